This design comes from an exercise in tuning for small area and few clock cycles on the open sky130 flow, not from production work. Only simulation tests tie the RTL to the original design; equivalence was not proved. Runs are listed by start time; runs that overlapped did not see each other's results, and the first one shown may already differ from the original design. The series may have gaps, and a smaller design here may also do less where the tests do not look. In runs 14 to 24 the design's own scripts or RTL, not TritonCTS, make the clock network. The clock input has no modelled driver; a real chip could not lean on it and would need a root buffer or a full tree. No activity file was given, so power comes from the tool's default toggle rates.

## design/flow/config.mk

```make
export PLATFORM = sky130hd
export DESIGN_NAME = frame_codec
export DESIGN_NICKNAME = frame_codec
export VERILOG_FILES = /design/flow/design.v
export SDC_FILE = /design/flow/constraint.sdc
export NUM_CORES = 4
export LEC_CHECK = 0
export CAP_MARGIN = 20
export CORE_MARGIN = 2
export CORE_UTILIZATION = 40
export PLACE_DENSITY = 0.6
export SLEW_MARGIN = 20
```

## design/flow/constraint.sdc

```tcl
create_clock -name core_clock -period 7.0 [get_ports {clk}]
set_input_delay 1.4000 -clock core_clock [delete_from_list [all_inputs] [get_ports {clk}]]
set_output_delay 1.4000 -clock core_clock [all_outputs]
set_load 0.01 [all_outputs]
```

## design/flow/design.v

```verilog
module fc_csum (
    input  wire        clk,
    input  wire        clear,     
    input  wire        update,    
    input  wire [7:0]  data_in,
    output wire [15:0] crc_out,   
    output wire [15:0] frm_out    
);
    reg [15:0] crc_reg;
    reg [15:0] sum_reg;
    reg [7:0]  hi_byte;    
    reg        odd;        
    function [15:0] crc16l_byte;
        input [15:0] crc;
        input [7:0]  d;
        integer i;
        reg [15:0] r;
        begin
            r = crc;
            for (i = 7; i >= 0; i = i - 1)
                r = {r[14:0], 1'b0} ^ ((r[15] ^ d[i]) ? 16'h1021 : 16'h0000);
            crc16l_byte = r;
        end
    endfunction
    function [15:0] add1c;
        input [15:0] s;
        input [15:0] w;
        reg [16:0] t;
        begin
            t = {1'b0, s} + {1'b0, w};
            add1c = t[15:0] + {15'd0, t[16]};
        end
    endfunction
    always @(posedge clk) begin
        if (clear) begin
            crc_reg <= 16'h0000;
            sum_reg <= 16'h0000;
            hi_byte <= 8'h00;
            odd     <= 1'b0;
        end else if (update) begin
            crc_reg <= crc16l_byte(crc_reg, data_in);
            if (odd) begin
                sum_reg <= add1c(sum_reg, {hi_byte, data_in});
                odd     <= 1'b0;
            end else begin
                hi_byte <= data_in;
                odd     <= 1'b1;
            end
        end
    end
    assign crc_out = crc_reg;
    assign frm_out = odd ? ~add1c(sum_reg, {hi_byte, 8'h00}) : ~sum_reg;
endmodule
module fc_encoder (
    input  wire        clk,
    input  wire        rst,
    input  wire        mode,           
    input  wire        tx_valid,
    output wire        tx_ready,
    input  wire [15:0] tx_type,
    input  wire [15:0] tx_len,
    input  wire        txd_valid,
    output wire        txd_ready,
    input  wire [7:0]  txd_data,
    output wire        enc_valid,
    input  wire        enc_ready,
    output wire [7:0]  enc_data,
    output wire        enc_last
);
    localparam [3:0] S_IDLE = 4'd0,
                     S_SOF  = 4'd1,
                     S_H0   = 4'd2,
                     S_H1   = 4'd3,
                     S_H2   = 4'd4,
                     S_H3   = 4'd5,
                     S_PL   = 4'd6,
                     S_C0   = 4'd7,
                     S_C1   = 4'd8,
                     S_EOF  = 4'd9;
    reg [3:0]  state;
    reg        esc_phase;    
    reg [15:0] f_type;
    reg [15:0] f_len;
    reg [15:0] remaining;    
    reg        f_mode;
    wire [15:0] crc_val, frm_val;
    wire [15:0] csum = f_mode ? frm_val : crc_val;
    reg [7:0] cur_byte;
    always @(*) begin
        case (state)
            S_H0:    cur_byte = f_type[15:8];
            S_H1:    cur_byte = f_type[7:0];
            S_H2:    cur_byte = f_len[15:8];
            S_H3:    cur_byte = f_len[7:0];
            S_PL:    cur_byte = txd_data;
            S_C0:    cur_byte = csum[15:8];
            S_C1:    cur_byte = csum[7:0];
            default: cur_byte = 8'h7E;
        endcase
    end
    wire is_flag   = (state == S_SOF) || (state == S_EOF);
    wire needs_esc = !is_flag && (cur_byte == 8'h7E || cur_byte == 8'h7D);
    assign enc_valid = (state != S_IDLE) && (state != S_PL || txd_valid);
    assign enc_data  = needs_esc ? (esc_phase ? (cur_byte ^ 8'h20) : 8'h7D) : cur_byte;
    assign enc_last  = (state == S_EOF);
    wire fire      = enc_valid && enc_ready;
    wire byte_done = fire && (!needs_esc || esc_phase);
    assign tx_ready  = (state == S_IDLE);
    assign txd_ready = (state == S_PL) && enc_ready && (!needs_esc || esc_phase);
    wire cs_update = byte_done && (state == S_H0 || state == S_H1 || state == S_H2 ||
                                   state == S_H3 || state == S_PL);
    fc_csum u_csum (
        .clk     (clk),
        .clear   (tx_valid && tx_ready),
        .update  (cs_update),
        .data_in (cur_byte),
        .crc_out (crc_val),
        .frm_out (frm_val)
    );
    always @(posedge clk) begin
        if (rst) begin
            state     <= S_IDLE;
            esc_phase <= 1'b0;
        end else begin
            if (fire && needs_esc && !esc_phase)
                esc_phase <= 1'b1;
            else if (byte_done)
                esc_phase <= 1'b0;
            case (state)
                S_IDLE: if (tx_valid) begin
                    f_type    <= tx_type;
                    f_len     <= tx_len;
                    remaining <= tx_len;
                    f_mode    <= mode;
                    state     <= S_SOF;
                end
                S_SOF: if (byte_done) state <= S_H0;
                S_H0:  if (byte_done) state <= S_H1;
                S_H1:  if (byte_done) state <= S_H2;
                S_H2:  if (byte_done) state <= S_H3;
                S_H3:  if (byte_done) state <= (f_len == 16'd0) ? S_C0 : S_PL;
                S_PL:  if (byte_done) begin
                    remaining <= remaining - 16'd1;
                    if (remaining == 16'd1) state <= S_C0;
                end
                S_C0:  if (byte_done) state <= S_C1;
                S_C1:  if (byte_done) state <= S_EOF;
                S_EOF: if (byte_done) state <= S_IDLE;
                default: state <= S_IDLE;
            endcase
        end
    end
endmodule
module fc_decoder (
    input  wire        clk,
    input  wire        rst,
    input  wire        mode,           
    input  wire        rx_valid,
    input  wire [7:0]  rx_data,
    input  wire        rx_last,
    output reg         pl_valid,
    output reg  [7:0]  pl_data,
    output reg         done,
    output reg  [2:0]  status,
    output reg  [15:0] type_out,
    output reg  [15:0] len_out,
    output wire        mode_flip       
);
    localparam [2:0] ST_OK       = 3'd0,
                     ST_NOFRAME  = 3'd1,
                     ST_DANGLING = 3'd2,
                     ST_HDRSHORT = 3'd3,
                     ST_LENSHORT = 3'd4,
                     ST_CHECKSUM = 3'd5;
    localparam [1:0] P_HUNT  = 2'd0,    
                     P_IN    = 2'd1,    
                     P_AFTER = 2'd2;    
    reg [1:0]  phase;
    reg        first;          
    reg [7:0]  first_byte;
    reg        esc_pending;
    reg [16:0] idx;            
    reg [15:0] f_type;
    reg [15:0] f_len;
    reg [15:0] rcrc;
    reg        have_crc;
    wire [7:0] byte_first = first ? rx_data : first_byte;
    wire is_flag    = (rx_data == 8'h7E);
    wire        region_byte = rx_valid && (phase == P_IN) && !is_flag;
    wire        u_valid     = region_byte && (esc_pending || rx_data != 8'h7D);
    wire [7:0]  u_data      = esc_pending ? (rx_data ^ 8'h20) : rx_data;
    wire [16:0] pl_end  = {1'b0, f_len} + 17'd4;    
    wire        covered = (idx < 17'd4) || (idx < pl_end);
    wire        in_pl   = (idx >= 17'd4) && (idx < pl_end);
    wire [15:0] crc_val, frm_val;
    fc_csum u_csum (
        .clk     (clk),
        .clear   (rx_valid && phase == P_HUNT && is_flag),
        .update  (u_valid && !have_crc && covered),
        .data_in (u_data),
        .crc_out (crc_val),
        .frm_out (frm_val)
    );
    wire       closed = (phase == P_AFTER) || (phase == P_IN && is_flag);
    reg  [2:0] res_status;
    reg [15:0] res_type;
    reg        res_switch;
    always @(*) begin
        res_status = ST_OK;
        res_type   = f_type;
        res_switch = 1'b0;
        if (!closed) begin
            if (byte_first == 8'h80)      res_type = 16'h0080;
            else if (byte_first == 8'h81) res_type = 16'h0081;
            else if (byte_first == 8'h82) res_type = 16'h0082;
            else                          res_status = ST_NOFRAME;
        end else if (esc_pending) begin
            res_status = ST_DANGLING;
        end else if (idx < 17'd4) begin
            res_status = ST_HDRSHORT;
        end else if (!have_crc) begin
            res_status = ST_LENSHORT;
        end else if ((mode ? frm_val : crc_val) == rcrc) begin
            res_status = ST_OK;
        end else if ((mode ? crc_val : frm_val) == rcrc) begin
            res_switch = 1'b1;
        end else begin
            res_status = ST_CHECKSUM;
        end
    end
    assign mode_flip = rx_valid && rx_last && res_switch;
    always @(posedge clk) begin
        if (rst) begin
            phase       <= P_HUNT;
            first       <= 1'b1;
            esc_pending <= 1'b0;
            pl_valid    <= 1'b0;
            done        <= 1'b0;
        end else begin
            pl_valid <= 1'b0;
            done     <= 1'b0;
            if (rx_valid) begin
                if (first) first_byte <= rx_data;
                first <= rx_last;
                case (phase)
                    P_HUNT: if (is_flag) begin
                        phase       <= P_IN;
                        esc_pending <= 1'b0;
                        idx         <= 17'd0;
                        have_crc    <= 1'b0;
                    end
                    P_IN: if (is_flag) begin
                        phase <= P_AFTER;
                    end else if (esc_pending) begin
                        esc_pending <= 1'b0;
                    end else if (rx_data == 8'h7D) begin
                        esc_pending <= 1'b1;
                    end
                    default: ;
                endcase
                if (u_valid && !have_crc) begin
                    idx <= idx + 17'd1;
                    case (idx)
                        17'd0: f_type[15:8] <= u_data;
                        17'd1: f_type[7:0]  <= u_data;
                        17'd2: f_len[15:8]  <= u_data;
                        17'd3: f_len[7:0]   <= u_data;
                        default: begin
                            if (idx == pl_end)
                                rcrc[15:8] <= u_data;
                            if (idx == pl_end + 17'd1) begin
                                rcrc[7:0] <= u_data;
                                have_crc  <= 1'b1;
                            end
                        end
                    endcase
                    if (in_pl) begin
                        pl_valid <= 1'b1;
                        pl_data  <= u_data;
                    end
                end
                if (rx_last) begin
                    done        <= 1'b1;
                    status      <= res_status;
                    type_out    <= res_type;
                    len_out     <= closed ? f_len : 16'd0;
                    phase       <= P_HUNT;
                end
            end
        end
    end
endmodule
module frame_codec (
    input  wire        clk,
    input  wire        rst,
    input  wire        mode_wr,
    input  wire        mode_wdata,
    output wire        mode,
    input  wire        tx_valid,
    output wire        tx_ready,
    input  wire [15:0] tx_type,
    input  wire [15:0] tx_len,
    input  wire        txd_valid,
    output wire        txd_ready,
    input  wire [7:0]  txd_data,
    output wire        enc_valid,
    input  wire        enc_ready,
    output wire [7:0]  enc_data,
    output wire        enc_last,
    input  wire        rx_valid,
    input  wire [7:0]  rx_data,
    input  wire        rx_last,
    output wire        rxd_valid,
    output wire [7:0]  rxd_data,
    output wire        dec_done,
    output wire [2:0]  dec_status,
    output wire [15:0] dec_type,
    output wire [15:0] dec_len
);
    reg  mode_reg;
    wire mode_flip;
    always @(posedge clk) begin
        if (rst)
            mode_reg <= 1'b0;
        else if (mode_wr)
            mode_reg <= mode_wdata;
        else if (mode_flip)
            mode_reg <= ~mode_reg;
    end
    assign mode = mode_reg;
    fc_encoder u_enc (
        .clk       (clk),
        .rst       (rst),
        .mode      (mode_reg),
        .tx_valid  (tx_valid),
        .tx_ready  (tx_ready),
        .tx_type   (tx_type),
        .tx_len    (tx_len),
        .txd_valid (txd_valid),
        .txd_ready (txd_ready),
        .txd_data  (txd_data),
        .enc_valid (enc_valid),
        .enc_ready (enc_ready),
        .enc_data  (enc_data),
        .enc_last  (enc_last)
    );
    fc_decoder u_dec (
        .clk       (clk),
        .rst       (rst),
        .mode      (mode_reg),
        .rx_valid  (rx_valid),
        .rx_data   (rx_data),
        .rx_last   (rx_last),
        .pl_valid  (rxd_valid),
        .pl_data   (rxd_data),
        .done      (dec_done),
        .status    (dec_status),
        .type_out  (dec_type),
        .len_out   (dec_len),
        .mode_flip (mode_flip)
    );
endmodule
```

## design/flow/run.sh

```bash
#!/bin/bash
# synth_recipe.tcl (not shown) runs the flow's synth.tcl, then flattens the netlist and writes it again
# the make line also repeats each setting of config.mk as NAME=value (left out here)
make -C /OpenROAD-flow-scripts/flow DESIGN_CONFIG=/design/flow/config.mk WORK_HOME=/design/flow/orfs CLKGATE_MAP_FILE= SYNTH_SCRIPT=/design/flow/synth_recipe.tcl finish
```

==> results of run 1 <==
## layer usage
metal | vias to the layer above | track usage [%] | part of all wire, %
met5 | - | 0 | 0
met4 | 0 | 7.14 | 2.8
met3 | 77 | 3.19 | 5.7
met2 | 392 | 33.2 | 44
met1 | 6659 | 31.0 | 47
li1 | 6741 | - | -
## worst min path at each step
stage | start | to | slack (ns) | cells past startpoint
after floorplan | u_enc.u_csum.crc_reg[12]$_SDFFE_PP0P_ | u_enc.u_csum.crc_reg[12]$_SDFFE_PP0P_ | 0.43 | 2
final | u_enc.u_csum.crc_reg[12]$_SDFFE_PP0P_ | u_enc.u_csum.crc_reg[12]$_SDFFE_PP0P_ | 0.47 | 2
after global routing | u_enc.u_csum.hi_byte[0]$_SDFFE_PP0P_ | u_enc.u_csum.hi_byte[0]$_SDFFE_PP0P_ | 0.50 | 2
after CTS | u_enc.u_csum.hi_byte[4]$_SDFFE_PP0P_ | u_enc.u_csum.hi_byte[4]$_SDFFE_PP0P_ | 0.47 | 2
after detailed placement | u_enc.u_csum.hi_byte[4]$_SDFFE_PP0P_ | u_enc.u_csum.hi_byte[4]$_SDFFE_PP0P_ | 0.46 | 2
after global placement | u_enc.u_csum.crc_reg[12]$_SDFFE_PP0P_ | u_enc.u_csum.crc_reg[12]$_SDFFE_PP0P_ | 0.45 | 2
## synthesized netlist by cell type (20+ instances only)
master    number  area (um2)
nand4_1       30         188
dfxtp_1       94        1880
edfxtp_1     166        4980
xor2_1        81         709
nor3_1        35         175
nand3_1       74         370
o21ai_0       74         370
a21oi_1      102         510
and2_1        30         188
nor2b_1       36         225
inv_1         53         199
xnor2_1      130        1140
buf_2         22         110
or3_1         20         125
mux2i_1       54         541
clkbuf_1      52         195
nor4_1        28         175
ha_1          67         838
nand2b_1      23         144
nand2_1      114         428
nor2_1       165         619
## per-stage QoR
| step | worst slack [ns] | total power (W) | hold slack (ns) | util [%] | cell area [um2] |
|---|---|---|---|---|---|
| CTS | 0.0351 | 0.00502 | 0.468 | 47.5 | 19800 |
| global route | 0.00165 | 0.00523 | 0.503 | 47.7 | 19900 |
| floorplan | 0.903 | 0.00266 | 0.435 | - | 16800 |
| finish | 0.443 | 0.00501 | 0.466 | 47.7 | 19900 |
| detailed placement | 0.00739 | 0.00315 | 0.459 | 44.6 | 18600 |
| global placement | 0.111 | 0.00315 | 0.450 | 44.6 | 18600 |
## what timing repair did
action | 4_1_cts | 5_1_grt
pin swaps | 0 | 1
setup endpoints to repair | 2 | 13
resized for setup | 1 | 12
setup buffers | 0 | 2
## final cells by class
| cell class | count | area [um2] | share of cell area, % |
|---|---|---|---|
| Inverter | 55 | 206 | 1.04 |
| Clock buffer | 36 | 815 | 4.09 |
| Sequential cell | 260 | 6870 | 34.5 |
| Timing Repair Buffer | 158 | 1480 | 7.41 |
| Clock inverter | 22 | 365 | 1.84 |
| Multi-Input combinational cell | 1376 | 9500 | 47.7 |
| Tap cell | 539 | 674 | 3.39 |
## power breakdown
part           internal, W  switching [W]
logic             0.000546       0.000790
clock network      0.00117       0.000685
registers          0.00172      0.0000966
total              0.00344        0.00157
## critical path, stage by stage (launching register included)
cell and delay (ns):
dfxtp_1 0.33, ha_1 0.25, fa_1 0.45, a21o_1 0.23
a21oi_2 0.18, o21ai_1 0.13, ha_2 0.24, ha_1 0.27
mux2_2 0.26, a21oi_1 0.14, o32ai_1 0.11, o211a_2 0.24
or3_1 0.32, a21oi_1 0.24, nor4b_4 0.33, nand2_1 0.17
and3_1 0.21, clkdlybuf4s50_1 0.47
## kinds of logic (layout without fill, tap and decap cells)
family	after synthesis	in the layout	share of synthesized area, %
and+or+nand+nor	652	652	20.5
AOI/OAI and AO/OA	373	373	14.7
DFF	260	260	40.8
xor gates and xnor gates	211	211	11.0
buffers and inverters	141	271	3.42
adders and majority gates	71	71	5.45
muxes	69	69	4.21
==> results.json, run 1 <==
{
  "synth_cells": 1777,
  "firstDrtPassIters": 5,
  "cts_buffers": 31,
  "layout.cells.non_filler": 2446,
  "area_growth_pct": 18.2,
  "critPathCaptureType": "primary output",
  "drt_iter0_markers": 903,
  "grt_pass1_wl_um": 74500,
  "clock-skew-final_ns": 0.0152,
  "mostFrequentLayoutCells": "166 x edfxtp_1, 163 x nor2_1, 130 x xnor2_1",
  "setup_violations": 0,
  "power.density_nw_per_um2": 252,
  "wire_per_inst_um": 19.6,
  "worstSkewPairLatency_ns": 0.59,
  "period_needed_ns": 6.56,
  "required_ns": 5.60,
  "cp-start-kind": "flip-flop",
  "gp_routability_congestion": 0.918,
  "tns_ns": 0,
  "critPathLaunch": "u_enc.u_csum.sum_reg[8]$_SDFFE_PP0P_",
  "num_antenna_cells": 0,
  "relSlewSlack_pct": 36.7,
  "ir_drop_v": 0.000205,
  "initial_core_util_pct": 40.3,
  "htreeDepth": 1,
  "leakagePower_nw": 7.17,
  "dpl.cell_count": 2385,
  "r2r-end": "u_enc.u_csum.sum_reg[15]$_SDFFE_PP0P_",
  "min_period_over_period_pct": 93.7,
  "async_flop_share_pct": 0,
  "drive_above_1_share_pct": 8.39,
  "cts.sinks": 260,
  "grt_pass1_vias": 13200,
  "wl_um": 47800,
  "rows": 75,
  "dieArea_um2": 43800,
  "die_h_um": 209,
  "hold_class": "flip-flop to flip-flop",
  "route.detailed.drc": 0,
  "fillers": 3879,
  "path_class": "flip-flop to primary output",
  "r2r_setup_slack_ns": 0.58,
  "fmax_mhz": 153,
  "port_buffers": 114,
  "hold_viol_final": 0,
  "grt_max_degree": 36,
  "antenna_found_initial": 0,
  "outcome": "complete, no violations",
  "top_register": "u_dec.idx",
  "max_cap_violations": 0,
  "path_max_fanout": 7,
  "rr_startpoint": "u_enc.u_csum.sum_reg[8]$_SDFFE_PP0P_",
  "rr_worst_depth": 33,
  "synth_cell_types": 97,
  "overflow": 0,
  "clockBufferDepth": 3,
  "routed_via_density": 5.67,
  "cts_tree": "done",
  "crit_path_end": "txd_ready",
  "die_w_um": 209,
  "io_pins": 115,
  "detailed_place_hpwl_um": 35100,
  "avgSynthCellArea_um2": 9.48,
  "arrival_ns": 5.16,
  "synth-edff-count": 166,
  "yosysWarnings": 4,
  "ys_seq_area_share_pct": 40.8,
  "fp.coreArea_um2": 41800,
  "ys.flop_type": "edfxtp_1",
  "path_clk_slew_ns": 0.06,
  "hold_buffers": 0,
  "netlist_area_um2": 16800,
  "track_usage_pct": 21.6,
  "final_nets": 2010,
  "slew_violations": 0,
  "via_count": 13900,
  "largest_reg_flops": 17,
  "syn-num-nets": 1905,
  "layout_commonest_cell": "edfxtp_1",
  "grt_setup_unrepaired": "false",
  "ys_ff_latch": 260,
  "cts_root_buffer": "clkbuf_16",
  "tightestPinTransition_ns": 0.947,
  "ant_nets": 0
}
Testbench counts, summed over its fixed seeds: cycles 22,351.
==> inputs of run 2 (changes only) <==
==> design/flow/design.v (replaced) <==
module fc_csum (
    input  wire [15:0] crc_in,
    input  wire [15:0] sum_in,
    input  wire        lo,        
    input  wire [7:0]  d,
    output wire [15:0] crc_out,
    output wire [15:0] sum_out
);
    function [15:0] crc16l_byte;
        input [15:0] crc;
        input [7:0]  b;
        integer i;
        reg [15:0] r;
        begin
            r = crc;
            for (i = 7; i >= 0; i = i - 1)
                r = {r[14:0], 1'b0} ^ ((r[15] ^ b[i]) ? 16'h1021 : 16'h0000);
            crc16l_byte = r;
        end
    endfunction
    function [15:0] add1c;
        input [15:0] s;
        input [15:0] w;
        reg [16:0] t;
        begin
            t = {1'b0, s} + {1'b0, w};
            add1c = t[15:0] + {15'd0, t[16]};
        end
    endfunction
    assign crc_out = crc16l_byte(crc_in, d);
    assign sum_out = add1c(sum_in, lo ? {8'h00, d} : {d, 8'h00});
endmodule
module fc_encoder (
    input  wire        clk,
    input  wire        rst,
    input  wire        mode,           
    input  wire        tx_valid,
    output wire        tx_ready,
    input  wire [15:0] tx_type,
    input  wire [15:0] tx_len,
    input  wire        txd_valid,
    output wire        txd_ready,
    input  wire [7:0]  txd_data,
    output wire        enc_valid,
    input  wire        enc_ready,
    output wire [7:0]  enc_data,
    output wire        enc_last
);
    localparam [3:0] S_IDLE = 4'd0,
                     S_SOF  = 4'd1,
                     S_H0   = 4'd2,
                     S_H1   = 4'd3,
                     S_H2   = 4'd4,
                     S_H3   = 4'd5,
                     S_PL   = 4'd6,
                     S_C0   = 4'd7,
                     S_C1   = 4'd8,
                     S_EOF  = 4'd9;
    reg [3:0]  state;
    reg        esc_phase;    
    reg [15:0] f_type;
    reg [15:0] cnt;          
    reg        f_mode;
    reg [15:0] acc;          
    reg        lo;           
    wire [15:0] csum = f_mode ? ~acc : acc;
    reg [7:0] cur_byte;
    always @(*) begin
        case (state)
            S_H0:    cur_byte = f_type[15:8];
            S_H1:    cur_byte = f_type[7:0];
            S_H2:    cur_byte = cnt[15:8];
            S_H3:    cur_byte = cnt[7:0];
            S_PL:    cur_byte = txd_data;
            S_C0:    cur_byte = csum[15:8];
            S_C1:    cur_byte = csum[7:0];
            default: cur_byte = 8'h7E;
        endcase
    end
    wire is_flag   = (state == S_SOF) || (state == S_EOF);
    wire needs_esc = !is_flag && (cur_byte == 8'h7E || cur_byte == 8'h7D);
    assign enc_valid = (state != S_IDLE) && (state != S_PL || txd_valid);
    assign enc_data  = needs_esc ? (esc_phase ? (cur_byte ^ 8'h20) : 8'h7D) : cur_byte;
    assign enc_last  = (state == S_EOF);
    wire fire      = enc_valid && enc_ready;
    wire byte_done = fire && (!needs_esc || esc_phase);
    assign tx_ready  = (state == S_IDLE);
    assign txd_ready = (state == S_PL) && enc_ready && (!needs_esc || esc_phase);
    wire cs_update = byte_done && (state == S_H0 || state == S_H1 || state == S_H2 ||
                                   state == S_H3 || state == S_PL);
    wire [15:0] crc_nx, sum_nx;
    fc_csum u_csum (
        .crc_in  (acc),
        .sum_in  (acc),
        .lo      (lo),
        .d       (cur_byte),
        .crc_out (crc_nx),
        .sum_out (sum_nx)
    );
    always @(posedge clk) begin
        if (state == S_IDLE) begin
            acc <= 16'h0000;
            lo  <= 1'b0;
        end else if (cs_update) begin
            acc <= f_mode ? sum_nx : crc_nx;
            lo  <= ~lo;
        end
    end
    always @(posedge clk) begin
        if (rst) begin
            state     <= S_IDLE;
            esc_phase <= 1'b0;
        end else begin
            if (fire && needs_esc && !esc_phase)
                esc_phase <= 1'b1;
            else if (byte_done)
                esc_phase <= 1'b0;
            case (state)
                S_IDLE: if (tx_valid) begin
                    f_type <= tx_type;
                    cnt    <= tx_len;
                    f_mode <= mode;
                    state  <= S_SOF;
                end
                S_SOF: if (byte_done) state <= S_H0;
                S_H0:  if (byte_done) state <= S_H1;
                S_H1:  if (byte_done) state <= S_H2;
                S_H2:  if (byte_done) state <= S_H3;
                S_H3:  if (byte_done) state <= (cnt == 16'd0) ? S_C0 : S_PL;
                S_PL:  if (byte_done) begin
                    cnt <= cnt - 16'd1;
                    if (cnt == 16'd1) state <= S_C0;
                end
                S_C0:  if (byte_done) state <= S_C1;
                S_C1:  if (byte_done) state <= S_EOF;
                S_EOF: if (byte_done) state <= S_IDLE;
                default: state <= S_IDLE;
            endcase
        end
    end
endmodule
module fc_decoder (
    input  wire        clk,
    input  wire        rst,
    input  wire        mode,           
    input  wire        rx_valid,
    input  wire [7:0]  rx_data,
    input  wire        rx_last,
    output wire        pl_valid,
    output wire [7:0]  pl_data,
    output reg         done,
    output reg  [2:0]  status,
    output wire [15:0] type_out,
    output wire [15:0] len_out,
    output wire        mode_flip       
);
    localparam [2:0] ST_OK       = 3'd0,
                     ST_NOFRAME  = 3'd1,
                     ST_DANGLING = 3'd2,
                     ST_HDRSHORT = 3'd3,
                     ST_LENSHORT = 3'd4,
                     ST_CHECKSUM = 3'd5;
    localparam [1:0] P_HUNT  = 2'd0,    
                     P_IN    = 2'd1,    
                     P_AFTER = 2'd2;    
    localparam [2:0] Q_PAY  = 3'd4,     
                     Q_CS1  = 3'd5,     
                     Q_FULL = 3'd6;     
    reg [1:0]  phase;
    reg        first;          
    reg [1:0]  tcode;          
    reg        esc_pending;
    reg [2:0]  pos;
    reg [15:0] cnt;            
    reg [15:0] f_type;
    reg [15:0] f_len;
    reg [15:0] crc;            
    reg [15:0] sum;            
    reg        lo;
    reg        fm;             
    wire       is_flag     = (rx_data == 8'h7E);
    wire       u_valid     = rx_valid && (phase == P_IN) && !is_flag &&
                             (esc_pending || rx_data != 8'h7D);
    wire [7:0] u_data      = {rx_data[7:6], rx_data[5] ^ esc_pending, rx_data[4:0]};
    wire       take        = u_valid && (pos != Q_FULL);
    wire       hdr         = !pos[2];
    wire       cnt_zero    = (cnt == 16'd0);
    wire       in_pl       = (pos == Q_PAY) && !cnt_zero;
    wire       cs0         = (pos == Q_PAY) && cnt_zero;
    wire [1:0] rcode = (rx_data[7:2] == 6'b100000) ? rx_data[1:0] : 2'd3;
    wire [1:0] code  = first ? rcode : tcode;
    assign pl_valid = take && in_pl;
    assign pl_data  = u_data;
    wire [15:0] crc_nx, sum_nx;
    fc_csum u_csum (
        .crc_in  (crc),
        .sum_in  (sum),
        .lo      (lo),
        .d       (u_data),
        .crc_out (crc_nx),
        .sum_out (sum_nx)
    );
    wire [7:0] sum_byte = (pos == Q_CS1) ? sum[7:0] : sum[15:8];
    wire       byte_fm  = ((u_data ^ sum_byte) == 8'hFF);
    wire closed = (phase == P_AFTER) || (phase == P_IN && is_flag);
    wire crc_ok = (crc == 16'd0);
    wire full   = (pos == Q_FULL);
    wire cs_any = crc_ok || fm;
    reg [2:0] res_status;
    always @(*) begin
        if (!closed)                res_status = (code == 2'd3) ? ST_NOFRAME : ST_OK;
        else if (esc_pending)       res_status = ST_DANGLING;
        else if (hdr)               res_status = ST_HDRSHORT;
        else if (!full)             res_status = ST_LENSHORT;
        else if (cs_any)            res_status = ST_OK;
        else                        res_status = ST_CHECKSUM;
    end
    assign mode_flip = rx_valid && rx_last && closed && !esc_pending && full &&
                       cs_any && (mode ? !fm : !crc_ok);
    assign type_out = f_type;
    assign len_out  = f_len;
    always @(posedge clk) begin
        if (rst) begin
            phase       <= P_HUNT;
            first       <= 1'b1;
            esc_pending <= 1'b0;
            done        <= 1'b0;
        end else begin
            done <= rx_valid && rx_last;
            if (rx_valid) begin
                first <= rx_last;
                case (phase)
                    P_HUNT: if (is_flag) begin
                        phase       <= P_IN;
                        esc_pending <= 1'b0;
                    end
                    P_IN: if (is_flag) begin
                        phase <= P_AFTER;
                    end else if (esc_pending) begin
                        esc_pending <= 1'b0;
                    end else if (rx_data == 8'h7D) begin
                        esc_pending <= 1'b1;
                    end
                    default: ;
                endcase
                if (rx_last) begin
                    status <= res_status;
                    phase  <= P_HUNT;
                end
            end
        end
    end
    always @(posedge clk) begin
        if (rx_valid && first)
            tcode <= rcode;
        if (rx_valid && phase == P_HUNT && is_flag) begin
            pos <= 3'd0;
            crc <= 16'h0000;
            sum <= 16'h0000;
            lo  <= 1'b0;
        end else if (take) begin
            crc <= crc_nx;
            if (hdr || in_pl) begin
                sum <= sum_nx;
                lo  <= ~lo;
            end
            if (!in_pl)
                pos <= pos + 3'd1;
        end
        if (take) begin
            case (pos)
                3'd0: f_type[15:8] <= u_data;
                3'd1: f_type[7:0]  <= u_data;
                3'd2: begin f_len[15:8] <= u_data; cnt[15:8] <= u_data; end
                3'd3: begin f_len[7:0]  <= u_data; cnt[7:0]  <= u_data; end
                default: ;
            endcase
            if (in_pl)
                cnt <= cnt - 16'd1;
            if (cs0)
                fm <= byte_fm;
            if (pos == Q_CS1)
                fm <= fm && byte_fm;
        end
        if (rx_valid && rx_last && !closed) begin
            f_type <= {8'h00, 6'b100000, code};
            f_len  <= 16'h0000;
        end
    end
endmodule
module frame_codec (
    input  wire        clk,
    input  wire        rst,
    input  wire        mode_wr,
    input  wire        mode_wdata,
    output wire        mode,
    input  wire        tx_valid,
    output wire        tx_ready,
    input  wire [15:0] tx_type,
    input  wire [15:0] tx_len,
    input  wire        txd_valid,
    output wire        txd_ready,
    input  wire [7:0]  txd_data,
    output wire        enc_valid,
    input  wire        enc_ready,
    output wire [7:0]  enc_data,
    output wire        enc_last,
    input  wire        rx_valid,
    input  wire [7:0]  rx_data,
    input  wire        rx_last,
    output wire        rxd_valid,
    output wire [7:0]  rxd_data,
    output wire        dec_done,
    output wire [2:0]  dec_status,
    output wire [15:0] dec_type,
    output wire [15:0] dec_len
);
    reg  mode_reg;
    wire mode_flip;
    always @(posedge clk) begin
        if (rst)
            mode_reg <= 1'b0;
        else if (mode_wr)
            mode_reg <= mode_wdata;
        else if (mode_flip)
            mode_reg <= ~mode_reg;
    end
    assign mode = mode_reg;
    fc_encoder u_enc (
        .clk       (clk),
        .rst       (rst),
        .mode      (mode_reg),
        .tx_valid  (tx_valid),
        .tx_ready  (tx_ready),
        .tx_type   (tx_type),
        .tx_len    (tx_len),
        .txd_valid (txd_valid),
        .txd_ready (txd_ready),
        .txd_data  (txd_data),
        .enc_valid (enc_valid),
        .enc_ready (enc_ready),
        .enc_data  (enc_data),
        .enc_last  (enc_last)
    );
    fc_decoder u_dec (
        .clk       (clk),
        .rst       (rst),
        .mode      (mode_reg),
        .rx_valid  (rx_valid),
        .rx_data   (rx_data),
        .rx_last   (rx_last),
        .pl_valid  (rxd_valid),
        .pl_data   (rxd_data),
        .done      (dec_done),
        .status    (dec_status),
        .type_out  (dec_type),
        .len_out   (dec_len),
        .mode_flip (mode_flip)
    );
endmodule
==> run 2 against run 1 <==
Against the previous run: first-iteration DRC count down 16%; global-route usage is 1.4 points higher; critical path depth rose by 5; non-clock buffer count fell by 20; final cell count is 32% lower; clock-buffer cell count is 19 lower; clock skew is 0.0037 ns higher; register-to-register slack gained 0.32 ns; sequential share of layout area decreased by 5.7 points; largest cell class unchanged.
==> results.json, run 2 <==
{
  "outcome": "complete, no violations",
  "arrival_ns": 6.41,
  "avgSynthCellArea_um2": 8.49,
  "cts_root_buffer": "clkbuf_16",
  "p_sw_w": 0.00115,
  "post-cts-setup-buffer-count": 0,
  "grt_pass1_vias": 9048,
  "port_buffers": 114,
  "synth_compound_area_share_pct": 18.0,
  "overflow": 0,
  "fin_hold_ws_ns": 0.456,
  "detailed_place_hpwl_um": 22800,
  "die_h_um": 165,
  "cts_tree": "done",
  "rr_worst_depth": 22,
  "via_count": 9371,
  "cpPeakStageDelay_ns": 0.82,
  "synth_cell_types": 93,
  "die_w_um": 165,
  "synth_simple_gate_area_share_pct": 22.0,
  "mostFrequentLayoutCells": "152 x nand2_1, 118 x nor2_1, 114 x clkdlybuf4s50_1",
  "antenna_found_initial": 0,
  "grt_max_degree": 40,
  "track_usage_pct": 23.0,
  "path_class": "flip-flop to flip-flop",
  "route.detailed.drc": 0,
  "ir_drop_v": 0.000173,
  "hold_class": "flip-flop to flip-flop",
  "drt_iter0_markers": 759,
  "combPwrFrac_pct": 34.8,
  "period_needed_ns": 6.10,
  "io_pins": 115,
  "wl_um": 31300,
  "synth_area_leaders": "dfxtp_1 18%, edfxtp_1 16%, xnor2_1 8.1%",
  "final_nets": 1420,
  "drive_above_1_share_pct": 7.07,
  "layout_commonest_cell": "nand2_1",
  "tns_ns": 0,
  "cp_top_family": "compound AO/OA/AOI/OAI gates",
  "fp.coreArea_um2": 25800,
  "max_cap_violations": 0,
  "leakagePower_nw": 4.59,
  "area_growth_pct": 19.6,
  "syn-num-nets": 1331,
  "clockBufferDepth": 2,
  "firstDrtPassIters": 5,
  "clock-skew-final_ns": 0.0189,
  "routed_via_density": 5.63,
  "crit_cells": 22,
  "cp_cell_sequence": "buf_4 > mux2_2 > a222oi_1 > o211a_1 > nor2b_1 > ha_1 > nand3_1 > o2111a_1 > o311ai_0 > a21o_1 > a21oi_1 > o21bai_1 > a21o_1 > ha_1 > ha_1 > nand4_1 > nor3_1 > o2111ai_1 > nor4_1 > xor2_1 > o21ai_0 > o21ai_1",
  "pwr-share-seq_pct": 34.1,
  "synth_comb_area_leader": "simple AND/OR/NAND/NOR gates",
  "yosysWarnings": 4,
  "slowest_stage": "dfxtp_1",
  "setup_violations": 0,
  "grt_pass1_wl_um": 48900,
  "ys.flop_type": "dfxtp_1",
  "hold_buffers": 0,
  "yosys.area.top_type": "dfxtp_1",
  "yosysMostFrequentCell": "nand2_1",
  "num_antenna_cells": 0,
  "min_period_over_period_pct": 87.1,
  "critPathCaptureType": "flip-flop",
  "relSlewSlack_pct": 33.3,
  "path_clk_slew_ns": 0.08,
  "cts.sinks": 151,
  "required_ns": 7.31,
  "cp-start-kind": "flip-flop",
  "ys_seq_area_share_pct": 34.5,
  "clockPowerShare_pct": 31.1,
  "min_delay_path_depth": 2,
  "power.density_nw_per_um2": 245,
  "rows": 59,
  "cp_common_cell": "ha_1",
  "synth_top_area_share_pct": 18.1,
  "fmax_mhz": 164,
  "worstSkewPairLatency_ns": 0.44,
  "synthTopCellsByCount": "152 x nand2_1, 120 x nor2_1, 109 x a21oi_1",
  "synth_xor_area_share_pct": 11.9,
  "wire_per_inst_um": 18.8,
  "path_max_fanout": 16,
  "tightestPinTransition_ns": 0.999,
  "fin_util_pct": 48.2,
  "critPathBufInv": 1,
  "synth-edff-count": 57,
  "gp_routability_congestion": 0.956,
  "internal_power_w": 0.00190,
  "cts_buffers": 17,
  "slew_violations": 0,
  "synth_cells": 1227,
  "htreeDepth": 4,
  "muxShareOfSynthArea_pct": 3.47,
  "initial_core_util_pct": 40.3,
  "ys_ff_latch": 151,
  "cts_resized": 0,
  "netlist_area_um2": 10400,
  "grt_setup_unrepaired": "false",
  "async_flop_share_pct": 0,
  "synth-adder-area-share_pct": 5.79,
  "dieArea_um2": 27400,
  "ant_nets": 0,
  "swShare_pct": 37.8,
  "hold_viol_final": 0
}
## run 2: cell count changes after synthesis, moves of 21 or more
cell / delta
edfxtp_1: -109
ha_1: -22
xor2_1: -41
nor2_1: -45
o21ai_0: -30
mux2i_1: -28
nand4_1: -21
xnor2_1: -34
nand3_1: -42
nand2_1: +38
## run 2: kinds of logic (layout without fill, tap and decap cells)
kind of cell | count (synthesis) | count (layout)
multiplexers | 34 | 34
XOR/XNOR | 138 | 138
AND/OR/NAND/NOR | 463 | 463
AO/OA/AOI/OAI | 290 | 290
adder cells (fa/ha/maj) | 47 | 47
flip-flops | 151 | 151
buffers and inverters | 104 | 206
## run 2: worst min-delay path, delay by kind of cell, from the launching register on
| kind | cells | cell delay [ns] |
|---|---|---|
| AO/OA/AOI/OAI | 1 | 0.05 |
| flip-flops | 1 | 0.31 |
| AND/OR/NAND/NOR | 1 | 0.05 |
## run 2: stage by stage
step                worst slack [ns]  area, um2  cells  power (W)
CTS                             1.01      12500   1664    0.00305
floorplan                       1.58      10400   1227    0.00175
global placement               0.768      11900   1632    0.00210
global route                   0.418      12500   1664    0.00319
finish                         0.900      12500   1664    0.00305
detailed placement             0.690      11900   1632    0.00210
## run 2: power by group through the flow
stage | Sequential [W] | Clock (W) | Combinational [W]
floorplan | 0.00102 | 0 | 0.000734
global placement | 0.00106 | 0 | 0.00104
detailed placement | 0.00106 | 0 | 0.00104
CTS | 0.00104 | 0.000968 | 0.00105
global route | 0.00105 | 0.00100 | 0.00114
finish | 0.00104 | 0.000948 | 0.00106
## run 2: worst paths after layout
| check | start | endpoint | slack [ns] |
|---|---|---|---|
| worst max register to register | u_enc.state[0]$_SDFFE_PP0P_ | u_enc.acc[14]$_SDFFE_PP0P_ | 0.90 |
| worst max-delay path | u_enc.state[0]$_SDFFE_PP0P_ | u_enc.acc[14]$_SDFFE_PP0P_ | 0.90 |
| worst min register to register | u_dec.f_len[7]$_SDFFE_PP0P_ | u_dec.f_len[7]$_SDFFE_PP0P_ | 0.46 |
| worst min-delay path | u_dec.f_len[7]$_SDFFE_PP0P_ | u_dec.f_len[7]$_SDFFE_PP0P_ | 0.46 |
## run 2: final cells by class
class / instances / area (um2)
fill: 2498 / 13400
multi-input combinational: 972 / 6390
sequential: 151 / 3590
timing repair buffer: 138 / 1320
clock buffer: 17 / 425
tap: 335 / 419
clock inverter: 15 / 181
inverter: 36 / 135
## run 2: layer usage
layer	part of all wire (%)	wire [um]	vias up	global-route usage [%]
li1	-	-	4585	-
met1	44	13700	4432	29.2
met2	48	14900	303	39.4
met3	6.2	1940	51	4.77
met4	2.2	680	0	6.70
met5	0	0	-	0
Testbench counts for the RTL of run 2, summed over its fixed seeds: cycles 22,351.
==> inputs of run 3 (changes only) <==
--- a/design/flow/design.v
+++ b/design/flow/design.v
@@ -1,10 +1,7 @@
-module fc_csum (
+module fc_crc_byte (
     input  wire [15:0] crc_in,
-    input  wire [15:0] sum_in,
-    input  wire        lo,        
     input  wire [7:0]  d,
-    output wire [15:0] crc_out,
-    output wire [15:0] sum_out
+    output wire [15:0] crc_out
 );
     function [15:0] crc16l_byte;
         input [15:0] crc;
@@ -18,17 +15,25 @@
             crc16l_byte = r;
         end
     endfunction
-    function [15:0] add1c;
-        input [15:0] s;
-        input [15:0] w;
-        reg [16:0] t;
-        begin
-            t = {1'b0, s} + {1'b0, w};
-            add1c = t[15:0] + {15'd0, t[16]};
-        end
-    endfunction
     assign crc_out = crc16l_byte(crc_in, d);
-    assign sum_out = add1c(sum_in, lo ? {8'h00, d} : {d, 8'h00});
+endmodule
+module fc_ripple #(parameter W = 8) (
+    input  wire [W-1:0] a,
+    input  wire [W-1:0] b,
+    input  wire         ci,
+    output wire [W-1:0] s,
+    output wire         co
+);
+    wire [W:0] c;
+    assign c[0] = ci;
+    genvar i;
+    generate
+        for (i = 0; i < W; i = i + 1) begin : g_bit
+            assign s[i]   = a[i] ^ b[i] ^ c[i];
+            assign c[i+1] = (a[i] & b[i]) | (c[i] & (a[i] ^ b[i]));
+        end
+    endgenerate
+    assign co = c[W];
 endmodule
 module fc_encoder (
     input  wire        clk,
@@ -61,23 +66,35 @@
     reg [15:0] f_type;
     reg [15:0] cnt;          
     reg        f_mode;
-    reg [15:0] acc;          
-    reg        lo;           
-    wire [15:0] csum = f_mode ? ~acc : acc;
-    reg [7:0] cur_byte;
+    reg [15:0] acc;
+    reg        c;            
+    reg        p;            
+    reg [7:0] dbyte;
     always @(*) begin
         case (state)
-            S_H0:    cur_byte = f_type[15:8];
-            S_H1:    cur_byte = f_type[7:0];
-            S_H2:    cur_byte = cnt[15:8];
-            S_H3:    cur_byte = cnt[7:0];
-            S_PL:    cur_byte = txd_data;
-            S_C0:    cur_byte = csum[15:8];
-            S_C1:    cur_byte = csum[7:0];
-            default: cur_byte = 8'h7E;
+            S_H0:    dbyte = f_type[15:8];
+            S_H1:    dbyte = f_type[7:0];
+            S_H2:    dbyte = cnt[15:8];
+            S_H3:    dbyte = cnt[7:0];
+            S_PL:    dbyte = txd_data;
+            default: dbyte = 8'h00;
         endcase
     end
-    wire is_flag   = (state == S_SOF) || (state == S_EOF);
+    wire [7:0] a_hi = acc[15:8];
+    wire [7:0] b_lo = acc[7:0];
+    wire [7:0] s;
+    wire       co;
+    fc_ripple #(8) u_add (.a(a_hi), .b(dbyte), .ci(c), .s(s), .co(co));
+    wire [15:0] crc_nx;
+    fc_crc_byte u_crc (.crc_in(acc), .d(dbyte), .crc_out(crc_nx));
+    wire [7:0] sum_a = {s[7:1], s[0] | (co & (b_lo == 8'hFF))};
+    wire [7:0] sum_b;
+    fc_ripple #(8) u_inc (.a(b_lo), .b(8'h00), .ci(co), .s(sum_b), .co());
+    wire       is_cs = (state == S_C0) || (state == S_C1);
+    wire [7:0] cs_raw = (p && state == S_C0) ? sum_b : sum_a;
+    wire [7:0] cs_byte = cs_raw ^ {8{f_mode}};
+    wire       is_flag  = (state == S_SOF) || (state == S_EOF) || (state == S_IDLE);
+    wire [7:0] cur_byte = is_cs ? cs_byte : (is_flag ? 8'h7E : dbyte);
     wire needs_esc = !is_flag && (cur_byte == 8'h7E || cur_byte == 8'h7D);
     assign enc_valid = (state != S_IDLE) && (state != S_PL || txd_valid);
     assign enc_data  = needs_esc ? (esc_phase ? (cur_byte ^ 8'h20) : 8'h7D) : cur_byte;
@@ -86,24 +103,21 @@
     wire byte_done = fire && (!needs_esc || esc_phase);
     assign tx_ready  = (state == S_IDLE);
     assign txd_ready = (state == S_PL) && enc_ready && (!needs_esc || esc_phase);
-    wire cs_update = byte_done && (state == S_H0 || state == S_H1 || state == S_H2 ||
-                                   state == S_H3 || state == S_PL);
-    wire [15:0] crc_nx, sum_nx;
-    fc_csum u_csum (
-        .crc_in  (acc),
-        .sum_in  (acc),
-        .lo      (lo),
-        .d       (cur_byte),
-        .crc_out (crc_nx),
-        .sum_out (sum_nx)
-    );
+    wire is_data   = (state == S_H0 || state == S_H1 || state == S_H2 ||
+                      state == S_H3 || state == S_PL);
+    wire sum_step  = byte_done && ((is_data && f_mode) || (state == S_C0 && !p));
+    wire crc_step  = byte_done && is_data && !f_mode;
     always @(posedge clk) begin
         if (state == S_IDLE) begin
             acc <= 16'h0000;
-            lo  <= 1'b0;
-        end else if (cs_update) begin
-            acc <= f_mode ? sum_nx : crc_nx;
-            lo  <= ~lo;
+            c   <= 1'b0;
+            p   <= 1'b0;
+        end else if (sum_step) begin
+            acc <= {b_lo, s};
+            c   <= co;
+            p   <= ~p;
+        end else if (crc_step) begin
+            acc <= crc_nx;
         end
     end
     always @(posedge clk) begin
@@ -174,10 +188,11 @@
     reg [15:0] cnt;            
     reg [15:0] f_type;
     reg [15:0] f_len;
-    reg [15:0] crc;            
-    reg [15:0] sum;            
-    reg        lo;
-    reg        fm;             
+    reg [15:0] crc;
+    reg [15:0] sum;
+    reg        c;              
+    reg        lo;             
+    reg        bad;            
     wire       is_flag     = (rx_data == 8'h7E);
     wire       u_valid     = rx_valid && (phase == P_IN) && !is_flag &&
                              (esc_pending || rx_data != 8'h7D);
@@ -187,25 +202,24 @@
     wire       cnt_zero    = (cnt == 16'd0);
     wire       in_pl       = (pos == Q_PAY) && !cnt_zero;
     wire       cs0         = (pos == Q_PAY) && cnt_zero;
+    wire       cs1         = (pos == Q_CS1);
     wire [1:0] rcode = (rx_data[7:2] == 6'b100000) ? rx_data[1:0] : 2'd3;
     wire [1:0] code  = first ? rcode : tcode;
     assign pl_valid = take && in_pl;
     assign pl_data  = u_data;
-    wire [15:0] crc_nx, sum_nx;
-    fc_csum u_csum (
-        .crc_in  (crc),
-        .sum_in  (sum),
-        .lo      (lo),
-        .d       (u_data),
-        .crc_out (crc_nx),
-        .sum_out (sum_nx)
-    );
-    wire [7:0] sum_byte = (pos == Q_CS1) ? sum[7:0] : sum[15:8];
-    wire       byte_fm  = ((u_data ^ sum_byte) == 8'hFF);
+    wire [15:0] crc_nx;
+    fc_crc_byte u_crc (.crc_in(crc), .d(u_data), .crc_out(crc_nx));
+    wire        w_lo = cs1 || (lo && !cs0);
+    wire [15:0] w    = w_lo ? {8'h00, u_data} : {u_data, 8'h00};
+    wire [15:0] sum_nx;
+    wire        c_nx;
+    fc_ripple #(16) u_add (.a(sum), .b(w), .ci(c), .s(sum_nx), .co(c_nx));
+    wire byte_ff = (u_data == 8'hFF);
     wire closed = (phase == P_AFTER) || (phase == P_IN && is_flag);
-    wire crc_ok = (crc == 16'd0);
     wire full   = (pos == Q_FULL);
-    wire cs_any = crc_ok || fm;
+    wire crc_ok = (crc == 16'd0);
+    wire frm_ok = (sum[15:1] == 15'h7FFF) && (sum[0] ^ c) && !bad;
+    wire cs_any = crc_ok || frm_ok;
     reg [2:0] res_status;
     always @(*) begin
         if (!closed)                res_status = (code == 2'd3) ? ST_NOFRAME : ST_OK;
@@ -216,7 +230,7 @@
         else                        res_status = ST_CHECKSUM;
     end
     assign mode_flip = rx_valid && rx_last && closed && !esc_pending && full &&
-                       cs_any && (mode ? !fm : !crc_ok);
+                       cs_any && (mode ? !frm_ok : !crc_ok);
     assign type_out = f_type;
     assign len_out  = f_len;
     always @(posedge clk) begin
@@ -257,13 +271,13 @@
             pos <= 3'd0;
             crc <= 16'h0000;
             sum <= 16'h0000;
+            c   <= 1'b0;
             lo  <= 1'b0;
         end else if (take) begin
             crc <= crc_nx;
-            if (hdr || in_pl) begin
-                sum <= sum_nx;
-                lo  <= ~lo;
-            end
+            sum <= sum_nx;
+            c   <= c_nx;
+            lo  <= ~lo;
             if (!in_pl)
                 pos <= pos + 3'd1;
         end
@@ -278,9 +292,9 @@
             if (in_pl)
                 cnt <= cnt - 16'd1;
             if (cs0)
-                fm <= byte_fm;
-            if (pos == Q_CS1)
-                fm <= fm && byte_fm;
+                bad <= byte_ff && (sum != 16'h0000 || c);
+            if (cs1)
+                bad <= bad && byte_ff;
         end
         if (rx_valid && rx_last && !closed) begin
             f_type <= {8'h00, 6'b100000, code};
==> run 3 against run 2 <==
Against the previous run: now fails the layout checks on negative setup slack; combinational power is 41% higher; wire length is 18% lower; fmax is 25% lower; clock skew is 0.0050 ns lower; flip-flop and latch count is 2 higher; register-to-register slack worse by 1.6 ns; first-iteration DRC count is 30% lower; clock power is 8.0% lower; synthesized cell count is 18% lower; sequential power hardly changed; setup slack worse by 2.0 ns; power is 12% higher; largest power group unchanged; highest routed layer unchanged.
==> results.json, run 3 <==
{
  "cts_tree": "done",
  "via_count": 7793,
  "rows": 54,
  "tns_ns": -8.48,
  "route.detailed.drc": 0,
  "outcome": "finished with violations",
  "r2r-end": "u_dec.sum[15]$_SDFFE_PP0P_",
  "synth_area_leaders": "dfxtp_1 21%, edfxtp_1 19%, nand2_1 7.4%",
  "synth_cell_types": 77,
  "layout_commonest_cell": "nand2_1",
  "netlist_area_um2": 8980,
  "max_cap_violations": 0,
  "overflow": 0,
  "cts_buffers": 17,
  "power_w": 0.00341,
  "clock-skew-final_ns": 0.0139,
  "cpPeakStageDelay_ns": 0.35,
  "detailed_place_hpwl_um": 18300,
  "antenna_found_initial": 0,
  "rr_worst_depth": 26,
  "firstDrtPassIters": 5,
  "yosys.area.top_type": "dfxtp_1",
  "dieArea_um2": 23700,
  "wire_per_inst_um": 17.3,
  "path_class": "primary input to primary output",
  "worstSkewPairLatency_ns": 0.42,
  "slowest_stage": "fa_2",
  "synth-edff-count": 57,
  "synth_top_area_share_pct": 21.4,
  "wl_um": 25500,
  "slew_violations": 0,
  "min_delay_path_depth": 2,
  "period_needed_ns": 8.10,
  "power.density_nw_per_um2": 283,
  "cp-start-kind": "primary input",
  "setup_slack_ns": -1.10,
  "cp_top_family": "adder cells",
  "min-delay-start": "u_dec.f_len[12]$_SDFFE_PP0P_",
  "grt_setup_unrepaired": "true",
  "grt_pass1_vias": 7638,
  "rr_startpoint": "u_dec.cnt[14]$_DFFE_PP_",
  "gp_routability_congestion": 0.878,
  "critPathBufInv": 6,
  "grt_pass1_wl_um": 40900,
  "arrival_ns": 6.70,
  "synth_cells": 1001,
  "min_period_over_period_pct": 116,
  "tightestPinTransition_ns": 0.871,
  "cts.sinks": 153,
  "path_clk_slew_ns": 0.07,
  "path_max_fanout": 2,
  "area_growth_pct": 34.0,
  "track_usage_pct": 21.8,
  "dp_slack_ns": -1.73,
  "drive_above_1_share_pct": 21.1,
  "clockBufferDepth": 2,
  "cts_root_buffer": "clkbuf_16",
  "avgSynthCellArea_um2": 8.97,
  "die_w_um": 154,
  "fin_util_pct": 54.8,
  "place_area_um2": 11200,
  "syn-num-nets": 1102,
  "io_pins": 115,
  "required_ns": 5.60,
  "ys_ff_latch": 153,
  "setup_violations": 29,
  "design_area_um2": 12000,
  "yosysMostFrequentCell": "nand2_1",
  "ys_seq_area_share_pct": 40.5,
  "cp_common_cell": "fa_2",
  "routed_via_density": 5.28,
  "drt_iter0_markers": 530,
  "port_buffers": 114,
  "fmax_mhz": 124,
  "ir_drop_v": 0.000167,
  "final_nets": 1284,
  "async_flop_share_pct": 0,
  "critPathCaptureType": "primary output",
  "yosysWarnings": 4,
  "whs_endpoint": "u_dec.f_len[12]$_SDFFE_PP0P_",
  "hold_class": "flip-flop to flip-flop",
  "hold_viol_final": 0,
  "ant_nets": 0,
  "synthTopCellsByCount": "178 x nand2_1, 96 x a21oi_1, 96 x dfxtp_1",
  "mostFrequentLayoutCells": "173 x nand2_1, 103 x clkdlybuf4s50_1, 100 x buf_4",
  "htreeDepth": 4,
  "die_h_um": 154,
  "initial_core_util_pct": 40.9,
  "leakagePower_nw": 4.49,
  "ys.flop_type": "dfxtp_1",
  "violations": "negative setup slack",
  "fp.coreArea_um2": 22000,
  "grt_max_degree": 48,
  "relSlewSlack_pct": 41.6,
  "r2r_setup_slack_ns": -0.74
}
## run 3: where the power goes
group | total, W | internal [W] | switching [W]
combinational | 0.00149 | 0.000699 | 0.000786
clock | 0.000872 | 0.000463 | 0.000408
sequential | 0.00105 | 0.000986 | 0.0000638
total | 0.00341 | 0.00215 | 0.00126
## run 3: final cells by class
cell class	count	area (um2)
Antenna cell	1	2.50
Clock buffer	18	429
Clock inverter	14	115
Fill cell	1982	9930
Inverter	37	139
Multi-Input combinational cell	751	5370
Sequential cell	153	3630
Tap cell	280	350
Timing Repair Buffer	223	2000
## run 3: cell families (layout without fill, tap and decap cells)
logic type / after synthesis / in the layout / share of synthesized area (%)
and+or+nand+nor: 409 / 410 / 21.7
AOI/OAI and AO/OA: 181 / 181 / 13.0
DFF: 153 / 153 / 40.5
buffers and inverters: 98 / 292 / 4.85
xor gates and xnor gates: 83 / 83 / 8.18
adders and majority gates: 44 / 44 / 8.14
muxes: 33 / 33 / 3.72
other: 0 / 1 / 0
## run 3: tightest hold or removal path: stages, from the launching register on
cell	delay, ns
dfxtp_1	0.31
nand2_1	0.05
a21oi_1	0.05
## run 3: worst max path at each step
stage	cells after the start	from	to	slack [ns]
5_1_grt	31	txd_data[0]	enc_data[5]	-1.30
2_1_floorplan	26	u_dec.cnt[5]$_DFFE_PP_	u_dec.sum[15]$_SDFFE_PP0P_	-0.81
4_1_cts	30	txd_data[0]	txd_ready	-1.36
3_3_place_gp	30	txd_data[0]	txd_ready	-1.70
3_5_place_dp	31	txd_data[0]	enc_data[1]	-1.73
6_report	31	txd_data[0]	enc_data[5]	-1.10
## run 3: timing repair
action	CTS	global route
gates cloned	2	0
setup buffers	5	5
resized for setup	71	15
hold buffers	0	0
pin swaps	39	33
endpoints found under the setup margin	50	51
## run 3: metal layers
layer | global-route usage [%] | share of wire, % | vias up
met5 | 0 | 0 | -
met4 | 6.68 | 2.1 | 0
met3 | 3.78 | 4.8 | 34
met2 | 36.7 | 47 | 209
met1 | 28.6 | 46 | 3717
li1 | - | - | 3833
## run 3: through the flow
step           hold WS [ns]  instances
3_5_place_dp          0.447       1434
4_1_cts               0.457       1473
5_1_grt               0.473       1476
6_report              0.452       1477
2_1_floorplan         0.449       1001
3_3_place_gp          0.442       1434
Testbench counts for the RTL of run 3, summed over its fixed seeds: cycles 22,351.
==> inputs of run 4 (changes only) <==
--- a/design/flow/design.v
+++ b/design/flow/design.v
@@ -87,11 +87,16 @@
     fc_ripple #(8) u_add (.a(a_hi), .b(dbyte), .ci(c), .s(s), .co(co));
     wire [15:0] crc_nx;
     fc_crc_byte u_crc (.crc_in(acc), .d(dbyte), .crc_out(crc_nx));
-    wire [7:0] sum_a = {s[7:1], s[0] | (co & (b_lo == 8'hFF))};
-    wire [7:0] sum_b;
-    fc_ripple #(8) u_inc (.a(b_lo), .b(8'h00), .ci(co), .s(sum_b), .co());
-    wire       is_cs = (state == S_C0) || (state == S_C1);
-    wire [7:0] cs_raw = (p && state == S_C0) ? sum_b : sum_a;
+    wire       a_ff   = (a_hi == 8'hFF);
+    wire       b_ff   = (b_lo == 8'hFF);
+    wire       sel_b  = p && (state == S_C0);
+    wire [7:0] inc_in = sel_b ? b_lo : a_hi;
+    wire       inc_ci = sel_b ? (c && a_ff) : c;
+    wire [7:0] inc_s;
+    fc_ripple #(8) u_inc (.a(inc_in), .b(8'h00), .ci(inc_ci), .s(inc_s), .co());
+    wire       around = !sel_b && c && a_ff && b_ff;
+    wire [7:0] cs_raw = {inc_s[7:1], inc_s[0] | around};
+    wire       is_cs  = (state == S_C0) || (state == S_C1);
     wire [7:0] cs_byte = cs_raw ^ {8{f_mode}};
     wire       is_flag  = (state == S_SOF) || (state == S_EOF) || (state == S_IDLE);
     wire [7:0] cur_byte = is_cs ? cs_byte : (is_flag ? 8'h7E : dbyte);
@@ -190,11 +195,13 @@
     reg [15:0] f_len;
     reg [15:0] crc;
     reg [15:0] sum;
-    reg        c;              
+    reg        c0;             
+    reg        c8;             
     reg        lo;             
     reg        bad;            
+    wire [1:0] ph          = first ? P_HUNT : phase;
     wire       is_flag     = (rx_data == 8'h7E);
-    wire       u_valid     = rx_valid && (phase == P_IN) && !is_flag &&
+    wire       u_valid     = rx_valid && (ph == P_IN) && !is_flag &&
                              (esc_pending || rx_data != 8'h7D);
     wire [7:0] u_data      = {rx_data[7:6], rx_data[5] ^ esc_pending, rx_data[4:0]};
     wire       take        = u_valid && (pos != Q_FULL);
@@ -204,79 +211,79 @@
     wire       cs0         = (pos == Q_PAY) && cnt_zero;
     wire       cs1         = (pos == Q_CS1);
     wire [1:0] rcode = (rx_data[7:2] == 6'b100000) ? rx_data[1:0] : 2'd3;
-    wire [1:0] code  = first ? rcode : tcode;
     assign pl_valid = take && in_pl;
     assign pl_data  = u_data;
     wire [15:0] crc_nx;
     fc_crc_byte u_crc (.crc_in(crc), .d(u_data), .crc_out(crc_nx));
     wire        w_lo = cs1 || (lo && !cs0);
-    wire [15:0] w    = w_lo ? {8'h00, u_data} : {u_data, 8'h00};
+    wire [7:0]  w_l  = u_data & {8{w_lo}};
+    wire [7:0]  w_h  = u_data & {8{!w_lo}};
     wire [15:0] sum_nx;
-    wire        c_nx;
-    fc_ripple #(16) u_add (.a(sum), .b(w), .ci(c), .s(sum_nx), .co(c_nx));
+    wire        c0_nx, c8_nx;
+    fc_ripple #(8) u_add_l (.a(sum[7:0]),  .b(w_l), .ci(c0), .s(sum_nx[7:0]),  .co(c8_nx));
+    fc_ripple #(8) u_add_h (.a(sum[15:8]), .b(w_h), .ci(c8), .s(sum_nx[15:8]), .co(c0_nx));
     wire byte_ff = (u_data == 8'hFF);
-    wire closed = (phase == P_AFTER) || (phase == P_IN && is_flag);
+    wire closed = (phase == P_AFTER);
     wire full   = (pos == Q_FULL);
     wire crc_ok = (crc == 16'd0);
-    wire frm_ok = (sum[15:1] == 15'h7FFF) && (sum[0] ^ c) && !bad;
+    wire frm_ok = (sum[15:9] == 7'h7F) && (sum[8] ^ c8) &&
+                  (sum[7:1] == 7'h7F) && (sum[0] ^ c0) && !bad;
     wire cs_any = crc_ok || frm_ok;
-    reg [2:0] res_status;
     always @(*) begin
-        if (!closed)                res_status = (code == 2'd3) ? ST_NOFRAME : ST_OK;
-        else if (esc_pending)       res_status = ST_DANGLING;
-        else if (hdr)               res_status = ST_HDRSHORT;
-        else if (!full)             res_status = ST_LENSHORT;
-        else if (cs_any)            res_status = ST_OK;
-        else                        res_status = ST_CHECKSUM;
+        if (!closed)                status = (tcode == 2'd3) ? ST_NOFRAME : ST_OK;
+        else if (esc_pending)       status = ST_DANGLING;
+        else if (hdr)               status = ST_HDRSHORT;
+        else if (!full)             status = ST_LENSHORT;
+        else if (cs_any)            status = ST_OK;
+        else                        status = ST_CHECKSUM;
     end
-    assign mode_flip = rx_valid && rx_last && closed && !esc_pending && full &&
+    assign mode_flip = done && closed && !esc_pending && full &&
                        cs_any && (mode ? !frm_ok : !crc_ok);
-    assign type_out = f_type;
-    assign len_out  = f_len;
+    assign type_out = closed ? f_type : {8'h00, 6'b100000, tcode};
+    assign len_out  = closed ? f_len : 16'h0000;
     always @(posedge clk) begin
         if (rst) begin
-            phase       <= P_HUNT;
-            first       <= 1'b1;
-            esc_pending <= 1'b0;
-            done        <= 1'b0;
+            first <= 1'b1;
+            done  <= 1'b0;
         end else begin
             done <= rx_valid && rx_last;
-            if (rx_valid) begin
+            if (rx_valid)
                 first <= rx_last;
-                case (phase)
-                    P_HUNT: if (is_flag) begin
-                        phase       <= P_IN;
-                        esc_pending <= 1'b0;
-                    end
-                    P_IN: if (is_flag) begin
-                        phase <= P_AFTER;
-                    end else if (esc_pending) begin
+        end
+    end
+    always @(posedge clk) begin
+        if (rx_valid) begin
+            if (first)
+                tcode <= rcode;
+            case (ph)
+                P_HUNT: begin
+                    phase <= is_flag ? P_IN : P_HUNT;
+                    if (is_flag) esc_pending <= 1'b0;
+                end
+                P_IN: if (is_flag) begin
+                    phase <= P_AFTER;
+                end else begin
+                    phase <= P_IN;
+                    if (esc_pending)
                         esc_pending <= 1'b0;
-                    end else if (rx_data == 8'h7D) begin
+                    else if (rx_data == 8'h7D)
                         esc_pending <= 1'b1;
-                    end
-                    default: ;
-                endcase
-                if (rx_last) begin
-                    status <= res_status;
-                    phase  <= P_HUNT;
                 end
-            end
+                default: phase <= P_AFTER;
+            endcase
         end
-    end
-    always @(posedge clk) begin
-        if (rx_valid && first)
-            tcode <= rcode;
-        if (rx_valid && phase == P_HUNT && is_flag) begin
+        if (rx_valid && ph == P_HUNT && is_flag) begin
             pos <= 3'd0;
             crc <= 16'h0000;
             sum <= 16'h0000;
-            c   <= 1'b0;
+            c0  <= 1'b0;
+            c8  <= 1'b0;
             lo  <= 1'b0;
         end else if (take) begin
             crc <= crc_nx;
             sum <= sum_nx;
-            c   <= c_nx;
+            c0  <= c0_nx;
+            c8  <= c8_nx;
             lo  <= ~lo;
             if (!in_pl)
                 pos <= pos + 3'd1;
@@ -292,14 +299,10 @@
             if (in_pl)
                 cnt <= cnt - 16'd1;
             if (cs0)
-                bad <= byte_ff && (sum != 16'h0000 || c);
+                bad <= byte_ff && (sum != 16'h0000 || c0 || c8);
             if (cs1)
                 bad <= bad && byte_ff;
         end
-        if (rx_valid && rx_last && !closed) begin
-            f_type <= {8'h00, 6'b100000, code};
-            f_len  <= 16'h0000;
-        end
     end
 endmodule
 module frame_codec (
@@ -330,20 +333,23 @@
     output wire [15:0] dec_len
 );
     reg  mode_reg;
+    reg  wr_last;
     wire mode_flip;
+    wire mode_now = mode_reg ^ (mode_flip && !wr_last);
     always @(posedge clk) begin
         if (rst)
             mode_reg <= 1'b0;
         else if (mode_wr)
             mode_reg <= mode_wdata;
-        else if (mode_flip)
-            mode_reg <= ~mode_reg;
+        else
+            mode_reg <= mode_now;
+        wr_last <= mode_wr;
     end
-    assign mode = mode_reg;
+    assign mode = mode_now;
     fc_encoder u_enc (
         .clk       (clk),
         .rst       (rst),
-        .mode      (mode_reg),
+        .mode      (mode_now),
         .tx_valid  (tx_valid),
         .tx_ready  (tx_ready),
         .tx_type   (tx_type),
==> run 4 against run 3 <==
Against the previous run: highest routed layer unchanged; first-iteration DRC count up 0.38%; clock skew up 0.0016 ns; largest cell class unchanged; the run now finishes clean; setup slack better by 1.6 ns; power fell by 0.37%.
==> results.json, run 4 <==
{
  "cp_top_family": "simple AND/OR/NAND/NOR gates",
  "io_pins": 115,
  "yosys.area.top_type": "edfxtp_1",
  "slew_violations": 0,
  "ant_nets": 0,
  "firstDrtPassIters": 5,
  "die_h_um": 154,
  "area_growth_pct": 21.8,
  "grt_pass1_wl_um": 39000,
  "outcome": "complete, no violations",
  "clock-skew-final_ns": 0.0154,
  "path_clk_slew_ns": 0.07,
  "via_count": 7184,
  "ys_seq_area_share_pct": 43.6,
  "cpPeakStageDelay_ns": 0.58,
  "tns_ns": 0,
  "die_w_um": 154,
  "path_max_fanout": 15,
  "fin_hold_ws_ns": 0.486,
  "avgSynthCellArea_um2": 9.61,
  "gp_routability_congestion": 0.889,
  "cp_common_cell": "ha_1",
  "fmax_mhz": 154,
  "period_needed_ns": 6.51,
  "fp.coreArea_um2": 22000,
  "antenna_found_initial": 0,
  "yosysWarnings": 4,
  "mostFrequentLayoutCells": "121 x nand2_1, 114 x clkdlybuf4s50_1, 87 x edfxtp_1",
  "route.detailed.drc": 0,
  "initial_core_util_pct": 40.9,
  "layout.cells.non_filler": 1328,
  "layout_commonest_cell": "nand2_1",
  "tightestPinTransition_ns": 1.01,
  "num_antenna_cells": 0,
  "arrival_ns": 5.11,
  "dpl.cell_count": 1296,
  "fillers": 2062,
  "synth_cell_types": 68,
  "fin_util_pct": 49.8,
  "setup_violations": 0,
  "htreeDepth": 4,
  "wire_per_inst_um": 18.2,
  "dp_slack_ns": 0.977,
  "setup_slack_ns": 0.492,
  "grt_pass1_vias": 7064,
  "relSlewSlack_pct": 32.2,
  "cts_root_buffer": "clkbuf_16",
  "leakagePower_nw": 4.06,
  "worstSkewPairLatency_ns": 0.43,
  "synth_top_area_share_pct": 29.1,
  "drive_above_1_share_pct": 7.73,
  "synth-edff-count": 87,
  "cp-start-kind": "flip-flop",
  "final_nets": 1136,
  "synthTopCellsByCount": "121 x nand2_1, 87 x edfxtp_1, 74 x nor2_1",
  "min_period_over_period_pct": 93.0,
  "synth_area_leaders": "edfxtp_1 29%, dfxtp_1 14%, xnor2_1 5.5%",
  "port_buffers": 114,
  "ys.flop_type": "edfxtp_1",
  "critPathCaptureType": "primary output",
  "detailed_place_hpwl_um": 17400,
  "overflow": 0,
  "cp_cell_sequence": "and4b_1 > nand2_2 > mux2_2 > ha_1 > ha_1 > ha_1 > ha_1 > ha_1 > ha_1 > ha_1 > xor2_1 > xnor2_1 > a221oi_1 > nand4_1 > and3_1 > clkdlybuf4s50_1",
  "cts_tree": "done",
  "max_cap_violations": 0,
  "netlist_area_um2": 8980,
  "critPathBufInv": 1,
  "ys_ff_latch": 152,
  "power.density_nw_per_um2": 310,
  "hold_class": "flip-flop to flip-flop",
  "grt_max_degree": 34,
  "async_flop_share_pct": 0,
  "track_usage_pct": 21.1,
  "hold_buffers": 0,
  "drt_iter0_markers": 532,
  "slowest_stage": "nand4_1",
  "grt_setup_unrepaired": "false",
  "synth_cells": 935,
  "required_ns": 5.60,
  "rows": 54,
  "path_class": "flip-flop to primary output",
  "wl_um": 24100,
  "syn-num-nets": 1036,
  "cts_buffers": 17,
  "hold_viol_final": 0,
  "yosysMostFrequentCell": "nand2_1",
  "cts_resized": 0,
  "dieArea_um2": 23700,
  "routed_via_density": 5.41,
  "post-cts-setup-buffer-count": 0,
  "cts.sinks": 152,
  "clockBufferDepth": 2,
  "ir_drop_v": 0.000169
}
[run 4: worst reg2reg max path: stages (launching register included)]
cell and delay, ns:
edfxtp_1 0.42, nor4_1 0.35, nor2b_1 0.32, and3_1 0.28, nand3_1 0.09, nand2_1 0.20, nand2_1 0.21, nand2_1 0.15
fa_1 0.20, inv_1 0.06, fa_1 0.41, fa_1 0.43, fa_1 0.45, fa_1 0.45, fa_1 0.42, inv_1 0.09
fa_1 0.20, fa_1 0.42, a211oi_1 0.19
[run 4: cell type report]
cell class                 instances  area [um2]  share of cell area [%]
multi-input combinational        697        4680                    42.8
sequential                       152        3910                    35.8
timing repair buffer             133        1280                    11.7
clock buffer                      23         509                    4.65
tap                              280         350                    3.20
inverter                          34         128                    1.17
clock inverter                     9        73.8                   0.675
[run 4: metal layers]
layer,vias up,wire length [um],GRT usage (%)
met4,0,313,6.32
li1,3507,-,-
met5,-,0,0
met2,200,11700,35.8
met3,24,1240,4.03
met1,3453,10800,27.4
[run 4: path summary, 6_finish.rpt]
check | from | endpoint | slack, ns | depth (start not counted)
max reg2reg | u_dec.cnt[3]$_DFFE_PP_ | u_dec.sum[7]$_SDFFE_PP0P_ | 1.59 | 18
max | u_enc.state[3]$_SDFFE_PP0P_ | txd_ready | 0.49 | 16
min | u_dec.crc[5]$_SDFFE_PP0P_ | u_dec.crc[5]$_SDFFE_PP0P_ | 0.49 | 2
min reg2reg | u_dec.crc[5]$_SDFFE_PP0P_ | u_dec.crc[5]$_SDFFE_PP0P_ | 0.49 | 2
[run 4: power by group]
part / leakage (nW) / internal (W) / switching, W / total (W)
logic: 2.44 / 0.000540 / 0.000690 / 0.00123
clock network: 0.289 / 0.000521 / 0.000388 / 0.000909
registers: 1.33 / 0.00111 / 0.000150 / 0.00126
[run 4: cells by family after synthesis]
kind of cell | count (synthesis) | share of synthesized area [%]
and+or+nand+nor | 389 | 21.7
xor gates and xnor gates | 80 | 7.80
adders and majority gates | 44 | 8.13
DFF | 152 | 43.6
buffers and inverters | 86 | 4.44
muxes | 20 | 2.38
AOI/OAI and AO/OA | 164 | 11.9
[run 4: through the flow]
step,area (um2),power (W)
after global placement,10400,0.00249
after CTS,10900,0.00342
after floorplan,8980,0.00214
after global routing,10900,0.00363
after detailed placement,10400,0.00250
final,10900,0.00339
Testbench counts for the RTL of run 4, summed over its fixed seeds: cycles 22,351.
==> inputs of run 5 (changes only) <==
==> design/flow/flow/run.sh (new file) <==
#!/bin/bash
# Layout flow: the standard flow (standard.sh) with
#  - synthesis mapped by an area-oriented ABC script (flow/my_synth.tcl),
#  - port buffers of the smallest buffer cell,
#  - CTS with smaller clock buffers and no dummy loads.
# Each tool's output goes to a log file in this folder (ORFS's own logs
# stay under orfs/logs).
set -e
W=$(pwd)
sed "s#SYNTH_SCRIPT=[^ ]*#SYNTH_SCRIPT=$W/flow/my_synth.tcl#" standard.sh > my_standard.sh
export MY_ABC_SCRIPT=$W/flow/abc_area.script
export BUFFER_PORTS_ARGS="-buffer_cell sky130_fd_sc_hd__buf_1"
export CTS_ARGS="${CTS_ARGS_X:--sink_clustering_enable -repair_clock_nets -dont_use_dummy_load -buf_list sky130_fd_sc_hd__clkbuf_8}"
bash my_standard.sh > standard.log 2>&1
==> design/flow/flow/abc_area.script (new file) <==
strash
dc2
&get -n
&st
&dch
&nf -a
&put
topo
dnsize
==> design/flow/flow/my_synth.tcl (new file) <==
# synth_recipe.tcl with one change: Yosys's abc runs the area-oriented
# script in $MY_ABC_SCRIPT instead of ORFS's. Registers are mapped before
# abc, so they come out as in the standard synthesis.
proc synth {args} { yosys synth -nofsm -noshare {*}$args }
proc abc {args} {
  set i [lsearch $args -script]
  if {$i >= 0 && [info exists ::env(MY_ABC_SCRIPT)]} { lset args [expr {$i+1}] $::env(MY_ABC_SCRIPT) }
  yosys abc {*}$args
}
source $::env(SCRIPTS_DIR)/synth.tcl
# left out here: clear keep_hierarchy, flatten, clean up, hide names made inside functions, write 1_2_yosys.v
==> design/flow/standard.sh (new file) <==
#!/bin/bash
# synth_recipe.tcl (not shown) runs the flow's synth.tcl, then flattens the netlist and writes it again
# the make line also repeats each setting of config.mk as NAME=value (left out here)
make -C /OpenROAD-flow-scripts/flow DESIGN_CONFIG=/design/flow/config.mk WORK_HOME=/design/flow/orfs CLKGATE_MAP_FILE= SYNTH_SCRIPT=/design/flow/synth_recipe.tcl "${@:-finish}"
removed: design/flow/run.sh
==> run 5 against run 4 <==
Against the previous run: register-to-register slack got worse by 0.21 ns; design area fell by 15%; combinational power rose by 32%; largest power group is now combinational logic.
==> results.json, run 5 <==
{
  "grt_pass1_wl_um": 33800,
  "clockPowerShare_pct": 13.9,
  "ys_seq_area_share_pct": 47.6,
  "slew_violations": 0,
  "yosysWarnings": 4,
  "num_antenna_cells": 0,
  "ir_drop_v": 0.000186,
  "power.density_nw_per_um2": 383,
  "grt_max_degree": 54,
  "area_growth_pct": 13.3,
  "period_needed_ns": 6.18,
  "critPathCaptureType": "primary output",
  "io_pins": 115,
  "cts_tree": "done",
  "die_w_um": 147,
  "synth_area_leaders": "edfxtp_1 32%, dfxtp_1 16%, fa_1 5.8%",
  "synth_cells": 820,
  "synthTopCellsByCount": "87 x edfxtp_1, 87 x nor2_1, 82 x o21ai_0",
  "routed_via_density": 5.42,
  "antenna_found_initial": 0,
  "design_area_um2": 9320,
  "grt_setup_unrepaired": "false",
  "tns_ns": 0,
  "grtUsageMet2_pct": 31.9,
  "worstSkewPairLatency_ns": 0.45,
  "ant_nets": 0,
  "relSlewSlack_pct": 35.9,
  "route.detailed.drc": 0,
  "pwr-share-seq_pct": 40.7,
  "wire_per_inst_um": 17.4,
  "arrival_ns": 4.78,
  "dieArea_um2": 21700,
  "cts_buffers": 17,
  "overflow": 0,
  "mostFrequentLayoutCells": "114 x buf_1, 87 x nor2_1, 87 x edfxtp_1",
  "path_max_fanout": 14,
  "cp_cell_sequence": "nor2b_1 > nand4_1 > nor2_1 > a21oi_1 > ha_1 > ha_1 > ha_1 > ha_1 > ha_1 > ha_1 > ha_1 > xor2_1 > xnor2_1 > a21o_1 > or4_1 > o21ai_0 > nand2_1 > buf_1",
  "slowest_stage": "or4_1",
  "place_area_um2": 9090,
  "final_nets": 1063,
  "max_cap_violations": 0,
  "netlist_area_um2": 8230,
  "internal_power_w": 0.00207,
  "cpPeakStageDelay_ns": 0.57,
  "combPwrFrac_pct": 45.5,
  "min_period_over_period_pct": 88.2,
  "synth_top_area_share_pct": 31.8,
  "port_buffers": 114,
  "path_clk_slew_ns": 0.07,
  "clockBufferDepth": 2,
  "swShare_pct": 41.9,
  "use_met1_pct": 26.6,
  "required_ns": 5.60,
  "ys.flop_type": "edfxtp_1",
  "cp-start-kind": "flip-flop",
  "power_w": 0.00357,
  "drt_iter0_markers": 450,
  "drive_above_1_share_pct": 3.75,
  "rows": 52,
  "setup_violations": 0,
  "cp_common_cell": "ha_1",
  "post-cts-setup-buffer-count": 0,
  "path_class": "flip-flop to primary output",
  "avgSynthCellArea_um2": 10.0,
  "hold_viol_final": 0,
  "hold_buffers": 0,
  "p_sw_w": 0.00150,
  "grt_pass1_vias": 6403,
  "yosys.area.top_type": "edfxtp_1",
  "fmax_mhz": 162,
  "met3_usage_pct": 4.14,
  "outcome": "complete, no violations",
  "firstDrtPassIters": 7,
  "ys_ff_latch": 152,
  "cp_top_family": "simple AND/OR/NAND/NOR gates",
  "synth-edff-count": 87,
  "layout_commonest_cell": "buf_1",
  "fp.coreArea_um2": 20200,
  "critPathBufInv": 1,
  "wl_um": 21400,
  "clock-skew-final_ns": 0.0338,
  "leakagePower_nw": 3.25,
  "cts_root_buffer": "clkbuf_8",
  "initial_core_util_pct": 40.7,
  "via_count": 6670,
  "htreeDepth": 4,
  "cts_resized": 0,
  "die_h_um": 147,
  "gp_routability_congestion": 0.884,
  "async_flop_share_pct": 0,
  "busiest_layer": "met2",
  "fillers": 1989,
  "detailed_place_hpwl_um": 15100,
  "cts.sinks": 152,
  "syn-num-nets": 921,
  "track_usage_pct": 19.9,
  "tightestPinTransition_ns": 0.961,
  "synth_cell_types": 48,
  "hold_class": "flip-flop to flip-flop"
}
[run 5: final cells by class]
cell class	instances	area (um2)	share of cell area (%)
multi-input cells	623	4150	44.5
inverters	38	143	1.53
clock buffers	17	234	2.51
flip-flops and latches	152	3910	42.0
well taps	270	338	3.62
repair buffers	130	548	5.88
[run 5: cells by family after synthesis]
family	Yosys count	synth area share, %
buffers and inverters	45	2.37
and+or+nand+nor	287	17.4
DFF	152	47.6
xor gates and xnor gates	71	7.56
adders and majority gates	44	8.88
AOI/OAI and AO/OA	215	15.4
muxes	6	0.806
[run 5: power groups by stage]
stage	Sequential, W	Combinational (W)	Clock (W)
after CTS	0.00144	0.00163	0.000510
after global placement	0.00146	0.00161	0
final	0.00145	0.00162	0.000495
after detailed placement	0.00146	0.00161	0
after global routing	0.00148	0.00183	0.000543
after floorplan	0.00138	0.00123	0
[run 5: worst paths after layout]
| kind | slack [ns] | startpoint | end | depth (start not counted) |
|---|---|---|---|---|
| worst max-delay path | 0.82 | u_enc.state[2]$_SDFFE_PP0P_ | enc_data[5] | 18 |
| worst min-delay path | 0.46 | u_dec.lo$_SDFFE_PP0P_ | u_dec.lo$_SDFFE_PP0P_ | 1 |
| worst max register to register | 1.38 | u_enc.state[2]$_SDFFE_PP0P_ | u_enc.acc[8]$_SDFFE_PP0P_ | 19 |
| worst min register to register | 0.46 | u_dec.lo$_SDFFE_PP0P_ | u_dec.lo$_SDFFE_PP0P_ | 1 |
[run 5: per-stage QoR]
stage	worst slack (ns)	hold slack, ns	util (%)	cells
after floorplan	0.328	0.426	-	820
after global placement	1.36	0.439	44.9	1213
after detailed placement	1.28	0.446	44.9	1213
after CTS	0.803	0.457	46.1	1230
after global routing	0.371	0.494	46.1	1230
final	0.823	0.461	46.1	1230
[run 5: layer usage]
layer  vias to the layer above  share of wire (%)
met2                       237                 47
met3                        37                6.3
met1                      3137                 44
met5                         -                  0
li1                       3259                  -
met4                         0                2.7
[run 5: worst register-to-register path: stages, from the launching register on]
cell and delay (ns):
dfxtp_1 0.56, nor2b_1 0.22, nand4_1 0.46, nor2_1 0.25
a21oi_1 0.06, ha_1 0.21, ha_1 0.20, ha_1 0.20
ha_1 0.19, ha_1 0.19, ha_1 0.19, ha_1 0.18
xor2_1 0.15, xnor2_1 0.14, a21o_1 0.20, or4_1 0.57
o311ai_0 0.80, o21ai_0 0.39, xor2_1 0.22, a21oi_1 0.16
==> inputs of run 6 (changes only) <==
--- a/design/flow/flow/run.sh
+++ b/design/flow/flow/run.sh
@@ -10,5 +10,5 @@
 sed "s#SYNTH_SCRIPT=[^ ]*#SYNTH_SCRIPT=$W/flow/my_synth.tcl#" standard.sh > my_standard.sh
 export MY_ABC_SCRIPT=$W/flow/abc_area.script
 export BUFFER_PORTS_ARGS="-buffer_cell sky130_fd_sc_hd__buf_1"
-export CTS_ARGS="${CTS_ARGS_X:--sink_clustering_enable -repair_clock_nets -dont_use_dummy_load -buf_list sky130_fd_sc_hd__clkbuf_8}"
+export CTS_ARGS="${CTS_ARGS_X:--sink_clustering_enable -repair_clock_nets -dont_use_dummy_load -buf_list sky130_fd_sc_hd__clkbuf_16 -sink_clustering_size 40 -sink_clustering_max_diameter 150}"
 bash my_standard.sh > standard.log 2>&1
==> run 6 against run 5 <==
Against the previous run: still clean on timing, DRC and antenna; clock-buffer cell count stayed put; die area stayed put; via count is 0.54% higher; critical path depth stayed put; design area is 2.1% higher; non-clock buffer count stayed put; combinational power hardly changed; largest cell class unchanged.
==> results.json, run 6 <==
{
  "ys.flop_type": "edfxtp_1",
  "die_h_um": 147,
  "initial_core_util_pct": 40.7,
  "ys_ff_latch": 152,
  "min-delay-start": "u_dec.lo$_SDFFE_PP0P_",
  "area_growth_pct": 15.6,
  "ant_nets": 0,
  "min_delay_path_depth": 1,
  "avgSynthCellArea_um2": 10.0,
  "period_needed_ns": 6.17,
  "max_cap_violations": 0,
  "port_buffers": 114,
  "outcome": "complete, no violations",
  "final_nets": 1063,
  "synth_top_area_share_pct": 31.8,
  "cts_resized": 0,
  "mostFrequentLayoutCells": "114 x buf_1, 87 x nor2_1, 87 x edfxtp_1",
  "grt_pass1_wl_um": 33900,
  "tightestPinTransition_ns": 0.925,
  "critPathLaunch": "u_enc.state[2]$_SDFFE_PP0P_",
  "path_class": "flip-flop to primary output",
  "drive_above_1_share_pct": 3.75,
  "layout.cells.non_filler": 1230,
  "synth_area_leaders": "edfxtp_1 32%, dfxtp_1 16%, fa_1 5.8%",
  "tns_ns": 0,
  "grt_setup_unrepaired": "false",
  "rows": 52,
  "ir_drop_v": 0.000183,
  "min_period_over_period_pct": 88.2,
  "netlist_area_um2": 8230,
  "arrival_ns": 4.77,
  "num_antenna_cells": 0,
  "cp_common_cell": "ha_1",
  "synth_cell_types": 48,
  "wire_per_inst_um": 17.5,
  "routed_via_density": 5.45,
  "dieArea_um2": 21700,
  "cts.sinks": 152,
  "worstSkewPairLatency_ns": 0.42,
  "path_clk_slew_ns": 0.06,
  "hold_viol_final": 0,
  "fmax_mhz": 162,
  "dp_slack_ns": 1.28,
  "overflow": 0,
  "grt_max_degree": 54,
  "synth_cells": 820,
  "cts_buffers": 17,
  "syn-num-nets": 921,
  "grt_pass1_vias": 6381,
  "hold_class": "flip-flop to flip-flop",
  "async_flop_share_pct": 0,
  "required_ns": 5.60,
  "rr_startpoint": "u_enc.state[2]$_SDFFE_PP0P_",
  "slowest_stage": "or4_1",
  "detailed_place_hpwl_um": 15100,
  "dpl.cell_count": 1213,
  "yosysWarnings": 4,
  "slew_violations": 0,
  "rr_worst_depth": 19,
  "cts_root_buffer": "clkbuf_16",
  "firstDrtPassIters": 5,
  "critPathCaptureType": "primary output",
  "fp.coreArea_um2": 20200,
  "setup_violations": 0,
  "io_pins": 115,
  "cp-start-kind": "flip-flop",
  "post-cts-setup-buffer-count": 0,
  "htreeDepth": 4,
  "relSlewSlack_pct": 37.6,
  "clock-skew-final_ns": 0.0230,
  "setup_slack_ns": 0.828,
  "yosys.area.top_type": "edfxtp_1",
  "path_max_fanout": 14,
  "drt_iter0_markers": 513,
  "gp_routability_congestion": 0.884,
  "clockBufferDepth": 2,
  "wl_um": 21500,
  "power.density_nw_per_um2": 400,
  "route.detailed.drc": 0,
  "synthTopCellsByCount": "87 x edfxtp_1, 87 x nor2_1, 82 x o21ai_0",
  "leakagePower_nw": 3.34,
  "cpPeakStageDelay_ns": 0.57,
  "antenna_found_initial": 0,
  "cts_tree": "done",
  "synth-edff-count": 87,
  "via_count": 6706,
  "ys_seq_area_share_pct": 47.6,
  "layout_commonest_cell": "buf_1",
  "die_w_um": 147,
  "hold_buffers": 0,
  "track_usage_pct": 20.0,
  "cp_cell_sequence": "nor2b_1 > nand4_1 > nor2_1 > a21oi_1 > ha_1 > ha_1 > ha_1 > ha_1 > ha_1 > ha_1 > ha_1 > xor2_1 > xnor2_1 > a21o_1 > or4_1 > o21ai_0 > nand2_1 > buf_1"
}
==> run 6: cell count changes in the layout (fill, tap and decap cells not counted) <==
cell,before,now
clkbuf_16,0,17
clkbuf_8,17,0
==> run 6: path summary, 6_finish.rpt <==
check	end	slack [ns]
max	enc_data[5]	0.83
min	u_dec.lo$_SDFFE_PP0P_	0.46
max reg2reg	u_enc.acc[8]$_SDFFE_PP0P_	1.37
min reg2reg	u_dec.lo$_SDFFE_PP0P_	0.46
==> run 6: power breakdown <==
part           leakage [nW]  switching [W]  internal [W]  total, W
clock                 0.209       0.000306      0.000420  0.000726
sequential             1.33       0.000266       0.00119   0.00145
combinational          1.80       0.000951      0.000675   0.00163
total                  3.34        0.00152       0.00228   0.00380
==> run 6: through the flow <==
stage	total power (W)	hold slack, ns	utilization (%)	cell area, um2
final	0.00380	0.455	47.0	9510
after detailed placement	0.00307	0.446	44.9	9090
after global placement	0.00307	0.439	44.9	9090
after CTS	0.00382	0.454	47.0	9510
after floorplan	0.00261	0.426	-	8230
after global routing	0.00409	0.491	47.0	9510
==> run 6: layer usage <==
| layer | part of all wire [%] | GRT usage [%] | vias to the layer above |
|---|---|---|---|
| li1 | - | - | 3269 |
| met1 | 44 | 26.7 | 3168 |
| met2 | 47 | 32.1 | 229 |
| met3 | 5.9 | 4.20 | 40 |
| met4 | 2.8 | 7.45 | 0 |
| met5 | 0 | 0 | - |
==> run 6: final cells by class <==
cell class                      count  area [um2]
Clock buffer                       17         425
Fill cell                        1955       10700
Inverter                           38         143
Multi-Input combinational cell    623        4150
Sequential cell                   152        3910
Tap cell                          270         338
Timing Repair Buffer              130         548
==> run 6: worst max-delay path, delay by kind of cell, from the launching register on <==
kind                       cells  cell delay [ns]
AOI/OAI and AO/OA              3             0.45
xor gates and xnor gates       2             0.29
adders and majority gates      7             1.36
buffers and inverters          1             0.12
DFF                            1             0.56
and+or+nand+nor                5             1.57
==> run 6: kinds of logic (layout without fill, tap and decap cells) <==
family | Yosys count | in the layout | share of synthesized area, %
AOI/OAI and AO/OA | 215 | 215 | 15.4
xor gates and xnor gates | 71 | 71 | 7.56
adders and majority gates | 44 | 44 | 8.88
buffers and inverters | 45 | 185 | 2.37
DFF | 152 | 152 | 47.6
muxes | 6 | 6 | 0.806
and+or+nand+nor | 287 | 287 | 17.4
==> inputs of run 7 (changes only) <==
--- a/design/flow/flow/run.sh
+++ b/design/flow/flow/run.sh
@@ -10,5 +10,5 @@
 sed "s#SYNTH_SCRIPT=[^ ]*#SYNTH_SCRIPT=$W/flow/my_synth.tcl#" standard.sh > my_standard.sh
 export MY_ABC_SCRIPT=$W/flow/abc_area.script
 export BUFFER_PORTS_ARGS="-buffer_cell sky130_fd_sc_hd__buf_1"
-export CTS_ARGS="${CTS_ARGS_X:--sink_clustering_enable -repair_clock_nets -dont_use_dummy_load -buf_list sky130_fd_sc_hd__clkbuf_16 -sink_clustering_size 40 -sink_clustering_max_diameter 150}"
+export CTS_ARGS="${CTS_ARGS_X:--sink_clustering_enable -repair_clock_nets -dont_use_dummy_load -buf_list sky130_fd_sc_hd__clkbuf_8 -sink_clustering_size 20 -sink_clustering_max_diameter 100}"
 bash my_standard.sh > standard.log 2>&1
==> run 7 against run 6 <==
Against the previous run: hold slack better by 0.0062 ns; fmax about the same; synthesized area unchanged; clock skew up 0.011 ns; wire length down 0.50%; critical endpoint unchanged; largest cell class unchanged.
==> results.json, run 7 <==
{
  "period_needed_ns": 6.18,
  "drt_iter0_markers": 450,
  "cts_root_buffer": "clkbuf_8",
  "async_flop_share_pct": 0,
  "route.detailed.drc": 0,
  "wl_um": 21400,
  "tns_ns": 0,
  "cpPeakStageDelay_ns": 0.57,
  "ir_drop_v": 0.000186,
  "cts_resized": 0,
  "detailed_place_hpwl_um": 15100,
  "ant_nets": 0,
  "dpl.cell_count": 1213,
  "min_period_over_period_pct": 88.2,
  "pwr-share-seq_pct": 40.7,
  "hold_class": "flip-flop to flip-flop",
  "leakagePower_nw": 3.25,
  "grt_pass1_vias": 6403,
  "max_cap_violations": 0,
  "relSlewSlack_pct": 35.9,
  "clockBufferDepth": 2,
  "num_antenna_cells": 0,
  "synth_comb_area_leader": "simple AND/OR/NAND/NOR gates",
  "cts_buffers": 17,
  "layout_commonest_cell": "buf_1",
  "area_growth_pct": 13.3,
  "io_pins": 115,
  "combPwrFrac_pct": 45.5,
  "cp_top_family": "simple AND/OR/NAND/NOR gates",
  "synth_area_leaders": "edfxtp_1 32%, dfxtp_1 16%, fa_1 5.8%",
  "hold_viol_final": 0,
  "htreeDepth": 4,
  "hold_buffers": 0,
  "synthTopCellsByCount": "87 x edfxtp_1, 87 x nor2_1, 82 x o21ai_0",
  "synth_compound_area_share_pct": 15.4,
  "cp-start-kind": "flip-flop",
  "grt_pass1_wl_um": 33800,
  "synth-adder-area-share_pct": 8.88,
  "fp.coreArea_um2": 20200,
  "cp_cell_sequence": "nor2b_1 > nand4_1 > nor2_1 > a21oi_1 > ha_1 > ha_1 > ha_1 > ha_1 > ha_1 > ha_1 > ha_1 > xor2_1 > xnor2_1 > a21o_1 > or4_1 > o21ai_0 > nand2_1 > buf_1",
  "track_usage_pct": 19.9,
  "clockPowerShare_pct": 13.9,
  "swShare_pct": 41.9,
  "fmax_mhz": 162,
  "synth_cell_types": 48,
  "muxShareOfSynthArea_pct": 0.806,
  "synth_xor_area_share_pct": 7.56,
  "yosys.area.top_type": "edfxtp_1",
  "final_nets": 1063,
  "antenna_found_initial": 0,
  "die_h_um": 147,
  "firstDrtPassIters": 7,
  "synth_cells": 820,
  "critPathCaptureType": "primary output",
  "seq_area_um2": 3910,
  "worstSkewPairLatency_ns": 0.45,
  "power.density_nw_per_um2": 383,
  "syn-num-nets": 921,
  "path_clk_slew_ns": 0.07,
  "ys.flop_type": "edfxtp_1",
  "multi_input_area_um2": 4150,
  "path_class": "flip-flop to primary output",
  "cts_tree": "done",
  "synth_simple_gate_area_share_pct": 17.4,
  "post-cts-setup-buffer-count": 0,
  "ys_ff_latch": 152,
  "slowest_stage": "or4_1",
  "wire_per_inst_um": 17.4,
  "netlist_area_um2": 8230,
  "path_max_fanout": 14,
  "port_buffers": 114,
  "cp_common_cell": "ha_1",
  "via_count": 6670,
  "synth_top_area_share_pct": 31.8,
  "overflow": 0,
  "ys_seq_area_share_pct": 47.6,
  "cts.sinks": 152,
  "p_sw_w": 0.00150,
  "outcome": "complete, no violations",
  "internal_power_w": 0.00207,
  "grt_setup_unrepaired": "false",
  "routed_via_density": 5.42,
  "dieArea_um2": 21700,
  "rows": 52,
  "layout.cells.non_filler": 1230,
  "critPathBufInv": 1,
  "gp_routability_congestion": 0.884,
  "mostFrequentLayoutCells": "114 x buf_1, 87 x nor2_1, 87 x edfxtp_1",
  "grt_max_degree": 54,
  "clock-skew-final_ns": 0.0338,
  "required_ns": 5.60,
  "avgSynthCellArea_um2": 10.0,
  "setup_violations": 0,
  "fillers": 1989,
  "arrival_ns": 4.78,
  "slew_violations": 0,
  "yosysWarnings": 4,
  "initial_core_util_pct": 40.7,
  "tightestPinTransition_ns": 0.961,
  "drive_above_1_share_pct": 3.75,
  "synth-edff-count": 87,
  "die_w_um": 147
}
run 7: cell counts after synthesis:
Identical to the previous run, type by type.
run 7: worst reg2reg max path, delay by kind of cell (launching register included):
| family | cells | cell delay, ns |
|---|---|---|
| DFF | 1 | 0.56 |
| xor gates and xnor gates | 3 | 0.51 |
| and+or+nand+nor | 4 | 1.50 |
| adders and majority gates | 7 | 1.36 |
| AOI/OAI and AO/OA | 5 | 1.61 |
run 7: path summary, 6_finish.rpt:
path | slack [ns] | depth (start not counted) | startpoint | end
setup reg to reg | 1.38 | 19 | u_enc.state[2]$_SDFFE_PP0P_ | u_enc.acc[8]$_SDFFE_PP0P_
hold reg to reg | 0.46 | 1 | u_dec.lo$_SDFFE_PP0P_ | u_dec.lo$_SDFFE_PP0P_
setup / recovery | 0.82 | 18 | u_enc.state[2]$_SDFFE_PP0P_ | enc_data[5]
hold / removal | 0.46 | 1 | u_dec.lo$_SDFFE_PP0P_ | u_dec.lo$_SDFFE_PP0P_
run 7: cells by family (layout without fill, tap and decap cells):
group,Yosys count,count (layout)
buffers and inverters,45,185
XOR/XNOR,71,71
flip-flops,152,152
AO/OA/AOI/OAI,215,215
adder cells (fa/ha/maj),44,44
multiplexers,6,6
AND/OR/NAND/NOR,287,287
run 7: per-layer routing:
layer  track usage [%]  up-vias  part of all wire (%)
met3              4.14       37                   6.3
met4              7.40        0                   2.7
li1                  -     3259                     -
met5                 0        -                     0
met1              26.6     3137                    44
met2              31.9      237                    47
run 7: stage by stage:
stage               total power (W)  setup WS [ns]  utilization (%)  area [um2]  hold slack (ns)
finish                      0.00357          0.823             46.1        9320            0.461
floorplan                   0.00261          0.328                -        8230            0.426
global placement            0.00307           1.36             44.9        9090            0.439
detailed placement          0.00307           1.28             44.9        9090            0.446
CTS                         0.00358          0.803             46.1        9320            0.457
global route                0.00386          0.371             46.1        9320            0.494
run 7: power groups by stage:
stage | Clock, W | Sequential (W) | Combinational (W)
after floorplan | 0 | 0.00138 | 0.00123
after global placement | 0 | 0.00146 | 0.00161
after detailed placement | 0 | 0.00146 | 0.00161
after CTS | 0.000510 | 0.00144 | 0.00163
after global routing | 0.000543 | 0.00148 | 0.00183
final | 0.000495 | 0.00145 | 0.00162
run 7: cell type report:
type	instances	share of cell area [%]
Sequential cell	152	42.0
Clock buffer	17	2.51
Inverter	38	1.53
Multi-Input combinational cell	623	44.5
Tap cell	270	3.62
Timing Repair Buffer	130	5.88
==> inputs of run 8 (changes only) <==
--- a/design/flow/design.v
+++ b/design/flow/design.v
@@ -3,19 +3,17 @@
     input  wire [7:0]  d,
     output wire [15:0] crc_out
 );
-    function [15:0] crc16l_byte;
-        input [15:0] crc;
-        input [7:0]  b;
-        integer i;
-        reg [15:0] r;
-        begin
-            r = crc;
-            for (i = 7; i >= 0; i = i - 1)
-                r = {r[14:0], 1'b0} ^ ((r[15] ^ b[i]) ? 16'h1021 : 16'h0000);
-            crc16l_byte = r;
+    wire [15:0] r [0:8];
+    assign r[0] = crc_in;
+    genvar i;
+    generate
+        for (i = 0; i < 8; i = i + 1) begin : g_step
+            wire fb = r[i][15] ^ d[7-i];
+            assign r[i+1] = {r[i][14:12], r[i][11] ^ fb, r[i][10:5], r[i][4] ^ fb,
+                             r[i][3:0], fb};
         end
-    endfunction
-    assign crc_out = crc16l_byte(crc_in, d);
+    endgenerate
+    assign crc_out = r[8];
 endmodule
 module fc_ripple #(parameter W = 8) (
     input  wire [W-1:0] a,
@@ -63,7 +61,6 @@
                      S_EOF  = 4'd9;
     reg [3:0]  state;
     reg        esc_phase;    
-    reg [15:0] f_type;
     reg [15:0] cnt;          
     reg        f_mode;
     reg [15:0] acc;
@@ -72,8 +69,6 @@
     reg [7:0] dbyte;
     always @(*) begin
         case (state)
-            S_H0:    dbyte = f_type[15:8];
-            S_H1:    dbyte = f_type[7:0];
             S_H2:    dbyte = cnt[15:8];
             S_H3:    dbyte = cnt[7:0];
             S_PL:    dbyte = txd_data;
@@ -99,7 +94,13 @@
     wire       is_cs  = (state == S_C0) || (state == S_C1);
     wire [7:0] cs_byte = cs_raw ^ {8{f_mode}};
     wire       is_flag  = (state == S_SOF) || (state == S_EOF) || (state == S_IDLE);
-    wire [7:0] cur_byte = is_cs ? cs_byte : (is_flag ? 8'h7E : dbyte);
+    wire [7:0] tfix = {b_lo[3], b_lo[2], b_lo[1], b_lo[0] ^ b_lo[2] ^ b_lo[7],
+                       b_lo[1] ^ b_lo[6], b_lo[0] ^ b_lo[5], b_lo[4], b_lo[3]};
+    wire       t_crc1   = (state == S_H1) && !f_mode;
+    wire       is_type  = (state == S_H0) || (state == S_H1);
+    wire [7:0] type_byte = a_hi ^ (tfix & {8{t_crc1}});
+    wire [7:0] cur_byte = is_cs ? cs_byte : is_flag ? 8'h7E :
+                          is_type ? type_byte : dbyte;
     wire needs_esc = !is_flag && (cur_byte == 8'h7E || cur_byte == 8'h7D);
     assign enc_valid = (state != S_IDLE) && (state != S_PL || txd_valid);
     assign enc_data  = needs_esc ? (esc_phase ? (cur_byte ^ 8'h20) : 8'h7D) : cur_byte;
@@ -114,7 +115,7 @@
     wire crc_step  = byte_done && is_data && !f_mode;
     always @(posedge clk) begin
         if (state == S_IDLE) begin
-            acc <= 16'h0000;
+            acc <= tx_type;
             c   <= 1'b0;
             p   <= 1'b0;
         end else if (sum_step) begin
@@ -136,7 +137,6 @@
                 esc_phase <= 1'b0;
             case (state)
                 S_IDLE: if (tx_valid) begin
-                    f_type <= tx_type;
                     cnt    <= tx_len;
                     f_mode <= mode;
                     state  <= S_SOF;
--- a/design/flow/flow/run.sh
+++ b/design/flow/flow/run.sh
@@ -10,5 +10,5 @@
 sed "s#SYNTH_SCRIPT=[^ ]*#SYNTH_SCRIPT=$W/flow/my_synth.tcl#" standard.sh > my_standard.sh
 export MY_ABC_SCRIPT=$W/flow/abc_area.script
 export BUFFER_PORTS_ARGS="-buffer_cell sky130_fd_sc_hd__buf_1"
-export CTS_ARGS="${CTS_ARGS_X:--sink_clustering_enable -repair_clock_nets -dont_use_dummy_load -buf_list sky130_fd_sc_hd__clkbuf_8 -sink_clustering_size 20 -sink_clustering_max_diameter 100}"
+export CTS_ARGS="${CTS_ARGS_X:--sink_clustering_enable -repair_clock_nets -dont_use_dummy_load -buf_list sky130_fd_sc_hd__clkbuf_8}"
 bash my_standard.sh > standard.log 2>&1
--- a/design/flow/config.mk
+++ b/design/flow/config.mk
@@ -7,6 +7,6 @@
 export LEC_CHECK = 0
 export CAP_MARGIN = 20
 export CORE_MARGIN = 2
-export CORE_UTILIZATION = 40
-export PLACE_DENSITY = 0.6
+export CORE_UTILIZATION = 65
+export PLACE_DENSITY = 0.8
 export SLEW_MARGIN = 20
==> run 8 against run 7 <==
Against the previous run: register-to-register slack improved by 0.32 ns; final cell count decreased by 9.4%; non-clock buffer count decreased by 2; via count increased by 3.8%; synthesized cell count increased by 1.1%; die area decreased by 39%; flip-flop and latch count decreased by 16; sequential power about the same; still clean; clock-buffer cell count unchanged; clock power decreased by 4.2%; critical path depth decreased by 1.
==> results.json, run 8 <==
{
  "critPathCaptureType": "primary output",
  "dpl.cell_count": 1097,
  "design_area_um2": 8960,
  "path_class": "flip-flop to primary output",
  "worstSkewPairLatency_ns": 0.45,
  "synth-edff-count": 87,
  "fmax_mhz": 161,
  "cts_tree": "done",
  "initial_core_util_pct": 66.8,
  "clock-skew-final_ns": 0.0232,
  "num_antenna_cells": 0,
  "die_w_um": 115,
  "synth_cell_types": 52,
  "clockBufferDepth": 2,
  "synth_cells": 829,
  "netlist_area_um2": 8020,
  "dieArea_um2": 13200,
  "arrival_ns": 4.83,
  "drive_above_1_share_pct": 3.72,
  "synth_area_leaders": "edfxtp_1 33%, dfxtp_1 12%, fa_1 5.2%",
  "leakagePower_nw": 3.12,
  "avgSynthCellArea_um2": 9.67,
  "drt_iter0_markers": 676,
  "via_count": 6922,
  "antenna_found_initial": 0,
  "cts.sinks": 136,
  "track_usage_pct": 31.8,
  "ys_ff_latch": 136,
  "period_needed_ns": 6.23,
  "cts_resized": 0,
  "max_cap_violations": 0,
  "wl_um": 20500,
  "r2r_setup_slack_ns": 1.70,
  "yosys.area.top_type": "edfxtp_1",
  "detailed_place_hpwl_um": 14800,
  "min-delay-start": "u_dec.lo$_SDFFE_PP0P_",
  "yosysMostFrequentCell": "nor2_1",
  "grt_max_degree": 67,
  "relSlewSlack_pct": 39.0,
  "ys.flop_type": "edfxtp_1",
  "grt_pass1_wl_um": 32500,
  "fillers": 909,
  "ir_drop_v": 0.000243,
  "io_pins": 115,
  "firstDrtPassIters": 5,
  "tightestPinTransition_ns": 0.909,
  "path_max_fanout": 15,
  "synthTopCellsByCount": "110 x nor2_1, 87 x edfxtp_1, 69 x o21ai_0",
  "grt_setup_unrepaired": "false",
  "rows": 40,
  "layout.cells.non_filler": 1114,
  "mostFrequentLayoutCells": "114 x buf_1, 110 x nor2_1, 87 x edfxtp_1",
  "syn-num-nets": 927,
  "critPathLaunch": "u_enc.state[0]$_SDFFE_PP0P_",
  "yosysWarnings": 4,
  "required_ns": 5.60,
  "die_h_um": 115,
  "routed_via_density": 6.21,
  "power.density_nw_per_um2": 406,
  "hold_class": "flip-flop to flip-flop",
  "setup_violations": 0,
  "place_area_um2": 8720,
  "ys_seq_area_share_pct": 44.8,
  "hold_viol_final": 0,
  "hold_buffers": 0,
  "area_growth_pct": 11.7,
  "fp.coreArea_um2": 12000,
  "htreeDepth": 4,
  "rr_startpoint": "u_enc.state[0]$_SDFFE_PP0P_",
  "post-cts-setup-buffer-count": 0,
  "outcome": "complete, no violations",
  "min_period_over_period_pct": 89.0,
  "overflow": 0,
  "path_clk_slew_ns": 0.07,
  "cp-start-kind": "flip-flop",
  "wire_per_inst_um": 18.4,
  "tns_ns": 0,
  "ant_nets": 0,
  "async_flop_share_pct": 0,
  "port_buffers": 114,
  "layout_commonest_cell": "buf_1",
  "grt_pass1_vias": 6632,
  "route.detailed.drc": 0,
  "cts_root_buffer": "clkbuf_8",
  "cts_buffers": 17,
  "final_nets": 1067,
  "gp_routability_congestion": 0.981,
  "synth_top_area_share_pct": 32.6,
  "slew_violations": 0,
  "power_w": 0.00364
}
## run 8: changes by cell type in the layout (fill, tap and decap cells not counted), moves of 6 or more
cell      before  now
dfxtp_1       65   49
nor2_1        87  110
a31oi_1       10   19
o21ai_0       82   68
a222oi_1       8    2
xor2_1        27   35
## run 8: routing by layer
layer | wire length, um | GRT usage (%) | part of all wire [%] | vias to the layer above
li1 | - | - | - | 3262
met1 | 8370 | 40.7 | 41 | 3315
met2 | 10300 | 53.9 | 50 | 296
met3 | 1390 | 6.17 | 6.8 | 49
met4 | 497 | 11.8 | 2.4 | 0
met5 | 0 | 0 | 0 | -
## run 8: logic make-up (layout without fill, tap and decap cells)
group / after synthesis / in the layout / synth area share, %
simple gates: 328 / 328 / 20.4
compound gates: 186 / 186 / 13.2
flops: 136 / 136 / 44.8
xor+xnor: 80 / 80 / 8.92
buf+inv: 44 / 182 / 2.39
fa+ha+maj: 41 / 41 / 8.36
mux: 14 / 14 / 1.89
## run 8: report_power, final
part	leakage (nW)	total (W)	switching, W	internal, W
Clock	0.122	0.000474	0.000260	0.000213
Combinational	1.79	0.00173	0.00100	0.000724
Sequential	1.21	0.00144	0.000294	0.00115
## run 8: cell type report
class                      instances  area, um2  share of cell area (%)
multi-input combinational        649       4270                    47.7
sequential                       136       3590                    40.1
timing repair buffer             128        533                    5.95
clock buffer                      17        234                    2.61
tap                              147        184                    2.05
inverter                          37        139                    1.55
## run 8: path summary, 6_finish.rpt
kind	depth (start not counted)	end
worst max-delay path	17	txd_ready
worst min-delay path	1	u_dec.lo$_SDFFE_PP0P_
worst max register to register	20	u_enc.acc[7]$_DFFE_PP_
worst min register to register	1	u_dec.lo$_SDFFE_PP0P_
## run 8: stage by stage
stage	util (%)	hold slack (ns)	setup slack (ns)
2_1_floorplan	-	0.426	0.0846
3_3_place_gp	72.6	0.444	1.54
3_5_place_dp	72.6	0.456	1.32
4_1_cts	74.5	0.470	0.840
5_1_grt	74.6	0.500	0.404
6_report	74.6	0.479	0.771
## run 8: worst max-delay path: stages (launching register included)
cell and delay (ns):
dfxtp_1 0.61, and4b_1 0.28, nand2_1 0.28, nor2_1 0.19
a21oi_1 0.06, ha_1 0.20, ha_1 0.20, ha_1 0.20
ha_1 0.19, ha_1 0.20, ha_1 0.31, xor2_1 0.14
o32ai_1 0.14, a221o_1 0.29, nor4b_1 0.41, nand4b_1 0.30
and3_1 0.27, buf_1 0.12
Testbench counts for the RTL of run 8, summed over its fixed seeds: cycles 22,351.
==> inputs of run 9 (changes only) <==
--- a/design/flow/config.mk
+++ b/design/flow/config.mk
@@ -7,6 +7,6 @@
 export LEC_CHECK = 0
 export CAP_MARGIN = 20
 export CORE_MARGIN = 2
-export CORE_UTILIZATION = 65
-export PLACE_DENSITY = 0.8
+export CORE_UTILIZATION = 40
+export PLACE_DENSITY = 0.6
 export SLEW_MARGIN = 20
==> run 9 against run 8 <==
Against the previous run: flip-flop and latch count stayed put; non-clock buffer count rose by 1; design area rose by 1.7%; critical endpoint unchanged; die area grew 60%; first-iteration DRC count fell by 53%; utilization is 28 points lower; register-to-register slack gained 0.11 ns; clock skew increased by 0.011 ns.
==> results.json, run 9 <==
{
  "outcome": "complete, no violations",
  "post-cts-setup-buffer-count": 0,
  "drive_above_1_share_pct": 3.72,
  "tightestPinTransition_ns": 0.961,
  "min_period_over_period_pct": 86.8,
  "cts_resized": 0,
  "synth-edff-count": 87,
  "ir_drop_v": 0.000198,
  "fmax_mhz": 165,
  "relSlewSlack_pct": 35.6,
  "final_nets": 1068,
  "hold_class": "flip-flop to flip-flop",
  "max_cap_violations": 0,
  "detailed_place_hpwl_um": 14800,
  "avgSynthCellArea_um2": 9.67,
  "fp.coreArea_um2": 19600,
  "ant_nets": 0,
  "tns_ns": 0,
  "cp-start-kind": "flip-flop",
  "routed_via_density": 5.36,
  "synth_compound_area_share_pct": 13.2,
  "yosys.area.top_type": "edfxtp_1",
  "synth_cells": 829,
  "ys_ff_latch": 136,
  "synth_cell_types": 52,
  "design_area_um2": 9110,
  "firstDrtPassIters": 5,
  "power_w": 0.00358,
  "cts_tree": "done",
  "arrival_ns": 4.68,
  "seq_area_um2": 3590,
  "die_w_um": 146,
  "grt_setup_unrepaired": "false",
  "synth_top_area_share_pct": 32.6,
  "busiest_layer": "met2",
  "power.density_nw_per_um2": 393,
  "syn-num-nets": 927,
  "layout_commonest_cell": "buf_1",
  "cts_root_buffer": "clkbuf_8",
  "dpl.cell_count": 1216,
  "netlist_area_um2": 8020,
  "required_ns": 5.60,
  "ys_seq_area_share_pct": 44.8,
  "cts_buffers": 17,
  "mostFrequentLayoutCells": "114 x buf_1, 110 x nor2_1, 87 x edfxtp_1",
  "period_needed_ns": 6.08,
  "num_antenna_cells": 0,
  "hold_buffers": 0,
  "place_area_um2": 8870,
  "fin_hold_ws_ns": 0.453,
  "clock-skew-final_ns": 0.0345,
  "grt_pass1_vias": 6276,
  "overflow": 0,
  "layout.cells.non_filler": 1233,
  "route.detailed.drc": 0,
  "yosysMostFrequentCell": "nor2_1",
  "path_clk_slew_ns": 0.06,
  "worstSkewPairLatency_ns": 0.46,
  "hold_viol_final": 0,
  "path_class": "flip-flop to primary output",
  "synth_xor_area_share_pct": 8.92,
  "synthTopCellsByCount": "110 x nor2_1, 87 x edfxtp_1, 69 x o21ai_0",
  "rows": 51,
  "clockBufferDepth": 2,
  "cts.sinks": 136,
  "grtUsageMet2_pct": 31.5,
  "drt_iter0_markers": 315,
  "gp_routability_congestion": 0.884,
  "dieArea_um2": 21200,
  "grt_pass1_wl_um": 32700,
  "port_buffers": 114,
  "area_growth_pct": 13.5,
  "grt_max_degree": 60,
  "initial_core_util_pct": 40.9,
  "met3_usage_pct": 4.14,
  "fillers": 1929,
  "wl_um": 20400,
  "io_pins": 115,
  "setup_violations": 0,
  "yosysWarnings": 4,
  "wire_per_inst_um": 16.5,
  "async_flop_share_pct": 0,
  "ys.flop_type": "edfxtp_1",
  "die_h_um": 146,
  "muxShareOfSynthArea_pct": 1.89,
  "multi_input_area_um2": 4270,
  "synth_area_leaders": "edfxtp_1 33%, dfxtp_1 12%, fa_1 5.2%",
  "synth_simple_gate_area_share_pct": 20.4,
  "leakagePower_nw": 3.12,
  "via_count": 6615,
  "use_met1_pct": 26.0,
  "synth-adder-area-share_pct": 8.36,
  "antenna_found_initial": 0,
  "synth_comb_area_leader": "simple AND/OR/NAND/NOR gates",
  "track_usage_pct": 19.3,
  "htreeDepth": 4,
  "critPathCaptureType": "primary output",
  "slew_violations": 0,
  "path_max_fanout": 14
}
run 9: cell counts after synthesis:
No cell type changed its count.
run 9: per-stage QoR:
step	util, %	worst slack (ns)
3_3_place_gp	45.3	1.48
2_1_floorplan	-	0.0846
5_1_grt	46.5	0.530
3_5_place_dp	45.3	1.37
6_report	46.5	0.924
4_1_cts	46.5	0.913
run 9: worst paths after layout:
check / from / endpoint / slack (ns) / depth (start not counted)
max: u_enc.state[3]$_SDFFE_PP0P_ / txd_ready / 0.92 / 16
min: u_dec.lo$_SDFFE_PP0P_ / u_dec.lo$_SDFFE_PP0P_ / 0.45 / 1
max reg2reg: u_dec.cnt[6]$_DFFE_PP_ / u_dec.sum[7]$_SDFFE_PP0P_ / 1.81 / 18
min reg2reg: u_dec.lo$_SDFFE_PP0P_ / u_dec.lo$_SDFFE_PP0P_ / 0.45 / 1
run 9: worst max-delay path, cell delays in order, from the launching register on:
cell	delay (ns)
dfxtp_1	0.61
and4b_1	0.26
nand2_1	0.34
mux2_1	0.37
ha_1	0.18
ha_1	0.19
ha_1	0.19
ha_1	0.20
ha_1	0.20
ha_1	0.20
xnor2_1	0.19
xnor2_1	0.14
o21ai_0	0.11
nor4bb_1	0.37
nand4b_1	0.30
and3_1	0.27
buf_1	0.12
run 9: cells by family (layout without fill, tap and decap cells):
group / after synthesis / in the layout
and+or+nand+nor: 328 / 328
xor gates and xnor gates: 80 / 80
muxes: 14 / 14
DFF: 136 / 136
AOI/OAI and AO/OA: 186 / 186
adders and majority gates: 41 / 41
buffers and inverters: 44 / 183
run 9: layout make-up:
class,count,share of cell area [%]
inverter,37,1.53
sequential,136,39.5
tap,265,3.64
clock buffer,17,2.57
multi-input combinational,649,46.9
timing repair buffer,129,5.94
run 9: routing by layer:
| metal | wire (um) | vias up |
|---|---|---|
| met5 | 0 | - |
| li1 | - | 3278 |
| met4 | 306 | 0 |
| met2 | 9710 | 186 |
| met1 | 9420 | 3127 |
| met3 | 921 | 24 |
run 9: power by group:
part | switching (W) | total (W) | internal (W)
Clock | 0.000260 | 0.000473 | 0.000213
Sequential | 0.000279 | 0.00142 | 0.00115
Combinational | 0.000966 | 0.00168 | 0.000716
==> inputs of run 10 (changes only) <==
--- a/design/flow/flow/run.sh
+++ b/design/flow/flow/run.sh
@@ -10,5 +10,5 @@
 sed "s#SYNTH_SCRIPT=[^ ]*#SYNTH_SCRIPT=$W/flow/my_synth.tcl#" standard.sh > my_standard.sh
 export MY_ABC_SCRIPT=$W/flow/abc_area.script
 export BUFFER_PORTS_ARGS="-buffer_cell sky130_fd_sc_hd__buf_1"
-export CTS_ARGS="${CTS_ARGS_X:--sink_clustering_enable -repair_clock_nets -dont_use_dummy_load -buf_list sky130_fd_sc_hd__clkbuf_8}"
+export CTS_ARGS="${CTS_ARGS_X:--sink_clustering_enable -repair_clock_nets -dont_use_dummy_load -buf_list sky130_fd_sc_hd__clkbuf_16 -sink_clustering_size 50 -sink_clustering_max_diameter 500 -distance_between_buffers 500 -sink_clustering_levels 1}"
 bash my_standard.sh > standard.log 2>&1
==> run 10 against run 9 <==
Against the previous run: clock skew decreased by 0.011 ns; sequential share of layout area decreased by 0.81 points; hold slack got worse by 0.0016 ns.
==> results.json, run 10 <==
{
  "route.detailed.drc": 0,
  "internal_power_w": 0.00228,
  "yosysWarnings": 4,
  "swShare_pct": 40.2,
  "htreeDepth": 4,
  "fmax_mhz": 165,
  "path_clk_slew_ns": 0.05,
  "cts.sinks": 136,
  "leakagePower_nw": 3.21,
  "antenna_found_initial": 0,
  "min-delay-start": "u_dec.lo$_SDFFE_PP0P_",
  "wire_per_inst_um": 16.5,
  "critPathCaptureType": "primary output",
  "met3_usage_pct": 4.14,
  "synth_comb_area_leader": "simple AND/OR/NAND/NOR gates",
  "grt_setup_unrepaired": "false",
  "dp_slack_ns": 1.37,
  "yosys.area.top_type": "edfxtp_1",
  "pwr-share-seq_pct": 37.4,
  "hold_viol_final": 0,
  "hold_buffers": 0,
  "fillers": 1905,
  "detailed_place_hpwl_um": 14800,
  "rr_startpoint": "u_dec.cnt[8]$_DFFE_PP_",
  "path_class": "flip-flop to primary output",
  "rows": 51,
  "synth_top_area_share_pct": 32.6,
  "cts_buffers": 17,
  "die_h_um": 146,
  "p_sw_w": 0.00153,
  "synth_area_leaders": "edfxtp_1 33%, dfxtp_1 12%, fa_1 5.2%",
  "dieArea_um2": 21200,
  "design_area_um2": 9300,
  "via_count": 6591,
  "overflow": 0,
  "period_needed_ns": 6.06,
  "synth_compound_area_share_pct": 13.2,
  "muxShareOfSynthArea_pct": 1.89,
  "tightestPinTransition_ns": 0.948,
  "grtUsageMet2_pct": 31.6,
  "path_max_fanout": 15,
  "num_antenna_cells": 0,
  "syn-num-nets": 927,
  "busiest_layer": "met2",
  "synth_xor_area_share_pct": 8.92,
  "routed_via_density": 5.35,
  "critPathLaunch": "u_enc.state[0]$_SDFFE_PP0P_",
  "power.density_nw_per_um2": 410,
  "max_cap_violations": 0,
  "use_met1_pct": 26.0,
  "required_ns": 5.60,
  "slew_violations": 0,
  "clockBufferDepth": 2,
  "synth-edff-count": 87,
  "hold_class": "flip-flop to flip-flop",
  "die_w_um": 146,
  "multi_input_area_um2": 4270,
  "area_growth_pct": 15.9,
  "r2r_setup_slack_ns": 1.81,
  "worstSkewPairLatency_ns": 0.43,
  "ant_nets": 0,
  "seq_area_um2": 3590,
  "grt_pass1_wl_um": 32700,
  "synth-adder-area-share_pct": 8.36,
  "firstDrtPassIters": 5,
  "min_period_over_period_pct": 86.6,
  "ys_ff_latch": 136,
  "fin_hold_ws_ns": 0.452,
  "yosysMostFrequentCell": "nor2_1",
  "setup_slack_ns": 0.938,
  "setup_violations": 0,
  "track_usage_pct": 19.4,
  "arrival_ns": 4.66,
  "combPwrFrac_pct": 44.1,
  "outcome": "complete, no violations",
  "drive_above_1_share_pct": 3.72,
  "io_pins": 115,
  "mostFrequentLayoutCells": "114 x buf_1, 110 x nor2_1, 87 x edfxtp_1",
  "cts_root_buffer": "clkbuf_16",
  "grt_pass1_vias": 6290,
  "cts_tree": "done",
  "cts_resized": 0,
  "clock-skew-final_ns": 0.0236,
  "netlist_area_um2": 8020,
  "synth_simple_gate_area_share_pct": 20.4,
  "synth_cell_types": 52,
  "wl_um": 20400,
  "grt_max_degree": 60,
  "post-cts-setup-buffer-count": 0,
  "ys_seq_area_share_pct": 44.8,
  "drt_iter0_markers": 380,
  "ys.flop_type": "edfxtp_1",
  "synth_cells": 829,
  "avgSynthCellArea_um2": 9.67,
  "fp.coreArea_um2": 19600,
  "layout_commonest_cell": "buf_1",
  "clockPowerShare_pct": 18.5,
  "relSlewSlack_pct": 36.4,
  "final_nets": 1068,
  "async_flop_share_pct": 0,
  "ir_drop_v": 0.000204,
  "power_w": 0.00381,
  "tns_ns": 0,
  "port_buffers": 114,
  "gp_routability_congestion": 0.884,
  "place_area_um2": 8870,
  "initial_core_util_pct": 40.9,
  "synthTopCellsByCount": "110 x nor2_1, 87 x edfxtp_1, 69 x o21ai_0",
  "cp-start-kind": "flip-flop"
}
-- run 10: cell counts after synthesis --
Identical to the previous run, type by type.
-- run 10: layout make-up --
class	instances	share of cell area [%]
clock buffers	17	4.58
repair buffers	129	5.81
multi-input cells	649	45.9
inverters	37	1.49
flip-flops and latches	136	38.6
well taps	265	3.57
-- run 10: worst max-delay path: stages, from the launching register on --
cell and delay, ns:
dfxtp_1 0.59, and4b_1 0.28, nand2_1 0.27, nor2_1 0.19, nor2_1 0.06, ha_1 0.19
ha_1 0.20, ha_1 0.19, ha_1 0.19, ha_1 0.20, ha_1 0.30, xor2_1 0.13
o32ai_1 0.13, a221o_1 0.29, nor4b_1 0.35, nand4b_1 0.30, and3_1 0.27, buf_1 0.12
-- run 10: stage by stage --
stage,instances,utilization [%]
after floorplan,829,-
after global placement,1216,45.3
after detailed placement,1216,45.3
after CTS,1233,47.5
after global routing,1233,47.5
final,1233,47.5
-- run 10: routing by layer --
| layer | part of all wire (%) | wire [um] | vias to the layer above |
|---|---|---|---|
| li1 | - | - | 3279 |
| met1 | 46 | 9340 | 3106 |
| met2 | 48 | 9760 | 184 |
| met3 | 4.9 | 989 | 22 |
| met4 | 1.4 | 295 | 0 |
| met5 | 0 | 0 | - |
-- run 10: kinds of logic (layout without fill, tap and decap cells) --
group                      count (synthesis)  in the layout
and+or+nand+nor                          328            328
AOI/OAI and AO/OA                        186            186
DFF                                      136            136
xor gates and xnor gates                  80             80
buffers and inverters                     44            183
adders and majority gates                 41             41
muxes                                     14             14
-- run 10: path summary, 6_finish.rpt --
path | end | cells after the start
max | txd_ready | 17
min | u_dec.lo$_SDFFE_PP0P_ | 1
max reg2reg | u_dec.sum[7]$_SDFFE_PP0P_ | 18
min reg2reg | u_dec.lo$_SDFFE_PP0P_ | 1
-- run 10: power groups by stage --
stage	clock, W	combinational, W	sequential, W
detailed placement	0	0.00169	0.00143
CTS	0.000724	0.00170	0.00142
global placement	0	0.00167	0.00143
global route	0.000755	0.00191	0.00146
floorplan	0	0.00130	0.00135
finish	0.000706	0.00168	0.00143
==> inputs of run 11 (changes only) <==
==> design/flow/flow/run.sh (replaced) <==
#!/bin/bash
# Layout flow: the standard flow (standard.sh) with
#  - synthesis mapped by several area-oriented ABC scripts, keeping the
#    smallest netlist (flow/my_synth.tcl, flow/s*.script),
#  - port buffers of the smallest buffer cell,
#  - CTS with clkbuf_8 clock buffers and no dummy loads.
# Each tool's output goes to a log file in this folder (ORFS's own logs
# stay under orfs/logs).
set -e
W=$(pwd)
sed "s#SYNTH_SCRIPT=[^ ]*#SYNTH_SCRIPT=$W/flow/my_synth.tcl#" standard.sh > my_standard.sh
export MY_ABC_SCRIPTS="$(ls $W/flow/s*.script | tr '\n' ' ')"
export BUFFER_PORTS_ARGS="-buffer_cell sky130_fd_sc_hd__buf_1"
export CTS_ARGS="-sink_clustering_enable -repair_clock_nets -dont_use_dummy_load -buf_list sky130_fd_sc_hd__clkbuf_8"
bash my_standard.sh > standard.log 2>&1
==> design/flow/flow/my_synth.tcl (replaced) <==
# synth_recipe.tcl, except that Yosys's abc maps the logic with each of the
# ABC scripts named in $MY_ABC_SCRIPTS (flow/s*.script) and keeps the
# smallest result. Registers are mapped before abc, so they come out as in
# the standard synthesis.
proc synth {args} { yosys synth -nofsm -noshare {*}$args }
proc abc_area_now {} {
  set libargs {}
  foreach lib $::env(LIB_FILES) { lappend libargs -liberty $lib }
  set s [tee -q -s result.string stat {*}$libargs]
  if {[regexp {Chip area for module '[^']*': ([0-9.]+)} $s -> a]} { return $a }
  return 1e18
}
proc abc {args} {
  set i [lsearch $args -script]
  if {$i < 0 || ![info exists ::env(MY_ABC_SCRIPTS)]} { yosys abc {*}$args; return }
  yosys design -save pre_abc
  set best 1e18
  foreach scr $::env(MY_ABC_SCRIPTS) {
    yosys design -load pre_abc
    set a $args
    lset a [expr {$i+1}] $scr
    yosys abc {*}$a
    set area [abc_area_now]
    puts "MY_ABC: $scr -> $area"
    if {$area < $best} { set best $area; yosys design -save best_abc }
  }
  yosys design -load best_abc
  puts "MY_ABC: kept $best"
}
source $::env(SCRIPTS_DIR)/synth.tcl
# left out here: clear keep_hierarchy, flatten, clean up, hide names made inside functions, write 1_2_yosys.v
==> design/flow/flow/s01.script (new file) <==
strash
dc2
&get -n
&st
&dch
&nf -a
&put
topo
dnsize
==> design/flow/flow/s02.script (new file) <==
strash
dc2
&get -n
&st
&dch
&nf -a -p -F 8 -A 4 -C 32
&put
topo
dnsize
==> design/flow/flow/s03.script (new file) <==
strash
dc2
dch -f
map -a
amap
topo
dnsize
==> design/flow/flow/s04.script (new file) <==
strash
dc2
&get -n
&st
&dch
&nf -a
&put
strash
dc2
&get -n
&st
&dch
&nf -a
&put
topo
dnsize
==> design/flow/flow/s05.script (new file) <==
strash
dch
map -a
topo
dnsize
==> design/flow/flow/s06.script (new file) <==
strash
dc2
&get -n
&st
&synch2
&nf -a -p
&put
topo
dnsize
==> design/flow/flow/s07.script (new file) <==
strash
&get -n
&st
&dch
&nf -a
&put
topo
dnsize
==> design/flow/flow/s08.script (new file) <==
strash
dc2
dc2
&get -n
&st
&dch -f
&nf -a -p
&put
topo
dnsize
==> design/flow/flow/s09.script (new file) <==
strash
dc2
&get -n
&st
&dch
&nf -a -p -E 10
&put
topo
dnsize
==> design/flow/flow/s10.script (new file) <==
strash
dc2
&get -n
&st
&dch
&nf -a -p -L 2
&put
topo
dnsize
==> design/flow/flow/s11.script (new file) <==
strash
dc2
&get -n
&st
&dch
&nf -a -p -k
&put
strash
dch -f
map -a
topo
dnsize
==> design/flow/flow/s12.script (new file) <==
strash
ifraig
dc2
&get -n
&st
&dch
&nf -a -p
&put
topo
dnsize
==> design/flow/flow/s13.script (new file) <==
strash
dc2
&get -n
&st
&syn2
&dch
&nf -a -p
&put
topo
dnsize
==> design/flow/flow/s14.script (new file) <==
strash
dc2
&get -n
&st
&dch
&nf -a -p
&put
strash
dc2
&get -n
&st
&dch
&nf -a -p
&put
strash
dc2
&get -n
&st
&dch
&nf -a -p
&put
topo
dnsize
==> design/flow/flow/s15.script (new file) <==
strash
dc2
dch -f
map -a
strash
dc2
&get -n
&st
&dch
&nf -a -p
&put
topo
dnsize
removed: design/flow/flow/abc_area.script
==> run 11 against run 10 <==
Against the previous run: still clean on timing, DRC and antenna; clock power decreased by 32%; register-to-register slack got worse by 0.30 ns; first-iteration DRC count increased by 52%; sequential share of layout area increased by 1.1 points; critical path type unchanged; largest power group unchanged.
==> results.json, run 11 <==
{
  "outcome": "complete, no violations",
  "swShare_pct": 42.5,
  "period_needed_ns": 6.20,
  "via_count": 6566,
  "max_cap_violations": 0,
  "avgSynthCellArea_um2": 9.76,
  "synth_cells": 813,
  "final_nets": 1055,
  "top_layer": "met4",
  "ys.flop_type": "edfxtp_1",
  "fmax_mhz": 161,
  "worstSkewPairLatency_ns": 0.46,
  "ys_ff_latch": 136,
  "ys_seq_area_share_pct": 45.3,
  "netlist_area_um2": 7930,
  "layout_commonest_cell": "buf_1",
  "syn-num-nets": 911,
  "cts_buffers": 17,
  "grt_setup_unrepaired": "false",
  "yosysMostFrequentCell": "nor2_1",
  "yosysWarnings": 4,
  "layout.cells.non_filler": 1220,
  "initial_core_util_pct": 40.8,
  "gp_routability_congestion": 0.868,
  "clockPowerShare_pct": 13.4,
  "arrival_ns": 4.80,
  "ant_nets": 0,
  "io_pins": 115,
  "path_class": "flip-flop to primary output",
  "drt_iter0_markers": 578,
  "async_flop_share_pct": 0,
  "fillers": 1936,
  "grt_max_degree": 66,
  "critPathCaptureType": "primary output",
  "clock-skew-final_ns": 0.0299,
  "leakagePower_nw": 3.08,
  "path_clk_slew_ns": 0.08,
  "cts_resized": 0,
  "htreeDepth": 4,
  "port_buffers": 114,
  "synthTopCellsByCount": "102 x nor2_1, 87 x edfxtp_1, 69 x a21oi_1",
  "drive_above_1_share_pct": 4.08,
  "synth_cell_types": 49,
  "slew_violations": 0,
  "min-delay-start": "u_dec.lo$_SDFFE_PP0P_",
  "met2_length_um": 9980,
  "cp_common_cell": "ha_1",
  "relSlewSlack_pct": 31.7,
  "combPwrFrac_pct": 46.8,
  "route.detailed.drc": 0,
  "dpl.cell_count": 1203,
  "area_growth_pct": 13.9,
  "grt_pass1_wl_um": 32300,
  "tightestPinTransition_ns": 1.03,
  "clockBufferDepth": 2,
  "dieArea_um2": 21000,
  "required_ns": 5.60,
  "internal_power_w": 0.00206,
  "cp_top_family": "simple AND/OR/NAND/NOR gates",
  "yosys.area.top_type": "edfxtp_1",
  "path_max_fanout": 19,
  "die_h_um": 145,
  "synth_area_leaders": "edfxtp_1 33%, dfxtp_1 12%, fa_1 5.3%",
  "hold_viol_final": 0,
  "met1_length_um": 9260,
  "grt_pass1_vias": 6162,
  "cpPeakStageDelay_ns": 0.70,
  "num_antenna_cells": 0,
  "cp-start-kind": "flip-flop",
  "post-cts-setup-buffer-count": 0,
  "detailed_place_hpwl_um": 15100,
  "hold_buffers": 0,
  "setup_violations": 0,
  "rows": 51,
  "ir_drop_v": 0.000153,
  "cts_tree": "done",
  "mostFrequentLayoutCells": "114 x buf_1, 102 x nor2_1, 87 x edfxtp_1",
  "cts_root_buffer": "clkbuf_8",
  "routed_via_density": 5.38,
  "hold_class": "flip-flop to flip-flop",
  "fp.coreArea_um2": 19500,
  "overflow": 0,
  "critPathBufInv": 1,
  "cts.sinks": 136,
  "pwr-share-seq_pct": 39.8,
  "synth_top_area_share_pct": 32.9,
  "rr_startpoint": "u_enc.state[0]$_SDFFE_PP0P_",
  "wl_met3_um": 1210,
  "firstDrtPassIters": 6,
  "die_w_um": 145,
  "power.density_nw_per_um2": 396,
  "critPathLaunch": "u_enc.state[0]$_SDFFE_PP0P_",
  "synth-edff-count": 87,
  "min_period_over_period_pct": 88.6,
  "wire_per_inst_um": 17.1,
  "tns_ns": 0,
  "slowest_stage": "dfxtp_1",
  "track_usage_pct": 20.2,
  "p_sw_w": 0.00152,
  "antenna_found_initial": 0,
  "cp_cell_sequence": "nand4_1 > nor2_1 > a21oi_1 > ha_1 > ha_1 > ha_1 > ha_1 > ha_1 > ha_1 > ha_1 > xor2_1 > xnor2_1 > a21oi_1 > nand3_1 > nor3_1 > nand2b_1 > and3_1 > buf_1",
  "wl_um": 20900
}
==> run 11: through the flow <==
step                      setup slack [ns]  total power (W)  hold slack [ns]  area (um2)  util, %
final                                0.798          0.00358            0.471        9040     46.4
after global routing                 0.377          0.00389            0.502        9040     46.4
after detailed placement              1.29          0.00311            0.451        8800     45.2
after floorplan                      0.601          0.00262            0.426        7940        -
after CTS                            0.805          0.00360            0.465        9040     46.4
after global placement                1.41          0.00309            0.450        8800     45.2
==> run 11: power by group through the flow <==
stage	logic, W	clock network, W	registers [W]
floorplan	0.00128	0	0.00134
global route	0.00191	0.000520	0.00145
global placement	0.00166	0	0.00143
detailed placement	0.00168	0	0.00143
finish	0.00167	0.000478	0.00142
CTS	0.00169	0.000490	0.00142
==> run 11: final cells by class <==
class / count / area (um2) / share of cell area, %
clock buffer: 17 / 234 / 2.59
timing repair buffer: 132 / 563 / 6.23
inverter: 41 / 154 / 1.70
tap: 265 / 332 / 3.67
multi-input combinational: 629 / 4160 / 46.0
sequential: 136 / 3590 / 39.8
==> run 11: kinds of logic after synthesis <==
kind of cell    count (synthesis)  share of synthesized area [%]
mux                            10                           1.34
xor+xnor                       80                           8.83
compound gates                186                           13.9
simple gates                  312                           19.6
flops                         136                           45.3
fa+ha+maj                      41                           8.45
buf+inv                        48                           2.60
==> run 11: per-layer routing <==
| metal | track usage, % | vias to the layer above |
|---|---|---|
| li1 | - | 3223 |
| met1 | 27.1 | 3089 |
| met2 | 32.5 | 227 |
| met3 | 4.28 | 27 |
| met4 | 6.59 | 0 |
| met5 | 0 | - |
==> run 11: path summary, 6_finish.rpt <==
path,slack [ns],end,cells past startpoint
setup / recovery,0.80,txd_ready,18
hold / removal,0.47,u_dec.lo$_SDFFE_PP0P_,1
setup reg to reg,1.51,u_enc.acc[5]$_DFFE_PP_,20
hold reg to reg,0.47,u_dec.lo$_SDFFE_PP0P_,1
==> inputs of run 12 (changes only) <==
--- a/design/flow/design.v
+++ b/design/flow/design.v
@@ -145,10 +145,13 @@
                 S_H0:  if (byte_done) state <= S_H1;
                 S_H1:  if (byte_done) state <= S_H2;
                 S_H2:  if (byte_done) state <= S_H3;
-                S_H3:  if (byte_done) state <= (cnt == 16'd0) ? S_C0 : S_PL;
+                S_H3:  if (byte_done) begin
+                    cnt <= cnt - 16'd1;
+                    state <= (cnt == 16'd0) ? S_C0 : S_PL;
+                end
                 S_PL:  if (byte_done) begin
                     cnt <= cnt - 16'd1;
-                    if (cnt == 16'd1) state <= S_C0;
+                    if (cnt == 16'd0) state <= S_C0;
                 end
                 S_C0:  if (byte_done) state <= S_C1;
                 S_C1:  if (byte_done) state <= S_EOF;
@@ -197,7 +200,6 @@
     reg [15:0] sum;
     reg        c0;             
     reg        c8;             
-    reg        lo;             
     reg        bad;            
     wire [1:0] ph          = first ? P_HUNT : phase;
     wire       is_flag     = (rx_data == 8'h7E);
@@ -215,6 +217,7 @@
     assign pl_data  = u_data;
     wire [15:0] crc_nx;
     fc_crc_byte u_crc (.crc_in(crc), .d(u_data), .crc_out(crc_nx));
+    wire        lo   = hdr ? pos[0] : (f_len[0] ^ cnt[0]);
     wire        w_lo = cs1 || (lo && !cs0);
     wire [7:0]  w_l  = u_data & {8{w_lo}};
     wire [7:0]  w_h  = u_data & {8{!w_lo}};
@@ -278,13 +281,11 @@
             sum <= 16'h0000;
             c0  <= 1'b0;
             c8  <= 1'b0;
-            lo  <= 1'b0;
         end else if (take) begin
             crc <= crc_nx;
             sum <= sum_nx;
             c0  <= c0_nx;
             c8  <= c8_nx;
-            lo  <= ~lo;
             if (!in_pl)
                 pos <= pos + 3'd1;
         end
==> run 12 against run 11 <==
Against the previous run: first-iteration DRC count fell by 25%; critical path type unchanged; hold slack gained 0.027 ns; wire length fell by 0.20%; still clean.
==> results.json, run 12 <==
{
  "outcome": "complete, no violations",
  "hold_class": "flip-flop to flip-flop",
  "seq_area_um2": 3570,
  "hold_buffers": 0,
  "setup_violations": 0,
  "firstDrtPassIters": 7,
  "antenna_found_initial": 0,
  "power.density_nw_per_um2": 404,
  "cts.sinks": 135,
  "cp-start-kind": "flip-flop",
  "die_h_um": 145,
  "detailed_place_hpwl_um": 15200,
  "cts_buffers": 17,
  "port_buffers": 114,
  "relSlewSlack_pct": 36.6,
  "synth_top_area_share_pct": 33.1,
  "synth_cells": 805,
  "tightestPinTransition_ns": 0.939,
  "gp_routability_congestion": 0.897,
  "multi_input_area_um2": 4140,
  "track_usage_pct": 20.2,
  "grt_setup_unrepaired": "false",
  "wl_um": 20800,
  "wire_per_inst_um": 17.2,
  "cp_cell_sequence": "and4b_1 > nand2_1 > nor2_1 > a21oi_1 > ha_1 > ha_1 > ha_1 > ha_1 > ha_1 > ha_1 > ha_1 > xor2_1 > xnor2_1 > a211oi_1 > nand4bb_1 > nor4_2 > nand2b_1 > buf_1",
  "synth_simple_gate_area_share_pct": 19.9,
  "synth_area_leaders": "edfxtp_1 33%, dfxtp_1 12%, fa_1 5.3%",
  "rows": 51,
  "layout_commonest_cell": "buf_1",
  "synth_compound_area_share_pct": 13.8,
  "dpl.cell_count": 1191,
  "required_ns": 5.60,
  "cpPeakStageDelay_ns": 0.58,
  "yosysMostFrequentCell": "nor2_1",
  "io_pins": 115,
  "route.detailed.drc": 0,
  "synth_comb_area_leader": "simple AND/OR/NAND/NOR gates",
  "fmax_mhz": 157,
  "leakagePower_nw": 3.04,
  "synthTopCellsByCount": "99 x nor2_1, 87 x edfxtp_1, 76 x o21ai_0",
  "hold_viol_final": 0,
  "clock-skew-final_ns": 0.0245,
  "grt_max_degree": 65,
  "syn-num-nets": 902,
  "overflow": 0,
  "post-cts-setup-buffer-count": 0,
  "grt_pass1_wl_um": 32000,
  "arrival_ns": 4.96,
  "period_needed_ns": 6.36,
  "synth-adder-area-share_pct": 8.33,
  "yosysWarnings": 4,
  "initial_core_util_pct": 40.7,
  "mostFrequentLayoutCells": "114 x buf_1, 99 x nor2_1, 87 x edfxtp_1",
  "num_antenna_cells": 0,
  "via_count": 6413,
  "cts_tree": "done",
  "slowest_stage": "dfxtp_1",
  "ir_drop_v": 0.000152,
  "async_flop_share_pct": 0,
  "clockBufferDepth": 2,
  "ys.flop_type": "edfxtp_1",
  "layout.cells.non_filler": 1208,
  "tns_ns": 0,
  "routed_via_density": 5.31,
  "critPathCaptureType": "primary output",
  "path_class": "flip-flop to primary output",
  "dieArea_um2": 20900,
  "fp.coreArea_um2": 19400,
  "drt_iter0_markers": 431,
  "muxShareOfSynthArea_pct": 1.22,
  "avgSynthCellArea_um2": 9.81,
  "path_clk_slew_ns": 0.06,
  "final_nets": 1042,
  "yosys.area.top_type": "edfxtp_1",
  "die_w_um": 145,
  "ys_ff_latch": 135,
  "min_period_over_period_pct": 90.9,
  "path_max_fanout": 14,
  "htreeDepth": 4,
  "area_growth_pct": 13.5,
  "drive_above_1_share_pct": 3.71,
  "max_cap_violations": 0,
  "cp_common_cell": "ha_1",
  "fillers": 1914,
  "slew_violations": 0,
  "synth_xor_area_share_pct": 8.93,
  "cts_root_buffer": "clkbuf_8",
  "worstSkewPairLatency_ns": 0.47,
  "grt_pass1_vias": 6025,
  "ant_nets": 0,
  "ys_seq_area_share_pct": 45.2,
  "netlist_area_um2": 7900,
  "synth-edff-count": 87,
  "synth_cell_types": 53
}
run 12: cell count changes after synthesis, moves of 4 or more:
cell	before	now
a21oi_1	69	59
and3_1	12	5
o21ai_0	59	76
nor2b_1	5	10
nor4b_1	0	4
nor3_1	27	17
nand2b_1	7	13
run 12: path summary, 6_finish.rpt:
kind         slack (ns)                         from                     end  cells after the start
max reg2reg        1.41  u_enc.state[0]$_SDFFE_PP0P_  u_enc.acc[5]$_DFFE_PP_                     20
min reg2reg        0.50         u_enc.p$_SDFFE_PP0P_    u_enc.p$_SDFFE_PP0P_                      2
min                0.50         u_enc.p$_SDFFE_PP0P_    u_enc.p$_SDFFE_PP0P_                      2
max                0.64  u_enc.state[0]$_SDFFE_PP0P_             enc_data[0]                     18
run 12: metrics by stage:
| stage | cell area [um2] | hold WS (ns) | power, W | utilization [%] | setup WS (ns) |
|---|---|---|---|---|---|
| 3_5_place_dp | 8730 | 0.483 | 0.00313 | 45.0 | 0.945 |
| 4_1_cts | 8960 | 0.494 | 0.00362 | 46.2 | 0.466 |
| 6_report | 8970 | 0.498 | 0.00362 | 46.2 | 0.640 |
| 5_1_grt | 8970 | 0.542 | 0.00391 | 46.2 | 0.320 |
| 3_3_place_gp | 8720 | 0.497 | 0.00311 | 45.0 | 1.13 |
| 2_1_floorplan | 7900 | 0.458 | 0.00264 | - | 0.403 |
run 12: report_power, final:
group          switching (W)  total (W)  internal [W]  leakage (nW)
combinational       0.000981    0.00170      0.000722          1.72
sequential          0.000286    0.00143       0.00114          1.20
clock               0.000274   0.000488      0.000213         0.122
total                0.00154    0.00362       0.00208          3.04
run 12: critical path, delay by kind of cell (launching register included):
kind	cells	cell delay [ns]
flops	1	0.58
xor+xnor	2	0.31
buf+inv	1	0.15
fa+ha+maj	7	1.36
compound gates	2	0.39
simple gates	6	1.69
run 12: layer usage:
| layer | track usage, % | vias to the layer above | routed length, um |
|---|---|---|---|
| li1 | - | 3177 | - |
| met1 | 26.3 | 3022 | 9520 |
| met2 | 34.0 | 189 | 9950 |
| met3 | 3.91 | 25 | 1030 |
| met4 | 6.23 | 0 | 313 |
| met5 | 0 | - | 0 |
run 12: area by class of cell:
| cell class | count | share of cell area [%] |
|---|---|---|
| flip-flops and latches | 135 | 39.8 |
| well taps | 265 | 3.70 |
| inverters | 41 | 1.72 |
| multi-input cells | 622 | 46.2 |
| clock buffers | 17 | 2.61 |
| repair buffers | 128 | 5.94 |
run 12: cells by family (layout without fill, tap and decap cells):
logic type	after synthesis	count (layout)
compound gates	187	187
xor+xnor	79	79
fa+ha+maj	40	40
buf+inv	48	186
flops	135	135
mux	9	9
simple gates	307	307
run 12: timing repair:
item / CTS / global route
setup endpoints to repair: 0 / 1
endpoints found under the hold margin: 0 / 0
resized for setup: 0 / 1
Testbench counts for the RTL of run 12, summed over its fixed seeds: cycles 22,351.
==> inputs of run 13 (changes only) <==
==> design/flow/flow/s16.script (new file) <==
strash
&get -n
&st
&deepsyn -T 10
&put
dc2
&get -n
&st
&dch
&nf -a -p
&put
strash
dc2
&get -n
&st
&dch
&nf -a -p
&put
topo
dnsize
--- a/design/flow/config.mk
+++ b/design/flow/config.mk
@@ -5,8 +5,8 @@
 export SDC_FILE = /design/flow/constraint.sdc
 export NUM_CORES = 4
 export LEC_CHECK = 0
-export CAP_MARGIN = 20
+export CAP_MARGIN = 0
 export CORE_MARGIN = 2
 export CORE_UTILIZATION = 40
 export PLACE_DENSITY = 0.6
-export SLEW_MARGIN = 20
+export SLEW_MARGIN = 0
==> run 13 against run 12 <==
Against the previous run: global-route usage increased by 0.26 points; fmax fell by 1.8%; flip-flop and latch count stayed put; setup slack worse by 0.12 ns; clock skew up 0.015 ns; wire length fell by 1.4%; final cell count is 2.0% lower; clock power shrank 3%; die area decreased by 0.45%; synthesized area is 0.46% lower.
==> results.json, run 13 <==
{
  "outcome": "complete, no violations",
  "rows": 51,
  "ys.flop_type": "edfxtp_1",
  "rr_worst_depth": 18,
  "avgSynthCellArea_um2": 10.1,
  "dpl.cell_count": 1167,
  "synth_comb_area_leader": "simple AND/OR/NAND/NOR gates",
  "area_growth_pct": 13.8,
  "fin_hold_ws_ns": 0.477,
  "pwr-share-seq_pct": 48.1,
  "synth_area_leaders": "edfxtp_1 33%, dfxtp_1 12%, fa_1 5.3%",
  "slowest_stage": "nor2_1",
  "mostFrequentLayoutCells": "114 x buf_1, 87 x edfxtp_1, 70 x nor2_1",
  "cp_cell_sequence": "nand4b_1 > nor2_1 > o21ai_0 > ha_1 > ha_1 > ha_1 > ha_1 > ha_1 > ha_1 > ha_1 > a21o_1 > o221ai_1 > and4b_1 > o2111ai_1 > and3_1 > buf_1",
  "ys_ff_latch": 135,
  "cts_resized": 0,
  "ant_nets": 0,
  "design_area_um2": 8950,
  "synth_cell_types": 59,
  "path_class": "flip-flop to primary output",
  "ys_seq_area_share_pct": 45.4,
  "antenna_found_initial": 0,
  "cts_buffers": 17,
  "required_ns": 5.60,
  "relSlewSlack_pct": 25.6,
  "synth_compound_area_share_pct": 14.7,
  "synth-edff-count": 87,
  "io_pins": 115,
  "synth_cells": 778,
  "synthTopCellsByCount": "87 x edfxtp_1, 70 x nor2_1, 67 x nand2_1",
  "swShare_pct": 36.2,
  "combPwrFrac_pct": 33.2,
  "port_buffers": 114,
  "muxShareOfSynthArea_pct": 1.62,
  "power.density_nw_per_um2": 284,
  "cp_common_cell": "ha_1",
  "async_flop_share_pct": 0,
  "hold_class": "flip-flop to flip-flop",
  "leakagePower_nw": 3.09,
  "tightestPinTransition_ns": 1.11,
  "min_period_over_period_pct": 92.5,
  "synth_top_area_share_pct": 33.2,
  "arrival_ns": 5.08,
  "initial_core_util_pct": 40.5,
  "dieArea_um2": 20800,
  "ir_drop_v": 0.000120,
  "cts_root_buffer": "clkbuf_8",
  "track_usage_pct": 20.4,
  "yosys.area.top_type": "edfxtp_1",
  "via_count": 6307,
  "synth-adder-area-share_pct": 8.37,
  "clock-skew-final_ns": 0.0392,
  "syn-num-nets": 875,
  "cts_tree": "done",
  "p_sw_w": 0.000920,
  "slew_violations": 0,
  "place_area_um2": 8720,
  "period_needed_ns": 6.48,
  "grt_pass1_vias": 6025,
  "wire_per_inst_um": 17.3,
  "drt_iter0_markers": 470,
  "cp-start-kind": "flip-flop",
  "synth_xor_area_share_pct": 6.76,
  "min_delay_path_depth": 2,
  "firstDrtPassIters": 5,
  "synth_simple_gate_area_share_pct": 20.6,
  "path_max_fanout": 14,
  "wl_um": 20500,
  "worstSkewPairLatency_ns": 0.44,
  "drive_above_1_share_pct": 4.13,
  "post-cts-setup-buffer-count": 0,
  "netlist_area_um2": 7860,
  "critPathCaptureType": "primary output",
  "path_clk_slew_ns": 0.06,
  "hold_buffers": 0,
  "clockPowerShare_pct": 18.6,
  "fmax_mhz": 154,
  "critPathBufInv": 1,
  "cts.sinks": 135,
  "gp_routability_congestion": 0.891,
  "crit_cells": 16,
  "route.detailed.drc": 0,
  "num_antenna_cells": 0,
  "fp.coreArea_um2": 19400,
  "detailed_place_hpwl_um": 15100,
  "layout.cells.non_filler": 1184,
  "cp_top_family": "simple AND/OR/NAND/NOR gates",
  "layout_commonest_cell": "buf_1",
  "tns_ns": 0,
  "setup_violations": 0,
  "setup_slack_ns": 0.525,
  "die_h_um": 144,
  "yosysWarnings": 4,
  "max_cap_violations": 0,
  "grt_setup_unrepaired": "false",
  "clockBufferDepth": 2,
  "die_w_um": 144,
  "cpPeakStageDelay_ns": 0.61,
  "grt_max_degree": 36,
  "hold_viol_final": 0,
  "internal_power_w": 0.00162,
  "grt_pass1_wl_um": 32400,
  "overflow": 0,
  "dp_slack_ns": 1.02,
  "yosysMostFrequentCell": "edfxtp_1",
  "final_nets": 1018,
  "routed_via_density": 5.33,
  "htreeDepth": 4
}
run 13: cell count changes in the layout (fill, tap and decap cells not counted), moves of 5 or more:
cell,change
a22o_1,+10
nand2_1,+17
a21oi_1,-27
nor2_1,-29
a21o_1,+6
a221o_1,+7
o21ai_0,-21
xnor2_1,-11
xor2_1,-9
and2_0,+5
run 13: cell families after synthesis:
kind of cell,Yosys count
AND/OR/NAND/NOR,311
adder cells (fa/ha/maj),40
AO/OA/AOI/OAI,176
multiplexers,12
flip-flops,135
XOR/XNOR,59
buffers and inverters,45
run 13: path summary, 6_finish.rpt:
| check | startpoint | endpoint | slack [ns] |
|---|---|---|---|
| worst max-delay path | u_enc.state[0]$_SDFFE_PP0P_ | txd_ready | 0.52 |
| worst min-delay path | u_dec.crc[0]$_SDFFE_PP0P_ | u_dec.crc[0]$_SDFFE_PP0P_ | 0.48 |
| worst max register to register | u_enc.state[0]$_SDFFE_PP0P_ | u_enc.acc[15]$_DFFE_PP_ | 1.35 |
| worst min register to register | u_dec.crc[0]$_SDFFE_PP0P_ | u_dec.crc[0]$_SDFFE_PP0P_ | 0.48 |
run 13: cell type report:
class                           count  area, um2
Multi-Input combinational cell    598       4110
Inverter                           38        143
Clock buffer                       17        234
Timing Repair Buffer              131        556
Tap cell                          265        332
Sequential cell                   135       3570
Fill cell                        1933      10400
run 13: worst reg2reg max path: stages (launching register included):
cell,delay [ns]
dfxtp_1,0.55
nand4b_1,0.29
nor2_1,0.61
o21ai_0,0.17
ha_1,0.22
ha_1,0.20
ha_1,0.20
ha_1,0.19
ha_1,0.19
ha_1,0.19
ha_1,0.28
a21o_1,0.16
o221ai_1,0.21
and4b_1,0.25
o2111ai_1,0.44
and3_1,0.46
nor2_1,0.39
nand2_1,0.20
xor2_1,0.20
run 13: metal layers:
metal	part of all wire [%]	GRT usage (%)	vias up
met2	48	34.6	173
li1	-	-	3123
met1	45	26.9	2988
met5	0	0	-
met4	1.9	6.54	0
met3	5.0	3.44	23
run 13: stage by stage:
step | utilization, % | total power (W)
floorplan | - | 0.00181
global placement | 44.9 | 0.00207
detailed placement | 44.9 | 0.00208
CTS | 46.1 | 0.00256
global route | 46.1 | 0.00272
finish | 46.1 | 0.00254
run 13: power by group through the flow:
stage / logic, W / registers (W) / clock network (W)
after CTS: 0.000850 / 0.00122 / 0.000487
after global placement: 0.000837 / 0.00124 / 0
after detailed placement: 0.000845 / 0.00123 / 0
after global routing: 0.000963 / 0.00124 / 0.000513
after floorplan: 0.000646 / 0.00117 / 0
final: 0.000844 / 0.00122 / 0.000473
==> inputs of run 14 (changes only) <==
==> design/flow/flow/run.sh (replaced) <==
#!/bin/bash
# Layout flow: the standard flow (standard.sh) with
#  - synthesis mapped by several area-oriented ABC scripts, keeping the
#    smallest netlist (flow/my_synth.tcl, flow/s*.script),
#  - port buffers of the smallest buffer cell,
#  - a clock tree made by hand (flow/manual_cts.tcl, sourced before ORFS's
#    CTS step, replaces clock_tree_synthesis): 6 clkbuf_16 leaf buffers,
#    each for a sixth of the registers, fed by one clkbuf_8.
# Each tool's output goes to a log file in this folder (ORFS's own logs
# stay under orfs/logs).
set -e
W=$(pwd)
sed "s#SYNTH_SCRIPT=[^ ]*#SYNTH_SCRIPT=$W/flow/my_synth.tcl#" standard.sh > my_standard.sh
export MY_ABC_SCRIPTS="$(ls $W/flow/s*.script | tr '\n' ' ')"
export BUFFER_PORTS_ARGS="-buffer_cell sky130_fd_sc_hd__buf_1"
export PRE_CTS_TCL=$W/flow/manual_cts.tcl
export CTS_GROUPS=6
export CTS_CELL=sky130_fd_sc_hd__clkbuf_16
export CTS_ROOT=sky130_fd_sc_hd__clkbuf_8
bash my_standard.sh > standard.log 2>&1
==> design/flow/flow/manual_cts.tcl (new file) <==
# Clock tree made by hand: the register clock pins are split by placement
# into CTS_GROUPS groups of nearly equal size (halving along x, then y, ...),
# and each group gets one clock buffer at the centre of its pins, driven
# straight from the clock port.
proc mcts_split {pins n axis} {
  if {$n <= 1 || [llength $pins] < 2} { return [list $pins] }
  set idx [expr {$axis eq "x" ? 1 : 2}]
  set sorted [lsort -real -index $idx $pins]
  set n1 [expr {$n / 2}]
  set k [expr {int(round([llength $sorted] * double($n1) / $n))}]
  set a [lrange $sorted 0 [expr {$k - 1}]]
  set b [lrange $sorted $k end]
  set nx [expr {$axis eq "x" ? "y" : "x"}]
  return [concat [mcts_split $a $n1 $nx] [mcts_split $b [expr {$n - $n1}] $nx]]
}
proc clock_tree_synthesis {args} {
  set ngroups [expr {[info exists ::env(CTS_GROUPS)] ? $::env(CTS_GROUPS) : 4}]
  set cell [expr {[info exists ::env(CTS_CELL)] ? $::env(CTS_CELL) : "sky130_fd_sc_hd__clkbuf_16"}]
  set block [ord::get_db_block]
  foreach clk [all_clocks] {
    foreach src [get_property $clk sources] {
      set net_name [get_full_name $src]
      set net [$block findNet $net_name]
      set pins {}
      foreach pin [get_pins -of_objects [get_nets $net_name]] {
        if {[get_property $pin direction] ne "input"} { continue }
        set it [sta::sta_to_db_pin $pin]
        set loc [[$it getInst] getLocation]
        lappend pins [list $pin [lindex $loc 0] [lindex $loc 1]]
      }
      set groups [mcts_split $pins $ngroups x]
      set gi 0
      foreach g $groups {
        set names {}
        set sx 0; set sy 0
        foreach p $g { lappend names [lindex $p 0]; set sx [expr {$sx + [lindex $p 1]}]; set sy [expr {$sy + [lindex $p 2]}] }
        set cnt [llength $g]
        set dbu [$block getDbUnitsPerMicron]
        set cx [expr {double($sx) / $cnt / $dbu}]
        set cy [expr {double($sy) / $cnt / $dbu}]
        puts "manual CTS: group $gi, $cnt clock pins, buffer at ($cx, $cy)"
        insert_buffer -buffer_cell $cell -net $net_name -load_pins $names \
          -location [list $cx $cy] -buffer_name "clkbuf_m_$gi" -net_name "clk_m_$gi"
        incr gi
      }
      if {[info exists ::env(CTS_ROOT)] && $::env(CTS_ROOT) ne ""} {
        set loads {}
        set sx 0; set sy 0
        foreach pin [get_pins -of_objects [get_nets $net_name]] {
          if {[get_property $pin direction] ne "input"} { continue }
          set loc [[[sta::sta_to_db_pin $pin] getInst] getLocation]
          set sx [expr {$sx + [lindex $loc 0]}]; set sy [expr {$sy + [lindex $loc 1]}]
          lappend loads $pin
        }
        set dbu [$block getDbUnitsPerMicron]
        set cx [expr {double($sx) / [llength $loads] / $dbu}]
        set cy [expr {double($sy) / [llength $loads] / $dbu}]
        puts "manual CTS: root buffer for [llength $loads] buffers at ($cx, $cy)"
        insert_buffer -buffer_cell $::env(CTS_ROOT) -net $net_name -load_pins $loads \
          -location [list $cx $cy] -buffer_name "clkbuf_m_root" -net_name "clk_m_root"
      }
    }
  }
  set_propagated_clock [all_clocks]
}
--- a/design/flow/config.mk
+++ b/design/flow/config.mk
@@ -5,8 +5,8 @@
 export SDC_FILE = /design/flow/constraint.sdc
 export NUM_CORES = 4
 export LEC_CHECK = 0
-export CAP_MARGIN = 0
+export CAP_MARGIN = 20
 export CORE_MARGIN = 2
 export CORE_UTILIZATION = 40
 export PLACE_DENSITY = 0.6
-export SLEW_MARGIN = 0
+export SLEW_MARGIN = 20
removed: design/flow/flow/s16.script
==> run 14 against run 13 <==
Against the previous run: die area rose by 0.45%; hold slack improved by 0.031 ns; critical path depth rose by 2; highest routed layer unchanged; power rose by 40%; setup slack improved by 0.13 ns; critical endpoint is now enc_data[0]; clock power fell by 12%; via count rose by 0.95%; global-route usage fell by 1.3 points; wire length rose by 0.93%; sequential share of layout area rose by 0.23 points; flip-flop and latch count did not move; sequential power rose by 17%.
==> results.json, run 14 <==
{
  "outcome": "complete, no violations",
  "track_usage_pct": 19.1,
  "slowest_stage": "dfxtp_1",
  "power.density_nw_per_um2": 399,
  "crit_cells": 18,
  "yosysMostFrequentCell": "nor2_1",
  "hold_viol_final": 0,
  "yosysWarnings": 4,
  "fmax_mhz": 158,
  "cp-start-kind": "flip-flop",
  "grt_pass1_wl_um": 31800,
  "tns_ns": 0,
  "avgSynthCellArea_um2": 9.81,
  "synth_area_leaders": "edfxtp_1 33%, dfxtp_1 12%, fa_1 5.3%",
  "min_period_over_period_pct": 90.7,
  "routed_via_density": 5.31,
  "ant_nets": 0,
  "io_pins": 115,
  "hold_class": "flip-flop to flip-flop",
  "clock-skew-final_ns": 0.00890,
  "arrival_ns": 4.95,
  "synth_compound_area_share_pct": 13.8,
  "rr_startpoint": "u_enc.state[0]$_SDFFE_PP0P_",
  "path_max_fanout": 14,
  "overflow": 0,
  "die_w_um": 145,
  "met1_length_um": 9440,
  "worstSkewPairLatency_ns": 0.42,
  "synth_simple_gate_area_share_pct": 19.9,
  "synth_cells": 805,
  "drive_above_1_share_pct": 2.68,
  "slew_violations": 0,
  "yosys.area.top_type": "edfxtp_1",
  "tightestPinTransition_ns": 0.953,
  "path_class": "flip-flop to primary output",
  "wl_um": 20700,
  "multi_input_area_um2": 4140,
  "cp_common_cell": "ha_1",
  "setup_violations": 0,
  "synthTopCellsByCount": "99 x nor2_1, 87 x edfxtp_1, 76 x o21ai_0",
  "synth_top_area_share_pct": 33.1,
  "period_needed_ns": 6.35,
  "met2_length_um": 9990,
  "async_flop_share_pct": 0,
  "required_ns": 5.60,
  "layout_commonest_cell": "buf_1",
  "gp_routability_congestion": 0.897,
  "critPathBufInv": 1,
  "initial_core_util_pct": 40.7,
  "antenna_found_initial": 0,
  "route.detailed.drc": 0,
  "r2r-end": "u_enc.acc[5]$_DFFE_PP_",
  "hold_buffers": 0,
  "synth-adder-area-share_pct": 8.33,
  "max_cap_violations": 0,
  "cpPeakStageDelay_ns": 0.59,
  "top_layer": "met4",
  "die_h_um": 145,
  "wire_per_inst_um": 17.3,
  "drt_iter0_markers": 431,
  "via_count": 6367,
  "area_growth_pct": 12.6,
  "fp.coreArea_um2": 19400,
  "synth_xor_area_share_pct": 8.93,
  "crit_path_end": "enc_data[0]",
  "ys_seq_area_share_pct": 45.2,
  "port_buffers": 114,
  "firstDrtPassIters": 5,
  "fin_hold_ws_ns": 0.508,
  "synth_cell_types": 53,
  "cp_top_family": "simple AND/OR/NAND/NOR gates",
  "grt_setup_unrepaired": "false",
  "critPathLaunch": "u_enc.state[0]$_SDFFE_PP0P_",
  "syn-num-nets": 902,
  "seq_area_um2": 3570,
  "ys.flop_type": "edfxtp_1",
  "grt_pass1_vias": 5981,
  "grt_max_degree": 65,
  "synth-edff-count": 87,
  "ys_ff_latch": 135,
  "post-cts-setup-buffer-count": 0,
  "rows": 51,
  "r2r_setup_slack_ns": 1.39,
  "dieArea_um2": 20900,
  "detailed_place_hpwl_um": 15200,
  "rr_worst_depth": 20,
  "path_clk_slew_ns": 0.09,
  "critPathCaptureType": "primary output",
  "wl_met3_um": 985,
  "muxShareOfSynthArea_pct": 1.22,
  "mostFrequentLayoutCells": "114 x buf_1, 99 x nor2_1, 87 x edfxtp_1",
  "synth_comb_area_leader": "simple AND/OR/NAND/NOR gates",
  "final_nets": 1032,
  "leakagePower_nw": 3.00,
  "min-delay-start": "u_enc.p$_SDFFE_PP0P_",
  "min_delay_path_depth": 2,
  "relSlewSlack_pct": 35.7,
  "netlist_area_um2": 7900,
  "ir_drop_v": 0.000174,
  "fillers": 1915,
  "cts_resized": 0,
  "cp_cell_sequence": "and4b_1 > nand2_1 > nor2_1 > a21oi_1 > ha_1 > ha_1 > ha_1 > ha_1 > ha_1 > ha_1 > ha_1 > xor2_1 > xnor2_1 > a211oi_1 > nand4bb_1 > nor4_2 > nand2b_1 > buf_1",
  "num_antenna_cells": 0
}
==> run 14: worst min-delay path: cells and delay by family, from the launching register on <==
| kind | cells | cell delay (ns) |
|---|---|---|
| AOI/OAI and AO/OA | 1 | 0.05 |
| buffers and inverters | 1 | 0.07 |
| DFF | 1 | 0.35 |
==> run 14: worst min-delay path by stage <==
stage                           end  slack (ns)
5_1_grt        u_enc.p$_SDFFE_PP0P_        0.55
3_3_place_gp   u_enc.p$_SDFFE_PP0P_        0.50
4_1_cts        u_enc.p$_SDFFE_PP0P_        0.50
2_1_floorplan  u_enc.p$_SDFFE_PP0P_        0.46
6_report       u_enc.p$_SDFFE_PP0P_        0.51
3_5_place_dp   u_enc.p$_SDFFE_PP0P_        0.48
==> run 14: through the flow <==
step	total power, W	setup WS, ns	util [%]	cells	area, um2
after detailed placement	0.00313	0.945	45.0	1191	8730
after CTS	0.00356	0.475	45.8	1198	8890
after global routing	0.00384	0.335	45.9	1198	8900
final	0.00355	0.653	45.9	1198	8900
after global placement	0.00311	1.13	45.0	1191	8720
after floorplan	0.00264	0.403	-	805	7900
==> run 14: cell type report, without the clock buffers <==
| class | count | area share (%) |
|---|---|---|
| well taps | 265 | 3.73 |
| multi-input cells | 622 | 46.6 |
| inverters | 41 | 1.73 |
| flip-flops and latches | 135 | 40.2 |
| repair buffers | 128 | 5.99 |
==> run 14: kinds of logic (layout without fill, tap and decap cells) <==
group / Yosys count / after routing
muxes: 9 / 9
DFF: 135 / 135
buffers and inverters: 48 / 176
xor gates and xnor gates: 79 / 79
AOI/OAI and AO/OA: 187 / 187
and+or+nand+nor: 307 / 307
adders and majority gates: 40 / 40
==> run 14: routing by layer <==
layer / GRT usage, % / vias to the layer above
li1: - / 3163
met1: 25.8 / 3018
met2: 34.4 / 164
met3: 1.49 / 22
met4: 2.66 / 0
met5: 0 / -
==> run 14: power by group <==
part	switching (W)	internal, W	total (W)	leakage [nW]
Sequential	0.000287	0.00114	0.00143	1.20
Combinational	0.000982	0.000722	0.00170	1.72
Clock	0.000248	0.000167	0.000415	0.0811
==> inputs of run 15 (changes only) <==
--- a/design/flow/flow/run.sh
+++ b/design/flow/flow/run.sh
@@ -2,7 +2,8 @@
 # Layout flow: the standard flow (standard.sh) with
 #  - synthesis mapped by several area-oriented ABC scripts, keeping the
 #    smallest netlist (flow/my_synth.tcl, flow/s*.script),
-#  - port buffers of the smallest buffer cell,
+#  - port buffers of the smallest buffer cell, repair aiming at the
+#    library limits themselves (CAP_MARGIN, SLEW_MARGIN 0 in config.mk),
 #  - a clock tree made by hand (flow/manual_cts.tcl, sourced before ORFS's
 #    CTS step, replaces clock_tree_synthesis): 6 clkbuf_16 leaf buffers,
 #    each for a sixth of the registers, fed by one clkbuf_8.
==> design/flow/flow/s16.script (new file) <==
strash
&get -n
&st
&deepsyn -T 10
&put
dc2
&get -n
&st
&dch
&nf -a -p
&put
strash
dc2
&get -n
&st
&dch
&nf -a -p
&put
topo
dnsize
--- a/design/flow/config.mk
+++ b/design/flow/config.mk
@@ -5,8 +5,8 @@
 export SDC_FILE = /design/flow/constraint.sdc
 export NUM_CORES = 4
 export LEC_CHECK = 0
-export CAP_MARGIN = 20
+export CAP_MARGIN = 0
 export CORE_MARGIN = 2
 export CORE_UTILIZATION = 40
 export PLACE_DENSITY = 0.6
-export SLEW_MARGIN = 20
+export SLEW_MARGIN = 0
==> run 15 against run 14 <==
Against the previous run: critical path type unchanged; fmax shrank 2.0%; via count is 1.6% lower; highest routed layer unchanged; utilization shrank 0.097 points; power is 30% lower; first-iteration DRC count grew 12%; design area shrank 0.21%; flip-flop and latch count unchanged; still clean on timing, DRC and antenna; clock skew rose by 0.0074 ns; critical path depth fell by 3.
==> results.json, run 15 <==
{
  "outcome": "complete, no violations",
  "yosysWarnings": 4,
  "design_area_um2": 8880,
  "r2r_setup_slack_ns": 1.35,
  "routed_via_density": 5.34,
  "arrival_ns": 5.08,
  "path_class": "flip-flop to primary output",
  "layout.cells.non_filler": 1174,
  "seq_area_um2": 3570,
  "layout_commonest_cell": "buf_1",
  "ir_drop_v": 0.000207,
  "port_buffers": 114,
  "wl_um": 20400,
  "via_count": 6264,
  "overflow": 0,
  "rows": 51,
  "critPathLaunch": "u_enc.state[0]$_SDFFE_PP0P_",
  "max_cap_violations": 0,
  "detailed_place_hpwl_um": 15100,
  "fillers": 1942,
  "hold_viol_final": 0,
  "synthTopCellsByCount": "87 x edfxtp_1, 70 x nor2_1, 67 x nand2_1",
  "drt_iter0_markers": 484,
  "busiest_layer": "met2",
  "min_delay_path_depth": 2,
  "async_flop_share_pct": 0,
  "die_w_um": 144,
  "worstSkewPairLatency_ns": 0.42,
  "synth_area_leaders": "edfxtp_1 33%, dfxtp_1 12%, fa_1 5.3%",
  "hold_class": "flip-flop to flip-flop",
  "synth_top_area_share_pct": 33.2,
  "synth-edff-count": 87,
  "grt_max_degree": 36,
  "drive_above_1_share_pct": 3.08,
  "firstDrtPassIters": 9,
  "cp_common_cell": "ha_1",
  "slowest_stage": "nor2_1",
  "ys_ff_latch": 135,
  "num_antenna_cells": 0,
  "critPathCaptureType": "primary output",
  "final_nets": 1008,
  "netlist_area_um2": 7860,
  "cts_resized": 0,
  "grt_pass1_vias": 5952,
  "initial_core_util_pct": 40.5,
  "leakagePower_nw": 3.05,
  "path_clk_slew_ns": 0.09,
  "syn-num-nets": 875,
  "rr_worst_depth": 17,
  "fp.coreArea_um2": 19400,
  "path_max_fanout": 14,
  "route.detailed.drc": 0,
  "clock-skew-final_ns": 0.0163,
  "r2r-end": "u_enc.acc[8]$_DFFE_PP_",
  "synth_cells": 778,
  "multi_input_area_um2": 4110,
  "gp_routability_congestion": 0.891,
  "tns_ns": 0,
  "wire_per_inst_um": 17.4,
  "antenna_found_initial": 0,
  "die_h_um": 144,
  "relSlewSlack_pct": 26.6,
  "post-cts-setup-buffer-count": 0,
  "setup_violations": 0,
  "ys.flop_type": "edfxtp_1",
  "required_ns": 5.60,
  "cpPeakStageDelay_ns": 0.61,
  "cp_cell_sequence": "nand4b_1 > nor2_1 > mux2_1 > ha_1 > ha_1 > ha_1 > ha_1 > ha_1 > ha_1 > a21o_1 > o221ai_1 > and4b_1 > o2111ai_1 > and3_1 > buf_1",
  "hold_buffers": 0,
  "fin_hold_ws_ns": 0.483,
  "mostFrequentLayoutCells": "114 x buf_1, 87 x edfxtp_1, 70 x nor2_1",
  "met3_usage_pct": 1.16,
  "place_area_um2": 8720,
  "tightestPinTransition_ns": 1.10,
  "track_usage_pct": 19.5,
  "yosys.area.top_type": "edfxtp_1",
  "ys_seq_area_share_pct": 45.4,
  "grtUsageMet2_pct": 34.5,
  "area_growth_pct": 12.9,
  "grt_pass1_wl_um": 32300,
  "power.density_nw_per_um2": 279,
  "min_period_over_period_pct": 92.5,
  "dieArea_um2": 20800,
  "synth_cell_types": 59,
  "cp-start-kind": "flip-flop",
  "io_pins": 115,
  "yosysMostFrequentCell": "edfxtp_1",
  "slew_violations": 0,
  "use_met1_pct": 26.9,
  "period_needed_ns": 6.48,
  "grt_setup_unrepaired": "false",
  "fmax_mhz": 154,
  "ant_nets": 0,
  "crit_path_end": "txd_ready",
  "dpl.cell_count": 1167,
  "rr_startpoint": "u_enc.state[0]$_SDFFE_PP0P_",
  "avgSynthCellArea_um2": 10.1
}
[run 15: cell types whose count changed in the layout (fill, tap and decap cells not counted), sizes merged, moves of 4 or more]
cell	previous run	this run
nor2	99	70
nand2	50	67
or2	5	9
a221o	0	7
xor2	31	22
or3	9	13
a21o	2	8
a22o	0	10
o21ai	76	54
a21oi	59	33
and2	38	43
a22oi	1	5
xnor2	47	36
[run 15: where the power goes]
group / internal, W / leakage, nW / switching, W
clock: 0.000167 / 0.0811 / 0.000242
combinational: 0.000381 / 1.77 / 0.000463
sequential: 0.00102 / 1.20 / 0.000197
[run 15: worst min path at each step]
stage | start | to | slack [ns]
after detailed placement | u_dec.crc[0]$_SDFFE_PP0P_ | u_dec.crc[0]$_SDFFE_PP0P_ | 0.47
after CTS | u_dec.crc[3]$_SDFFE_PP0P_ | u_dec.crc[3]$_SDFFE_PP0P_ | 0.48
after floorplan | u_dec.crc[3]$_SDFFE_PP0P_ | u_dec.crc[3]$_SDFFE_PP0P_ | 0.45
after global routing | u_dec.crc[9]$_SDFFE_PP0P_ | u_dec.crc[9]$_SDFFE_PP0P_ | 0.51
after global placement | u_dec.crc[3]$_SDFFE_PP0P_ | u_dec.crc[3]$_SDFFE_PP0P_ | 0.47
final | u_dec.crc[3]$_SDFFE_PP0P_ | u_dec.crc[3]$_SDFFE_PP0P_ | 0.48
[run 15: cells by family (layout without fill, tap and decap cells)]
group,after synthesis,after routing,share of synthesized area [%]
adder cells (fa/ha/maj),40,40,8.37
flip-flops,135,135,45.4
XOR/XNOR,59,59,6.76
AND/OR/NAND/NOR,311,311,20.6
AO/OA/AOI/OAI,176,176,14.7
multiplexers,12,12,1.62
buffers and inverters,45,176,2.48
[run 15: metal layers]
layer	routed length, um	up-vias
met3	1040	23
met5	0	-
li1	-	3118
met1	9020	2948
met4	393	0
met2	9930	175
[run 15: area by class of cell, without the clock buffers]
class                      instances  area share, %
timing repair buffer             131           6.26
sequential                       135           40.2
inverter                          38           1.61
tap                              265           3.73
multi-input combinational        598           46.3
[run 15: critical path, delay by kind of cell (launching register included)]
kind / cells / cell delay, ns
AOI/OAI and AO/OA: 3 / 0.81
adders and majority gates: 6 / 1.23
buffers and inverters: 1 / 0.12
DFF: 1 / 0.55
muxes: 1 / 0.40
and+or+nand+nor: 4 / 1.52
[run 15: stage by stage]
stage,setup WS (ns),power [W],utilization (%)
global placement,1.14,0.00207,44.9
CTS,0.508,0.00249,45.8
global route,0.0125,0.00265,45.8
finish,0.525,0.00247,45.8
floorplan,0.643,0.00181,-
detailed placement,1.02,0.00208,44.9
==> inputs of run 16 (changes only) <==
==> design/flow/flow/s17.script (new file) <==
strash
dc2
&get -n
&st
&dch
&nf -a -p -R 50
&put
topo
dnsize
==> design/flow/flow/s18.script (new file) <==
strash
dc2
&get -n
&st
&dch
&nf -a -p
&put
strash
dc2
&get -n
&st
&dch
&nf -a -p
&put
strash
dc2
&get -n
&st
&dch
&nf -a -p
&put
strash
dc2
&get -n
&st
&dch
&nf -a -p
&put
topo
dnsize
--- a/design/flow/config.mk
+++ b/design/flow/config.mk
@@ -8,5 +8,6 @@
 export CAP_MARGIN = 0
 export CORE_MARGIN = 2
 export CORE_UTILIZATION = 40
+export GPL_TIMING_DRIVEN = 0
 export PLACE_DENSITY = 0.6
 export SLEW_MARGIN = 0
==> run 16 against run 15 <==
Against the previous run: still clean; combinational power is 98% higher; synthesized area is 0.11% lower; via count is 2.6% higher; utilization is 0.054 points higher; sequential share of layout area is 0.085 points higher; clock power is 2% higher; hold slack better by 0.0067 ns; clock skew hardly changed; power is 42% higher; critical path depth is 3 higher; final cell count is 2.7% higher; global-route usage is 0.51 points lower.
==> results.json, run 16 <==
{
  "yosysWarnings": 4,
  "layout_commonest_cell": "buf_1",
  "cp_common_cell": "ha_1",
  "die_h_um": 144,
  "setup_violations": 0,
  "avgSynthCellArea_um2": 9.63,
  "yosysMostFrequentCell": "nor2_1",
  "rows": 51,
  "critPathCaptureType": "primary output",
  "max_cap_violations": 0,
  "setup_slack_ns": 0.506,
  "arrival_ns": 5.09,
  "overflow": 0,
  "fmax_mhz": 154,
  "slew_violations": 0,
  "power_w": 0.00350,
  "grt_setup_unrepaired": "false",
  "hold_buffers": 0,
  "required_ns": 5.60,
  "area_growth_pct": 12.8,
  "hold_viol_final": 0,
  "ys_ff_latch": 135,
  "port_buffers": 114,
  "fp.coreArea_um2": 19300,
  "via_count": 6424,
  "wl_um": 20200,
  "num_antenna_cells": 0,
  "path_clk_slew_ns": 0.11,
  "cpPeakStageDelay_ns": 0.45,
  "path_max_fanout": 12,
  "drive_above_1_share_pct": 2.55,
  "die_w_um": 144,
  "cp_top_family": "simple AND/OR/NAND/NOR gates",
  "muxShareOfSynthArea_pct": 0.844,
  "synth_top_area_share_pct": 33.3,
  "ys.flop_type": "edfxtp_1",
  "fillers": 1897,
  "cts_resized": 0,
  "track_usage_pct": 19.0,
  "min_period_over_period_pct": 92.8,
  "synth-edff-count": 87,
  "yosys.area.top_type": "edfxtp_1",
  "slowest_stage": "dfxtp_1",
  "worstSkewPairLatency_ns": 0.42,
  "netlist_area_um2": 7860,
  "synth_compound_area_share_pct": 14.0,
  "io_pins": 115,
  "synth_cells": 816,
  "synth_xor_area_share_pct": 8.70,
  "grt_max_degree": 64,
  "ant_nets": 0,
  "final_nets": 1040,
  "dieArea_um2": 20800,
  "synth_area_leaders": "edfxtp_1 33%, dfxtp_1 12%, fa_1 5.4%",
  "synth-adder-area-share_pct": 8.38,
  "dpl.cell_count": 1199,
  "tightestPinTransition_ns": 1.26,
  "seq_area_um2": 3570,
  "critPathBufInv": 1,
  "synth_comb_area_leader": "simple AND/OR/NAND/NOR gates",
  "synthTopCellsByCount": "104 x nor2_1, 87 x edfxtp_1, 78 x o21ai_0",
  "routed_via_density": 5.33,
  "drt_iter0_markers": 453,
  "leakagePower_nw": 2.99,
  "power.density_nw_per_um2": 395,
  "async_flop_share_pct": 0,
  "ir_drop_v": 0.000205,
  "detailed_place_hpwl_um": 14500,
  "hold_class": "flip-flop to flip-flop",
  "firstDrtPassIters": 5,
  "initial_core_util_pct": 40.6,
  "cp_cell_sequence": "nand2b_1 > nor2_1 > nand2_1 > mux2_1 > ha_1 > ha_1 > ha_1 > ha_1 > ha_1 > ha_1 > xor2_1 > xnor2_1 > a221o_1 > nand3b_1 > or3_1 > or2_0 > and3_1 > buf_1",
  "wire_per_inst_um": 16.7,
  "clock-skew-final_ns": 0.0163,
  "layout.cells.non_filler": 1206,
  "cp-start-kind": "flip-flop",
  "multi_input_area_um2": 4120,
  "path_class": "flip-flop to primary output",
  "relSlewSlack_pct": 15.7,
  "antenna_found_initial": 0,
  "ys_seq_area_share_pct": 45.5,
  "grt_pass1_vias": 6010,
  "outcome": "complete, no violations",
  "route.detailed.drc": 0,
  "dp_slack_ns": 0.936,
  "mostFrequentLayoutCells": "114 x buf_1, 104 x nor2_1, 87 x edfxtp_1",
  "grt_pass1_wl_um": 31900,
  "synth_cell_types": 51,
  "post-cts-setup-buffer-count": 0,
  "syn-num-nets": 913,
  "synth_simple_gate_area_share_pct": 20.3,
  "gp_routability_congestion": 0.850,
  "period_needed_ns": 6.49
}
[run 16: changes by cell type in the layout (fill, tap and decap cells not counted), sizes merged, moves of 5 or more]
cell / change
mux2i: -5
a221o: -5
nand2b: -5
buf: -6
a22o: -8
nor3b: -5
xnor2: +9
nor2: +34
a21oi: +31
xor2: +11
o21ai: +24
[run 16: final cells by class, without the clock buffers]
| type | instances | area share, % |
|---|---|---|
| Buffer | 7 | 0.593 |
| Inverter | 34 | 1.44 |
| Multi-Input combinational cell | 640 | 46.5 |
| Sequential cell | 135 | 40.3 |
| Tap cell | 265 | 3.74 |
| Timing Repair Buffer | 118 | 5.52 |
[run 16: path summary, 6_finish.rpt]
path	cells after the start	to	slack, ns	start
hold reg to reg	1	u_enc.p$_SDFFE_PP0P_	0.49	u_enc.p$_SDFFE_PP0P_
setup reg to reg	22	u_enc.acc[7]$_DFFE_PP_	0.85	u_enc.state[3]$_SDFFE_PP0P_
hold / removal	1	u_enc.p$_SDFFE_PP0P_	0.49	u_enc.p$_SDFFE_PP0P_
setup / recovery	18	txd_ready	0.51	u_enc.state[3]$_SDFFE_PP0P_
[run 16: through the flow]
step	TNS, ns	util, %	hold WS (ns)	area, um2
after CTS	0	45.8	0.499	8860
final	0	45.8	0.490	8860
after global placement	-26.25	44.6	0.469	8610
after global routing	0	45.8	0.527	8860
after floorplan	0	-	0.444	7860
after detailed placement	0	45.0	0.478	8690
[run 16: power by group]
group | internal (W) | switching (W) | total, W
Sequential | 0.00114 | 0.000270 | 0.00141
Clock | 0.000167 | 0.000251 | 0.000418
Combinational | 0.000700 | 0.000971 | 0.00167
Total | 0.00201 | 0.00149 | 0.00350
[run 16: logic make-up after synthesis]
logic type,after synthesis
adders and majority gates,40
AOI/OAI and AO/OA,193
buffers and inverters,41
muxes,6
DFF,135
xor gates and xnor gates,78
and+or+nand+nor,323
[run 16: layer usage]
layer | part of all wire [%] | vias to the layer above | routed length (um) | track usage [%]
met5 | 0 | - | 0 | 0
met3 | 5.0 | 20 | 1010 | 1.49
li1 | - | 3176 | - | -
met4 | 1.6 | 0 | 327 | 2.86
met1 | 46 | 3041 | 9350 | 26.4
met2 | 47 | 187 | 9500 | 33.2
==> inputs of run 17 (changes only) <==
--- a/design/flow/config.mk
+++ b/design/flow/config.mk
@@ -7,7 +7,6 @@
 export LEC_CHECK = 0
 export CAP_MARGIN = 0
 export CORE_MARGIN = 2
-export CORE_UTILIZATION = 40
-export GPL_TIMING_DRIVEN = 0
-export PLACE_DENSITY = 0.6
+export CORE_UTILIZATION = 55
+export PLACE_DENSITY = 0.75
 export SLEW_MARGIN = 0
==> run 17 against run 16 <==
Against the previous run: still clean on timing, DRC and antenna; first-iteration DRC count increased by 55%; clock power decreased by 3%; synthesized area unchanged; setup slack improved by 0.20 ns; utilization increased by 17 points; fmax increased by 3.2%; sequential share of layout area increased by 0.54 points; global-route usage increased by 6.1 points; largest power group unchanged; highest routed layer unchanged.
==> results.json, run 17 <==
{
  "synth_cells": 816,
  "final_nets": 1044,
  "cts_resized": 0,
  "post-cts-setup-buffer-count": 0,
  "yosys.area.top_type": "edfxtp_1",
  "syn-num-nets": 913,
  "hold_class": "flip-flop to flip-flop",
  "critPathCaptureType": "primary output",
  "area_growth_pct": 11.3,
  "overflow": 0,
  "detailed_place_hpwl_um": 13800,
  "yosysMostFrequentCell": "nor2_1",
  "ant_nets": 0,
  "outcome": "complete, no violations",
  "ir_drop_v": 0.000313,
  "max_cap_violations": 0,
  "grt_pass1_vias": 6139,
  "clock-skew-final_ns": 0.0144,
  "tns_ns": 0,
  "wire_per_inst_um": 16.9,
  "die_h_um": 124,
  "leakagePower_nw": 2.99,
  "synth_top_area_share_pct": 33.3,
  "relSlewSlack_pct": 17.7,
  "synth_area_leaders": "edfxtp_1 33%, dfxtp_1 12%, fa_1 5.4%",
  "design_area_um2": 8740,
  "cp_top_family": "simple AND/OR/NAND/NOR gates",
  "path_class": "flip-flop to primary output",
  "dpl.cell_count": 1118,
  "port_buffers": 114,
  "slew_violations": 0,
  "fp.coreArea_um2": 13900,
  "layout_commonest_cell": "buf_1",
  "gp_routability_congestion": 0.951,
  "avgSynthCellArea_um2": 9.63,
  "grt_setup_unrepaired": "false",
  "async_flop_share_pct": 0,
  "num_antenna_cells": 0,
  "ys.flop_type": "edfxtp_1",
  "required_ns": 5.60,
  "setup_violations": 0,
  "grt_pass1_wl_um": 30600,
  "wl_um": 19100,
  "fmax_mhz": 159,
  "period_needed_ns": 6.29,
  "yosysWarnings": 4,
  "rows": 43,
  "track_usage_pct": 25.0,
  "ys_seq_area_share_pct": 45.5,
  "min_period_over_period_pct": 89.9,
  "setup_slack_ns": 0.709,
  "netlist_area_um2": 7860,
  "ys_ff_latch": 135,
  "antenna_found_initial": 0,
  "routed_via_density": 5.80,
  "layout.cells.non_filler": 1125,
  "r2r_setup_slack_ns": 1.17,
  "cpPeakStageDelay_ns": 0.44,
  "cp_cell_sequence": "nand2b_1 > nor2_1 > nand2_1 > mux2_1 > ha_1 > ha_1 > ha_1 > ha_1 > ha_1 > ha_1 > xor2_1 > xnor2_1 > a221o_1 > nand3b_1 > or3_1 > or2_0 > and3_1 > buf_1",
  "grt_max_degree": 64,
  "hold_buffers": 0,
  "power.density_nw_per_um2": 399,
  "die_w_um": 124,
  "synth-edff-count": 87,
  "tightestPinTransition_ns": 1.22,
  "io_pins": 115,
  "slowest_stage": "dfxtp_1",
  "synth_cell_types": 51,
  "mostFrequentLayoutCells": "114 x buf_1, 104 x nor2_1, 87 x edfxtp_1",
  "via_count": 6521,
  "synthTopCellsByCount": "104 x nor2_1, 87 x edfxtp_1, 78 x o21ai_0",
  "cp_common_cell": "ha_1",
  "cp-start-kind": "flip-flop",
  "path_max_fanout": 12,
  "drive_above_1_share_pct": 2.65,
  "dp_slack_ns": 1.20,
  "path_clk_slew_ns": 0.10,
  "critPathBufInv": 1,
  "worstSkewPairLatency_ns": 0.40,
  "dieArea_um2": 15300,
  "initial_core_util_pct": 56.4,
  "firstDrtPassIters": 7,
  "route.detailed.drc": 0,
  "drt_iter0_markers": 704,
  "arrival_ns": 4.89,
  "place_area_um2": 8580,
  "hold_viol_final": 0
}
## run 17: cell counts after synthesis
Identical to the previous run, type by type.
## run 17: cell families after synthesis
family,share of synthesized area [%]
compound gates,14.0
xor+xnor,8.70
fa+ha+maj,8.38
buf+inv,2.29
flops,45.5
mux,0.844
simple gates,20.3
## run 17: layout make-up, without the clock buffers
class                   count  area (um2)
inverters                  34         128
repair buffers            129         541
flip-flops and latches    135        3570
fillers                  1218        5190
well taps                 180         225
multi-input cells         640        4110
## run 17: power breakdown
part / switching (W) / total (W) / internal (W)
Sequential: 0.000272 / 0.00141 / 0.00114
Combinational: 0.000971 / 0.00167 / 0.000703
Clock: 0.000237 / 0.000404 / 0.000167
## run 17: through the flow
step                total power (W)  hold WS, ns  utilization [%]
detailed placement          0.00309        0.486             61.6
global placement            0.00304        0.472             61.6
CTS                         0.00350        0.506             62.7
floorplan                   0.00263        0.444                -
global route                0.00378        0.545             62.7
finish                      0.00349        0.509             62.7
## run 17: final timing paths
kind | end | cells after the start | start
min reg2reg | u_enc.p$_SDFFE_PP0P_ | 1 | u_enc.p$_SDFFE_PP0P_
min | u_enc.p$_SDFFE_PP0P_ | 1 | u_enc.p$_SDFFE_PP0P_
max | txd_ready | 18 | u_enc.state[3]$_SDFFE_PP0P_
max reg2reg | u_enc.acc[7]$_DFFE_PP_ | 22 | u_enc.state[3]$_SDFFE_PP0P_
## run 17: metal layers
metal | routed length, um | track usage [%] | vias to the layer above | part of all wire, %
met2 | 9170 | 44.2 | 245 | 48
met1 | 8290 | 33.3 | 3068 | 43
li1 | - | - | 3180 | -
met5 | 0 | 0 | - | 0
met3 | 1250 | 3.23 | 28 | 6.5
met4 | 354 | 4.69 | 0 | 1.9
==> inputs of run 18 (changes only) <==
--- a/design/flow/design.v
+++ b/design/flow/design.v
@@ -290,13 +290,10 @@
                 pos <= pos + 3'd1;
         end
         if (take) begin
-            case (pos)
-                3'd0: f_type[15:8] <= u_data;
-                3'd1: f_type[7:0]  <= u_data;
-                3'd2: begin f_len[15:8] <= u_data; cnt[15:8] <= u_data; end
-                3'd3: begin f_len[7:0]  <= u_data; cnt[7:0]  <= u_data; end
-                default: ;
-            endcase
+            if (hdr)
+                {f_type, f_len} <= {f_type[7:0], f_len, u_data};
+            if (pos[2:1] == 2'b01)
+                cnt <= {cnt[7:0], u_data};
             if (in_pl)
                 cnt <= cnt - 16'd1;
             if (cs0)
==> run 18 against run 17 <==
Against the previous run: die area is 0.19% lower; fmax rose by 3.2%; via count up 0.89%; clock power hardly changed; critical path depth grew 1; setup slack gained 0.19 ns; final cell count about the same; global-route usage decreased by 0.29 points; critical path type unchanged; largest cell class unchanged; largest power group unchanged.
==> results.json, run 18 <==
{
  "grt_setup_unrepaired": "false",
  "tns_ns": 0,
  "min_period_over_period_pct": 87.1,
  "dieArea_um2": 15200,
  "relSlewSlack_pct": 18.1,
  "synth_xor_area_share_pct": 8.71,
  "pwr-share-seq_pct": 41.6,
  "async_flop_share_pct": 0,
  "rr_startpoint": "u_dec.cnt[4]$_DFFE_PP_",
  "synth_cells": 824,
  "crit_path_end": "enc_data[5]",
  "slew_violations": 0,
  "cp-start-kind": "flip-flop",
  "outcome": "complete, no violations",
  "detailed_place_hpwl_um": 13900,
  "netlist_area_um2": 7840,
  "cts_resized": 0,
  "hold_viol_final": 0,
  "avgSynthCellArea_um2": 9.51,
  "layout_commonest_cell": "nor2_1",
  "syn-num-nets": 920,
  "clockPowerShare_pct": 12.1,
  "area_growth_pct": 10.4,
  "clock-skew-final_ns": 0.0151,
  "worstSkewPairLatency_ns": 0.40,
  "ys.flop_type": "edfxtp_1",
  "dp_slack_ns": 1.26,
  "synth-adder-area-share_pct": 8.23,
  "initial_core_util_pct": 56.5,
  "yosysMostFrequentCell": "nor2_1",
  "cp_common_cell": "ha_1",
  "overflow": 0,
  "r2r_setup_slack_ns": 1.18,
  "leakagePower_nw": 2.99,
  "synth_area_leaders": "edfxtp_1 33%, dfxtp_1 12%, nor2_1 5.8%",
  "io_pins": 115,
  "setup_violations": 0,
  "fillers": 1235,
  "rr_worst_depth": 17,
  "path_max_fanout": 12,
  "track_usage_pct": 24.8,
  "hold_class": "flip-flop to flip-flop",
  "critPathLaunch": "u_enc.state[1]$_SDFFE_PP0P_",
  "fp.coreArea_um2": 13900,
  "grt_pass1_wl_um": 30200,
  "final_nets": 1042,
  "swShare_pct": 42.2,
  "cpPeakStageDelay_ns": 0.54,
  "fmax_mhz": 164,
  "max_cap_violations": 0,
  "port_buffers": 114,
  "hold_buffers": 0,
  "synth-edff-count": 87,
  "grt_pass1_vias": 6087,
  "critPathCaptureType": "primary output",
  "synth_compound_area_share_pct": 13.8,
  "power.density_nw_per_um2": 386,
  "routed_via_density": 5.85,
  "synth_comb_area_leader": "simple AND/OR/NAND/NOR gates",
  "via_count": 6579,
  "wl_um": 19000,
  "die_h_um": 123,
  "yosys.area.top_type": "edfxtp_1",
  "power_w": 0.00334,
  "p_sw_w": 0.00141,
  "internal_power_w": 0.00193,
  "num_antenna_cells": 0,
  "combPwrFrac_pct": 46.4,
  "drive_above_1_share_pct": 1.69,
  "grt_max_degree": 59,
  "tightestPinTransition_ns": 1.23,
  "synth_cell_types": 49,
  "synth_simple_gate_area_share_pct": 20.2,
  "period_needed_ns": 6.10,
  "cp_cell_sequence": "nand2_1 > nor2_1 > nand2_1 > nor2_1 > nor2_1 > ha_1 > ha_1 > ha_1 > ha_1 > ha_1 > ha_1 > ha_1 > xnor2_1 > xnor2_1 > o21ai_0 > nand3b_1 > nor4_1 > o21bai_1 > buf_1",
  "muxShareOfSynthArea_pct": 0.974,
  "arrival_ns": 4.70,
  "design_area_um2": 8660,
  "slowest_stage": "nor4_1",
  "rows": 43,
  "ir_drop_v": 0.000248,
  "antenna_found_initial": 0,
  "setup_slack_ns": 0.902,
  "synthTopCellsByCount": "122 x nor2_1, 87 x edfxtp_1, 76 x a21oi_1",
  "synth_top_area_share_pct": 33.3,
  "r2r-end": "u_dec.sum[7]$_SDFFE_PP0P_",
  "ys_ff_latch": 135,
  "gp_routability_congestion": 0.950,
  "path_class": "flip-flop to primary output",
  "required_ns": 5.60,
  "ys_seq_area_share_pct": 45.6,
  "mostFrequentLayoutCells": "120 x nor2_1, 114 x buf_1, 87 x edfxtp_1",
  "firstDrtPassIters": 8,
  "route.detailed.drc": 0,
  "post-cts-setup-buffer-count": 0,
  "path_clk_slew_ns": 0.10,
  "wire_per_inst_um": 16.9,
  "die_w_um": 123,
  "ant_nets": 0,
  "place_area_um2": 8490,
  "drt_iter0_markers": 604,
  "yosysWarnings": 4
}
## run 18: cell count changes after synthesis, moves of 3 or more
cell      previous run  this run
clkinv_1            34        37
nand2_1             66        61
nand2b_1             9        15
a32oi_1              4         0
and2_0              41        32
o21ai_0             78        67
a21oi_1             64        76
nor2_1             104       122
and3_1               4         9
## run 18: final cells by class, without the clock buffers
type	instances	area, um2	area share (%)
well taps	180	225	2.60
flip-flops and latches	135	3570	41.3
multi-input cells	645	4080	47.2
inverters	37	139	1.60
repair buffers	120	473	5.46
## run 18: logic make-up (layout without fill, tap and decap cells)
family,after synthesis,in the layout
AOI/OAI and AO/OA,192,192
and+or+nand+nor,329,329
buffers and inverters,44,164
DFF,135,135
muxes,7,7
adders and majority gates,39,39
xor gates and xnor gates,78,78
## run 18: worst min-delay path by stage
stage	depth (start not counted)	to	slack [ns]	from
after floorplan	0	u_dec.f_type[15]$_DFFE_PP_	0.42	u_dec.f_type[7]$_DFFE_PP_
after global placement	0	u_dec.f_type[12]$_DFFE_PP_	0.42	u_dec.f_type[4]$_DFFE_PP_
after detailed placement	0	u_dec.f_len[15]$_DFFE_PP_	0.43	u_dec.f_len[7]$_DFFE_PP_
after CTS	0	u_dec.f_len[15]$_DFFE_PP_	0.45	u_dec.f_len[7]$_DFFE_PP_
after global routing	0	u_dec.f_len[15]$_DFFE_PP_	0.45	u_dec.f_len[7]$_DFFE_PP_
final	0	u_dec.f_len[15]$_DFFE_PP_	0.45	u_dec.f_len[7]$_DFFE_PP_
## run 18: power by group through the flow
stage	Sequential (W)	Clock, W	Combinational [W]
final	0.00139	0.000403	0.00155
after detailed placement	0.00139	0	0.00154
after global placement	0.00139	0	0.00149
after floorplan	0.00131	0	0.00121
after global routing	0.00141	0.000445	0.00174
after CTS	0.00138	0.000415	0.00155
## run 18: critical path: cells and delay by family (launching register included)
| family | cells | cell delay [ns] |
|---|---|---|
| xor gates and xnor gates | 2 | 0.30 |
| DFF | 1 | 0.49 |
| AOI/OAI and AO/OA | 2 | 0.31 |
| buffers and inverters | 1 | 0.16 |
| adders and majority gates | 7 | 1.38 |
| and+or+nand+nor | 7 | 1.64 |
## run 18: per-stage QoR
stage / cells / hold slack [ns] / util [%]
floorplan: 824 / 0.417 / -
global placement: 1117 / 0.420 / 61.2
detailed placement: 1117 / 0.426 / 61.2
CTS: 1124 / 0.448 / 62.4
global route: 1124 / 0.455 / 62.4
finish: 1124 / 0.447 / 62.4
## run 18: metal layers
metal | vias up | wire length (um) | global-route usage [%] | part of all wire, %
met5 | - | 0 | 0 | 0
met4 | 0 | 495 | 6.46 | 2.6
met3 | 37 | 1260 | 2.40 | 6.6
met2 | 250 | 8880 | 39.8 | 47
met1 | 3118 | 8400 | 36.1 | 44
li1 | 3174 | - | - | -
Testbench counts for the RTL of run 18, summed over its fixed seeds: cycles 22,351.
==> inputs of run 19 (changes only) <==
--- a/design/flow/config.mk
+++ b/design/flow/config.mk
@@ -7,6 +7,7 @@
 export LEC_CHECK = 0
 export CAP_MARGIN = 0
 export CORE_MARGIN = 2
-export CORE_UTILIZATION = 55
-export PLACE_DENSITY = 0.75
+export CORE_UTILIZATION = 40
+export GPL_TIMING_DRIVEN = 0
+export PLACE_DENSITY = 0.6
 export SLEW_MARGIN = 0
==> run 19 against run 18 <==
Against the previous run: still clean on timing, DRC and antenna; die area up 36%; clock power is 3% higher; utilization is 17 points lower; first-iteration DRC count shrank 33%; critical path depth did not move; combinational power about the same; register-to-register slack got worse by 0.10 ns; global-route usage is 5.9 points lower; highest routed layer unchanged.
==> results.json, run 19 <==
{
  "swShare_pct": 41.9,
  "yosysMostFrequentCell": "nor2_1",
  "tightestPinTransition_ns": 1.27,
  "path_class": "flip-flop to primary output",
  "synth_cells": 824,
  "hold_class": "flip-flop to flip-flop",
  "yosys.area.top_type": "edfxtp_1",
  "slew_violations": 0,
  "syn-num-nets": 920,
  "fmax_mhz": 156,
  "via_count": 6347,
  "design_area_um2": 8840,
  "synth_area_leaders": "edfxtp_1 33%, dfxtp_1 12%, nor2_1 5.8%",
  "grt_pass1_wl_um": 31400,
  "required_ns": 5.60,
  "path_clk_slew_ns": 0.10,
  "combPwrFrac_pct": 46.0,
  "hold_viol_final": 0,
  "cpPeakStageDelay_ns": 0.79,
  "synthTopCellsByCount": "122 x nor2_1, 87 x edfxtp_1, 76 x a21oi_1",
  "p_sw_w": 0.00140,
  "mostFrequentLayoutCells": "119 x nor2_1, 114 x buf_1, 87 x edfxtp_1",
  "ant_nets": 0,
  "synth-edff-count": 87,
  "grt_pass1_vias": 5976,
  "post-cts-setup-buffer-count": 0,
  "min_period_over_period_pct": 91.5,
  "synth_cell_types": 49,
  "hold_buffers": 0,
  "synth_top_area_share_pct": 33.3,
  "leakagePower_nw": 3.02,
  "path_max_fanout": 12,
  "max_cap_violations": 0,
  "gp_routability_congestion": 0.823,
  "firstDrtPassIters": 5,
  "avgSynthCellArea_um2": 9.51,
  "cp-start-kind": "flip-flop",
  "port_buffers": 114,
  "io_pins": 115,
  "internal_power_w": 0.00194,
  "tns_ns": 0,
  "initial_core_util_pct": 40.5,
  "cp_cell_sequence": "nand2_1 > nor2_1 > nand2_1 > nor2_1 > a21oi_1 > ha_1 > ha_1 > ha_1 > ha_1 > ha_1 > ha_1 > ha_1 > xnor2_1 > xnor2_1 > o21ai_0 > nand3b_1 > nor4_1 > o21bai_1 > buf_1",
  "grt_max_degree": 59,
  "outcome": "complete, no violations",
  "routed_via_density": 5.22,
  "yosysWarnings": 4,
  "relSlewSlack_pct": 15.0,
  "ys_seq_area_share_pct": 45.6,
  "track_usage_pct": 18.9,
  "grt_setup_unrepaired": "false",
  "period_needed_ns": 6.40,
  "layout_commonest_cell": "nor2_1",
  "critPathCaptureType": "primary output",
  "wl_um": 20000,
  "netlist_area_um2": 7840,
  "r2r_setup_slack_ns": 1.08,
  "die_h_um": 144,
  "arrival_ns": 5.00,
  "wire_per_inst_um": 16.5,
  "dieArea_um2": 20700,
  "place_area_um2": 8670,
  "ys_ff_latch": 135,
  "power.density_nw_per_um2": 377,
  "clockPowerShare_pct": 12.5,
  "fp.coreArea_um2": 19300,
  "ir_drop_v": 0.000164,
  "setup_violations": 0,
  "ys.flop_type": "edfxtp_1",
  "overflow": 0,
  "rows": 51,
  "final_nets": 1047,
  "slowest_stage": "nor4_1",
  "die_w_um": 144,
  "drt_iter0_markers": 405,
  "area_growth_pct": 12.8,
  "detailed_place_hpwl_um": 14500,
  "antenna_found_initial": 1,
  "drive_above_1_share_pct": 2.53,
  "worstSkewPairLatency_ns": 0.41,
  "pwr-share-seq_pct": 41.5,
  "route.detailed.drc": 0,
  "cp_common_cell": "ha_1",
  "async_flop_share_pct": 0,
  "cts_resized": 0,
  "clock-skew-final_ns": 0.0127
}
run 19: routing by layer:
| layer | share of wire [%] | track usage [%] | vias to the layer above |
|---|---|---|---|
| met4 | 2.0 | 3.56 | 0 |
| met3 | 4.4 | 1.59 | 30 |
| li1 | - | - | 3183 |
| met2 | 50 | 33.9 | 147 |
| met1 | 44 | 25.2 | 2987 |
| met5 | 0 | 0 | - |
run 19: metrics by stage:
stage          utilization [%]  cells  worst slack, ns  hold WS [ns]  total power, W
2_1_floorplan                -    824             1.73         0.417         0.00251
3_5_place_dp              44.9   1207             1.03         0.428         0.00293
6_report                  45.7   1215            0.598         0.444         0.00334
4_1_cts                   45.7   1214            0.601         0.440         0.00337
5_1_grt                   45.7   1214           0.0763         0.455         0.00362
3_3_place_gp              44.5   1203            0.288         0.423         0.00290
run 19: area by class of cell, without the clock buffers:
class,count,area (um2)
Buffer,7,52.6
Antenna cell,1,2.50
Timing Repair Buffer,118,480
Tap cell,265,332
Fill cell,1934,10500
Inverter,37,139
Sequential cell,135,3570
Multi-Input combinational cell,645,4100
run 19: path summary, 6_finish.rpt:
kind,start,to,cells after the start
max,u_enc.state[0]$_SDFFE_PP0P_,enc_data[5],19
max reg2reg,u_dec.cnt[8]$_DFFE_PP_,u_dec.sum[7]$_SDFFE_PP0P_,17
min reg2reg,u_dec.f_type[4]$_DFFE_PP_,u_dec.f_type[12]$_DFFE_PP_,0
min,u_dec.f_type[4]$_DFFE_PP_,u_dec.f_type[12]$_DFFE_PP_,0
run 19: kinds of logic (layout without fill, tap and decap cells):
group | after synthesis | after routing | synth area share, %
buf+inv | 44 | 169 | 2.44
other cells | 0 | 1 | 0
fa+ha+maj | 39 | 39 | 8.23
flops | 135 | 135 | 45.6
compound gates | 192 | 192 | 13.8
xor+xnor | 78 | 78 | 8.71
mux | 7 | 7 | 0.973
simple gates | 329 | 329 | 20.2
run 19: critical path: cells and delay by family (launching register included):
family	cells	cell delay [ns]
xor gates and xnor gates	2	0.30
adders and majority gates	7	1.39
buffers and inverters	1	0.17
DFF	1	0.51
AOI/OAI and AO/OA	3	0.38
and+or+nand+nor	6	1.83
run 19: power by group through the flow:
stage,logic [W],clock network [W],registers [W]
after floorplan,0.00121,0,0.00131
after global placement,0.00150,0,0.00140
after detailed placement,0.00154,0,0.00139
after CTS,0.00155,0.000436,0.00138
after global routing,0.00176,0.000456,0.00141
final,0.00154,0.000416,0.00138
==> inputs of run 20 (changes only) <==
--- a/design/flow/config.mk
+++ b/design/flow/config.mk
@@ -7,7 +7,6 @@
 export LEC_CHECK = 0
 export CAP_MARGIN = 0
 export CORE_MARGIN = 2
-export CORE_UTILIZATION = 40
-export GPL_TIMING_DRIVEN = 0
-export PLACE_DENSITY = 0.6
+export CORE_UTILIZATION = 65
+export PLACE_DENSITY = 0.8
 export SLEW_MARGIN = 0
==> run 20 against run 19 <==
Against the previous run: still clean; fmax rose by 2.7%; global-route usage rose by 10 points; power rose by 0.54%; via count rose by 3.1%; design area fell by 2.3%.
==> results.json, run 20 <==
{
  "port_buffers": 114,
  "hold_buffers": 0,
  "min_delay_path_depth": 0,
  "relSlewSlack_pct": 24.1,
  "synthTopCellsByCount": "122 x nor2_1, 87 x edfxtp_1, 76 x a21oi_1",
  "ys_ff_latch": 135,
  "clock-skew-final_ns": 0.0142,
  "worstSkewPairLatency_ns": 0.41,
  "via_count": 6546,
  "cp_common_cell": "ha_1",
  "track_usage_pct": 29.3,
  "wl_um": 19200,
  "dieArea_um2": 13000,
  "setup_violations": 0,
  "drt_iter0_markers": 503,
  "num_antenna_cells": 0,
  "path_clk_slew_ns": 0.10,
  "tightestPinTransition_ns": 1.14,
  "arrival_ns": 4.83,
  "route.detailed.drc": 0,
  "area_growth_pct": 10.1,
  "r2r_setup_slack_ns": 1.25,
  "syn-num-nets": 920,
  "hold_viol_final": 0,
  "cpPeakStageDelay_ns": 0.58,
  "die_w_um": 114,
  "dp_slack_ns": 1.27,
  "antenna_found_initial": 0,
  "yosys.area.top_type": "edfxtp_1",
  "slew_violations": 0,
  "rr_startpoint": "u_dec.cnt[8]$_DFFE_PP_",
  "synth_top_area_share_pct": 33.3,
  "setup_slack_ns": 0.767,
  "fp.coreArea_um2": 11900,
  "fmax_mhz": 160,
  "tns_ns": 0,
  "post-cts-setup-buffer-count": 0,
  "path_class": "flip-flop to primary output",
  "required_ns": 5.60,
  "outcome": "complete, no violations",
  "ys_seq_area_share_pct": 45.6,
  "final_nets": 1045,
  "place_area_um2": 8470,
  "fin_util_pct": 72.5,
  "power.density_nw_per_um2": 388,
  "mostFrequentLayoutCells": "120 x nor2_1, 114 x buf_1, 87 x edfxtp_1",
  "wire_per_inst_um": 17.5,
  "min_period_over_period_pct": 89.0,
  "rows": 40,
  "yosysMostFrequentCell": "nor2_1",
  "cp-start-kind": "flip-flop",
  "r2r-end": "u_dec.sum[7]$_SDFFE_PP0P_",
  "synth_cells": 824,
  "ir_drop_v": 0.000219,
  "ys.flop_type": "edfxtp_1",
  "rr_worst_depth": 17,
  "synth_cell_types": 49,
  "netlist_area_um2": 7840,
  "design_area_um2": 8640,
  "die_h_um": 114,
  "detailed_place_hpwl_um": 14100,
  "cp_top_family": "simple AND/OR/NAND/NOR gates",
  "async_flop_share_pct": 0,
  "overflow": 0,
  "synth-edff-count": 87,
  "cp_cell_sequence": "nand2_1 > nor2_1 > nand2_1 > nor2_1 > a21oi_1 > ha_1 > ha_1 > ha_1 > ha_1 > ha_1 > ha_1 > ha_1 > xnor2_1 > xnor2_1 > o21ai_0 > nand3b_1 > nor4_1 > o21bai_1 > buf_1",
  "yosysWarnings": 4,
  "period_needed_ns": 6.23,
  "io_pins": 115,
  "max_cap_violations": 0,
  "synth_area_leaders": "edfxtp_1 33%, dfxtp_1 12%, nor2_1 5.8%",
  "critPathBufInv": 1,
  "hold_class": "flip-flop to flip-flop",
  "routed_via_density": 5.98,
  "cts_resized": 0,
  "grt_pass1_wl_um": 31300,
  "gp_routability_congestion": 0.957,
  "power_w": 0.00335,
  "path_max_fanout": 12,
  "critPathCaptureType": "primary output",
  "slowest_stage": "nor4_1",
  "grt_max_degree": 38,
  "min-delay-start": "u_dec.f_len[15]$_DFFE_PP_",
  "whs_endpoint": "u_dec.f_type[7]$_DFFE_PP_",
  "drive_above_1_share_pct": 1.90,
  "grt_setup_unrepaired": "false",
  "leakagePower_nw": 3.00,
  "avgSynthCellArea_um2": 9.51,
  "ant_nets": 0,
  "layout_commonest_cell": "nor2_1",
  "initial_core_util_pct": 65.8,
  "firstDrtPassIters": 6,
  "grt_pass1_vias": 6472
}
[run 20: changes by cell type in the layout (fill, tap and decap cells not counted)]
cell and delta:
nor2_4 -1, buf_6 -2, buf_4 +2, nor2b_1 +1, nor2b_2 -1, a2bb2oi_1 +1, buf_8 -2, a2bb2oi_2 -1
diode_2 -1, nor2_1 +1, and4_1 +1, and4_2 -1
[run 20: kinds of logic after synthesis]
kind of cell	count (synthesis)	share of synthesized area, %
xor+xnor	78	8.71
mux	7	0.973
fa+ha+maj	39	8.23
buf+inv	44	2.44
simple gates	329	20.2
flops	135	45.6
compound gates	192	13.8
[run 20: how the worst max path moves through the flow]
| stage | from | end | slack [ns] | cells after the start |
|---|---|---|---|---|
| final | u_enc.state[1]$_SDFFE_PP0P_ | enc_data[5] | 0.77 | 19 |
| after global routing | u_enc.state[1]$_SDFFE_PP0P_ | enc_data[5] | 0.32 | 19 |
| after CTS | u_enc.state[1]$_SDFFE_PP0P_ | enc_data[5] | 0.82 | 19 |
| after detailed placement | u_dec.cnt[8]$_DFFE_PP_ | u_dec.sum[7]$_SDFFE_PP0P_ | 1.27 | 17 |
| after global placement | u_dec.cnt[8]$_DFFE_PP_ | u_dec.sum[7]$_SDFFE_PP0P_ | 1.46 | 17 |
| after floorplan | u_dec.cnt[8]$_DFFE_PP_ | u_dec.sum[7]$_SDFFE_PP0P_ | 1.73 | 17 |
[run 20: final cells by class, without the clock buffers]
| cell class | count | area [um2] |
|---|---|---|
| multi-input combinational | 645 | 4080 |
| inverter | 37 | 139 |
| fill | 946 | 3280 |
| timing repair buffer | 123 | 495 |
| tap | 147 | 184 |
| sequential | 135 | 3570 |
[run 20: power breakdown]
group	internal, W	switching, W	total, W
registers	0.00112	0.000265	0.00138
logic	0.000651	0.000910	0.00156
clock network	0.000167	0.000241	0.000407
[run 20: per-stage QoR]
stage	hold WS (ns)	instances
6_report	0.437	1094
5_1_grt	0.453	1094
4_1_cts	0.441	1094
3_5_place_dp	0.428	1087
3_3_place_gp	0.420	1087
2_1_floorplan	0.417	824
[run 20: per-layer routing]
metal,GRT usage (%),routed length [um],share of wire [%]
met1,37.1,7910,41
met2,53.9,9780,51
met3,2.44,955,5.0
met4,8.54,528,2.8
met5,0,0,0
==> inputs of run 21 (changes only) <==
--- a/design/flow/design.v
+++ b/design/flow/design.v
@@ -229,8 +229,9 @@
     wire closed = (phase == P_AFTER);
     wire full   = (pos == Q_FULL);
     wire crc_ok = (crc == 16'd0);
-    wire frm_ok = (sum[15:9] == 7'h7F) && (sum[8] ^ c8) &&
-                  (sum[7:1] == 7'h7F) && (sum[0] ^ c0) && !bad;
+    wire t_ffff = (sum[15:9] == 7'h7F) && (sum[8] ^ c8) &&
+                  (sum[7:1] == 7'h7F) && (sum[0] ^ c0);
+    wire frm_ok = t_ffff && !bad;
     wire cs_any = crc_ok || frm_ok;
     always @(*) begin
         if (!closed)                status = (tcode == 2'd3) ? ST_NOFRAME : ST_OK;
@@ -297,9 +298,7 @@
             if (in_pl)
                 cnt <= cnt - 16'd1;
             if (cs0)
-                bad <= byte_ff && (sum != 16'h0000 || c0 || c8);
-            if (cs1)
-                bad <= bad && byte_ff;
+                bad <= byte_ff && t_ffff;
         end
     end
 endmodule
--- a/design/flow/config.mk
+++ b/design/flow/config.mk
@@ -7,6 +7,6 @@
 export LEC_CHECK = 0
 export CAP_MARGIN = 0
 export CORE_MARGIN = 2
-export CORE_UTILIZATION = 65
-export PLACE_DENSITY = 0.8
+export CORE_UTILIZATION = 55
+export PLACE_DENSITY = 0.75
 export SLEW_MARGIN = 0
==> run 21 against run 20 <==
Against the previous run: still clean; design area rose by 0.59%; global-route usage fell by 3.7 points; combinational power fell by 17%; power fell by 8.4%; flip-flop and latch count did not move; wire length rose by 0.74%; sequential share of layout area fell by 0.24 points; clock power barely moved; critical path type unchanged; largest cell class unchanged.
==> results.json, run 21 <==
{
  "outcome": "complete, no violations",
  "fmax_mhz": 157,
  "synth_area_leaders": "edfxtp_1 34%, dfxtp_1 12%, fa_1 5.4%",
  "rows": 43,
  "wire_per_inst_um": 17.7,
  "synth_cells": 785,
  "path_clk_slew_ns": 0.09,
  "hold_viol_final": 0,
  "grt_setup_unrepaired": "false",
  "port_buffers": 114,
  "area_growth_pct": 11.4,
  "synth-edff-count": 87,
  "final_nets": 1012,
  "worstSkewPairLatency_ns": 0.41,
  "yosys.area.top_type": "edfxtp_1",
  "fp.coreArea_um2": 13900,
  "drt_iter0_markers": 588,
  "relSlewSlack_pct": 29.4,
  "path_class": "flip-flop to primary output",
  "seq_area_um2": 3570,
  "io_pins": 115,
  "tightestPinTransition_ns": 1.06,
  "setup_violations": 0,
  "grt_max_degree": 35,
  "die_h_um": 123,
  "period_needed_ns": 6.37,
  "ys.flop_type": "edfxtp_1",
  "synthTopCellsByCount": "87 x edfxtp_1, 79 x nand2_1, 78 x nor2_1",
  "synth_cell_types": 56,
  "num_antenna_cells": 0,
  "ys_seq_area_share_pct": 45.8,
  "synth_top_area_share_pct": 33.5,
  "arrival_ns": 4.97,
  "post-cts-setup-buffer-count": 0,
  "power_w": 0.00307,
  "setup_slack_ns": 0.632,
  "slew_violations": 0,
  "initial_core_util_pct": 56.2,
  "route.detailed.drc": 0,
  "cts_resized": 0,
  "grt_pass1_wl_um": 31000,
  "cp-start-kind": "flip-flop",
  "fin_util_pct": 62.6,
  "overflow": 0,
  "multi_input_area_um2": 4030,
  "leakagePower_nw": 3.03,
  "design_area_um2": 8690,
  "yosysWarnings": 4,
  "min_period_over_period_pct": 91.0,
  "wl_um": 19300,
  "place_area_um2": 8520,
  "via_count": 6477,
  "grt_pass1_vias": 6013,
  "fillers": 1191,
  "async_flop_share_pct": 0,
  "avgSynthCellArea_um2": 9.93,
  "required_ns": 5.60,
  "hold_buffers": 0,
  "hold_class": "flip-flop to flip-flop",
  "ys_ff_latch": 135,
  "die_w_um": 123,
  "netlist_area_um2": 7800,
  "antenna_found_initial": 0,
  "max_cap_violations": 0,
  "detailed_place_hpwl_um": 14200,
  "critPathCaptureType": "primary output",
  "ant_nets": 0,
  "syn-num-nets": 881,
  "dp_slack_ns": 1.15,
  "power.density_nw_per_um2": 354,
  "dieArea_um2": 15100,
  "clock-skew-final_ns": 0.00898,
  "routed_via_density": 5.92,
  "firstDrtPassIters": 6,
  "ir_drop_v": 0.000238,
  "tns_ns": 0,
  "path_max_fanout": 13,
  "track_usage_pct": 25.6,
  "yosysMostFrequentCell": "edfxtp_1",
  "gp_routability_congestion": 0.974,
  "drive_above_1_share_pct": 2.84,
  "layout_commonest_cell": "buf_1",
  "mostFrequentLayoutCells": "114 x buf_1, 87 x edfxtp_1, 79 x nand2_1"
}
run 21: layout make-up, without the clock buffers:
class / count / area share, %
multi-input cells: 602 / 46.4
flip-flops and latches: 135 / 41.1
repair buffers: 129 / 6.22
well taps: 180 / 2.59
inverters: 41 / 1.77
run 21: stage by stage:
step           std cells  hold slack (ns)
3_5_place_dp        1087            0.428
5_1_grt             1094            0.455
4_1_cts             1094            0.449
2_1_floorplan        785            0.417
3_3_place_gp        1087            0.423
6_report            1094            0.447
run 21: final timing paths:
kind	from	end	slack, ns	depth (start not counted)
worst min register to register	u_dec.f_type[2]$_DFFE_PP_	u_dec.f_type[10]$_DFFE_PP_	0.45	0
worst max register to register	u_dec.cnt[6]$_DFFE_PP_	u_dec.sum[7]$_SDFFE_PP0P_	1.47	17
worst max-delay path	u_enc.state[0]$_SDFFE_PP0P_	enc_data[0]	0.63	17
worst min-delay path	u_dec.f_type[2]$_DFFE_PP_	u_dec.f_type[10]$_DFFE_PP_	0.45	0
run 21: report_power, final:
part | switching [W] | internal (W) | leakage, nW | total, W
clock network | 0.000238 | 0.000166 | 0.0811 | 0.000404
registers | 0.000264 | 0.00111 | 1.21 | 0.00137
logic | 0.000755 | 0.000542 | 1.74 | 0.00130
total | 0.00126 | 0.00182 | 3.03 | 0.00307
run 21: cell families after synthesis:
logic type,Yosys count,share of synthesized area (%)
buffers and inverters,48,2.65
flip-flops,135,45.8
AND/OR/NAND/NOR,321,20.8
multiplexers,8,1.14
XOR/XNOR,57,6.60
AO/OA/AOI/OAI,177,14.7
adder cells (fa/ha/maj),39,8.28
run 21: routing by layer:
layer  global-route usage [%]  vias to the layer above  part of all wire (%)
met5                        0                        -                     0
met4                     4.47                        0                   1.9
met3                     2.40                       27                   7.7
met2                     39.9                      255                    44
met1                     39.3                     3070                    46
li1                         -                     3125                     -
run 21: critical path, cell delays in order, from the launching register on:
cell	delay [ns]
dfxtp_1	0.56
and4b_1	0.46
nand2_1	0.34
nand2_1	0.14
o21ai_0	0.09
ha_1	0.20
ha_1	0.19
ha_1	0.20
ha_1	0.20
ha_1	0.20
ha_1	0.20
ha_1	0.29
o221ai_1	0.15
a21oi_1	0.07
nand4bb_1	0.20
nor4_1	0.72
or2_0	0.18
buf_1	0.15
Testbench counts for the RTL of run 21, summed over its fixed seeds: cycles 22,351.
==> inputs of run 22 (changes only) <==
--- a/design/flow/design.v
+++ b/design/flow/design.v
@@ -229,9 +229,8 @@
     wire closed = (phase == P_AFTER);
     wire full   = (pos == Q_FULL);
     wire crc_ok = (crc == 16'd0);
-    wire t_ffff = (sum[15:9] == 7'h7F) && (sum[8] ^ c8) &&
-                  (sum[7:1] == 7'h7F) && (sum[0] ^ c0);
-    wire frm_ok = t_ffff && !bad;
+    wire frm_ok = (sum[15:9] == 7'h7F) && (sum[8] ^ c8) &&
+                  (sum[7:1] == 7'h7F) && (sum[0] ^ c0) && !bad;
     wire cs_any = crc_ok || frm_ok;
     always @(*) begin
         if (!closed)                status = (tcode == 2'd3) ? ST_NOFRAME : ST_OK;
@@ -298,7 +297,9 @@
             if (in_pl)
                 cnt <= cnt - 16'd1;
             if (cs0)
-                bad <= byte_ff && t_ffff;
+                bad <= byte_ff && (sum != 16'h0000 || c0 || c8);
+            if (cs1)
+                bad <= bad && byte_ff;
         end
     end
 endmodule
--- a/design/flow/flow/run.sh
+++ b/design/flow/flow/run.sh
@@ -2,6 +2,8 @@
 # Layout flow: the standard flow (standard.sh) with
 #  - synthesis mapped by several area-oriented ABC scripts, keeping the
 #    smallest netlist (flow/my_synth.tcl, flow/s*.script),
+#  - power recovery after global routing (RECOVER_POWER=100), which downsizes
+#    cells off the critical paths,
 #  - port buffers of the smallest buffer cell, repair aiming at the
 #    library limits themselves (CAP_MARGIN, SLEW_MARGIN 0 in config.mk),
 #  - a clock tree made by hand (flow/manual_cts.tcl, sourced before ORFS's
@@ -13,6 +15,7 @@
 W=$(pwd)
 sed "s#SYNTH_SCRIPT=[^ ]*#SYNTH_SCRIPT=$W/flow/my_synth.tcl#" standard.sh > my_standard.sh
 export MY_ABC_SCRIPTS="$(ls $W/flow/s*.script | tr '\n' ' ')"
+export RECOVER_POWER=100
 export BUFFER_PORTS_ARGS="-buffer_cell sky130_fd_sc_hd__buf_1"
 export PRE_CTS_TCL=$W/flow/manual_cts.tcl
 export CTS_GROUPS=6
==> run 22 against run 21 <==
Against the previous run: now fails the layout checks on max-capacitance violations, max-slew violations; fmax grew 4.6%; hold slack is essentially flat; synthesized cell count grew 5.0%; flip-flop and latch count stayed put; sequential power barely moved; first-iteration DRC count grew 8.0%; final cell count up 2.7%; utilization decreased by 0.39 points; critical path type unchanged; largest power group is now combinational logic.
==> results.json, run 22 <==
{
  "outcome": "finished with violations",
  "violations": "max-capacitance violations, max-slew violations",
  "grt_pass1_wl_um": 30200,
  "yosysWarnings": 4,
  "post-cts-setup-buffer-count": 0,
  "ant_nets": 0,
  "synth_top_area_share_pct": 33.3,
  "io_pins": 115,
  "path_max_fanout": 12,
  "syn-num-nets": 920,
  "hold_buffers": 0,
  "dp_slack_ns": 1.26,
  "avgSynthCellArea_um2": 9.51,
  "relSlewSlack_pct": -27.3,
  "drt_iter0_markers": 635,
  "period_needed_ns": 6.09,
  "antenna_found_initial": 0,
  "wl_um": 19000,
  "fmax_mhz": 164,
  "worstSkewPairLatency_ns": 0.40,
  "overflow": 0,
  "synth-edff-count": 87,
  "slew_violations": 101,
  "min_period_over_period_pct": 87.0,
  "firstDrtPassIters": 7,
  "die_h_um": 123,
  "arrival_ns": 4.69,
  "wire_per_inst_um": 16.9,
  "synth_area_leaders": "edfxtp_1 33%, dfxtp_1 12%, nor2_1 5.8%",
  "track_usage_pct": 24.8,
  "gp_routability_congestion": 0.950,
  "yosysMostFrequentCell": "nor2_1",
  "ys.flop_type": "edfxtp_1",
  "mostFrequentLayoutCells": "121 x nor2_1, 108 x buf_1, 87 x edfxtp_1",
  "setup_violations": 0,
  "dieArea_um2": 15200,
  "cp-start-kind": "flip-flop",
  "synthTopCellsByCount": "122 x nor2_1, 87 x edfxtp_1, 76 x a21oi_1",
  "synth_cells": 824,
  "via_count": 6563,
  "tns_ns": 0,
  "fillers": 1243,
  "yosys.area.top_type": "edfxtp_1",
  "port_buffers": 114,
  "path_class": "flip-flop to primary output",
  "tightestPinTransition_ns": 1.90,
  "max_cap_violations": 3,
  "setup_slack_ns": 0.913,
  "r2r_setup_slack_ns": 1.19,
  "routed_via_density": 5.84,
  "fp.coreArea_um2": 13900,
  "ys_seq_area_share_pct": 45.6,
  "initial_core_util_pct": 56.5,
  "grt_max_degree": 59,
  "final_nets": 1042,
  "hold_viol_final": 0,
  "rows": 43,
  "drive_above_1_share_pct": 0.953,
  "leakagePower_nw": 2.97,
  "min_delay_path_depth": 0,
  "grt_pass1_vias": 6087,
  "layout_commonest_cell": "nor2_1",
  "grt_setup_unrepaired": "false",
  "ys_ff_latch": 135,
  "synth_cell_types": 49,
  "required_ns": 5.60,
  "hold_class": "flip-flop to flip-flop",
  "rr_worst_depth": 17,
  "die_w_um": 123,
  "area_growth_pct": 10.1,
  "power.density_nw_per_um2": 387,
  "path_clk_slew_ns": 0.10,
  "ir_drop_v": 0.000248,
  "route.detailed.drc": 0,
  "clock-skew-final_ns": 0.0156,
  "critPathCaptureType": "primary output",
  "detailed_place_hpwl_um": 13900,
  "cts_resized": 0,
  "num_antenna_cells": 0,
  "async_flop_share_pct": 0,
  "netlist_area_um2": 7840
}
[run 22: cell types whose count changed in the layout (fill, tap and decap cells not counted), sizes merged, moves of 5 or more]
cell	delta
o31ai	-5
buf	-20
o211ai	-12
a22o	-10
o21ai	+22
clkbuf	+11
a21oi	+34
and2	-9
nand2	-18
xor2	+11
nor2	+44
xnor2	+11
[run 22: critical path, cell delays in order (launching register included)]
cell and delay [ns]:
dfxtp_1 0.49, nand2_1 0.14, nor2_1 0.17, nand2_1 0.30
nor2_1 0.19, nor2_1 0.05, ha_1 0.19, ha_1 0.20
ha_1 0.20, ha_1 0.20, ha_1 0.21, ha_1 0.20
ha_1 0.18, xnor2_1 0.17, xnor2_1 0.13, o21ai_0 0.12
nand3b_1 0.23, nor4_1 0.54, o21bai_1 0.19, buf_1 0.16
[run 22: routing by layer]
| layer | up-vias | wire (um) | track usage (%) |
|---|---|---|---|
| li1 | 3174 | - | - |
| met1 | 3096 | 8280 | 36.1 |
| met2 | 254 | 8860 | 39.8 |
| met3 | 39 | 1310 | 2.40 |
| met4 | 0 | 558 | 6.46 |
| met5 | - | 0 | 0 |
[run 22: final timing paths]
| check | endpoint | startpoint |
|---|---|---|
| hold / removal | u_dec.f_len[15]$_DFFE_PP_ | u_dec.f_len[7]$_DFFE_PP_ |
| hold reg to reg | u_dec.f_len[15]$_DFFE_PP_ | u_dec.f_len[7]$_DFFE_PP_ |
| setup reg to reg | u_dec.sum[7]$_SDFFE_PP0P_ | u_dec.cnt[8]$_DFFE_PP_ |
| setup / recovery | enc_data[5] | u_enc.state[1]$_SDFFE_PP0P_ |
[run 22: kinds of logic after synthesis]
kind of cell	Yosys count	synth area share [%]
AOI/OAI and AO/OA	192	13.8
xor gates and xnor gates	78	8.71
adders and majority gates	39	8.23
buffers and inverters	44	2.44
DFF	135	45.6
muxes	7	0.973
and+or+nand+nor	329	20.2
[run 22: cell type report, without the clock buffers]
class	count	area, um2	area share, %
inverter	37	139	1.61
multi-input combinational	645	4080	47.2
sequential	135	3570	41.4
tap	180	225	2.61
timing repair buffer	120	454	5.26
[run 22: power by group]
part / switching (W) / internal [W]
Sequential: 0.000269 / 0.00112
Clock: 0.000236 / 0.000167
Combinational: 0.000901 / 0.000644
Total: 0.00141 / 0.00193
[run 22: through the flow]
step / util (%) / power, W / cell area (um2) / std cells / hold slack (ns)
finish: 62.2 / 0.00334 / 8630 / 1124 / 0.447
global placement: 61.2 / 0.00288 / 8490 / 1117 / 0.420
global route: 62.2 / 0.00360 / 8630 / 1124 / 0.455
detailed placement: 61.2 / 0.00293 / 8490 / 1117 / 0.426
CTS: 62.4 / 0.00334 / 8660 / 1124 / 0.448
floorplan: - / 0.00251 / 7840 / 824 / 0.417
Testbench counts for the RTL of run 22, summed over its fixed seeds: cycles 22,351.
==> inputs of run 23 (changes only) <==
==> design/flow/flow/run.sh (replaced) <==
#!/bin/bash
# Layout flow: the standard flow (standard.sh) with
#  - synthesis mapped by several area-oriented ABC scripts, keeping the
#    smallest netlist (flow/my_synth.tcl, flow/s*.script),
#  - port buffers of the smallest buffer cell, repair aiming at the
#    library limits themselves (CAP_MARGIN, SLEW_MARGIN 0 in config.mk),
#  - a clock tree made by hand (flow/manual_cts.tcl, sourced before ORFS's
#    CTS step, replaces clock_tree_synthesis): 6 buf_12 leaf buffers,
#    each for a sixth of the registers, fed by one clkbuf_8.
# Each tool's output goes to a log file in this folder (ORFS's own logs
# stay under orfs/logs).
set -e
W=$(pwd)
sed "s#SYNTH_SCRIPT=[^ ]*#SYNTH_SCRIPT=$W/flow/my_synth.tcl#" standard.sh > my_standard.sh
export MY_ABC_SCRIPTS="$(ls $W/flow/s*.script | tr '\n' ' ')"
export BUFFER_PORTS_ARGS="-buffer_cell sky130_fd_sc_hd__buf_1"
export PRE_CTS_TCL=$W/flow/manual_cts.tcl
export CTS_GROUPS=6
export CTS_CELL=sky130_fd_sc_hd__buf_12
export CTS_ROOT=sky130_fd_sc_hd__clkbuf_8
bash my_standard.sh > standard.log 2>&1
==> run 23 against run 22 <==
Against the previous run: the run now finishes clean; flip-flop and latch count is the same; synthesized cell count is the same; setup slack gained 0.0029 ns; global-route usage shrank 0.11 points; design area is essentially flat; critical endpoint unchanged.
==> results.json, run 23 <==
{
  "initial_core_util_pct": 56.5,
  "p_sw_w": 0.00141,
  "layout_commonest_cell": "nor2_1",
  "swShare_pct": 42.5,
  "hold_buffers": 0,
  "setup_violations": 0,
  "ys_seq_area_share_pct": 45.6,
  "drive_above_1_share_pct": 1.69,
  "ant_nets": 0,
  "cp_common_cell": "ha_1",
  "cpPeakStageDelay_ns": 0.53,
  "syn-num-nets": 920,
  "outcome": "complete, no violations",
  "worstSkewPairLatency_ns": 0.39,
  "dpl.cell_count": 1117,
  "combPwrFrac_pct": 46.6,
  "cp-start-kind": "flip-flop",
  "mostFrequentLayoutCells": "120 x nor2_1, 114 x buf_1, 87 x edfxtp_1",
  "io_pins": 115,
  "critPathCaptureType": "primary output",
  "path_class": "flip-flop to primary output",
  "area_growth_pct": 10.0,
  "fp.coreArea_um2": 13900,
  "cp_top_family": "simple AND/OR/NAND/NOR gates",
  "leakagePower_nw": 2.97,
  "internal_power_w": 0.00191,
  "required_ns": 5.60,
  "fmax_mhz": 164,
  "port_buffers": 114,
  "grt_max_degree": 59,
  "path_max_fanout": 12,
  "slew_violations": 0,
  "async_flop_share_pct": 0,
  "yosys.area.top_type": "edfxtp_1",
  "die_w_um": 123,
  "synth_cells": 824,
  "wire_per_inst_um": 16.8,
  "relSlewSlack_pct": 18.6,
  "synth-edff-count": 87,
  "cts_resized": 0,
  "yosysMostFrequentCell": "nor2_1",
  "ir_drop_v": 0.000247,
  "path_clk_slew_ns": 0.10,
  "routed_via_density": 5.81,
  "avgSynthCellArea_um2": 9.51,
  "fillers": 1242,
  "multi_input_area_um2": 4080,
  "power.density_nw_per_um2": 386,
  "cp_cell_sequence": "nand2_1 > nor2_1 > nand2_1 > nor2_1 > nor2_1 > ha_1 > ha_1 > ha_1 > ha_1 > ha_1 > ha_1 > ha_1 > xnor2_1 > xnor2_1 > o21ai_0 > nand3b_1 > nor4_1 > o21bai_1 > buf_1",
  "grt_pass1_wl_um": 30000,
  "antenna_found_initial": 0,
  "period_needed_ns": 6.08,
  "die_h_um": 123,
  "overflow": 0,
  "critPathBufInv": 1,
  "ys_ff_latch": 135,
  "netlist_area_um2": 7840,
  "rows": 43,
  "clock-skew-final_ns": 0.0166,
  "pwr-share-seq_pct": 41.8,
  "post-cts-setup-buffer-count": 0,
  "seq_area_um2": 3570,
  "firstDrtPassIters": 9,
  "wl_um": 18900,
  "gp_routability_congestion": 0.950,
  "num_antenna_cells": 0,
  "grt_pass1_vias": 6084,
  "hold_viol_final": 0,
  "final_nets": 1042,
  "slowest_stage": "nor4_1",
  "yosysWarnings": 4,
  "min_period_over_period_pct": 86.9,
  "max_cap_violations": 0,
  "tightestPinTransition_ns": 1.22,
  "dieArea_um2": 15200,
  "arrival_ns": 4.68,
  "clockPowerShare_pct": 11.7,
  "detailed_place_hpwl_um": 13900,
  "layout.cells.non_filler": 1124,
  "synthTopCellsByCount": "122 x nor2_1, 87 x edfxtp_1, 76 x a21oi_1",
  "synth_top_area_share_pct": 33.3,
  "via_count": 6531,
  "fin_hold_ws_ns": 0.448,
  "synth_cell_types": 49,
  "track_usage_pct": 24.6,
  "route.detailed.drc": 0,
  "tns_ns": 0,
  "synth_area_leaders": "edfxtp_1 33%, dfxtp_1 12%, nor2_1 5.8%",
  "hold_class": "flip-flop to flip-flop",
  "ys.flop_type": "edfxtp_1",
  "grt_setup_unrepaired": "false",
  "drt_iter0_markers": 507
}
run 23: changes by cell type in the layout (fill, tap and decap cells not counted), moves of 5 or more:
| cell | delta |
|---|---|
| buf_1 | +6 |
| buf_12 | +6 |
| buf_4 | +5 |
| clkbuf_1 | -11 |
| clkbuf_16 | -6 |
run 23: routing by layer:
metal	part of all wire (%)	GRT usage, %	up-vias
li1	-	-	3172
met1	44	36.2	3049
met2	46	39.6	269
met3	6.8	1.89	41
met4	2.8	6.53	0
met5	0	0	-
run 23: final cells by class, without the clock buffers:
class | count | area share [%]
multi-input combinational | 645 | 47.3
sequential | 135 | 41.4
inverter | 37 | 1.61
tap | 180 | 2.61
timing repair buffer | 120 | 5.48
run 23: cells by family (layout without fill, tap and decap cells):
family          Yosys count  after routing  share of synthesized area, %
xor+xnor                 78             78                          8.71
mux                       7              7                         0.973
compound gates          192            192                          13.8
fa+ha+maj                39             39                          8.23
flops                   135            135                          45.6
simple gates            329            329                          20.2
buf+inv                  44            164                          2.44
run 23: through the flow:
stage | setup slack [ns] | utilization (%) | total power (W) | area (um2)
after floorplan | 1.73 | - | 0.00251 | 7840
after global placement | 1.46 | 61.2 | 0.00288 | 8490
after detailed placement | 1.26 | 61.2 | 0.00293 | 8490
after CTS | 0.972 | 62.2 | 0.00332 | 8630
after global routing | 0.363 | 62.2 | 0.00358 | 8630
final | 0.916 | 62.2 | 0.00333 | 8630
run 23: final timing paths:
kind | startpoint | to | slack (ns) | depth (start not counted)
max | u_enc.state[1]$_SDFFE_PP0P_ | enc_data[5] | 0.92 | 19
min | u_dec.f_len[7]$_DFFE_PP_ | u_dec.f_len[15]$_DFFE_PP_ | 0.45 | 0
max reg2reg | u_dec.cnt[8]$_DFFE_PP_ | u_dec.sum[7]$_SDFFE_PP0P_ | 1.22 | 17
min reg2reg | u_dec.f_len[7]$_DFFE_PP_ | u_dec.f_len[15]$_DFFE_PP_ | 0.45 | 0
run 23: power by group through the flow:
| stage | Combinational, W | Clock [W] | Sequential [W] |
|---|---|---|---|
| final | 0.00155 | 0.000388 | 0.00139 |
| after global placement | 0.00149 | 0 | 0.00139 |
| after global routing | 0.00174 | 0.000427 | 0.00141 |
| after detailed placement | 0.00154 | 0 | 0.00139 |
| after CTS | 0.00155 | 0.000400 | 0.00138 |
| after floorplan | 0.00121 | 0 | 0.00131 |
==> inputs of run 24 (changes only) <==
--- a/design/flow/design.v
+++ b/design/flow/design.v
@@ -229,8 +229,9 @@
     wire closed = (phase == P_AFTER);
     wire full   = (pos == Q_FULL);
     wire crc_ok = (crc == 16'd0);
-    wire frm_ok = (sum[15:9] == 7'h7F) && (sum[8] ^ c8) &&
-                  (sum[7:1] == 7'h7F) && (sum[0] ^ c0) && !bad;
+    wire t_ffff = (sum[15:9] == 7'h7F) && (sum[8] ^ c8) &&
+                  (sum[7:1] == 7'h7F) && (sum[0] ^ c0);
+    wire frm_ok = t_ffff && !bad;
     wire cs_any = crc_ok || frm_ok;
     always @(*) begin
         if (!closed)                status = (tcode == 2'd3) ? ST_NOFRAME : ST_OK;
@@ -297,9 +298,7 @@
             if (in_pl)
                 cnt <= cnt - 16'd1;
             if (cs0)
-                bad <= byte_ff && (sum != 16'h0000 || c0 || c8);
-            if (cs1)
-                bad <= bad && byte_ff;
+                bad <= byte_ff && t_ffff;
         end
     end
 endmodule
--- a/design/flow/flow/run.sh
+++ b/design/flow/flow/run.sh
@@ -6,7 +6,7 @@
 #    library limits themselves (CAP_MARGIN, SLEW_MARGIN 0 in config.mk),
 #  - a clock tree made by hand (flow/manual_cts.tcl, sourced before ORFS's
 #    CTS step, replaces clock_tree_synthesis): 6 buf_12 leaf buffers,
-#    each for a sixth of the registers, fed by one clkbuf_8.
+#    each for a sixth of the registers, fed by one clkbuf_4.
 # Each tool's output goes to a log file in this folder (ORFS's own logs
 # stay under orfs/logs).
 set -e
@@ -17,5 +17,5 @@
 export PRE_CTS_TCL=$W/flow/manual_cts.tcl
 export CTS_GROUPS=6
 export CTS_CELL=sky130_fd_sc_hd__buf_12
-export CTS_ROOT=sky130_fd_sc_hd__clkbuf_8
+export CTS_ROOT=sky130_fd_sc_hd__clkbuf_4
 bash my_standard.sh > standard.log 2>&1
==> run 24 against run 23 <==
Against the previous run: wire length is 2.1% higher; fmax shrank 5.8%; flip-flop and latch count did not move; global-route usage up 0.75 points; hold slack about the same; critical endpoint is now enc_data[0]; critical path depth decreased by 2; via count fell by 1.0%; synthesized cell count down 4.7%; die area fell by 0.53%; setup slack worse by 0.38 ns.
==> results.json, run 24 <==
{
  "outcome": "complete, no violations",
  "dpl.cell_count": 1087,
  "clockPowerShare_pct": 12.4,
  "setup_violations": 0,
  "ys_seq_area_share_pct": 45.8,
  "min-delay-start": "u_dec.f_type[2]$_DFFE_PP_",
  "routed_via_density": 5.90,
  "port_buffers": 114,
  "synthTopCellsByCount": "87 x edfxtp_1, 79 x nand2_1, 78 x nor2_1",
  "path_class": "flip-flop to primary output",
  "fmax_mhz": 155,
  "relSlewSlack_pct": 29.4,
  "hold_class": "flip-flop to flip-flop",
  "synth_cells": 785,
  "whs_endpoint": "u_dec.f_type[10]$_DFFE_PP_",
  "critPathLaunch": "u_enc.state[0]$_SDFFE_PP0P_",
  "ys_ff_latch": 135,
  "max_cap_violations": 0,
  "grt_pass1_vias": 5998,
  "cp-start-kind": "flip-flop",
  "grt_pass1_wl_um": 30800,
  "drt_iter0_markers": 597,
  "rows": 43,
  "synth_area_leaders": "edfxtp_1 34%, dfxtp_1 12%, fa_1 5.4%",
  "detailed_place_hpwl_um": 14200,
  "hold_buffers": 0,
  "power.density_nw_per_um2": 352,
  "initial_core_util_pct": 56.2,
  "min_period_over_period_pct": 92.3,
  "route.detailed.drc": 0,
  "final_nets": 1012,
  "slowest_stage": "nor4_1",
  "via_count": 6464,
  "p_sw_w": 0.00126,
  "required_ns": 5.60,
  "area_growth_pct": 11.0,
  "ant_nets": 0,
  "r2r-end": "u_enc.acc[9]$_DFFE_PP_",
  "ir_drop_v": 0.000232,
  "cp_top_family": "simple AND/OR/NAND/NOR gates",
  "fp.coreArea_um2": 13900,
  "antenna_found_initial": 1,
  "cp_common_cell": "ha_1",
  "busiest_layer": "met2",
  "layout_commonest_cell": "buf_1",
  "synth_top_area_share_pct": 33.5,
  "hold_viol_final": 0,
  "fin_util_pct": 62.3,
  "netlist_area_um2": 7800,
  "firstDrtPassIters": 7,
  "yosys.area.top_type": "edfxtp_1",
  "min_delay_path_depth": 0,
  "arrival_ns": 5.06,
  "pwr-share-seq_pct": 45.1,
  "dieArea_um2": 15100,
  "design_area_um2": 8650,
  "wl_um": 19300,
  "synth_cell_types": 56,
  "path_max_fanout": 13,
  "cts_resized": 0,
  "rr_worst_depth": 19,
  "drive_above_1_share_pct": 2.84,
  "cp_cell_sequence": "and4b_1 > nand2_1 > nand2_1 > o21ai_0 > ha_1 > ha_1 > ha_1 > ha_1 > ha_1 > ha_1 > ha_1 > o221ai_1 > a21oi_1 > nand4bb_1 > nor4_1 > or2_0 > buf_1",
  "syn-num-nets": 881,
  "yosysWarnings": 4,
  "setup_slack_ns": 0.538,
  "dp_slack_ns": 1.15,
  "mostFrequentLayoutCells": "114 x buf_1, 87 x edfxtp_1, 79 x nand2_1",
  "die_h_um": 123,
  "track_usage_pct": 25.4,
  "gp_routability_congestion": 0.974,
  "r2r_setup_slack_ns": 1.45,
  "cpPeakStageDelay_ns": 0.73,
  "worstSkewPairLatency_ns": 0.49,
  "met3_usage_pct": 2.77,
  "async_flop_share_pct": 0,
  "crit_cells": 17,
  "post-cts-setup-buffer-count": 0,
  "rr_startpoint": "u_enc.state[0]$_SDFFE_PP0P_",
  "io_pins": 115,
  "synth-edff-count": 87,
  "grt_setup_unrepaired": "false",
  "period_needed_ns": 6.46,
  "tns_ns": 0,
  "yosysMostFrequentCell": "edfxtp_1",
  "avgSynthCellArea_um2": 9.93,
  "clock-skew-final_ns": 0.0122,
  "tightestPinTransition_ns": 1.06,
  "die_w_um": 123,
  "internal_power_w": 0.00179,
  "path_clk_slew_ns": 0.09,
  "overflow": 0,
  "place_area_um2": 8520,
  "ys.flop_type": "edfxtp_1",
  "combPwrFrac_pct": 42.5,
  "swShare_pct": 41.4,
  "use_met1_pct": 38.8,
  "slew_violations": 0,
  "wire_per_inst_um": 17.6,
  "critPathBufInv": 1,
  "leakagePower_nw": 3.01,
  "layout.cells.non_filler": 1095,
  "grt_max_degree": 35,
  "grtUsageMet2_pct": 39.4,
  "critPathCaptureType": "primary output"
}
[run 24: cell types whose count changed in the layout (fill, tap and decap cells not counted), sizes merged, moves of 4 or more]
cell | previous run | this run
nor2 | 122 | 78
a21oi | 76 | 42
o21ai | 67 | 45
a22oi | 5 | 9
nand2 | 61 | 79
buf | 126 | 135
xnor2 | 43 | 32
a22o | 0 | 10
clkinv | 37 | 41
and2 | 32 | 41
or2 | 5 | 9
o211ai | 3 | 15
o31ai | 1 | 6
xor2 | 35 | 24
[run 24: cell families after synthesis]
group,synth area share (%)
simple gates,20.8
compound gates,14.7
flops,45.8
xor+xnor,6.60
buf+inv,2.65
fa+ha+maj,8.28
mux,1.14
[run 24: cell type report, without the clock buffers]
| class | count | area (um2) |
|---|---|---|
| Antenna cell | 1 | 2.50 |
| Fill cell | 1192 | 5230 |
| Inverter | 41 | 154 |
| Multi-Input combinational cell | 602 | 4030 |
| Sequential cell | 135 | 3570 |
| Tap cell | 180 | 225 |
| Timing Repair Buffer | 129 | 541 |
[run 24: stage by stage]
stage                     hold WS (ns)  power [W]
final                            0.447    0.00305
after global routing             0.456    0.00328
after CTS                        0.450    0.00304
after detailed placement         0.428    0.00267
after global placement           0.423    0.00263
after floorplan                  0.417    0.00225
[run 24: power groups by stage]
stage	logic (W)	registers (W)	clock network (W)
global route	0.00147	0.00140	0.000411
finish	0.00130	0.00137	0.000377
global placement	0.00126	0.00137	0
detailed placement	0.00129	0.00138	0
CTS	0.00130	0.00136	0.000386
floorplan	0.000964	0.00129	0
[run 24: how the worst max path moves through the flow]
| stage | end | slack (ns) |
|---|---|---|
| final | enc_data[0] | 0.54 |
| after global routing | enc_data[0] | 0.22 |
| after CTS | enc_data[0] | 0.59 |
| after global placement | enc_data[0] | 1.30 |
| after floorplan | u_dec.crc[5]$_SDFFE_PP0P_ | 0.40 |
| after detailed placement | enc_data[0] | 1.15 |
[run 24: per-layer routing]
metal  vias to the layer above  wire length [um]
met5                         -                 0
met4                         0               390
met3                        29              1530
met2                       255              8430
met1                      3053              8940
li1                       3127                 -
Testbench counts for the RTL of run 24, summed over its fixed seeds: cycles 22,351.

## static timing again, ports no longer ideal
The results above use ideal ports. As a check the final layouts listed here were re-extracted and re-timed, cells and wires unchanged. Step 1 assumes that a clkbuf_16 drives the clock port and a buf_2 every other input. Step 2, shift: input delay + t, output delay - t, t = (earliest + latest rising clock arrival at the registers) / 2. This alone moves slack from input paths to output paths. Three values: no drivers, after step 1, after step 2; two values: the first two.
run	t (ns)	slack for setup (ns)	hold WS [ns]
run 1	0.637	0.443 / 0.388 / 0.577	0.466 / 0.466 / 0.466
run 2	0.477	0.900 / 0.900 / 0.562	0.456 / 0.456 / 0.456
run 3	0.463	-1.096 / -1.128 / -1.128	0.452 / 0.452 / 0.452
run 4	0.467	0.492 / 0.445 / 0.911	0.486 / 0.486 / 0.486
run 5	0.466	0.823 / 0.784 / 1.250	0.461 / 0.461 / 0.461
run 6	0.452	0.828 / 0.783 / 1.235	0.455 / 0.455 / 0.455
run 7	0.466	0.823 / 0.784 / 1.250	0.461 / 0.461 / 0.461
run 8	0.474	0.771 / 0.735 / 1.208	0.479 / 0.478 / 0.478
run 9	0.473	0.924 / 0.885 / 1.357	0.453 / 0.453 / 0.453
run 10	0.458	0.938 / 0.894 / 1.351	0.452 / 0.452 / 0.452
run 11	0.489	0.798 / 0.755 / 1.244	0.471 / 0.471 / 0.471
run 12	0.494	0.640 / 0.599 / 1.093	0.498 / 0.498 / 0.498
run 13	0.464	0.525 / 0.484 / 0.948	0.477 / 0.477 / 0.477
run 14	0.450	0.653 / 0.617 / 1.067	0.508 / 0.508 / 0.508
run 15	0.445	0.525 / 0.489 / 0.933	0.483 / 0.483 / 0.483
run 16	0.449	0.506 / 0.468 / 0.854	0.490 / 0.490 / 0.490
run 17	0.432	0.709 / 0.673 / 1.106	0.509 / 0.509 / 0.509
run 18	0.429	0.902 / 0.870 / 1.177	0.447 / 0.447 / 0.447
run 19	0.447	0.598 / 0.557 / 1.004	0.444 / 0.444 / 0.444
run 20	0.441	0.767 / 0.734 / 1.174	0.437 / 0.437 / 0.437
run 21	0.443	0.632 / 0.597 / 1.040	0.447 / 0.447 / 0.447
run 22	0.429	0.913 / 0.880 / 1.191	0.447 / 0.447 / 0.447
run 23	0.414	0.916 / 0.883 / 1.219	0.448 / 0.448 / 0.448
run 24	0.517	0.538 / 0.504 / 1.021	0.447 / 0.447 / 0.447
The setup slack of run 2, which loses most, moves by 0.000 ns with the drivers and by -0.338 ns with both steps.
